Source: an optimization exercise on an open RTL-to-GDS flow (aim: small area). Production flows keep margins and buffers that such runs may drop. RTL that was checked went through simulation tests only; none was proved equivalent to the original. The runs stand in the order in which they began. Some may have run side by side, so a run need not build on the results above it, and the first need not be the original design. The series may have gaps, and a smaller design here may also do less where the tests do not look. The RTL of runs 3 to 5 was laid out without a check of its function. Power is estimated from default activity; no workload was simulated.

`flow/design.v`:
```
module ava_core (
    input  wire        clk,
    input  wire        rst,           
    input  wire [15:0] prog_len,      
    output wire [15:0] prog_addr,     
    input  wire [7:0]  prog_data,     
    output reg  [31:0] stk_w_data,
    output reg         stk_w_valid,
    input  wire        stk_w_ready,
    input  wire [31:0] stk_r_data,
    input  wire        stk_r_valid,
    output reg         stk_r_ready,
    output reg  [7:0]  out_data,
    output reg         out_valid,
    input  wire        out_ready,
    output wire        halt,
    output wire        fault,
    output wire [2:0]  cause,
    output wire        push_lost,
    output wire        out_lost
);
    localparam [3:0] S_INIT     = 4'd0;
    localparam [3:0] S_DECODE   = 4'd1;
    localparam [3:0] S_PUSHIMM1 = 4'd2;
    localparam [3:0] S_PUSHIMM2 = 4'd3;
    localparam [3:0] S_PUSHVAR1 = 4'd4;
    localparam [3:0] S_PUSHVAR2 = 4'd5;
    localparam [3:0] S_PUSHVAR3 = 4'd6;
    localparam [3:0] S_LET      = 4'd7;
    localparam [3:0] S_PRINT    = 4'd8;
    localparam [3:0] S_ALU1     = 4'd9;
    localparam [3:0] S_ALU2     = 4'd10;
    localparam [3:0] S_ALU3     = 4'd11;
    localparam [3:0] S_ALU4     = 4'd12;
    localparam [3:0] S_DONE     = 4'd13;
    localparam [7:0] OPC_PUSH_IMM  = 8'h01;
    localparam [7:0] OPC_PUSH_VAR  = 8'h0a;
    localparam [7:0] OPC_LET       = 8'h20;
    localparam [7:0] OPC_PRINT     = 8'h80;
    localparam [7:0] OPC_PRINT_LF  = 8'h82;
    localparam [7:0] OPC_ADD       = 8'ha0;
    localparam [7:0] OPC_MUL       = 8'ha5;
    localparam [2:0] OP_ADD  = 3'd0;
    localparam [2:0] OP_MUL  = 3'd1;
    localparam [2:0] TYP_INTEGER = 3'd0;
    localparam [2:0] C_NONE      = 3'd0;
    localparam [2:0] C_END       = 3'd1;
    localparam [2:0] C_UNKNOWN   = 3'd2;
    localparam [2:0] C_TYPE      = 3'd3;
    localparam [2:0] C_UNIMPL    = 3'd4;
    localparam [2:0] C_TRUNC     = 3'd6;
    localparam [2:0] C_BADSLOT   = 3'd7;
    reg  [3:0]  st;
    reg  [15:0] pc;
    reg  [7:0]  immlo;
    reg  [2:0]  op;
    reg  [2:0]  typ;
    reg  [31:0] opa;
    reg  [31:0] opb;
    reg         dst_valid;
    reg  [1:0]  dst;
    reg  [1:0]  sra;
    reg  [31:0] srd;
    reg  [2:0]  cause_r;
    reg         push_lost_r;
    reg         out_lost_r;
    reg  [31:0] slot [0:3];
    wire [7:0] fb = prog_data;    
    assign prog_addr = pc;
    assign halt      = (st == S_DONE);
    assign fault     = (st == S_DONE) && (cause_r >= C_TYPE);
    assign cause     = cause_r;
    assign push_lost = push_lost_r;
    assign out_lost  = out_lost_r;
    wire       first_let = (st == S_LET) && !dst_valid;
    wire       fb_big    = (fb > 8'd3);
    wire       bad_slot  = fb_big && ((st == S_PUSHVAR1) || first_let);
    wire [1:0] let_idx   = dst_valid ? dst : fb[1:0];
    wire       slot_w_en = (st == S_LET) && !bad_slot && stk_r_valid;
    wire signed [15:0] lhs = opa[15:0];
    wire signed [15:0] rhs = opb[15:0];
    wire signed [16:0] sum17  = lhs + rhs;
    wire signed [31:0] prod32 = lhs * rhs;
    reg  [31:0] alu_result;
    reg         alu_fatal;
    reg  [2:0]  alu_cause;
    always @(*) begin
        alu_result = 32'd0;
        alu_fatal  = 1'b0;
        alu_cause  = C_NONE;
        if (typ != TYP_INTEGER) begin
            alu_fatal = 1'b1;
            alu_cause = C_TYPE;
        end else begin
            case (op)
                OP_ADD:  alu_result = {{16{sum17[16]}}, sum17[15:0]};
                OP_MUL:  alu_result = prod32;
                default: begin
                    alu_fatal = 1'b1;
                    alu_cause = C_UNIMPL;
                end
            endcase
        end
    end
    always @(*) begin
        stk_w_valid = 1'b0;
        stk_w_data  = 32'd0;
        stk_r_ready = 1'b0;
        out_valid   = 1'b0;
        out_data    = 8'd0;
        case (st)
            S_DECODE: begin
                if (fb == OPC_PRINT_LF) begin
                    out_valid = 1'b1;
                    out_data  = 8'h0a;
                end
            end
            S_PUSHIMM2: begin
                stk_w_valid = 1'b1;
                stk_w_data  = {16'd0, fb, immlo};
            end
            S_PUSHVAR3: begin
                stk_w_valid = 1'b1;
                stk_w_data  = srd;
            end
            S_LET: begin
                stk_r_ready = stk_r_valid && !bad_slot;
            end
            S_PRINT: begin
                stk_r_ready = stk_r_valid;
                out_valid   = stk_r_valid;
                out_data    = 8'h30 + stk_r_data[7:0];
            end
            S_ALU1, S_ALU3: begin
                stk_r_ready = stk_r_valid;
            end
            S_ALU4: begin
                stk_w_valid = !alu_fatal;
                stk_w_data  = alu_result;
            end
            default: ;
        endcase
    end
    wire at_end = (pc == prog_len);
    always @(posedge clk) begin
        if (rst) begin
            st          <= S_INIT;
            pc          <= 16'd0;
            dst_valid   <= 1'b0;
            cause_r     <= C_NONE;
            push_lost_r <= 1'b0;
            out_lost_r  <= 1'b0;
        end else begin
            if (stk_w_valid && !stk_w_ready)
                push_lost_r <= 1'b1;
            if (out_valid && !out_ready)
                out_lost_r <= 1'b1;
            case (st)
                S_INIT: begin
                    pc <= pc + 16'd1;
                    if (pc + 16'd1 == prog_len) begin
                        st      <= S_DONE;
                        cause_r <= C_END;
                    end else begin
                        st <= S_DECODE;
                    end
                end
                S_DECODE: begin
                    case (fb)
                        OPC_PUSH_IMM, OPC_PUSH_VAR, OPC_LET: begin
                            if (at_end) begin
                                st      <= S_DONE;
                                cause_r <= C_TRUNC;
                            end else begin
                                pc <= pc + 16'd1;
                                if (fb == OPC_PUSH_IMM)
                                    st <= S_PUSHIMM1;
                                else if (fb == OPC_PUSH_VAR)
                                    st <= S_PUSHVAR1;
                                else
                                    st <= S_LET;
                            end
                        end
                        OPC_PRINT: begin
                            st <= S_PRINT;
                        end
                        OPC_PRINT_LF: begin
                            if (at_end) begin
                                st      <= S_DONE;
                                cause_r <= C_END;
                            end else begin
                                pc <= pc + 16'd1;
                                st <= S_DECODE;
                            end
                        end
                        OPC_ADD: begin
                            op  <= OP_ADD;
                            typ <= TYP_INTEGER;
                            st  <= S_ALU1;
                        end
                        OPC_MUL: begin
                            op  <= OP_MUL;
                            typ <= TYP_INTEGER;
                            st  <= S_ALU1;
                        end
                        default: begin
                            st      <= S_DONE;
                            cause_r <= C_UNKNOWN;
                        end
                    endcase
                end
                S_PUSHIMM1: begin
                    immlo <= fb;
                    if (at_end) begin
                        st      <= S_DONE;
                        cause_r <= C_TRUNC;
                    end else begin
                        pc <= pc + 16'd1;
                        st <= S_PUSHIMM2;
                    end
                end
                S_PUSHIMM2, S_PUSHVAR3: begin
                    if (at_end) begin
                        st      <= S_DONE;
                        cause_r <= C_END;
                    end else begin
                        pc <= pc + 16'd1;
                        st <= S_DECODE;
                    end
                end
                S_PUSHVAR1: begin
                    if (bad_slot) begin
                        st      <= S_DONE;
                        cause_r <= C_BADSLOT;
                    end else begin
                        sra <= fb[1:0];
                        st  <= S_PUSHVAR2;
                    end
                end
                S_PUSHVAR2: begin
                    srd <= slot[sra];
                    st  <= S_PUSHVAR3;
                end
                S_LET: begin
                    if (bad_slot) begin
                        st      <= S_DONE;
                        cause_r <= C_BADSLOT;
                    end else if (stk_r_valid) begin
                        dst_valid <= 1'b0;
                        if (at_end) begin
                            st      <= S_DONE;
                            cause_r <= C_END;
                        end else begin
                            pc <= pc + 16'd1;
                            st <= S_DECODE;
                        end
                    end else begin
                        dst       <= let_idx;
                        dst_valid <= 1'b1;
                    end
                end
                S_PRINT: begin
                    if (stk_r_valid) begin
                        if (at_end) begin
                            st      <= S_DONE;
                            cause_r <= C_END;
                        end else begin
                            pc <= pc + 16'd1;
                            st <= S_DECODE;
                        end
                    end
                end
                S_ALU1: begin
                    if (stk_r_valid) begin
                        opb <= stk_r_data;
                        st  <= S_ALU2;
                    end
                end
                S_ALU2: begin
                    st <= S_ALU3;
                end
                S_ALU3: begin
                    if (stk_r_valid) begin
                        opa <= stk_r_data;
                        st  <= S_ALU4;
                    end
                end
                S_ALU4: begin
                    if (alu_fatal) begin
                        st      <= S_DONE;
                        cause_r <= alu_cause;
                    end else if (at_end) begin
                        st      <= S_DONE;
                        cause_r <= C_END;
                    end else begin
                        pc <= pc + 16'd1;
                        st <= S_DECODE;
                    end
                end
                S_DONE: ;
                default: st <= S_DONE;
            endcase
        end
    end
    always @(posedge clk) begin
        if (!rst && slot_w_en)
            slot[let_idx] <= stk_r_data;
    end
endmodule
```
`flow/run.sh`:
```
#!/bin/bash
# synth_recipe.tcl (not shown) runs the flow's synth.tcl, then flattens the netlist and writes it again
# the make line also repeats each setting of config.mk as NAME=value (left out here)
make -C /OpenROAD-flow-scripts/flow DESIGN_CONFIG=/design/flow/config.mk WORK_HOME=/design/flow/orfs CLKGATE_MAP_FILE= SYNTH_SCRIPT=/design/flow/synth_recipe.tcl finish
```
`flow/config.mk`:
```
export PLATFORM = sky130hd
export DESIGN_NAME = ava_core
export DESIGN_NICKNAME = ava_core
export VERILOG_FILES = /design/flow/design.v
export SDC_FILE = /design/flow/constraint.sdc
export NUM_CORES = 4
export LEC_CHECK = 0
export CAP_MARGIN = 20
export CORE_MARGIN = 2
export CORE_UTILIZATION = 40
export SLEW_MARGIN = 20
```
`flow/constraint.sdc`:
```
create_clock -name core_clock -period 12.0 [get_ports {clk}]
set_input_delay 2.4000 -clock core_clock [delete_from_list [all_inputs] [get_ports {clk}]]
set_output_delay 2.4000 -clock core_clock [all_outputs]
set_load 0.01 [all_outputs]
```
==> flow_summary.yaml, run 1 <==
sta:
  final-setup-viol-count: 0
  relSlewSlack: 0.304
  drv_slew: 0
  finalHoldViolations: 0
  min_period_ns: 10.67
  whs_ns: 0.484
  fin_crit_sh: 0.889
  fin_skew_ns: 0.0431
  fmax_ghz: 0.0938
  rsz0062_at_grt: "no"
  fin_tns_setup_ns: 0
  worst_pin_slew_ns: 1.04
routing:
  first_pass_iters: 7
  drc: 0
  vias: 14219
  via_per_inst: 5.27
  wl_mm: 53.6
  routedWlPerCell_um: 19.9
  antenna_left: 0
  first_iter_violations: 892
clocking:
  cts_sinks: 231
  clk_pin_slew_ns: 0.06
  cts-root-buf: "clkbuf_16"
  postCtsSetupBuffers: 0
  cts_hold_buf: 0
  clockBufferDepth: 3
  cts_buffers: 24
  cts_max_level: 1
  clk_latency_ns: 0.57
  tritoncts: "done"
  post_cts_resized: 0
die:
  die_h_um: 232
  num_io_pins: 127
  fp.dieArea_um2: 53700
  start_util: 0.404
  core_area_um2: 51300
  rows: 83
  die_w_um: 232
synth:
  synth_compound_area_frac: 0.0843
  synthTopCellsByArea: "edfxtp_1 (30%), fa_1 (25%), ha_1 (6.1%)"
  postSynthCellCount: 1909
  yosysUniqueCellTypes: 82
  synth_area_um2: 20700
  ys.flop_type: "edfxtp_1"
  seq_area_frac_synth: 0.322
  synth_comb_area_leader: "adder cells"
  synth_fa_ha_area_frac: 0.315
  synthSimpleGateAreaFrac: 0.130
  synth_warnings: 1
  async_flop_share: 0
  synth_common_cells: "inv_1 (310), fa_1 (263), edfxtp_1 (205), nand2_1 (179), and2_1 (119)"
  synth_top_area_share: 0.297
  synthMuxAreaShare: 0.0401
  yosysMostFrequentCell: "inv_1"
  synth_xor_area_frac: 0.0360
  synth_edf_count: 205
  syn_area_per_cell_um2: 10.9
  synth_nets: 2334
  ys_ff_latch: 231
  synth_top_cell_by_area: "edfxtp_1"
power:
  p_switching_uw: 1590
  clkPwrFrac: 0.210
  swShare: 0.417
  seq_power_share: 0.250
  power_frac_comb: 0.540
  intPower_uw: 2220
  irDropWorstVdd_v: 0.000198
  pwr_density_cell_nw_per_um2: 161
  p_leak_uw: 0.00964
global_routing:
  grt_usage: 0.203
  grt_pass1_vias: 14984
  grt_max_degree: 47
  antenna_found_initial: 3
  grt_pass1_wl_mm: 84.4
  overflow: 0
min_path:
  hold_path_depth: 2
  hold_path.class: "reg2reg"
  min_from: "out_lost_r"
  min_to: "out_lost_r"
job:
  maxCapViolations: 0
worst_setup_path:
  r2r-end: "slot[0][15]"
  r2r-start: "st[2]"
  critPathTopFamily: "adder cells"
  cpPeakStageDelay_ns: 0.91
  crit_path_top_delay_cell: "fa_1"
  reg2reg_depth: 7
  rrSetupSlack_ns: 8.46
  worstPathRequired_ns: 9.60
  crit_start: "opb[1]"
  crit_chain: "nand2_1 -> inv_1 -> fa_1 -> fa_1 -> fa_1 -> fa_1 -> fa_1 -> inv_1 -> fa_1 -> inv_1 -> ha_1 -> a211oi_1 -> nor2_1 -> nor2_1 -> nand4_1 -> a2111o_1 -> and4_1 -> o31ai_1 -> a22o_1 -> clkdlybuf4s50_1"
  path_max_fanout: 17
  crit_top_cell: "fa_1"
  crit_type: "reg2out"
  end_kind: "output port"
  crit_arrival_ns: 8.27
  path_buf_inv: 4
  critPathLaunchType: "flip-flop"
layout:
  drive_above_1_share: 0.0630
  n_fill_cell: 4784
  synthToLayoutAreaGrowth_pct: 13.7
  layout.nets: 2423
placed_design:
  port-buffer-count: 126
  place_congestion: 0.907
  hpwlAfterDp_mm: 41.8
run_status:
  status: "complete, no violations"
## cell usage in the layout (no fill, tap or decap), types with 11 or more instances in the layout
cell type	count
nor2_1	97
nor3_1	23
a22oi_1	15
o21ai_0	57
o211ai_1	11
clkdlybuf4s50_1	126
inv_1	310
nand4_1	14
nand2b_1	17
nand3_1	21
a21o_1	15
clkbuf_16	24
a211oi_1	12
xor2_1	32
a21oi_1	54
nand2_1	179
xnor2_1	50
edfxtp_1	205
dfxtp_1	26
mux4_2	32
buf_4	18
o21a_1	13
fa_1	263
ha_1	101
and2_1	119
## how the worst max path moves through the flow
stage / cells past startpoint / slack, ns / endpoint
floorplan: 22 / 3.09 / stk_w_data[31]
global placement: 23 / 2.02 / stk_w_data[31]
detailed placement: 23 / 1.86 / stk_w_data[31]
CTS: 23 / 1.24 / stk_w_data[31]
global route: 20 / 0.88 / stk_w_data[31]
finish: 20 / 1.33 / stk_w_data[31]
## routing by layer
layer / up-vias / part of all wire / global-route usage
met5: - / 0.00052 / 0
met4: 4 / 0.025 / 0.0557
met3: 73 / 0.041 / 0.0190
met2: 348 / 0.49 / 0.343
met1: 7285 / 0.45 / 0.281
li1: 6509 / - / -
## power by group through the flow
stage	Clock, uW	Sequential [uW]	Combinational [uW]
finish	797	952	2060
global route	841	956	2310
CTS	813	950	2060
detailed placement	0	967	2040
global placement	0	965	2020
floorplan	0	933	1480
## tightest hold or removal path: stages (launching register included)
cell	delay (ns)
dfxtp_1	0.33
nor2_1	0.05
nor2_1	0.07
## sequential cells by signal, indices dropped and copies added, names as in the netlist
name / count
cause_r: 3
dst: 2
dst_valid: 1
immlo: 8
op: 1
opa: 16
opb: 16
out_lost_r: 1
pc: 16
push_lost_r: 1
slot: 128
sra: 2
srd: 32
st: 4
## final cells by class
| class | count | area (um2) | share of cell area |
|---|---|---|---|
| tap | 680 | 851 | 0.0361 |
| inverter | 310 | 1160 | 0.0493 |
| multi-input combinational | 1286 | 12600 | 0.535 |
| clock buffer | 30 | 643 | 0.0273 |
| antenna | 1 | 2.50 | 0.000106 |
| clock inverter | 14 | 214 | 0.00907 |
| timing repair buffer | 145 | 1420 | 0.0600 |
| sequential | 231 | 6680 | 0.283 |
## stage by stage
step | setup WS [ns] | total power [uW] | util | area [um2] | instances
after detailed placement | 1.86 | 3000 | 0.443 | 22700 | 2651
final | 1.33 | 3800 | 0.460 | 23600 | 2697
after global routing | 0.876 | 4100 | 0.460 | 23600 | 2696
after floorplan | 3.09 | 2410 | - | 20700 | 1909
after global placement | 2.02 | 2990 | 0.442 | 22700 | 2650
after CTS | 1.24 | 3820 | 0.459 | 23600 | 2695
## cell families (layout without fill, tap and decap cells)
logic type / after synthesis / after routing
and+or+nand+nor: 540 / 540
buffers and inverters: 392 / 499
adders and majority gates: 364 / 364
AOI/OAI and AO/OA: 256 / 256
DFF: 231 / 231
xor gates and xnor gates: 83 / 83
muxes: 43 / 43
other: 0 / 1
==> inputs of run 2 (changes only) <==
==> flow/design.v (replaced) <==
module ava_core (
    input  wire        clk,
    input  wire        rst,           
    input  wire [15:0] prog_len,      
    output wire [15:0] prog_addr,     
    input  wire [7:0]  prog_data,     
    output wire [31:0] stk_w_data,
    output wire        stk_w_valid,
    input  wire        stk_w_ready,
    input  wire [31:0] stk_r_data,
    input  wire        stk_r_valid,
    output wire        stk_r_ready,
    output wire [7:0]  out_data,
    output wire        out_valid,
    input  wire        out_ready,
    output wire        halt,
    output wire        fault,
    output wire [2:0]  cause,
    output wire        push_lost,
    output wire        out_lost
);
    localparam [3:0] S_INIT = 4'd0;
    localparam [3:0] S_DEC  = 4'd1;
    localparam [3:0] S_PI1  = 4'd2;
    localparam [3:0] S_PI2  = 4'd3;
    localparam [3:0] S_PV1  = 4'd4;
    localparam [3:0] S_PV2  = 4'd5;
    localparam [3:0] S_PV3  = 4'd6;
    localparam [3:0] S_LET  = 4'd7;    
    localparam [3:0] S_LETS = 4'd8;    
    localparam [3:0] S_PR   = 4'd9;
    localparam [3:0] S_A1   = 4'd10;
    localparam [3:0] S_A2   = 4'd11;
    localparam [3:0] S_A3   = 4'd12;
    localparam [3:0] S_A4   = 4'd13;
    localparam [3:0] S_DONE = 4'd14;
    localparam [2:0] C_END     = 3'd1;
    localparam [2:0] C_UNKNOWN = 3'd2;
    localparam [2:0] C_TRUNC   = 3'd6;
    localparam [2:0] C_BADSLOT = 3'd7;
    reg  [3:0]  st;
    reg  [15:0] pc;
    reg  [2:0]  cause_r;
    reg         push_lost_r;
    reg         out_lost_r;
    reg         op_mul;        
    reg  [1:0]  idx;           
    reg  [15:0] rb;            
    reg  [7:0]  ahi;           
    reg  [23:0] p0;            
    reg  [31:0] slot0, slot1, slot2, slot3;
    wire [7:0] fb = prog_data;
    wire       big = |fb[7:2];
    wire       at_end = (pc == prog_len);
    wire [15:0] pc_inc = pc + 16'd1;
    wire s_dec  = (st == S_DEC);
    wire s_pi1  = (st == S_PI1);
    wire s_pi2  = (st == S_PI2);
    wire s_pv1  = (st == S_PV1);
    wire s_pv3  = (st == S_PV3);
    wire s_let  = (st == S_LET);
    wire s_lets = (st == S_LETS);
    wire s_pr   = (st == S_PR);
    wire s_a1   = (st == S_A1);
    wire s_a3   = (st == S_A3);
    wire s_a4   = (st == S_A4);
    assign prog_addr = pc;
    assign cause     = cause_r;
    assign halt      = (st == S_DONE);
    assign fault     = (st == S_DONE) && cause_r[2];
    assign push_lost = push_lost_r;
    assign out_lost  = out_lost_r;
    reg  [7:0]  y;
    reg         ys;
    reg  [15:0] c;
    always @(*) begin
        if (s_a3) begin
            y  = op_mul ? stk_r_data[7:0] : 8'd1;
            ys = 1'b0;
            c  = op_mul ? 16'd0 : stk_r_data[15:0];
        end else if (s_a4) begin
            y  = ahi;
            ys = ahi[7];
            c  = p0[23:8];
        end else begin
            y  = 8'd0;
            ys = 1'b0;
            c  = {8'd0, fb};
        end
    end
    wire [15:0] r0 = rb & {16{y[0]}};
    wire [15:0] r1 = rb & {16{y[1]}};
    wire [15:0] r2 = rb & {16{y[2]}};
    wire [15:0] r3 = rb & {16{y[3]}};
    wire [15:0] r4 = rb & {16{y[4]}};
    wire [15:0] r5 = rb & {16{y[5]}};
    wire [15:0] r6 = rb & {16{y[6]}};
    wire [15:0] r7 = rb & {16{y[7]}};
    wire [15:0] r8 = ~(rb & {16{ys}});            
    localparam [23:0] K = 24'h000100;    
    wire [23:0] mac =
          {8'd0, ~r0[15], r0[14:0]}
        + {7'd0, ~r1[15], r1[14:0], 1'b0}
        + {6'd0, ~r2[15], r2[14:0], 2'b0}
        + {5'd0, ~r3[15], r3[14:0], 3'b0}
        + {4'd0, ~r4[15], r4[14:0], 4'b0}
        + {3'd0, ~r5[15], r5[14:0], 5'b0}
        + {2'd0, ~r6[15], r6[14:0], 6'b0}
        + {1'd0, ~r7[15], r7[14:0], 7'b0}
        + {~r8[15], r8[14:0], 8'b0}
        + {8'd0, ~c[15], c[14:0]}
        + K;
    reg [31:0] slot_rd;
    always @(*) begin
        case (idx)
            2'd0: slot_rd = slot0;
            2'd1: slot_rd = slot1;
            2'd2: slot_rd = slot2;
            default: slot_rd = slot3;
        endcase
    end
    wire       let_ok = (s_let && !big) || s_lets;
    wire [1:0] widx   = s_let ? fb[1:0] : idx;
    wire       slot_we = !rst && stk_r_valid && let_ok;
    always @(posedge clk) begin
        if (slot_we && widx == 2'd0) slot0 <= stk_r_data;
        if (slot_we && widx == 2'd1) slot1 <= stk_r_data;
        if (slot_we && widx == 2'd2) slot2 <= stk_r_data;
        if (slot_we && widx == 2'd3) slot3 <= stk_r_data;
    end
    assign stk_w_valid = s_pi2 || s_pv3 || s_a4;
    assign stk_w_data  = s_pv3 ? slot_rd : {mac, p0[7:0]};
    assign stk_r_ready = stk_r_valid && (let_ok || s_pr || s_a1 || s_a3);
    wire   dec_lf      = s_dec && (fb == 8'h82);
    assign out_valid   = dec_lf || (s_pr && stk_r_valid);
    assign out_data    = s_pr ? (8'h30 + stk_r_data[7:0]) : 8'h0a;
    always @(posedge clk) begin
        if (s_dec)         op_mul <= fb[0];
        if (s_pv1 || s_let) idx   <= fb[1:0];
        if (s_a1)          rb     <= stk_r_data[15:0];
        if (s_a3)          ahi    <= op_mul ? stk_r_data[15:8] : 8'd0;
        if (s_a3 || s_pi1) p0     <= mac;
    end
    always @(posedge clk) begin
        if (rst) begin
            st          <= S_INIT;
            pc          <= 16'd0;
            cause_r     <= 3'd0;
            push_lost_r <= 1'b0;
            out_lost_r  <= 1'b0;
        end else begin
            if (stk_w_valid && !stk_w_ready) push_lost_r <= 1'b1;
            if (out_valid && !out_ready)     out_lost_r  <= 1'b1;
            case (st)
                S_INIT: begin
                    pc <= pc_inc;
                    if (prog_len == 16'd1) begin
                        st <= S_DONE; cause_r <= C_END;
                    end else
                        st <= S_DEC;
                end
                S_DEC: begin
                    case (fb)
                        8'h01, 8'h0a, 8'h20: begin
                            if (at_end) begin
                                st <= S_DONE; cause_r <= C_TRUNC;
                            end else begin
                                pc <= pc_inc;
                                st <= (fb == 8'h01) ? S_PI1 : (fb == 8'h0a) ? S_PV1 : S_LET;
                            end
                        end
                        8'h80: st <= S_PR;
                        8'h82: begin
                            if (at_end) begin
                                st <= S_DONE; cause_r <= C_END;
                            end else begin
                                pc <= pc_inc; st <= S_DEC;
                            end
                        end
                        8'ha0, 8'ha5: st <= S_A1;
                        default: begin
                            st <= S_DONE; cause_r <= C_UNKNOWN;
                        end
                    endcase
                end
                S_PI1: begin
                    if (at_end) begin
                        st <= S_DONE; cause_r <= C_TRUNC;
                    end else begin
                        pc <= pc_inc; st <= S_PI2;
                    end
                end
                S_PV1: begin
                    if (big) begin
                        st <= S_DONE; cause_r <= C_BADSLOT;
                    end else
                        st <= S_PV2;
                end
                S_PV2: st <= S_PV3;
                S_LET: begin
                    if (big) begin
                        st <= S_DONE; cause_r <= C_BADSLOT;
                    end else if (stk_r_valid) begin
                        if (at_end) begin
                            st <= S_DONE; cause_r <= C_END;
                        end else begin
                            pc <= pc_inc; st <= S_DEC;
                        end
                    end else
                        st <= S_LETS;
                end
                S_LETS, S_PR: begin
                    if (stk_r_valid) begin
                        if (at_end) begin
                            st <= S_DONE; cause_r <= C_END;
                        end else begin
                            pc <= pc_inc; st <= S_DEC;
                        end
                    end
                end
                S_PI2, S_PV3, S_A4: begin
                    if (at_end) begin
                        st <= S_DONE; cause_r <= C_END;
                    end else begin
                        pc <= pc_inc; st <= S_DEC;
                    end
                end
                S_A1: if (stk_r_valid) st <= S_A2;
                S_A2: st <= S_A3;
                S_A3: if (stk_r_valid) st <= S_A4;
                default: st <= S_DONE;
            endcase
        end
    end
endmodule
==> flow_summary.yaml, run 2 <==
routing:
  antenna_left: 0
  drc: 0
  vias: 10354
  via_per_inst: 5.54
  wl_mm: 39.2
  first_pass_iters: 5
  first_iter_violations: 894
  routedWlPerCell_um: 21.0
sta:
  fin_skew_ns: 0.0132
  whs_ns: 0.475
  worst_slack_ns: 0.493
  final-setup-viol-count: 0
  relSlewSlack: 0.367
  finalHoldViolations: 0
  worst_pin_slew_ns: 0.948
  fmax_ghz: 0.0869
  min_period_ns: 11.51
  drv_slew: 0
  rsz0062_at_grt: "no"
  fin_tns_setup_ns: 0
  fin_crit_sh: 0.959
placed_design:
  hpwlAfterDp_mm: 28.6
  dpl-instance-area_um2: 16100
  place_congestion: 0.924
  port-buffer-count: 126
  pre_cts_slack_ns: 0.509
worst_setup_path:
  cpPeakStageDelay_ns: 0.66
  crit_path_top_delay_cell: "a22o_1"
  critPathLaunchType: "input port"
  path_buf_inv: 5
  crit_chain: "clkdlybuf4s50_1 -> a22o_1 -> nand2_1 -> fa_1 -> inv_1 -> fa_1 -> fa_1 -> fa_1 -> inv_1 -> fa_1 -> inv_1 -> ha_1 -> or2_2 -> or4_1 -> o221ai_1 -> a2111oi_0 -> o31a_1 -> o31ai_1 -> clkdlybuf4s50_1"
  crit_top_cell: "fa_1"
  worstPathRequired_ns: 9.60
  end_kind: "output port"
  rrSetupSlack_ns: 4.72
  crit_arrival_ns: 9.11
  crit_type: "in2out"
  path_max_fanout: 16
  critPathTopFamily: "adder cells"
clocking:
  cts_sinks: 204
  clk_latency_ns: 0.51
  cts_max_level: 1
  post_cts_resized: 0
  cts_buffers: 22
  clockBufferDepth: 3
  cts-root-buf: "clkbuf_16"
  cts_hold_buf: 0
  clk_pin_slew_ns: 0.06
  tritoncts: "done"
  postCtsSetupBuffers: 0
synth:
  synthTopCellsByArea: "edfxtp_1 (38%), fa_1 (16%), ha_1 (5.3%)"
  synth_area_um2: 14300
  synth_top_cell_by_area: "edfxtp_1"
  ys_ff_latch: 204
  yosysUniqueCellTypes: 70
  ys.flop_type: "edfxtp_1"
  synth_nets: 1509
  syn_area_per_cell_um2: 11.2
  yosysMostFrequentCell: "edfxtp_1"
  postSynthCellCount: 1273
  synth_edf_count: 179
  async_flop_share: 0
  synth_common_cells: "edfxtp_1 (179), nand2_1 (170), inv_1 (138), fa_1 (114), ha_1 (61)"
  seq_area_frac_synth: 0.411
  synth_warnings: 1
  synth_top_area_share: 0.376
layout:
  n_fill_cell: 3261
  synthToLayoutAreaGrowth_pct: 17.9
  layout.nets: 1628
  antenna_cells: 0
  stdcell_area_um2: 16900
  drive_above_1_share: 0.0846
  mostFrequentLayoutCells: "edfxtp_1 (179), nand2_1 (170), inv_1 (138)"
  layout_commonest_cell: "edfxtp_1"
die:
  start_util: 0.404
  die_h_um: 193
  rows: 69
  core_area_um2: 35400
  die_w_um: 193
  fp.dieArea_um2: 37300
  num_io_pins: 127
global_routing:
  grt_pass1_wl_mm: 61.1
  grt_max_degree: 37
  grt_usage: 0.215
  overflow: 0
  grt_pass1_vias: 10366
  antenna_found_initial: 0
power:
  total_power_uw: 3470
  irDropWorstVdd_v: 0.000206
  pwr_density_cell_nw_per_um2: 206
  p_leak_uw: 0.00654
run_status:
  status: "complete, no violations"
job:
  maxCapViolations: 0
min_path:
  hold_path.class: "reg2reg"
[run 2: routing by layer]
layer | track usage | vias up | wire, um | share of wire
met3 | 0.0295 | 53 | 2620 | 0.067
met4 | 0.0492 | 0 | 809 | 0.021
li1 | - | 4705 | - | -
met5 | 0 | - | 0 | 0
met2 | 0.334 | 359 | 17900 | 0.46
met1 | 0.320 | 5237 | 17800 | 0.46
[run 2: cells by family (layout without fill, tap and decap cells)]
kind of cell | count (synthesis) | after routing | synth area share
and+or+nand+nor | 425 | 425 | 0.150
AOI/OAI and AO/OA | 186 | 186 | 0.0886
muxes | 48 | 48 | 0.0624
DFF | 204 | 204 | 0.411
adders and majority gates | 175 | 175 | 0.213
xor gates and xnor gates | 35 | 35 | 0.0214
buffers and inverters | 200 | 334 | 0.0536
[run 2: final timing paths]
check,cells past startpoint,start,to
setup / recovery,19,stk_r_data[6],stk_w_data[29]
hold / removal,2,out_lost_r,out_lost_r
setup reg to reg,20,op_mul,p0[21]
hold reg to reg,2,out_lost_r,out_lost_r
[run 2: power by group]
part           internal (uW)  switching, uW  total [uW]
combinational            860           1010        1870
clock                    374            277         651
sequential               898           47.1         945
total                   2130           1340        3470
[run 2: metrics by stage]
step,std cells,utilization
after floorplan,1273,-
after global placement,1828,0.456
after detailed placement,1828,0.456
after CTS,1867,0.476
after global routing,1868,0.476
final,1868,0.476
[run 2: area by class of cell]
type / instances / area, um2 / share of cell area
repair buffers: 156 / 1500 / 0.0889
well taps: 461 / 577 / 0.0342
flip-flops and latches: 204 / 5880 / 0.349
inverters: 139 / 522 / 0.0310
multi-input cells: 869 / 7700 / 0.457
clock buffers: 28 / 594 / 0.0353
clock inverters: 11 / 93.8 / 0.00557
[run 2: worst min-delay path, cell delays in order, from the launching register on]
cell     delay (ns)
dfxtp_1        0.33
a21oi_1        0.05
nor2_1         0.07
==> inputs of run 3 (changes only) <==
--- a/flow/design.v
+++ b/flow/design.v
@@ -129,7 +129,13 @@
         if (slot_we && widx == 2'd3) slot3 <= stk_r_data;
     end
     assign stk_w_valid = s_pi2 || s_pv3 || s_a4;
-    assign stk_w_data  = s_pv3 ? slot_rd : {mac, p0[7:0]};
+    wire   sel_v0 = s_pv3 && (idx == 2'd0);
+    wire   sel_v1 = s_pv3 && (idx == 2'd1);
+    wire   sel_v2 = s_pv3 && (idx == 2'd2);
+    wire   sel_v3 = s_pv3 && (idx == 2'd3);
+    assign stk_w_data  = ({32{sel_v0}} & slot0) | ({32{sel_v1}} & slot1)
+                       | ({32{sel_v2}} & slot2) | ({32{sel_v3}} & slot3)
+                       | ({32{!s_pv3}} & {mac, p0[7:0]});
     assign stk_r_ready = stk_r_valid && (let_ok || s_pr || s_a1 || s_a3);
     wire   dec_lf      = s_dec && (fb == 8'h82);
     assign out_valid   = dec_lf || (s_pr && stk_r_valid);
@@ -138,8 +144,8 @@
         if (s_dec)         op_mul <= fb[0];
         if (s_pv1 || s_let) idx   <= fb[1:0];
         if (s_a1)          rb     <= stk_r_data[15:0];
-        if (s_a3)          ahi    <= op_mul ? stk_r_data[15:8] : 8'd0;
-        if (s_a3 || s_pi1) p0     <= mac;
+        ahi <= (s_a3 && op_mul) ? stk_r_data[15:8] : 8'd0;
+        p0  <= mac;
     end
     always @(posedge clk) begin
         if (rst) begin
==> flow/flow/run.sh (new file) <==
#!/bin/bash
# Standard layout, with the port buffers made from the smallest buffer cell.
set -e
echo 'export BUFFER_PORTS_ARGS = -buffer_cell sky130_fd_sc_hd__buf_1' >> config.mk
bash standard.sh > standard.log 2>&1
==> flow/standard.sh (new file) <==
#!/bin/bash
# synth_recipe.tcl (not shown) runs the flow's synth.tcl, then flattens the netlist and writes it again
# the make line also repeats each setting of config.mk as NAME=value (left out here)
make -C /OpenROAD-flow-scripts/flow DESIGN_CONFIG=/design/flow/config.mk WORK_HOME=/design/flow/orfs CLKGATE_MAP_FILE= SYNTH_SCRIPT=/design/flow/synth_recipe.tcl "${@:-finish}"
--- a/flow/config.mk
+++ b/flow/config.mk
@@ -7,5 +7,7 @@
 export LEC_CHECK = 0
 export CAP_MARGIN = 20
 export CORE_MARGIN = 2
-export CORE_UTILIZATION = 40
+export CORE_UTILIZATION = 65
+export CTS_BUF_LIST = sky130_fd_sc_hd__clkbuf_4 sky130_fd_sc_hd__clkbuf_8
 export SLEW_MARGIN = 20
+export BUFFER_PORTS_ARGS = -buffer_cell sky130_fd_sc_hd__buf_1
removed: flow/run.sh
==> flow_summary.yaml, run 3 <==
run_status:
  status: "complete, no violations"
power:
  pwr_density_cell_nw_per_um2: 167
  irDropWorstVdd_v: 0.000178
  p_leak_uw: 0.00613
  total_power_uw: 2550
layout:
  layout.area.seq_um2: 5560
  layout.nets: 1615
  stdcell_area_um2: 15300
  drive_above_1_share: 0.102
  multiInputGateArea_um2: 7500
  synthToLayoutAreaGrowth_pct: 11.6
  mostFrequentLayoutCells: "nand2_1 (193), edfxtp_1 (147), inv_1 (132)"
  antenna_cells: 0
  layout_commonest_cell: "nand2_1"
  n_fill_cell: 1519
clocking:
  cts-root-buf: "clkbuf_8"
  clockBufferDepth: 3
  cts_buffers: 36
  cts_max_level: 2
  cts_sinks: 204
  post_cts_resized: 0
  clk_latency_ns: 0.55
  postCtsSetupBuffers: 0
  cts_hold_buf: 0
  tritoncts: "done"
  clk_pin_slew_ns: 0.06
synth:
  seq_area_frac_synth: 0.405
  synth_edf_count: 147
  synth_top_cell_by_area: "edfxtp_1"
  async_flop_share: 0
  ys_ff_latch: 204
  yosysUniqueCellTypes: 68
  ys.flop_type: "edfxtp_1"
  postSynthCellCount: 1247
  synthTopCellsByArea: "edfxtp_1 (32%), fa_1 (17%), dfxtp_1 (8.3%)"
  synth_top_area_share: 0.322
  synth_nets: 1483
  synth_area_um2: 13700
  synth_warnings: 1
  yosysMostFrequentCell: "nand2_1"
  synth_common_cells: "nand2_1 (193), edfxtp_1 (147), inv_1 (132), fa_1 (114), and2_1 (68)"
  syn_area_per_cell_um2: 11.0
worst_setup_path:
  cpPeakStageDelay_ns: 0.60
  crit_chain: "buf_1 -> buf_4 -> a21o_1 -> nand2_1 -> fa_1 -> inv_1 -> fa_1 -> fa_1 -> fa_1 -> inv_1 -> fa_1 -> inv_1 -> ha_1 -> o21a_1 -> o211ai_1 -> a311oi_1 -> nor2_1 -> o21ai_0 -> a2111oi_0 -> o41ai_1 -> buf_1"
  path_buf_inv: 6
  crit_arrival_ns: 8.53
  crit_top_cell: "fa_1"
  crit_type: "in2out"
  critPathTopFamily: "adder cells"
  end_kind: "output port"
  crit_path_top_delay_cell: "a21o_1"
  worstPathRequired_ns: 9.60
  path_max_fanout: 16
  critPathLaunchType: "input port"
sta:
  min_period_ns: 10.93
  drv_slew: 0
  whs_ns: 0.479
  fin_skew_ns: 0.0259
  fin_tns_setup_ns: 0
  worst_pin_slew_ns: 1.04
  rsz0062_at_grt: "no"
  final-setup-viol-count: 0
  relSlewSlack: 0.304
  fin_crit_sh: 0.911
  fmax_ghz: 0.0915
  finalHoldViolations: 0
placed_design:
  dpl-instance-area_um2: 14500
  place_congestion: 0.906
  hpwlAfterDp_mm: 25.4
  port-buffer-count: 126
die:
  num_io_pins: 127
  core_area_um2: 20900
  die_h_um: 149
  fp.dieArea_um2: 22300
  die_w_um: 149
  rows: 53
  start_util: 0.656
global_routing:
  antenna_found_initial: 0
  grt_max_degree: 37
  grt_pass1_wl_mm: 54.5
  grt_pass1_vias: 10087
  grt_usage: 0.323
  overflow: 0
routing:
  first_iter_violations: 666
  routedWlPerCell_um: 20.7
  vias: 9975
  wl_mm: 34.9
  drc: 0
  first_pass_iters: 5
  antenna_left: 0
  via_per_inst: 5.93
min_path:
  hold_path.class: "reg2reg"
job:
  maxCapViolations: 0
## run 3: per-stage QoR
stage	setup WS [ns]	std cells	util
floorplan	2.16	1247	-
global placement	1.13	1615	0.695
global route	0.768	1682	0.733
CTS	1.08	1681	0.732
detailed placement	1.11	1615	0.695
finish	1.07	1682	0.733
## run 3: cells by family after synthesis
logic type | Yosys count | share of synthesized area
AO/OA/AOI/OAI | 167 | 0.0805
XOR/XNOR | 41 | 0.0272
adder cells (fa/ha/maj) | 175 | 0.222
buffers and inverters | 185 | 0.0511
flip-flops | 204 | 0.405
multiplexers | 47 | 0.0641
AND/OR/NAND/NOR | 428 | 0.150
## run 3: routing by layer
| layer | track usage | wire (um) |
|---|---|---|
| met1 | 0.457 | 14400 |
| met2 | 0.515 | 16800 |
| met3 | 0.0609 | 2790 |
| met4 | 0.103 | 902 |
| met5 | 0 | 0 |
## run 3: layout make-up
class | count | area share
clock buffers | 55 | 0.0429
multi-input cells | 858 | 0.490
clock inverters | 11 | 0.00744
well taps | 275 | 0.0225
repair buffers | 146 | 0.0420
flip-flops and latches | 204 | 0.363
inverters | 133 | 0.0326
## run 3: worst paths after layout
| path | startpoint | slack, ns | cells past startpoint | endpoint |
|---|---|---|---|---|
| setup / recovery | stk_r_data[7] | 1.07 | 21 | stk_w_data[28] |
| hold / removal | out_lost_r | 0.48 | 2 | out_lost_r |
| setup reg to reg | st[0] | 4.36 | 21 | p0[20] |
| hold reg to reg | out_lost_r | 0.48 | 2 | out_lost_r |
## run 3: worst reg2reg max path, cell delays in order, from the launching register on
cell       delay [ns]
dfxtp_1          0.79
and4b_1          0.28
buf_4            0.36
and2_1           0.62
a21o_1           0.61
nand2_1          0.18
fa_1             0.56
inv_1            0.05
fa_1             0.49
fa_1             0.52
fa_1             0.50
inv_1            0.05
fa_1             0.48
inv_1            0.06
ha_1             0.35
o21a_1           0.21
o211ai_1         0.21
a311oi_1         0.12
nor2_1           0.21
o21ai_0          0.15
a2111oi_0        0.56
nor3_1           0.15
## run 3: where the power goes
group / switching (uW) / internal, uW
clock network: 291 / 379
registers: 47.1 / 820
logic: 638 / 374
==> inputs of run 4 (changes only) <==
--- a/flow/config.mk
+++ b/flow/config.mk
@@ -7,7 +7,6 @@
 export LEC_CHECK = 0
 export CAP_MARGIN = 20
 export CORE_MARGIN = 2
-export CORE_UTILIZATION = 65
-export CTS_BUF_LIST = sky130_fd_sc_hd__clkbuf_4 sky130_fd_sc_hd__clkbuf_8
+export CORE_UTILIZATION = 75
 export SLEW_MARGIN = 20
 export BUFFER_PORTS_ARGS = -buffer_cell sky130_fd_sc_hd__buf_1
==> flow_summary.yaml, run 4 <==
die:
  die_w_um: 139
  fp.dieArea_um2: 19400
  core_area_um2: 18000
  die_h_um: 139
  start_util: 0.763
  rows: 49
  num_io_pins: 127
placed_design:
  hpwlAfterDp_mm: 25.2
  place_congestion: 0.981
  port-buffer-count: 126
  pre_cts_slack_ns: 1.19
clocking:
  cts_sinks: 204
  clk_latency_ns: 0.51
  cts-root-buf: "clkbuf_16"
  clk_pin_slew_ns: 0.06
  postCtsSetupBuffers: 0
  cts_max_level: 1
  cts_buffers: 21
  clockBufferDepth: 3
  cts_hold_buf: 0
  post_cts_resized: 0
  tritoncts: "done"
synth:
  yosysUniqueCellTypes: 68
  synth_area_um2: 13700
  yosysMostFrequentCell: "nand2_1"
  postSynthCellCount: 1247
  synth_warnings: 1
  synth_nets: 1483
  async_flop_share: 0
  syn_area_per_cell_um2: 11.0
  synthTopCellsByArea: "edfxtp_1 (32%), fa_1 (17%), dfxtp_1 (8.3%)"
  synth_edf_count: 147
  seq_area_frac_synth: 0.405
  ys.flop_type: "edfxtp_1"
  synth_common_cells: "nand2_1 (193), edfxtp_1 (147), inv_1 (132), fa_1 (114), and2_1 (68)"
  synth_top_cell_by_area: "edfxtp_1"
  synth_top_area_share: 0.322
  ys_ff_latch: 204
sta:
  finalHoldViolations: 0
  worst_slack_ns: 1.06
  drv_slew: 0
  worst_pin_slew_ns: 1.06
  fin_skew_ns: 0.0192
  relSlewSlack: 0.294
  min_period_ns: 10.94
  fin_crit_sh: 0.912
  final-setup-viol-count: 0
  fmax_ghz: 0.0914
  rsz0062_at_grt: "no"
  fin_tns_setup_ns: 0
worst_setup_path:
  end_kind: "output port"
  critPathLaunchType: "input port"
  path_max_fanout: 16
  reg2reg_depth: 21
  crit_arrival_ns: 8.54
  crit_type: "in2out"
  worstPathRequired_ns: 9.60
power:
  swShare: 0.379
  irDropWorstVdd_v: 0.000199
  seq_power_share: 0.337
  clkPwrFrac: 0.268
  p_switching_uw: 983
  total_power_uw: 2590
  p_leak_uw: 0.00605
  pwr_density_cell_nw_per_um2: 171
  power_frac_comb: 0.395
  intPower_uw: 1610
min_path:
  hold_path_depth: 2
  hold_path.class: "reg2reg"
routing:
  first_iter_violations: 1327
  via_per_inst: 6.46
  antenna_left: 0
  first_pass_iters: 6
  routedWlPerCell_um: 22.1
  vias: 10362
  drc: 0
  wl_mm: 35.5
global_routing:
  grt_pass1_vias: 10623
  grt_max_degree: 37
  antenna_found_initial: 0
  overflow: 0
  grt_pass1_wl_mm: 56.5
  grt_usage: 0.375
layout:
  layout.nets: 1597
  mostFrequentLayoutCells: "nand2_1 (193), edfxtp_1 (147), inv_1 (132)"
  synthToLayoutAreaGrowth_pct: 10.7
  drive_above_1_share: 0.0785
  layout_commonest_cell: "nand2_1"
  antenna_cells: 0
  n_fill_cell: 984
job:
  maxCapViolations: 0
run_status:
  status: "complete, no violations"
==> run 4: cell count changes in the layout (fill, tap and decap cells not counted), sizes merged <==
cell,previous run,this run
clkinv,10,9
buf,146,143
clkinvlp,0,1
bufinv,1,4
clkbuf,55,24
==> run 4: path summary, 6_finish.rpt <==
path	startpoint	endpoint	slack (ns)
hold / removal	cause_r[0]	cause_r[0]	0.47
hold reg to reg	cause_r[0]	cause_r[0]	0.47
setup / recovery	stk_r_data[3]	stk_w_data[28]	1.06
setup reg to reg	st[0]	p0[20]	4.47
==> run 4: logic make-up after synthesis <==
group,after synthesis,synth area share
buf+inv,185,0.0511
simple gates,428,0.150
mux,47,0.0641
compound gates,167,0.0805
xor+xnor,41,0.0272
flops,204,0.405
fa+ha+maj,175,0.222
==> run 4: routing by layer <==
layer | vias up | share of wire | GRT usage | wire length (um)
met5 | - | 0 | 0 | 0
met4 | 0 | 0.040 | 0.129 | 1430
met3 | 130 | 0.11 | 0.0681 | 3830
met2 | 699 | 0.48 | 0.619 | 17200
met1 | 5020 | 0.37 | 0.513 | 13100
li1 | 4513 | - | - | -
==> run 4: cell type report <==
class,count,area [um2],area share
Clock buffer,24,547,0.0360
Clock inverter,14,178,0.0117
Inverter,133,499,0.0329
Multi-Input combinational cell,858,7500,0.494
Sequential cell,204,5560,0.366
Tap cell,229,287,0.0189
Timing Repair Buffer,143,621,0.0409
==> run 4: power groups by stage <==
stage               registers [uW]  logic [uW]  clock network (uW)
floorplan                      853         674                   0
global placement               882         971                   0
detailed placement             884         980                   0
CTS                            871        1000                 693
global route                   878        1080                 715
finish                         874        1020                 694
==> run 4: stage by stage <==
stage | utilization | cell area (um2) | hold WS (ns) | cells
after floorplan | - | 13700 | 0.483 | 1247
after global placement | 0.803 | 14400 | 0.447 | 1566
after detailed placement | 0.803 | 14400 | 0.452 | 1566
after CTS | 0.844 | 15200 | 0.476 | 1604
after global routing | 0.845 | 15200 | 0.502 | 1605
final | 0.845 | 15200 | 0.475 | 1605
==> run 4: critical path, cell delays in order <==
cell and delay, ns:
buf_1 0.31, a22o_1 0.62, nand2_1 0.19, fa_1 0.54, inv_1 0.06, fa_1 0.55, fa_1 0.43, fa_1 0.49
inv_1 0.05, fa_1 0.49, inv_1 0.05, ha_1 0.36, o21a_1 0.15, o211ai_1 0.11, a311oi_1 0.42, nor2_1 0.13
o21ai_0 0.31, a2111oi_0 0.19, o41ai_1 0.48, buf_1 0.19
==> inputs of run 5 (changes only) <==
--- a/flow/config.mk
+++ b/flow/config.mk
@@ -7,6 +7,8 @@
 export LEC_CHECK = 0
 export CAP_MARGIN = 20
 export CORE_MARGIN = 2
-export CORE_UTILIZATION = 75
+export CORE_UTILIZATION = 70
+export CTS_CLUSTER_DIAMETER = 100
+export CTS_CLUSTER_SIZE = 30
 export SLEW_MARGIN = 20
 export BUFFER_PORTS_ARGS = -buffer_cell sky130_fd_sc_hd__buf_1
==> flow_summary.yaml, run 5 <==
clocking:
  postCtsSetupBuffers: 0
  tritoncts: "done"
  cts_buffers: 12
  clk_latency_ns: 0.49
  cts-root-buf: "clkbuf_16"
  cts_sinks: 204
  clockBufferDepth: 3
  cts_max_level: 1
  cts_hold_buf: 0
  post_cts_resized: 0
  clk_pin_slew_ns: 0.11
power:
  p_leak_uw: 0.00587
  seq_power_share: 0.373
  swShare: 0.400
  pwr_density_cell_nw_per_um2: 157
  p_switching_uw: 935
  clkPwrFrac: 0.196
  intPower_uw: 1400
  irDropWorstVdd_v: 0.000177
  power_frac_comb: 0.431
worst_setup_path:
  r2r-start: "st[3]"
  worstPathRequired_ns: 9.60
  reg2reg_depth: 21
  path_max_fanout: 16
  crit_chain: "buf_1 -> a21o_1 -> nand2_1 -> fa_1 -> inv_1 -> fa_1 -> fa_1 -> fa_1 -> inv_1 -> fa_1 -> inv_1 -> ha_1 -> o21a_1 -> o211ai_1 -> a311oi_1 -> nor2_1 -> o21ai_0 -> a2111oi_0 -> o41ai_1 -> buf_1"
  cpPeakStageDelay_ns: 0.55
  crit_top_cell: "fa_1"
  crit_path_top_delay_cell: "fa_1"
  critPathLaunchType: "input port"
  rrSetupSlack_ns: 4.70
  end_kind: "output port"
  crit_arrival_ns: 8.57
  path_buf_inv: 5
  crit_type: "in2out"
  r2r-end: "p0[20]"
  critPathTopFamily: "adder cells"
placed_design:
  place_congestion: 0.965
  pre_cts_slack_ns: 1.11
  port-buffer-count: 126
  hpwlAfterDp_mm: 25.1
synth:
  synth_warnings: 1
  yosysMostFrequentCell: "nand2_1"
  async_flop_share: 0
  syn_area_per_cell_um2: 11.0
  synth_top_area_share: 0.322
  ys.flop_type: "edfxtp_1"
  synth_edf_count: 147
  ys_ff_latch: 204
  synth_nets: 1483
  synth_common_cells: "nand2_1 (193), edfxtp_1 (147), inv_1 (132), fa_1 (114), and2_1 (68)"
  yosysUniqueCellTypes: 68
  synth_area_um2: 13700
  synthTopCellsByArea: "edfxtp_1 (32%), fa_1 (17%), dfxtp_1 (8.3%)"
  synth_top_cell_by_area: "edfxtp_1"
  seq_area_frac_synth: 0.405
  postSynthCellCount: 1247
routing:
  antenna_left: 0
  wl_mm: 33.9
  first_iter_violations: 922
  vias: 9891
  drc: 0
  via_per_inst: 6.11
  routedWlPerCell_um: 20.9
  first_pass_iters: 6
global_routing:
  grt_usage: 0.337
  overflow: 0
  grt_pass1_wl_mm: 52.6
  grt_max_degree: 37
  grt_pass1_vias: 9644
  antenna_found_initial: 1
sta:
  min_period_ns: 10.97
  fmax_ghz: 0.0912
  worst_pin_slew_ns: 1.10
  drv_slew: 0
  relSlewSlack: 0.266
  worst_slack_ns: 1.03
  finalHoldViolations: 0
  fin_tns_setup_ns: 0
  rsz0062_at_grt: "no"
  fin_skew_ns: 0.0334
  fin_crit_sh: 0.914
  final-setup-viol-count: 0
die:
  rows: 51
  die_h_um: 144
  die_w_um: 144
  start_util: 0.709
  fp.dieArea_um2: 20700
  core_area_um2: 19300
  num_io_pins: 127
layout:
  layout_commonest_cell: "nand2_1"
  n_fill_cell: 1311
  mostFrequentLayoutCells: "nand2_1 (193), edfxtp_1 (147), inv_1 (132)"
  synthToLayoutAreaGrowth_pct: 8.51
  layout.nets: 1585
  fin_util: 0.770
  drive_above_1_share: 0.0657
  antenna_cells: 0
min_path:
  min_to: "cause_r[0]"
  min_from: "cause_r[0]"
  hold_path.class: "reg2reg"
  hold_path_depth: 2
job:
  maxCapViolations: 0
run_status:
  status: "complete, no violations"
run 5: cell type report:
| cell class | count | area (um2) | share of cell area |
|---|---|---|---|
| Clock buffer | 15 | 333 | 0.0224 |
| Clock inverter | 5 | 86.3 | 0.00580 |
| Inverter | 133 | 499 | 0.0335 |
| Multi-Input combinational cell | 858 | 7500 | 0.504 |
| Sequential cell | 204 | 5560 | 0.373 |
| Tap cell | 265 | 332 | 0.0223 |
| Timing Repair Buffer | 140 | 578 | 0.0388 |
run 5: through the flow:
stage / instance area (um2) / total power (uW) / hold WS [ns] / std cells
5_1_grt: 14900 / 2450 / 0.498 / 1620
2_1_floorplan: 13700 / 1530 / 0.483 / 1247
6_report: 14900 / 2340 / 0.473 / 1620
3_3_place_gp: 14500 / 1860 / 0.447 / 1600
4_1_cts: 14900 / 2330 / 0.474 / 1620
3_5_place_dp: 14500 / 1870 / 0.454 / 1600
run 5: cells by family (layout without fill, tap and decap cells):
family          count (synthesis)  count (layout)  synth area share
simple gates                  428             428             0.150
buf+inv                       185             293            0.0511
compound gates                167             167            0.0805
xor+xnor                       41              41            0.0272
flops                         204             204             0.405
fa+ha+maj                     175             175             0.222
mux                            47              47            0.0641
run 5: tightest hold or removal path: stages (launching register included):
cell and delay [ns]:
dfxtp_1 0.33, o41ai_1 0.05, a21oi_1 0.06
run 5: worst max path at each step:
stage,from,end,cells past startpoint
floorplan,stk_r_data[4],stk_w_data[28],19
global placement,stk_r_data[7],stk_w_data[28],20
detailed placement,stk_r_data[7],stk_w_data[28],20
CTS,stk_r_data[7],stk_w_data[28],20
global route,stk_r_data[2],stk_w_data[28],20
finish,stk_r_data[7],stk_w_data[28],20
run 5: metal layers:
layer  up-vias  global-route usage  wire length, um
met2       485               0.536            16000
met3        64              0.0803             3270
met1      4870               0.476            13800
met5         -                   0                0
li1       4472                   -                -
met4         0              0.0815              771
run 5: power groups by stage:
stage	sequential [uW]	combinational (uW)	clock, uW
after floorplan	853	674	0
after global placement	883	979	0
after detailed placement	884	988	0
after CTS	869	997	468
after global routing	877	1090	488
final	871	1010	459
==> inputs of run 6 (changes only) <==
--- a/flow/design.v
+++ b/flow/design.v
@@ -51,8 +51,9 @@
     reg  [31:0] slot0, slot1, slot2, slot3;
     wire [7:0] fb = prog_data;
     wire       big = |fb[7:2];
-    wire       at_end = (pc == prog_len);
+    wire       at_end = ({pc[15:1], pc[0] | s_init} == prog_len);
     wire [15:0] pc_inc = pc + 16'd1;
+    wire s_init = (st == S_INIT);
     wire s_dec  = (st == S_DEC);
     wire s_pi1  = (st == S_PI1);
     wire s_pi2  = (st == S_PI2);
@@ -70,46 +71,411 @@
     assign fault     = (st == S_DONE) && cause_r[2];
     assign push_lost = push_lost_r;
     assign out_lost  = out_lost_r;
-    reg  [7:0]  y;
-    reg         ys;
-    reg  [15:0] c;
-    always @(*) begin
-        if (s_a3) begin
-            y  = op_mul ? stk_r_data[7:0] : 8'd1;
-            ys = 1'b0;
-            c  = op_mul ? 16'd0 : stk_r_data[15:0];
-        end else if (s_a4) begin
-            y  = ahi;
-            ys = ahi[7];
-            c  = p0[23:8];
-        end else begin
-            y  = 8'd0;
-            ys = 1'b0;
-            c  = {8'd0, fb};
-        end
-    end
-    wire [15:0] r0 = rb & {16{y[0]}};
-    wire [15:0] r1 = rb & {16{y[1]}};
-    wire [15:0] r2 = rb & {16{y[2]}};
-    wire [15:0] r3 = rb & {16{y[3]}};
-    wire [15:0] r4 = rb & {16{y[4]}};
-    wire [15:0] r5 = rb & {16{y[5]}};
-    wire [15:0] r6 = rb & {16{y[6]}};
-    wire [15:0] r7 = rb & {16{y[7]}};
-    wire [15:0] r8 = ~(rb & {16{ys}});            
-    localparam [23:0] K = 24'h000100;    
-    wire [23:0] mac =
-          {8'd0, ~r0[15], r0[14:0]}
-        + {7'd0, ~r1[15], r1[14:0], 1'b0}
-        + {6'd0, ~r2[15], r2[14:0], 2'b0}
-        + {5'd0, ~r3[15], r3[14:0], 3'b0}
-        + {4'd0, ~r4[15], r4[14:0], 4'b0}
-        + {3'd0, ~r5[15], r5[14:0], 5'b0}
-        + {2'd0, ~r6[15], r6[14:0], 6'b0}
-        + {1'd0, ~r7[15], r7[14:0], 7'b0}
-        + {~r8[15], r8[14:0], 8'b0}
-        + {8'd0, ~c[15], c[14:0]}
-        + K;
+    wire [7:0]  y  = s_a3 ? (op_mul ? stk_r_data[7:0] : 8'd1) : ahi;
+    wire        ys = !s_a3;
+    wire [15:0] c  = s_a4 ? p0[23:8] :
+                     s_a3 ? (op_mul ? 16'd0 : stk_r_data[15:0]) :
+                            {8'd0, fb};
+    wire [23:0] mac;
+    wire m1 = rb[0] & y[0];
+    wire m2 = rb[1] & y[0];
+    wire m3 = rb[2] & y[0];
+    wire m4 = rb[3] & y[0];
+    wire m5 = rb[4] & y[0];
+    wire m6 = rb[5] & y[0];
+    wire m7 = rb[6] & y[0];
+    wire m8 = rb[7] & y[0];
+    wire m9 = rb[8] & y[0];
+    wire m10 = rb[9] & y[0];
+    wire m11 = rb[10] & y[0];
+    wire m12 = rb[11] & y[0];
+    wire m13 = rb[12] & y[0];
+    wire m14 = rb[13] & y[0];
+    wire m15 = rb[14] & y[0];
+    wire m16 = ~(rb[15] & y[0]);
+    wire m17 = rb[0] & y[1];
+    wire m18 = rb[1] & y[1];
+    wire m19 = rb[2] & y[1];
+    wire m20 = rb[3] & y[1];
+    wire m21 = rb[4] & y[1];
+    wire m22 = rb[5] & y[1];
+    wire m23 = rb[6] & y[1];
+    wire m24 = rb[7] & y[1];
+    wire m25 = rb[8] & y[1];
+    wire m26 = rb[9] & y[1];
+    wire m27 = rb[10] & y[1];
+    wire m28 = rb[11] & y[1];
+    wire m29 = rb[12] & y[1];
+    wire m30 = rb[13] & y[1];
+    wire m31 = rb[14] & y[1];
+    wire m32 = ~(rb[15] & y[1]);
+    wire m33 = rb[0] & y[2];
+    wire m34 = rb[1] & y[2];
+    wire m35 = rb[2] & y[2];
+    wire m36 = rb[3] & y[2];
+    wire m37 = rb[4] & y[2];
+    wire m38 = rb[5] & y[2];
+    wire m39 = rb[6] & y[2];
+    wire m40 = rb[7] & y[2];
+    wire m41 = rb[8] & y[2];
+    wire m42 = rb[9] & y[2];
+    wire m43 = rb[10] & y[2];
+    wire m44 = rb[11] & y[2];
+    wire m45 = rb[12] & y[2];
+    wire m46 = rb[13] & y[2];
+    wire m47 = rb[14] & y[2];
+    wire m48 = ~(rb[15] & y[2]);
+    wire m49 = rb[0] & y[3];
+    wire m50 = rb[1] & y[3];
+    wire m51 = rb[2] & y[3];
+    wire m52 = rb[3] & y[3];
+    wire m53 = rb[4] & y[3];
+    wire m54 = rb[5] & y[3];
+    wire m55 = rb[6] & y[3];
+    wire m56 = rb[7] & y[3];
+    wire m57 = rb[8] & y[3];
+    wire m58 = rb[9] & y[3];
+    wire m59 = rb[10] & y[3];
+    wire m60 = rb[11] & y[3];
+    wire m61 = rb[12] & y[3];
+    wire m62 = rb[13] & y[3];
+    wire m63 = rb[14] & y[3];
+    wire m64 = ~(rb[15] & y[3]);
+    wire m65 = rb[0] & y[4];
+    wire m66 = rb[1] & y[4];
+    wire m67 = rb[2] & y[4];
+    wire m68 = rb[3] & y[4];
+    wire m69 = rb[4] & y[4];
+    wire m70 = rb[5] & y[4];
+    wire m71 = rb[6] & y[4];
+    wire m72 = rb[7] & y[4];
+    wire m73 = rb[8] & y[4];
+    wire m74 = rb[9] & y[4];
+    wire m75 = rb[10] & y[4];
+    wire m76 = rb[11] & y[4];
+    wire m77 = rb[12] & y[4];
+    wire m78 = rb[13] & y[4];
+    wire m79 = rb[14] & y[4];
+    wire m80 = ~(rb[15] & y[4]);
+    wire m81 = rb[0] & y[5];
+    wire m82 = rb[1] & y[5];
+    wire m83 = rb[2] & y[5];
+    wire m84 = rb[3] & y[5];
+    wire m85 = rb[4] & y[5];
+    wire m86 = rb[5] & y[5];
+    wire m87 = rb[6] & y[5];
+    wire m88 = rb[7] & y[5];
+    wire m89 = rb[8] & y[5];
+    wire m90 = rb[9] & y[5];
+    wire m91 = rb[10] & y[5];
+    wire m92 = rb[11] & y[5];
+    wire m93 = rb[12] & y[5];
+    wire m94 = rb[13] & y[5];
+    wire m95 = rb[14] & y[5];
+    wire m96 = ~(rb[15] & y[5]);
+    wire m97 = rb[0] & y[6];
+    wire m98 = rb[1] & y[6];
+    wire m99 = rb[2] & y[6];
+    wire m100 = rb[3] & y[6];
+    wire m101 = rb[4] & y[6];
+    wire m102 = rb[5] & y[6];
+    wire m103 = rb[6] & y[6];
+    wire m104 = rb[7] & y[6];
+    wire m105 = rb[8] & y[6];
+    wire m106 = rb[9] & y[6];
+    wire m107 = rb[10] & y[6];
+    wire m108 = rb[11] & y[6];
+    wire m109 = rb[12] & y[6];
+    wire m110 = rb[13] & y[6];
+    wire m111 = rb[14] & y[6];
+    wire m112 = ~(rb[15] & y[6]);
+    wire m113 = y[7] & (rb[0] ^ ys);
+    wire m114 = y[7] & (rb[1] ^ ys);
+    wire m115 = y[7] & (rb[2] ^ ys);
+    wire m116 = y[7] & (rb[3] ^ ys);
+    wire m117 = y[7] & (rb[4] ^ ys);
+    wire m118 = y[7] & (rb[5] ^ ys);
+    wire m119 = y[7] & (rb[6] ^ ys);
+    wire m120 = y[7] & (rb[7] ^ ys);
+    wire m121 = y[7] & (rb[8] ^ ys);
+    wire m122 = y[7] & (rb[9] ^ ys);
+    wire m123 = y[7] & (rb[10] ^ ys);
+    wire m124 = y[7] & (rb[11] ^ ys);
+    wire m125 = y[7] & (rb[12] ^ ys);
+    wire m126 = y[7] & (rb[13] ^ ys);
+    wire m127 = y[7] & (rb[14] ^ ys);
+    wire m128 = ~(y[7] & (rb[15] ^ ys));
+    wire m129 = y[7] & ys;
+    wire m130 = c[0];
+    wire m131 = c[1];
+    wire m132 = c[2];
+    wire m133 = c[3];
+    wire m134 = c[4];
+    wire m135 = c[5];
+    wire m136 = c[6];
+    wire m137 = c[7];
+    wire m138 = c[8];
+    wire m139 = c[9];
+    wire m140 = c[10];
+    wire m141 = c[11];
+    wire m142 = c[12];
+    wire m143 = c[13];
+    wire m144 = c[14];
+    wire m145 = ~(c[15]);
+    wire s146, k147;
+    assign {k147, s146} = m8 + m23;
+    wire s148, k149;
+    assign {k149, s148} = m9 + m24;
+    wire s150, k151;
+    assign {k151, s150} = m10 + m25;
+    wire s152, k153;
+    assign {k153, s152} = m11 + m26;
+    wire s154, k155;
+    assign {k155, s154} = m12 + m27;
+    wire s156, k157;
+    assign {k157, s156} = m13 + m28;
+    wire s158, k159;
+    assign {k159, s158} = m14 + m29;
+    wire s160, k161;
+    assign {k161, s160} = m15 + m30;
+    wire s162, k163;
+    assign {k163, s162} = m16 + m31;
+    wire s164, k165;
+    assign {k165, s164} = m6 + m21;
+    wire s166, k167;
+    assign {k167, s166} = m7 + m22 + m37;
+    wire s168, k169;
+    assign {k169, s168} = m52 + m67;
+    wire s170, k171;
+    assign {k171, s170} = s146 + m38 + m53;
+    wire s172, k173;
+    assign {k173, s172} = m68 + m83 + m98;
+    wire s174, k175;
+    assign {k175, s174} = m113 + m129;
+    wire s176, k177;
+    assign {k177, s176} = k147 + s148 + m39;
+    wire s178, k179;
+    assign {k179, s178} = m54 + m69 + m84;
+    wire s180, k181;
+    assign {k181, s180} = m99 + m114 + m138;
+    wire s182, k183;
+    assign {k183, s182} = k149 + s150 + m40;
+    wire s184, k185;
+    assign {k185, s184} = m55 + m70 + m85;
+    wire s186, k187;
+    assign {k187, s186} = m100 + m115 + m139;
+    wire s188, k189;
+    assign {k189, s188} = k151 + s152 + m41;
+    wire s190, k191;
+    assign {k191, s190} = m56 + m71 + m86;
+    wire s192, k193;
+    assign {k193, s192} = m101 + m116 + m140;
+    wire s194, k195;
+    assign {k195, s194} = k153 + s154 + m42;
+    wire s196, k197;
+    assign {k197, s196} = m57 + m72 + m87;
+    wire s198, k199;
+    assign {k199, s198} = m102 + m117 + m141;
+    wire s200, k201;
+    assign {k201, s200} = k155 + s156 + m43;
+    wire s202, k203;
+    assign {k203, s202} = m58 + m73 + m88;
+    wire s204, k205;
+    assign {k205, s204} = m103 + m118 + m142;
+    wire s206, k207;
+    assign {k207, s206} = k157 + s158 + m44;
+    wire s208, k209;
+    assign {k209, s208} = m59 + m74 + m89;
+    wire s210, k211;
+    assign {k211, s210} = m104 + m119 + m143;
+    wire s212, k213;
+    assign {k213, s212} = k159 + s160 + m45;
+    wire s214, k215;
+    assign {k215, s214} = m60 + m75 + m90;
+    wire s216, k217;
+    assign {k217, s216} = m105 + m120 + m144;
+    wire s218, k219;
+    assign {k219, s218} = k161 + s162 + m46;
+    wire s220, k221;
+    assign {k221, s220} = m61 + m76 + m91;
+    wire s222, k223;
+    assign {k223, s222} = m106 + m121 + m145;
+    wire s224, k225;
+    assign {k225, s224} = k163 + m32 + m47;
+    wire s226, k227;
+    assign {k227, s226} = m62 + m77 + m92;
+    wire s228, k229;
+    assign {k229, s228} = m107 + m122;
+    wire s230, k231;
+    assign {k231, s230} = m48 + m63 + m78;
+    wire s232, k233;
+    assign {k233, s232} = m93 + m108;
+    wire s234, k235;
+    assign {k235, s234} = m64 + m79;
+    wire s236, k237;
+    assign {k237, s236} = m4 + m19;
+    wire s238, k239;
+    assign {k239, s238} = m5 + m20 + m35;
+    wire s240, k241;
+    assign {k241, s240} = m50 + m65;
+    wire s242, k243;
+    assign {k243, s242} = s164 + m36 + m51;
+    wire s244, k245;
+    assign {k245, s244} = m66 + m81 + m135;
+    wire s246, k247;
+    assign {k247, s246} = k165 + s166 + s168;
+    wire s248, k249;
+    assign {k249, s248} = m82 + m97 + m136;
+    wire s250, k251;
+    assign {k251, s250} = k167 + k169 + s170;
+    wire s252, k253;
+    assign {k253, s252} = s172 + s174 + m137;
+    wire s254, k255;
+    assign {k255, s254} = k171 + k173 + k175;
+    wire s256, k257;
+    assign {k257, s256} = s176 + s178 + s180;
+    wire s258, k259;
+    assign {k259, s258} = k177 + k179 + k181;
+    wire s260, k261;
+    assign {k261, s260} = s182 + s184 + s186;
+    wire s262, k263;
+    assign {k263, s262} = k183 + k185 + k187;
+    wire s264, k265;
+    assign {k265, s264} = s188 + s190 + s192;
+    wire s266, k267;
+    assign {k267, s266} = k189 + k191 + k193;
+    wire s268, k269;
+    assign {k269, s268} = s194 + s196 + s198;
+    wire s270, k271;
+    assign {k271, s270} = k195 + k197 + k199;
+    wire s272, k273;
+    assign {k273, s272} = s200 + s202 + s204;
+    wire s274, k275;
+    assign {k275, s274} = k201 + k203 + k205;
+    wire s276, k277;
+    assign {k277, s276} = s206 + s208 + s210;
+    wire s278, k279;
+    assign {k279, s278} = k207 + k209 + k211;
+    wire s280, k281;
+    assign {k281, s280} = s212 + s214 + s216;
+    wire s282, k283;
+    assign {k283, s282} = k213 + k215 + k217;
+    wire s284, k285;
+    assign {k285, s284} = s218 + s220 + s222;
+    wire s286, k287;
+    assign {k287, s286} = k219 + k221 + k223;
+    wire s288, k289;
+    assign {k289, s288} = s224 + s226 + s228;
+    wire s290, k291;
+    assign {k291, s290} = k225 + k227 + k229;
+    wire s292, k293;
+    assign {k293, s292} = s230 + s232 + m123;
+    wire s294, k295;
+    assign {k295, s294} = k231 + k233 + s234;
+    wire s296, k297;
+    assign {k297, s296} = m94 + m109 + m124;
+    wire s298, k299;
+    assign {k299, s298} = k235 + m80 + m95;
+    wire s300, k301;
+    assign {k301, s300} = m110 + m125;
+    wire s302, k303;
+    assign {k303, s302} = m96 + m111;
+    wire s304, k305;
+    assign {k305, s304} = m3 + m18;
+    wire s306, k307;
+    assign {k307, s306} = s236 + m34 + m49;
+    wire s308, k309;
+    assign {k309, s308} = k237 + s238 + s240;
+    wire s310, k311;
+    assign {k311, s310} = k239 + k241 + s242;
+    wire s312, k313;
+    assign {k313, s312} = k243 + k245 + s246;
+    wire s314, k315;
+    assign {k315, s314} = k247 + k249 + s250;
+    wire s316, k317;
+    assign {k317, s316} = k251 + k253 + s254;
+    wire s318, k319;
+    assign {k319, s318} = k255 + k257 + s258;
+    wire s320, k321;
+    assign {k321, s320} = k259 + k261 + s262;
+    wire s322, k323;
+    assign {k323, s322} = k263 + k265 + s266;
+    wire s324, k325;
+    assign {k325, s324} = k267 + k269 + s270;
+    wire s326, k327;
+    assign {k327, s326} = k271 + k273 + s274;
+    wire s328, k329;
+    assign {k329, s328} = k275 + k277 + s278;
+    wire s330, k331;
+    assign {k331, s330} = k279 + k281 + s282;
+    wire s332, k333;
+    assign {k333, s332} = k283 + k285 + s286;
+    wire s334, k335;
+    assign {k335, s334} = k287 + k289 + s290;
+    wire s336, k337;
+    assign {k337, s336} = k291 + k293 + s294;
+    wire s338, k339;
+    assign {k339, s338} = k295 + k297 + s298;
+    wire s340, k341;
+    assign {k341, s340} = k299 + k301 + s302;
+    wire s342, k343;
+    assign {k343, s342} = k303 + m112;
+    wire s344, k345;
+    assign {k345, s344} = m2 + m17;
+    wire s346, k347;
+    assign {k347, s346} = s304 + m33 + m132;
+    wire s348, k349;
+    assign {k349, s348} = k305 + s306 + m133;
+    wire s350, k351;
+    assign {k351, s350} = k307 + s308 + m134;
+    wire s352, k353;
+    assign {k353, s352} = k309 + s310 + s244;
+    wire s354, k355;
+    assign {k355, s354} = k311 + s312 + s248;
+    wire s356, k357;
+    assign {k357, s356} = k313 + s314 + s252;
+    wire s358, k359;
+    assign {k359, s358} = k315 + s316 + s256;
+    wire s360, k361;
+    assign {k361, s360} = k317 + s318 + s260;
+    wire s362, k363;
+    assign {k363, s362} = k319 + s320 + s264;
+    wire s364, k365;
+    assign {k365, s364} = k321 + s322 + s268;
+    wire s366, k367;
+    assign {k367, s366} = k323 + s324 + s272;
+    wire s368, k369;
+    assign {k369, s368} = k325 + s326 + s276;
+    wire s370, k371;
+    assign {k371, s370} = k327 + s328 + s280;
+    wire s372, k373;
+    assign {k373, s372} = k329 + s330 + s284;
+    wire s374, k375;
+    assign {k375, s374} = k331 + s332 + s288;
+    wire s376, k377;
+    assign {k377, s376} = k333 + s334 + s292;
+    wire s378, k379;
+    assign {k379, s378} = k335 + s336 + s296;
+    wire s380, k381;
+    assign {k381, s380} = k337 + s338 + s300;
+    wire s382, k383;
+    assign {k383, s382} = k339 + s340 + m126;
+    wire s384, k385;
+    assign {k385, s384} = k341 + s342 + m127;
+    wire s386, k387;
+    assign {k387, s386} = k343 + m128;
+    wire s388, k389;
+    assign {k389, s388} = m1 + m130;
+    wire s390, k391;
+    assign {k391, s390} = s344 + m131 + k389;
+    wire s392, k393;
+    assign {k393, s392} = k345 + s346 + k391;
+    wire s394, k395;
+    assign {k395, s394} = k347 + s348 + k393;
+    wire [19:0] cpa_a = {k387, k385, k383, k381, k379, k377, k375, k373, k371, k369, k367, k365, k363, k361, k359, k357, k355, k353, k351, k349};
+    wire [19:0] cpa_b = {1'b1, s386, s384, s382, s380, s378, s376, s374, s372, s370, s368, s366, s364, s362, s360, s358, s356, s354, s352, s350};
+    wire [19:0] cpa_s = cpa_a + cpa_b + k395;
+    assign mac = {cpa_s[19], cpa_s[18], cpa_s[17], cpa_s[16], cpa_s[15], cpa_s[14], cpa_s[13], cpa_s[12], cpa_s[11], cpa_s[10], cpa_s[9], cpa_s[8], cpa_s[7], cpa_s[6], cpa_s[5], cpa_s[4], cpa_s[3], cpa_s[2], cpa_s[1], cpa_s[0], s394, s392, s390, s388};
     reg [31:0] slot_rd;
     always @(*) begin
         case (idx)
@@ -160,7 +526,7 @@
             case (st)
                 S_INIT: begin
                     pc <= pc_inc;
-                    if (prog_len == 16'd1) begin
+                    if (at_end) begin
                         st <= S_DONE; cause_r <= C_END;
                     end else
                         st <= S_DEC;
--- a/flow/config.mk
+++ b/flow/config.mk
@@ -7,7 +7,7 @@
 export LEC_CHECK = 0
 export CAP_MARGIN = 20
 export CORE_MARGIN = 2
-export CORE_UTILIZATION = 70
+export CORE_UTILIZATION = 75
 export CTS_CLUSTER_DIAMETER = 100
 export CTS_CLUSTER_SIZE = 30
 export SLEW_MARGIN = 20
==> flow_summary.yaml, run 6 <==
run_status:
  status: "complete, no violations"
power:
  pwr_density_cell_nw_per_um2: 168
  p_leak_uw: 0.00515
  irDropWorstVdd_v: 0.000139
worst_setup_path:
  r2r-end: "p0[17]"
  critPathTopFamily: "adder cells"
  end_kind: "output port"
  crit_arrival_ns: 8.32
  path_max_fanout: 10
  worstPathRequired_ns: 9.60
  cpPeakStageDelay_ns: 0.63
  crit_path_top_delay_cell: "o21ai_1"
  path_buf_inv: 4
  r2r-start: "st[2]"
  rrSetupSlack_ns: 5.01
  crit_type: "in2out"
  reg2reg_depth: 19
  crit_chain: "buf_1 -> nand3b_1 -> o21ai_1 -> nor2b_1 -> ha_1 -> inv_1 -> fa_1 -> fa_1 -> fa_1 -> fa_1 -> inv_1 -> ha_1 -> a21oi_1 -> nand2_1 -> a31o_2 -> nor4_1 -> o31ai_1 -> and3_1 -> a311oi_1 -> buf_1"
  crit_top_cell: "fa_1"
  critPathLaunchType: "input port"
sta:
  min_period_ns: 10.72
  worst_pin_slew_ns: 1.13
  fin_tns_setup_ns: 0
  finalHoldViolations: 0
  fin_crit_sh: 0.894
  fmax_ghz: 0.0933
  final-setup-viol-count: 0
  drv_slew: 0
  rsz0062_at_grt: "no"
  fin_skew_ns: 0.0248
  relSlewSlack: 0.243
  worst_slack_ns: 1.28
die:
  rows: 49
  die_w_um: 139
  fp.dieArea_um2: 19300
  core_area_um2: 17900
  start_util: 0.761
  die_h_um: 139
  num_io_pins: 127
clocking:
  clk_latency_ns: 0.48
  cts_buffers: 10
  cts_max_level: 1
  clockBufferDepth: 3
  postCtsSetupBuffers: 0
  tritoncts: "done"
  cts-root-buf: "clkbuf_16"
  cts_sinks: 204
  cts_hold_buf: 0
  post_cts_resized: 0
  clk_pin_slew_ns: 0.11
routing:
  first_iter_violations: 968
  vias: 10395
  wl_mm: 34.6
  first_pass_iters: 8
  drc: 0
  routedWlPerCell_um: 21.3
  via_per_inst: 6.41
  antenna_left: 0
global_routing:
  grt_max_degree: 44
  grt_usage: 0.360
  overflow: 0
  antenna_found_initial: 1
  grt_pass1_wl_mm: 54.9
  grt_pass1_vias: 10190
layout:
  synthToLayoutAreaGrowth_pct: 7.54
  layout_commonest_cell: "edfxtp_1"
  layout.nets: 1597
  n_fill_cell: 1059
  mostFrequentLayoutCells: "edfxtp_1 (147), nand2_1 (145), inv_1 (127)"
  drive_above_1_share: 0.0618
synth:
  ys.flop_type: "edfxtp_1"
  yosysUniqueCellTypes: 67
  seq_area_frac_synth: 0.408
  ys_ff_latch: 204
  synth_warnings: 1
  syn_area_per_cell_um2: 10.5
  synth_area_um2: 13600
  synth_top_cell_by_area: "edfxtp_1"
  synth_edf_count: 147
  synth_common_cells: "edfxtp_1 (147), nand2_1 (145), inv_1 (127), fa_1 (103), nor2_1 (84)"
  synthTopCellsByArea: "edfxtp_1 (32%), fa_1 (15%), dfxtp_1 (8.4%)"
  postSynthCellCount: 1294
  synth_nets: 1502
  yosysMostFrequentCell: "edfxtp_1"
  async_flop_share: 0
  synth_top_area_share: 0.324
min_path:
  hold_path_depth: 2
  min_from: "push_lost_r"
  min_to: "push_lost_r"
  hold_path.class: "reg2reg"
placed_design:
  pre_cts_slack_ns: 1.40
  port-buffer-count: 126
  place_congestion: 0.996
  hpwlAfterDp_mm: 25.2
job:
  maxCapViolations: 0
-- run 6: cell types whose count changed in the layout (fill, tap and decap cells not counted), moves of 11 or more --
| cell | before | now |
|---|---|---|
| a21oi_1 | 43 | 72 |
| xnor2_1 | 26 | 45 |
| nand2_1 | 193 | 145 |
| fa_1 | 114 | 103 |
| mux4_2 | 32 | 20 |
| nor2b_1 | 7 | 37 |
| and2_1 | 68 | 38 |
| nor2_1 | 51 | 79 |
| ha_1 | 61 | 44 |
-- run 6: worst max-delay path by stage --
stage	start	to	slack (ns)	depth (start not counted)
finish	stk_r_data[0]	stk_w_data[31]	1.28	20
global route	stk_r_data[0]	stk_w_data[31]	0.90	20
CTS	stk_r_data[0]	stk_w_data[31]	1.37	20
detailed placement	stk_r_data[0]	stk_w_data[31]	1.40	20
global placement	stk_r_data[0]	stk_w_data[31]	1.55	20
floorplan	stk_r_data[1]	stk_w_data[31]	2.19	19
-- run 6: metal layers --
metal	track usage	part of all wire	routed length, um
met3	0.0445	0.095	3280
met2	0.616	0.50	17300
met1	0.496	0.37	12900
met5	0	0	0
met4	0.101	0.031	1080
-- run 6: logic make-up (layout without fill, tap and decap cells) --
kind of cell | after synthesis | in the layout | synth area share
other | 0 | 1 | 0
XOR/XNOR | 54 | 54 | 0.0347
AND/OR/NAND/NOR | 433 | 433 | 0.158
buffers and inverters | 194 | 292 | 0.0540
adder cells (fa/ha/maj) | 147 | 147 | 0.192
multiplexers | 47 | 47 | 0.0540
AO/OA/AOI/OAI | 215 | 215 | 0.100
flip-flops | 204 | 204 | 0.408
-- run 6: metrics by stage --
step	power, uW	std cells	utilization	hold slack (ns)	cell area [um2]
6_report	2470	1622	0.819	0.507	14700
4_1_cts	2450	1620	0.817	0.500	14600
3_5_place_dp	2090	1605	0.801	0.472	14300
3_3_place_gp	2050	1605	0.801	0.449	14300
5_1_grt	2600	1622	0.819	0.525	14700
2_1_floorplan	1700	1294	-	0.502	13600
-- run 6: final cells by class --
class | instances | area [um2] | area share
clock inverter | 2 | 23.8 | 0.00162
timing repair buffer | 150 | 673 | 0.0459
tap | 229 | 287 | 0.0195
inverter | 127 | 477 | 0.0325
multi-input combinational | 896 | 7380 | 0.503
sequential | 204 | 5560 | 0.379
clock buffer | 13 | 262 | 0.0178
antenna | 1 | 2.50 | 0.000171
-- run 6: worst reg2reg max path, cell delays in order, from the launching register on --
cell,delay [ns]
dfxtp_1,0.32
buf_4,0.30
nand2_1,0.33
nor3_4,0.65
nand3b_1,0.14
o21ai_1,0.63
nor2b_1,0.17
ha_1,0.38
fa_1,0.52
inv_1,0.06
fa_1,0.53
fa_1,0.45
fa_1,0.50
inv_1,0.05
ha_1,0.33
o2111ai_1,0.16
a31oi_1,0.17
nor4_1,0.45
o21ai_0,0.19
xnor2_1,0.50
-- run 6: power by group --
group	switching (uW)	total [uW]	internal, uW	leakage [uW]
clock network	214	373	159	0.000134
registers	40.5	869	829	0.00179
logic	774	1230	451	0.00322
total	1030	2470	1440	0.00515
==> inputs of run 7 (changes only) <==
==> flow/flow/run.sh (replaced) <==
#!/bin/bash
# Layout flow: the standard ORFS flow with two changes.
#  1. Port buffers use the smallest buffer cell (buffer_ports -buffer_cell).
#  2. After the standard synthesis, flow/invopt.py removes inverters between
#     full adders by using some adders in complemented form (a full adder is
#     self-dual).  Registers and their names are untouched.
# Each tool's output goes to a log file in this folder.
set -euo pipefail
echo 'export BUFFER_PORTS_ARGS = -buffer_cell sky130_fd_sc_hd__buf_1' >> config.mk
bash standard.sh synth > synth.log 2>&1
R=orfs/results/sky130hd/ava_core/base
cp $R/1_2_yosys.v $R/1_2_yosys_standard.v
python3 flow/invopt.py $R/1_2_yosys_standard.v $R/1_2_yosys.v > invopt.log 2>&1
rm -f $R/1_synth.odb $R/1_synth.sdc
bash standard.sh > standard.log 2>&1
==> flow/flow/invopt.py (new file) <==
#!/usr/bin/env python3
"""Remove inverters around full adders in a Yosys gate-level netlist.

A full adder is self-dual: FA(~a, ~b, ~c) = (~sum, ~cout).  Yosys's adder
extraction often leaves inverters between adders.  This pass chooses, for
each sky130 fa cell, whether to use it in complemented form, so that as few
inverters as possible are needed, and rewrites the netlist accordingly.
The function of every output and every register input is unchanged.

usage: invopt.py in.v out.v
"""
import re, sys, random

INV = re.compile(r"sky130_fd_sc_hd__(inv|clkinv)_\d+$")
FA = re.compile(r"sky130_fd_sc_hd__fa_\d+$")
OUTPINS = {"X", "Y", "Q", "Q_N", "SUM", "COUT", "HI", "LO"}

src = open(sys.argv[1]).read()
m = re.search(r"^\s*module\s+(\w+)\s*\((.*?)\);", src, re.S | re.M)
cell_re = re.compile(r"^\s*(sky130_fd_sc_hd__\w+)\s+(\S+)\s*\((.*?)\);\s*$", re.S | re.M)
pin_re = re.compile(r"\.(\w+)\(\s*(.*?)\s*\)\s*(?:,|$)", re.S)

cells = []   # [type, name, [(pin, net)], span]
for cm in cell_re.finditer(src):
    pins = [(p, n.strip()) for p, n in pin_re.findall(cm.group(3))]
    cells.append([cm.group(1), cm.group(2), pins, cm.span()])
if not cells:
    sys.exit("no cells")
head = src[:cells[0][3][0]]
tail = src[cells[-1][3][1]:]
between = "".join(src[cells[i][3][1]:cells[i+1][3][0]] for i in range(len(cells) - 1))
if between.strip():
    sys.exit("unexpected text between cells")
if "assign" in src:
    sys.exit("assign statements are not handled")

# ports
ports = set()
for d in re.finditer(r"^\s*(input|output|inout)\s+(\[\d+:\d+\]\s*)?([^;]+);", head, re.M):
    rng = d.group(2)
    for nm in d.group(3).split(","):
        nm = nm.strip()
        if rng:
            hi, lo = map(int, re.findall(r"\d+", rng))
            for b in range(min(hi, lo), max(hi, lo) + 1):
                ports.add(f"{nm}[{b}]")
        ports.add(nm)
def is_port(net):
    n = net.lstrip("\\").strip()
    return n in ports or re.sub(r"\s+", "", n) in ports

driver = {}
loads = {}
for ci, (t, nm, pins, _) in enumerate(cells):
    for p, n in pins:
        if p in OUTPINS:
            driver[n] = (ci, p)
        else:
            loads.setdefault(n, []).append((ci, p))

def is_inv(ci):
    return INV.match(cells[ci][0]) is not None
def is_fa(ci):
    return FA.match(cells[ci][0]) is not None

# root and parity of each net
root = {}
def find(n):
    if n in root:
        return root[n]
    d = driver.get(n)
    if d and is_inv(d[0]):
        a = dict(cells[d[0]][2])["A"]
        r, p = find(a)
        root[n] = (r, p ^ 1)
    else:
        root[n] = (n, 0)
    return root[n]

allnets = set(driver) | set(loads)
for n in allnets:
    find(n)
tree = {}
for n in allnets:
    tree.setdefault(root[n][0], []).append(n)

# sinks per root: (cell index, pin, parity); frozen roots keep their wiring
sinks = {}
frozen = set()
for r, nets in tree.items():
    lst = []
    for n in nets:
        if is_port(n) and n != r:
            frozen.add(r)
        if is_port(n) and n == r and driver.get(n) is not None and not is_inv(driver[n][0]):
            # an output port driven straight by the cell: its polarity must stay
            frozen.add(r)
        if re.match(r"^\d+'", n):
            frozen.add(r)
        for ci, p in loads.get(n, []):
            if not is_inv(ci):
                lst.append((ci, p, root[n][1]))
    sinks[r] = lst
    if r not in driver and not is_port(r):
        frozen.add(r)

fas = [ci for ci in range(len(cells)) if is_fa(ci)]
locked = set()
for r in frozen:
    d = driver.get(r)
    if d and is_fa(d[0]):
        locked.add(d[0])
    for ci, p, par in sinks[r]:
        if is_fa(ci):
            locked.add(ci)
free = [ci for ci in fas if ci not in locked]
flip = {ci: 0 for ci in fas}

# roots touched by each FA
fa_roots = {ci: set() for ci in fas}
for r in tree:
    d = driver.get(r)
    if d and d[0] in fa_roots:
        fa_roots[d[0]].add(r)
    for ci, p, par in sinks[r]:
        if ci in fa_roots:
            fa_roots[ci].add(r)

def cost_root(r):
    if r in frozen:
        return 0
    d = driver.get(r)
    fd = flip.get(d[0], 0) if d else 0
    return 1 if any(par ^ fd ^ flip.get(ci, 0) for ci, p, par in sinks[r]) else 0

def before():
    return sum(1 for c in cells if INV.match(c[0]))
total = sum(cost_root(r) for r in tree if r not in frozen)
rng = random.Random(1)
best = dict(flip); best_cost = total
for rnd in range(20):
    improved = True
    while improved:
        improved = False
        for ci in free:
            rs = fa_roots[ci]
            c0 = sum(cost_root(r) for r in rs)
            flip[ci] ^= 1
            c1 = sum(cost_root(r) for r in rs)
            if c1 < c0:
                total += c1 - c0
                improved = True
            else:
                flip[ci] ^= 1
    if total < best_cost:
        best, best_cost = dict(flip), total
    # perturb
    flip = dict(best); total = best_cost
    for ci in rng.sample(free, max(1, len(free) // 10)):
        rs = fa_roots[ci]
        c0 = sum(cost_root(r) for r in rs)
        flip[ci] ^= 1
        total += sum(cost_root(r) for r in rs) - c0
flip = best

# rewrite: for each non-frozen root, drop its inverters and rewire sinks
newnet = {}          # (ci, pin) -> net
drop = set()
new_cells = []
new_wires = []
k = 0
for r, nets in tree.items():
    if r in frozen:
        continue
    invs = [driver[n][0] for n in nets if n != r and n in driver and is_inv(driver[n][0])]
    d = driver.get(r)
    fd = flip.get(d[0], 0) if d else 0
    need = [(ci, p) for ci, p, par in sinks[r] if par ^ fd ^ flip.get(ci, 0)]
    ok = [(ci, p) for ci, p, par in sinks[r] if not (par ^ fd ^ flip.get(ci, 0))]
    for ci in invs:
        drop.add(ci)
    for ci, p in ok:
        newnet[(ci, p)] = r
    if need:
        k += 1
        wn = f"_invopt_{k}_"
        new_wires.append(wn)
        new_cells.append(("sky130_fd_sc_hd__inv_1", f"_invopt_c{k}_", [("A", r), ("Y", wn)]))
        for ci, p in need:
            newnet[(ci, p)] = wn

def fmt(n):
    return n + " " if n.startswith("\\") else n

out = [head.rstrip("\n") + "\n"]
for w in new_wires:
    out.append(f"  wire {w};\n")
for ci, (t, nm, pins, _) in enumerate(cells):
    if ci in drop:
        continue
    ps = ",\n".join(f"    .{p}({fmt(newnet.get((ci, p), n))})" for p, n in pins)
    out.append(f"  {t} {nm} (\n{ps}\n  );\n")
for t, nm, pins in new_cells:
    ps = ",\n".join(f"    .{p}({fmt(n)})" for p, n in pins)
    out.append(f"  {t} {nm} (\n{ps}\n  );\n")
out.append(tail.lstrip("\n") if tail.strip() else "endmodule\n")
open(sys.argv[2], "w").write("".join(out))
nin = before()
print(f"invopt: {len(fas)} full adders ({len(locked)} locked), {sum(flip.values())} complemented; "
      f"inverters {nin} -> {nin - len(drop) + len(new_cells)}", file=sys.stderr)
==> flow_summary.yaml, run 7 <==
worst_setup_path:
  path_max_fanout: 16
  crit_arrival_ns: 8.20
  end_kind: "output port"
  critPathLaunchType: "input port"
  rrSetupSlack_ns: 5.07
  worstPathRequired_ns: 9.60
  crit_type: "in2out"
sta:
  relSlewSlack: 0.281
  whs_ns: 0.503
  fin_tns_setup_ns: 0
  rsz0062_at_grt: "no"
  fin_crit_sh: 0.883
  worst_pin_slew_ns: 1.08
  fin_skew_ns: 0.0276
  final-setup-viol-count: 0
  fmax_ghz: 0.0944
  finalHoldViolations: 0
  drv_slew: 0
  min_period_ns: 10.60
synth:
  synth_nets: 1443
  postSynthCellCount: 1235
  synth_warnings: 1
  syn_area_per_cell_um2: 10.9
  synth_area_um2: 13400
job:
  maxCapViolations: 0
layout:
  mostFrequentLayoutCells: "edfxtp_1 (147), nand2_1 (145), buf_1 (126)"
  drive_above_1_share: 0.0602
  synthToLayoutAreaGrowth_pct: 7.17
  layout.nets: 1532
  layout_commonest_cell: "edfxtp_1"
  fin_util: 0.825
power:
  irDropWorstVdd_v: 0.000153
  pwr_density_cell_nw_per_um2: 172
  total_power_uw: 2470
  p_leak_uw: 0.00563
clocking:
  clockBufferDepth: 3
  cts-root-buf: "clkbuf_16"
  postCtsSetupBuffers: 0
  clk_pin_slew_ns: 0.11
  post_cts_resized: 0
  clk_latency_ns: 0.49
  cts_buffers: 10
  cts_hold_buf: 0
  tritoncts: "done"
  cts_sinks: 204
  cts_max_level: 1
die:
  die_w_um: 138
  num_io_pins: 127
  rows: 48
  start_util: 0.770
  core_area_um2: 17400
  die_h_um: 138
  fp.dieArea_um2: 19000
global_routing:
  grt_busiest_layer: "met2"
  grt_usage: 0.382
  grt_max_degree: 44
  overflow: 0
  grt_pass1_vias: 9998
  antenna_found_initial: 2
  grt_use_met3: 0.0688
  met2_usage: 0.635
  grt_pass1_wl_mm: 54.2
  met1_usage: 0.503
routing:
  drc: 0
  vias: 10354
  via_per_inst: 6.66
  first_iter_violations: 1005
  first_pass_iters: 6
  wl_mm: 35.5
  routedWlPerCell_um: 22.8
  antenna_left: 0
min_path:
  hold_path.class: "reg2reg"
placed_design:
  place_congestion: 0.990
  port-buffer-count: 126
  hpwlAfterDp_mm: 25.8
run_status:
  status: "complete, no violations"
## run 7: worst max-delay path: stages
cell and delay, ns:
buf_1 0.38, and3_1 0.24, a21oi_1 0.04, buf_4 0.21, nor2b_1 0.17, ha_1 0.17
inv_1 0.06, fa_1 0.41, fa_1 0.54, inv_1 0.05, fa_1 0.52, fa_1 0.42
ha_1 0.37, a21oi_1 0.22, nand2_1 0.11, a31o_2 0.28, nor4_1 0.50, o31ai_1 0.17
and3_1 0.23, a311oi_1 0.48, buf_1 0.20
## run 7: cell type report
| type | count | area, um2 |
|---|---|---|
| Multi-Input combinational cell | 896 | 7380 |
| Sequential cell | 204 | 5560 |
| Fill cell | 1027 | 3050 |
| Timing Repair Buffer | 144 | 608 |
| Tap cell | 225 | 282 |
| Clock buffer | 14 | 265 |
| Inverter | 68 | 255 |
| Clock inverter | 2 | 23.8 |
| Antenna cell | 1 | 2.50 |
## run 7: worst paths after layout
kind,startpoint,endpoint,depth (start not counted)
setup / recovery,stk_r_data[1],stk_w_data[31],21
hold / removal,push_lost_r,push_lost_r,2
setup reg to reg,st[2],p0[22],20
hold reg to reg,push_lost_r,push_lost_r,2
## run 7: report_power, final
group	total, uW	switching [uW]	internal [uW]
combinational	1220	774	449
clock	377	217	160
sequential	869	40.2	829
total	2470	1030	1440
## run 7: stage by stage
| step | setup slack, ns | cell area [um2] | cells |
|---|---|---|---|
| after global routing | 1.22 | 14400 | 1554 |
| after floorplan | 2.19 | 13400 | 1235 |
| final | 1.40 | 14400 | 1554 |
| after detailed placement | 1.54 | 14100 | 1537 |
| after CTS | 1.55 | 14400 | 1553 |
| after global placement | 1.71 | 14100 | 1537 |
## run 7: layer usage
metal,wire [um],up-vias
li1,-,4517
met1,12800,4997
met2,17400,713
met3,3580,125
met4,1610,2
met5,13,-
==> inputs of run 8 (changes only) <==
--- a/flow/config.mk
+++ b/flow/config.mk
@@ -5,10 +5,11 @@
 export SDC_FILE = /design/flow/constraint.sdc
 export NUM_CORES = 4
 export LEC_CHECK = 0
-export CAP_MARGIN = 20
+export CAP_MARGIN = 0
 export CORE_MARGIN = 2
 export CORE_UTILIZATION = 75
 export CTS_CLUSTER_DIAMETER = 100
 export CTS_CLUSTER_SIZE = 30
-export SLEW_MARGIN = 20
+export GPL_TIMING_DRIVEN = 0
+export SLEW_MARGIN = 0
 export BUFFER_PORTS_ARGS = -buffer_cell sky130_fd_sc_hd__buf_1
==> flow_summary.yaml, run 8 <==
routing:
  via_per_inst: 6.84
  drc: 0
  vias: 10969
  routedWlPerCell_um: 24.4
  wl_mm: 39.2
  first_iter_violations: 1346
  first_pass_iters: 10
  antenna_left: 0
synth:
  postSynthCellCount: 1235
  synth_warnings: 1
  syn_area_per_cell_um2: 10.9
  synth_area_um2: 13400
  synth_nets: 1443
clocking:
  postCtsSetupBuffers: 0
  clk_latency_ns: 0.50
  cts-root-buf: "clkbuf_16"
  tritoncts: "done"
  clk_pin_slew_ns: 0.11
  cts_sinks: 204
  clockBufferDepth: 3
  cts_max_level: 1
  cts_buffers: 10
  cts_hold_buf: 0
global_routing:
  grt_usage: 0.426
  grt_max_degree: 33
  antenna_found_initial: 1
  overflow: 0
  grt_pass1_wl_mm: 59.7
  grt_pass1_vias: 10705
worst_setup_path:
  crit_type: "in2out"
  worstPathRequired_ns: 9.60
  path_max_fanout: 10
  end_kind: "output port"
  crit_arrival_ns: 9.13
  critPathLaunchType: "input port"
run_status:
  status: "complete, no violations"
sta:
  fin_skew_ns: 0.0403
  finalHoldViolations: 0
  fmax_ghz: 0.0867
  final-setup-viol-count: 0
  fin_crit_sh: 0.961
  drv_slew: 0
  rsz0062_at_grt: "no"
  fin_tns_setup_ns: 0
  relSlewSlack: 0.256
  whs_ns: 0.517
  worst_pin_slew_ns: 1.12
  min_period_ns: 11.53
power:
  irDropWorstVdd_v: 0.000161
  p_leak_uw: 0.00567
  pwr_density_cell_nw_per_um2: 174
die:
  num_io_pins: 127
  fp.dieArea_um2: 19000
  rows: 48
  die_h_um: 138
  die_w_um: 138
  core_area_um2: 17400
  start_util: 0.770
layout:
  mostFrequentLayoutCells: "edfxtp_1 (147), nand2_1 (145), buf_1 (138)"
  drive_above_1_share: 0.0523
  synthToLayoutAreaGrowth_pct: 8.62
  stdcell_area_um2: 14600
  finalNonFillerCells: 1604
  layout.nets: 1581
  layout_commonest_cell: "edfxtp_1"
min_path:
  hold_path.class: "reg2reg"
placed_design:
  dpl-instance-area_um2: 14300
  dp_cells: 1586
  hpwlAfterDp_mm: 28.8
  place_congestion: 0.989
  port-buffer-count: 123
job:
  maxCapViolations: 0
run 8: cell type report:
cell class,instances,area [um2]
flip-flops and latches,204,5560
clock inverters,2,23.8
clock buffers,14,265
well taps,225,282
fillers,984,2850
multi-input cells,896,7380
plain buffers,67,259
inverters,68,255
diodes,2,5.00
repair buffers,126,544
run 8: repair_timing:
action | in CTS | in global routing
endpoints found under the setup margin | 0 | 1
resized for setup | 0 | 1
hold endpoints to repair | 0 | 0
run 8: layer usage:
layer	wire, um	track usage	vias up
met5	0	0	-
li1	-	-	4618
met1	13200	0.541	5186
met3	5150	0.118	237
met2	18200	0.680	928
met4	2580	0.213	0
run 8: path summary, 6_finish.rpt:
path,slack [ns],start,depth (start not counted),to
setup / recovery,0.47,stk_r_data[0],19,stk_w_data[31]
hold reg to reg,0.52,push_lost_r,2,push_lost_r
hold / removal,0.52,push_lost_r,2,push_lost_r
setup reg to reg,4.41,st[3],18,p0[17]
run 8: critical path, stage by stage:
cell and delay [ns]:
buf_1 0.21, nand3b_1 0.28, o21ai_1 0.55, clkbuf_1 0.65, nor2b_1 0.14, ha_1 0.35
fa_1 0.40, fa_1 0.48, fa_1 0.46, fa_1 0.47, ha_1 0.35, a21oi_1 0.19
nand2_1 0.10, a31o_2 0.29, nor4_1 0.61, o31ai_1 0.18, and3_1 0.24, a311oi_1 0.54
buf_1 0.21
run 8: stage by stage:
| step | util | power (uW) | setup slack (ns) |
|---|---|---|---|
| 5_1_grt | 0.836 | 2640 | 0.266 |
| 3_3_place_gp | 0.813 | 2080 | 0.668 |
| 4_1_cts | 0.836 | 2490 | 0.435 |
| 2_1_floorplan | - | 1690 | 2.19 |
| 6_report | 0.836 | 2540 | 0.471 |
| 3_5_place_dp | 0.819 | 2120 | 0.455 |
run 8: power by group:
part	total [uW]	switching [uW]	internal [uW]
logic	1290	841	453
clock network	383	222	160
registers	864	35.4	829
total	2540	1100	1440
==> inputs of run 9 (changes only) <==
==> flow/design.v (replaced) <==
module ava_core (
    input  wire        clk,
    input  wire        rst,           
    input  wire [15:0] prog_len,      
    output wire [15:0] prog_addr,     
    input  wire [7:0]  prog_data,     
    output wire [31:0] stk_w_data,
    output wire        stk_w_valid,
    input  wire        stk_w_ready,
    input  wire [31:0] stk_r_data,
    input  wire        stk_r_valid,
    output wire        stk_r_ready,
    output wire [7:0]  out_data,
    output wire        out_valid,
    input  wire        out_ready,
    output wire        halt,
    output wire        fault,
    output wire [2:0]  cause,
    output wire        push_lost,
    output wire        out_lost
);
    localparam [3:0] S_INIT = 4'b0000;
    localparam [3:0] S_DEC  = 4'b0001;
    localparam [3:0] S_PI1  = 4'b0010;
    localparam [3:0] S_PV1  = 4'b0011;
    localparam [3:0] S_PV2  = 4'b0100;
    localparam [3:0] S_LET  = 4'b0101;    
    localparam [3:0] S_A2   = 4'b0110;
    localparam [3:0] S_DONE = 4'b0111;
    localparam [3:0] S_LETS = 4'b1000;    
    localparam [3:0] S_PR   = 4'b1001;
    localparam [3:0] S_A1   = 4'b1010;
    localparam [3:0] S_A3   = 4'b1011;
    localparam [3:0] S_PI2  = 4'b1100;
    localparam [3:0] S_PV3  = 4'b1101;
    localparam [3:0] S_A4   = 4'b1110;
    localparam [2:0] C_END     = 3'd1;
    localparam [2:0] C_UNKNOWN = 3'd2;
    localparam [2:0] C_TRUNC   = 3'd6;
    localparam [2:0] C_BADSLOT = 3'd7;
    reg  [3:0]  st;
    reg  [15:0] pc;
    reg  [2:0]  cause_r;
    reg         push_lost_r;
    reg         out_lost_r;
    reg         op_mul;        
    reg  [1:0]  idx;           
    reg  [15:0] rb;            
    reg  [7:0]  ahi;           
    reg  [23:0] p0;            
    reg  [17:0] t;             
    reg  [31:0] slot0, slot1, slot2, slot3;
    wire [7:0] fb = prog_data;
    wire       big = |fb[7:2];
    wire       at_end = ({pc[15:1], pc[0] | s_init} == prog_len);
    wire [15:0] pc_inc = pc + 16'd1;
    wire s_init = (st == S_INIT);
    wire s_dec  = (st == S_DEC);
    wire s_pi1  = (st == S_PI1);
    wire s_pi2  = (st == S_PI2);
    wire s_pv1  = (st == S_PV1);
    wire s_pv3  = (st == S_PV3);
    wire s_let  = (st == S_LET);
    wire s_lets = (st == S_LETS);
    wire s_pr   = (st == S_PR);
    wire s_a1   = (st == S_A1);
    wire s_a3   = (st == S_A3);
    wire s_a4   = (st == S_A4);
    wire s_a2   = (st == S_A2);
    assign prog_addr = pc;
    assign cause     = cause_r;
    assign halt      = (st == S_DONE);
    assign fault     = (st == S_DONE) && cause_r[2];
    assign push_lost = push_lost_r;
    assign out_lost  = out_lost_r;
    wire [7:0]  y  = s_a3 ? (op_mul ? stk_r_data[7:0] : 8'd1) :
                            (ahi | {6'd0, s_a2, 1'b0});
    wire        ys = !s_a3;
    wire [15:0] c  = s_a4 ? p0[23:8] :
                     s_a3 ? (op_mul ? 16'd0 : stk_r_data[15:0]) :
                     s_a2 ? rb :
                            {8'd0, fb};
    wire [23:0] mac;
    wire r4n = ys & y[7];
    wire r4o0 = ~y[1] & y[0];
    wire r4w0 = y[1] & ~y[0];
    wire r4h0 = y[1] & y[0];
    wire m1 = (r4o0 & rb[0]) | (r4w0 & 1'b0) | (r4h0 & t[0]);
    wire m2 = (r4o0 & rb[1]) | (r4w0 & rb[0]) | (r4h0 & t[1]);
    wire m3 = (r4o0 & rb[2]) | (r4w0 & rb[1]) | (r4h0 & t[2]);
    wire m4 = (r4o0 & rb[3]) | (r4w0 & rb[2]) | (r4h0 & t[3]);
    wire m5 = (r4o0 & rb[4]) | (r4w0 & rb[3]) | (r4h0 & t[4]);
    wire m6 = (r4o0 & rb[5]) | (r4w0 & rb[4]) | (r4h0 & t[5]);
    wire m7 = (r4o0 & rb[6]) | (r4w0 & rb[5]) | (r4h0 & t[6]);
    wire m8 = (r4o0 & rb[7]) | (r4w0 & rb[6]) | (r4h0 & t[7]);
    wire m9 = (r4o0 & rb[8]) | (r4w0 & rb[7]) | (r4h0 & t[8]);
    wire m10 = (r4o0 & rb[9]) | (r4w0 & rb[8]) | (r4h0 & t[9]);
    wire m11 = (r4o0 & rb[10]) | (r4w0 & rb[9]) | (r4h0 & t[10]);
    wire m12 = (r4o0 & rb[11]) | (r4w0 & rb[10]) | (r4h0 & t[11]);
    wire m13 = (r4o0 & rb[12]) | (r4w0 & rb[11]) | (r4h0 & t[12]);
    wire m14 = (r4o0 & rb[13]) | (r4w0 & rb[12]) | (r4h0 & t[13]);
    wire m15 = (r4o0 & rb[14]) | (r4w0 & rb[13]) | (r4h0 & t[14]);
    wire m16 = (r4o0 & rb[15]) | (r4w0 & rb[14]) | (r4h0 & t[15]);
    wire m17 = (r4o0 & rb[15]) | (r4w0 & rb[15]) | (r4h0 & t[16]);
    wire m18 = ~((r4o0 & rb[15]) | (r4w0 & rb[15]) | (r4h0 & t[17]));
    wire r4o1 = ~y[3] & y[2];
    wire r4w1 = y[3] & ~y[2];
    wire r4h1 = y[3] & y[2];
    wire m19 = (r4o1 & rb[0]) | (r4w1 & 1'b0) | (r4h1 & t[0]);
    wire m20 = (r4o1 & rb[1]) | (r4w1 & rb[0]) | (r4h1 & t[1]);
    wire m21 = (r4o1 & rb[2]) | (r4w1 & rb[1]) | (r4h1 & t[2]);
    wire m22 = (r4o1 & rb[3]) | (r4w1 & rb[2]) | (r4h1 & t[3]);
    wire m23 = (r4o1 & rb[4]) | (r4w1 & rb[3]) | (r4h1 & t[4]);
    wire m24 = (r4o1 & rb[5]) | (r4w1 & rb[4]) | (r4h1 & t[5]);
    wire m25 = (r4o1 & rb[6]) | (r4w1 & rb[5]) | (r4h1 & t[6]);
    wire m26 = (r4o1 & rb[7]) | (r4w1 & rb[6]) | (r4h1 & t[7]);
    wire m27 = (r4o1 & rb[8]) | (r4w1 & rb[7]) | (r4h1 & t[8]);
    wire m28 = (r4o1 & rb[9]) | (r4w1 & rb[8]) | (r4h1 & t[9]);
    wire m29 = (r4o1 & rb[10]) | (r4w1 & rb[9]) | (r4h1 & t[10]);
    wire m30 = (r4o1 & rb[11]) | (r4w1 & rb[10]) | (r4h1 & t[11]);
    wire m31 = (r4o1 & rb[12]) | (r4w1 & rb[11]) | (r4h1 & t[12]);
    wire m32 = (r4o1 & rb[13]) | (r4w1 & rb[12]) | (r4h1 & t[13]);
    wire m33 = (r4o1 & rb[14]) | (r4w1 & rb[13]) | (r4h1 & t[14]);
    wire m34 = (r4o1 & rb[15]) | (r4w1 & rb[14]) | (r4h1 & t[15]);
    wire m35 = (r4o1 & rb[15]) | (r4w1 & rb[15]) | (r4h1 & t[16]);
    wire m36 = ~((r4o1 & rb[15]) | (r4w1 & rb[15]) | (r4h1 & t[17]));
    wire r4o2 = ~y[5] & y[4];
    wire r4w2 = y[5] & ~y[4];
    wire r4h2 = y[5] & y[4];
    wire m37 = (r4o2 & rb[0]) | (r4w2 & 1'b0) | (r4h2 & t[0]);
    wire m38 = (r4o2 & rb[1]) | (r4w2 & rb[0]) | (r4h2 & t[1]);
    wire m39 = (r4o2 & rb[2]) | (r4w2 & rb[1]) | (r4h2 & t[2]);
    wire m40 = (r4o2 & rb[3]) | (r4w2 & rb[2]) | (r4h2 & t[3]);
    wire m41 = (r4o2 & rb[4]) | (r4w2 & rb[3]) | (r4h2 & t[4]);
    wire m42 = (r4o2 & rb[5]) | (r4w2 & rb[4]) | (r4h2 & t[5]);
    wire m43 = (r4o2 & rb[6]) | (r4w2 & rb[5]) | (r4h2 & t[6]);
    wire m44 = (r4o2 & rb[7]) | (r4w2 & rb[6]) | (r4h2 & t[7]);
    wire m45 = (r4o2 & rb[8]) | (r4w2 & rb[7]) | (r4h2 & t[8]);
    wire m46 = (r4o2 & rb[9]) | (r4w2 & rb[8]) | (r4h2 & t[9]);
    wire m47 = (r4o2 & rb[10]) | (r4w2 & rb[9]) | (r4h2 & t[10]);
    wire m48 = (r4o2 & rb[11]) | (r4w2 & rb[10]) | (r4h2 & t[11]);
    wire m49 = (r4o2 & rb[12]) | (r4w2 & rb[11]) | (r4h2 & t[12]);
    wire m50 = (r4o2 & rb[13]) | (r4w2 & rb[12]) | (r4h2 & t[13]);
    wire m51 = (r4o2 & rb[14]) | (r4w2 & rb[13]) | (r4h2 & t[14]);
    wire m52 = (r4o2 & rb[15]) | (r4w2 & rb[14]) | (r4h2 & t[15]);
    wire m53 = (r4o2 & rb[15]) | (r4w2 & rb[15]) | (r4h2 & t[16]);
    wire m54 = ~((r4o2 & rb[15]) | (r4w2 & rb[15]) | (r4h2 & t[17]));
    wire r4o3 = (~y[7] & y[6]) | (r4n & y[6]);
    wire r4w3 = y[7] & ~y[6];
    wire r4h3 = y[7] & y[6] & ~r4n;
    wire m55 = ((r4o3 & rb[0]) | (r4w3 & 1'b0) | (r4h3 & t[0])) ^ r4n;
    wire m56 = ((r4o3 & rb[1]) | (r4w3 & rb[0]) | (r4h3 & t[1])) ^ r4n;
    wire m57 = ((r4o3 & rb[2]) | (r4w3 & rb[1]) | (r4h3 & t[2])) ^ r4n;
    wire m58 = ((r4o3 & rb[3]) | (r4w3 & rb[2]) | (r4h3 & t[3])) ^ r4n;
    wire m59 = ((r4o3 & rb[4]) | (r4w3 & rb[3]) | (r4h3 & t[4])) ^ r4n;
    wire m60 = ((r4o3 & rb[5]) | (r4w3 & rb[4]) | (r4h3 & t[5])) ^ r4n;
    wire m61 = ((r4o3 & rb[6]) | (r4w3 & rb[5]) | (r4h3 & t[6])) ^ r4n;
    wire m62 = ((r4o3 & rb[7]) | (r4w3 & rb[6]) | (r4h3 & t[7])) ^ r4n;
    wire m63 = ((r4o3 & rb[8]) | (r4w3 & rb[7]) | (r4h3 & t[8])) ^ r4n;
    wire m64 = ((r4o3 & rb[9]) | (r4w3 & rb[8]) | (r4h3 & t[9])) ^ r4n;
    wire m65 = ((r4o3 & rb[10]) | (r4w3 & rb[9]) | (r4h3 & t[10])) ^ r4n;
    wire m66 = ((r4o3 & rb[11]) | (r4w3 & rb[10]) | (r4h3 & t[11])) ^ r4n;
    wire m67 = ((r4o3 & rb[12]) | (r4w3 & rb[11]) | (r4h3 & t[12])) ^ r4n;
    wire m68 = ((r4o3 & rb[13]) | (r4w3 & rb[12]) | (r4h3 & t[13])) ^ r4n;
    wire m69 = ((r4o3 & rb[14]) | (r4w3 & rb[13]) | (r4h3 & t[14])) ^ r4n;
    wire m70 = ((r4o3 & rb[15]) | (r4w3 & rb[14]) | (r4h3 & t[15])) ^ r4n;
    wire m71 = ((r4o3 & rb[15]) | (r4w3 & rb[15]) | (r4h3 & t[16])) ^ r4n;
    wire m72 = ~(((r4o3 & rb[15]) | (r4w3 & rb[15]) | (r4h3 & t[17])) ^ r4n);
    wire m73 = r4n;
    wire m74 = c[0];
    wire m75 = c[1];
    wire m76 = c[2];
    wire m77 = c[3];
    wire m78 = c[4];
    wire m79 = c[5];
    wire m80 = c[6];
    wire m81 = c[7];
    wire m82 = c[8];
    wire m83 = c[9];
    wire m84 = c[10];
    wire m85 = c[11];
    wire m86 = c[12];
    wire m87 = c[13];
    wire m88 = c[14];
    wire m89 = ~(c[15]);
    wire m90 = ~m89;
    wire m91 = ~m89;
    wire m92 = ~m67;
    wire m93 = ~m69;
    wire m94 = ~m71;
    wire s95, k96;
    assign {k96, s95} = m7 + m23 + m39;
    wire s97, k98;
    assign {k98, s97} = m8 + m24 + m40;
    wire s99, k100;
    assign {k100, s99} = m9 + m25 + m41;
    wire s101, k102;
    assign {k102, s101} = m10 + m26 + m42;
    wire s103, k104;
    assign {k104, s103} = m11 + m27 + m43;
    wire s105, k106;
    assign {k106, s105} = m12 + m28 + m44;
    wire s107, k108;
    assign {k108, s107} = m13 + m29 + m45;
    wire s109, k110;
    assign {k110, s109} = m14 + m30 + m46;
    wire s111, k112;
    assign {k112, s111} = m15 + m31 + m47;
    wire s113, k114;
    assign {k114, s113} = m16 + m32 + m48;
    wire s115, k116;
    assign {k116, s115} = m17 + m33 + m49;
    wire s117, k118;
    assign {k118, s117} = m18 + m34 + m50;
    wire s119, k120;
    assign {k120, s119} = m5 + m21;
    wire s121, k122;
    assign {k122, s121} = m6 + m22 + m38;
    wire s123, k124;
    assign {k124, s123} = s95 + m55 + m73;
    wire s125, k126;
    assign {k126, s125} = k96 + s97 + m56;
    wire s127, k128;
    assign {k128, s127} = k98 + s99 + m57;
    wire s129, k130;
    assign {k130, s129} = k100 + s101 + m58;
    wire s131, k132;
    assign {k132, s131} = k102 + s103 + m59;
    wire s133, k134;
    assign {k134, s133} = k104 + s105 + m60;
    wire s135, k136;
    assign {k136, s135} = k106 + s107 + m61;
    wire s137, k138;
    assign {k138, s137} = k108 + s109 + m62;
    wire s139, k140;
    assign {k140, s139} = k110 + s111 + m63;
    wire s141, k142;
    assign {k142, s141} = k112 + s113 + m64;
    wire s143, k144;
    assign {k144, s143} = k114 + s115 + m65;
    wire s145, k146;
    assign {k146, s145} = k116 + s117 + m66;
    wire s147, k148;
    assign {k148, s147} = k118 + m35 + m51;
    wire s149, k150;
    assign {k150, s149} = m36 + m52 + m68;
    wire s151, k152;
    assign {k152, s151} = m3 + m19;
    wire s153, k154;
    assign {k154, s153} = m4 + m20 + m77;
    wire s155, k156;
    assign {k156, s155} = s119 + m37 + m78;
    wire s157, k158;
    assign {k158, s157} = k120 + s121 + m79;
    wire s159, k160;
    assign {k160, s159} = k122 + s123 + m80;
    wire s161, k162;
    assign {k162, s161} = k124 + s125 + m81;
    wire s163, k164;
    assign {k164, s163} = k126 + s127 + m82;
    wire s165, k166;
    assign {k166, s165} = k128 + s129 + m83;
    wire s167, k168;
    assign {k168, s167} = k130 + s131 + m84;
    wire s169, k170;
    assign {k170, s169} = k132 + s133 + m85;
    wire s171, k172;
    assign {k172, s171} = k134 + s135 + m86;
    wire s173, k174;
    assign {k174, s173} = k136 + s137 + m87;
    wire s175, k176;
    assign {k176, s175} = k138 + s139 + m88;
    wire s177, k178;
    assign {k178, s177} = k140 + s141 + m90;
    wire s179, k180;
    assign {k180, s179} = k142 + s143 + m91;
    wire s181, k182;
    assign {k182, s181} = k144 + s145 + m89;
    wire s183, k184;
    assign {k184, s183} = k146 + s147 + m92;
    wire s185, k186;
    assign {k186, s185} = k148 + s149 + m67;
    wire s187, k188;
    assign {k188, s187} = k150 + m53 + m93;
    wire s189, k190;
    assign {k190, s189} = m54 + m70 + m69;
    wire [23:0] cpa_a = {m72, k190, k188, k186, k184, k182, k180, k178, k176, k174, k172, k170, k168, k166, k164, k162, k160, k158, k156, k154, k152, s151, m2, m1};
    wire [23:0] cpa_b = {m71, m94, s189, s187, s185, s183, s181, s179, s177, s175, s173, s171, s169, s167, s165, s163, s161, s159, s157, s155, s153, m76, m75, m74};
    wire [23:0] cpa_s = cpa_a + cpa_b + 1'b0;
    assign mac = {cpa_s[23], cpa_s[22], cpa_s[21], cpa_s[20], cpa_s[19], cpa_s[18], cpa_s[17], cpa_s[16], cpa_s[15], cpa_s[14], cpa_s[13], cpa_s[12], cpa_s[11], cpa_s[10], cpa_s[9], cpa_s[8], cpa_s[7], cpa_s[6], cpa_s[5], cpa_s[4], cpa_s[3], cpa_s[2], cpa_s[1], cpa_s[0]};
    reg [31:0] slot_rd;
    always @(*) begin
        case (idx)
            2'd0: slot_rd = slot0;
            2'd1: slot_rd = slot1;
            2'd2: slot_rd = slot2;
            default: slot_rd = slot3;
        endcase
    end
    wire       let_ok = (s_let && !big) || s_lets;
    wire [1:0] widx   = s_let ? fb[1:0] : idx;
    wire       slot_we = !rst && stk_r_valid && let_ok;
    always @(posedge clk) begin
        if (slot_we && widx == 2'd0) slot0 <= stk_r_data;
        if (slot_we && widx == 2'd1) slot1 <= stk_r_data;
        if (slot_we && widx == 2'd2) slot2 <= stk_r_data;
        if (slot_we && widx == 2'd3) slot3 <= stk_r_data;
    end
    assign stk_w_valid = st[3] && st[2];
    wire   sel_v0 = s_pv3 && (idx == 2'd0);
    wire   sel_v1 = s_pv3 && (idx == 2'd1);
    wire   sel_v2 = s_pv3 && (idx == 2'd2);
    wire   sel_v3 = s_pv3 && (idx == 2'd3);
    assign stk_w_data  = ({32{sel_v0}} & slot0) | ({32{sel_v1}} & slot1)
                       | ({32{sel_v2}} & slot2) | ({32{sel_v3}} & slot3)
                       | ({32{!s_pv3}} & {mac, p0[7:0]});
    assign stk_r_ready = stk_r_valid && ((s_let && !big) || (st[3] && !st[2]));
    wire   dec_lf      = s_dec && (fb == 8'h82);
    assign out_valid   = dec_lf || (s_pr && stk_r_valid);
    assign out_data    = s_pr ? (8'h30 + stk_r_data[7:0]) : 8'h0a;
    always @(posedge clk) begin
        if (s_dec)         op_mul <= fb[0];
        if (s_pv1 || s_let) idx   <= fb[1:0];
        if (s_a1)          rb     <= stk_r_data[15:0];
        ahi <= (s_a3 && op_mul) ? stk_r_data[15:8] : 8'd0;
        if (s_a2)          t      <= mac[17:0];
        p0  <= mac;
    end
    wire dec_op  = s_dec && (fb == 8'h01 || fb == 8'h0a || fb == 8'h20);
    wire dec_unk = s_dec && !(fb == 8'h01 || fb == 8'h0a || fb == 8'h20 ||
                              fb == 8'h80 || fb == 8'h82 || fb == 8'ha0 || fb == 8'ha5);
    wire complete = stk_w_valid || dec_lf ||
                    (stk_r_valid && (s_lets || s_pr || (s_let && !big)));
    wire advance  = dec_op || s_pi1;
    wire bad      = (s_pv1 || s_let) && big;
    wire step     = complete || advance || s_init;
    wire stop     = (step && at_end) || dec_unk || bad;
    always @(posedge clk) begin
        if (rst) begin
            st          <= S_INIT;
            pc          <= 16'd0;
            cause_r     <= 3'd0;
            push_lost_r <= 1'b0;
            out_lost_r  <= 1'b0;
        end else begin
            if (stk_w_valid && !stk_w_ready) push_lost_r <= 1'b1;
            if (out_valid && !out_ready)     out_lost_r  <= 1'b1;
            if (s_init || (step && !at_end && !bad))
                pc <= pc_inc;
            if (stop) begin
                st <= S_DONE;
                cause_r <= {advance || bad, advance || bad || dec_unk,
                            !advance && !dec_unk};
            end else if (complete || s_init)
                st <= S_DEC;
            else begin
                case (st)
                    S_DEC: begin
                        case (fb)
                            8'h01:        st <= S_PI1;
                            8'h0a:        st <= S_PV1;
                            8'h20:        st <= S_LET;
                            8'h80:        st <= S_PR;
                            default:      st <= S_A1;    
                        endcase
                    end
                    S_PI1: st <= S_PI2;
                    S_PV1: st <= S_PV2;
                    S_PV2: st <= S_PV3;
                    S_LET: st <= S_LETS;
                    S_A1:  if (stk_r_valid) st <= S_A2;
                    S_A2:  st <= S_A3;
                    S_A3:  if (stk_r_valid) st <= S_A4;
                    default: ;
                endcase
            end
        end
    end
endmodule
==> flow/flow/run.sh (replaced) <==
#!/bin/bash
# Layout flow: the standard ORFS flow with three changes.
#  1. Port buffers use the smallest buffer cell (buffer_ports -buffer_cell).
#  2. After the standard synthesis, flow/invopt.py removes inverters between
#     full adders by using some adders in complemented form (a full adder is
#     self-dual).
#  3. flow/resyn.sh then maps the remaining combinational logic again with an
#     area-oriented ABC script (flow/area.abc).
# Registers, their names and cell types are those of the standard synthesis.
# Each tool's output goes to a log file in this folder.
set -euo pipefail
echo 'export BUFFER_PORTS_ARGS = -buffer_cell sky130_fd_sc_hd__buf_1' >> config.mk
bash standard.sh synth > synth.log 2>&1
R=orfs/results/sky130hd/ava_core/base
cp $R/1_2_yosys.v $R/1_2_yosys_standard.v
python3 flow/invopt.py $R/1_2_yosys_standard.v $R/1_2_yosys_invopt.v > invopt.log 2>&1
bash flow/resyn.sh $R/1_2_yosys_invopt.v $R/1_2_yosys.v
rm -f $R/1_synth.odb $R/1_synth.sdc
bash standard.sh > standard.log 2>&1
==> flow/flow/area.abc (new file) <==
&get -n
&st
&syn3
&synch2
&dch -f
&nf -p -R 1000 -E 50
&put
==> flow/flow/resyn.sh (new file) <==
#!/bin/bash
# Re-map the combinational logic of a synthesized netlist for area.
# Registers, full adders and tie cells are kept as they are (as
# black boxes); every other cell is expanded to its liberty function and
# ABC maps that logic again with flow/area.abc.  The a222oi cell is left
# out: its pins are hard to reach and leave routing violations.
# usage: resyn.sh in.v out.v
set -euo pipefail
LIB=$FLOW_HOME/platforms/sky130hd/lib/sky130_fd_sc_hd__tt_025C_1v80.lib
DU=$(grep -o "sky130_fd_sc_hd__\(probe\|lpflow\)[a-z0-9_]*" $FLOW_HOME/platforms/sky130hd/config.mk | sort -u | sed 's/^/-dont_use /' | tr '\n' ' ')
KEEP=$(grep -oE "sky130_fd_sc_hd__[a-z0-9_]+" $1 | sort -u | grep -E "__(e?df|sdf|dl|fa_|conb)" | tr '\n' ' ')
cat > resyn.ys <<EOF
read_liberty -ignore_miss_func $LIB
read_verilog $1
hierarchy -top $FLOW_TOP
blackbox $KEEP
flatten
rename -hide w:*.*
opt_clean
abc -script $PWD/flow/area.abc -liberty $LIB $DU -dont_use sky130_fd_sc_hd__a222oi_1
opt_clean -purge
hilomap -singleton -hicell sky130_fd_sc_hd__conb_1 HI -locell sky130_fd_sc_hd__conb_1 LO
insbuf -buf sky130_fd_sc_hd__buf_4 A X
splitnets
opt_clean -purge
rename -hide w:*\$func\$*
stat -liberty $LIB
write_verilog -noattr -nohex -nodec $2
EOF
yosys -s resyn.ys > resyn.log 2>&1
if grep -q "assign" $2; then echo "resyn: unmapped logic left" >&2; exit 1; fi
==> flow/config.mk (replaced) <==
export PLATFORM = sky130hd
export DESIGN_NAME = ava_core
export DESIGN_NICKNAME = ava_core
export VERILOG_FILES = /design/flow/design.v
export SDC_FILE = /design/flow/constraint.sdc
export NUM_CORES = 4
export LEC_CHECK = 0
export CAP_MARGIN = 20
export CORE_MARGIN = 2
export CORE_UTILIZATION = 75
export CTS_CLUSTER_DIAMETER = 100
export CTS_CLUSTER_SIZE = 30
export SLEW_MARGIN = 20
export BUFFER_PORTS_ARGS = -buffer_cell sky130_fd_sc_hd__buf_1
==> flow_summary.yaml, run 9 <==
run_status:
  status: "complete, no violations"
clocking:
  postCtsSetupBuffers: 0
  tritoncts: "done"
  clk_pin_slew_ns: 0.11
  cts_buffers: 11
  cts_hold_buf: 0
  cts_max_level: 1
  post_cts_resized: 0
  cts_sinks: 222
  clk_latency_ns: 0.47
  clockBufferDepth: 3
  cts-root-buf: "clkbuf_16"
placed_design:
  port-buffer-count: 126
  hpwlAfterDp_mm: 23.3
  place_congestion: 0.996
  dp_cells: 1340
  pre_cts_slack_ns: 0.683
worst_setup_path:
  path_max_fanout: 15
  rrSetupSlack_ns: 4.42
  critPathLaunchType: "input port"
  reg2reg_depth: 25
  end_kind: "output port"
  worstPathRequired_ns: 9.60
  crit_arrival_ns: 8.86
  r2r-start: "st[1]"
  r2r-end: "p0[22]"
  crit_type: "in2out"
sta:
  min_period_ns: 11.26
  worst_slack_ns: 0.736
  worst_pin_slew_ns: 1.07
  fin_crit_sh: 0.939
  final-setup-viol-count: 0
  drv_slew: 0
  rsz0062_at_grt: "no"
  fmax_ghz: 0.0888
  finalHoldViolations: 0
  relSlewSlack: 0.282
  fin_tns_setup_ns: 0
  fin_skew_ns: 0.0213
synth:
  syn_area_per_cell_um2: 11.5
  postSynthCellCount: 1005
  synth_area_um2: 11600
  synth_warnings: 1
  synth_nets: 1112
routing:
  first_pass_iters: 9
  antenna_left: 0
  via_per_inst: 7.22
  vias: 9795
  first_iter_violations: 1770
  drc: 0
  wl_mm: 33.7
  routedWlPerCell_um: 24.9
power:
  power_frac_comb: 0.260
  seq_power_share: 0.516
  irDropWorstVdd_v: 0.000179
  intPower_uw: 1230
  pwr_density_cell_nw_per_um2: 142
  clkPwrFrac: 0.224
  swShare: 0.322
  p_switching_uw: 587
  p_leak_uw: 0.00417
min_path:
  hold_path_depth: 2
  hold_path.class: "reg2reg"
  min_from: "cause_r[1]"
  min_to: "cause_r[1]"
layout:
  layout.nets: 1272
  drive_above_1_share: 0.0402
  synthToLayoutAreaGrowth_pct: 10.8
  antenna_cells: 0
  finalNonFillerCells: 1357
  n_fill_cell: 829
  mostFrequentLayoutCells: "edfxtp_1 (165), buf_1 (126), nand2_1 (104)"
  layout_commonest_cell: "edfxtp_1"
die:
  rows: 45
  core_area_um2: 15100
  start_util: 0.766
  die_h_um: 128
  fp.dieArea_um2: 16500
  die_w_um: 128
  num_io_pins: 127
global_routing:
  overflow: 0
  grt_pass1_vias: 9385
  grt_max_degree: 37
  grt_pass1_wl_mm: 52.2
  grt_usage: 0.416
  antenna_found_initial: 2
job:
  maxCapViolations: 0
run 9: area by class of cell:
class	instances	area [um2]	area share
Sequential cell	222	6100	0.475
Multi-Input combinational cell	755	5470	0.426
Timing Repair Buffer	147	631	0.0491
Clock buffer	15	290	0.0226
Tap cell	188	235	0.0183
Inverter	28	105	0.00818
Clock inverter	2	21.3	0.00166
run 9: metrics by stage:
stage,cell area (um2),utilization,hold WS (ns),power [uW]
after floorplan,11600,-,0.474,1230
after global placement,12500,0.826,0.446,1390
after detailed placement,12500,0.826,0.454,1400
after CTS,12800,0.847,0.468,1800
after global routing,12800,0.848,0.503,1880
final,12800,0.848,0.465,1820
run 9: worst max-delay path by stage:
| stage | start | endpoint | cells past startpoint |
|---|---|---|---|
| floorplan | stk_r_data[2] | stk_w_data[30] | 22 |
| global placement | stk_r_data[0] | stk_w_data[30] | 26 |
| global route | stk_r_data[0] | stk_w_data[30] | 26 |
| CTS | stk_r_data[0] | stk_w_data[30] | 26 |
| finish | stk_r_data[0] | stk_w_data[30] | 26 |
| detailed placement | stk_r_data[0] | stk_w_data[30] | 26 |
run 9: power by group through the flow:
stage / registers (uW) / logic [uW] / clock network, uW
2_1_floorplan: 938 / 295 / 0
3_3_place_gp: 949 / 438 / 0
3_5_place_dp: 953 / 451 / 0
4_1_cts: 936 / 460 / 406
5_1_grt: 945 / 508 / 432
6_report: 939 / 473 / 407
run 9: layer usage:
layer	vias up	part of all wire	global-route usage
met4	2	0.049	0.165
met2	843	0.47	0.661
li1	4173	-	-
met1	4610	0.34	0.556
met3	167	0.14	0.110
met5	-	0.00033	0
run 9: worst max-delay path: stages:
cell,delay [ns]
buf_1,0.15
clkinv_1,0.09
a21oi_1,0.07
a21oi_1,0.30
nor2b_2,0.75
a22o_1,0.23
a21oi_1,0.06
fa_1,0.52
fa_1,0.49
clkinv_1,0.07
fa_1,0.51
xnor2_1,0.27
nor4_1,0.12
a311oi_1,0.48
nor2_1,0.14
or4_1,0.48
o21ai_0,0.18
o211ai_1,0.15
nand2_1,0.13
o21ai_0,0.18
or3b_1,0.42
nand3_1,0.12
nor2_1,0.07
a21oi_1,0.14
a221o_1,0.16
buf_1,0.18
==> inputs of run 10 (changes only) <==
--- a/flow/flow/resyn.sh
+++ b/flow/flow/resyn.sh
@@ -2,8 +2,7 @@
 # Re-map the combinational logic of a synthesized netlist for area.
 # Registers, full adders and tie cells are kept as they are (as
 # black boxes); every other cell is expanded to its liberty function and
-# ABC maps that logic again with flow/area.abc.  The a222oi cell is left
-# out: its pins are hard to reach and leave routing violations.
+# ABC maps that logic again with flow/area.abc.
 # usage: resyn.sh in.v out.v
 set -euo pipefail
 LIB=$FLOW_HOME/platforms/sky130hd/lib/sky130_fd_sc_hd__tt_025C_1v80.lib
@@ -15,7 +14,6 @@
 hierarchy -top $FLOW_TOP
 blackbox $KEEP
 flatten
-rename -hide w:*.*
 opt_clean
 abc -script $PWD/flow/area.abc -liberty $LIB $DU -dont_use sky130_fd_sc_hd__a222oi_1
 opt_clean -purge
--- a/flow/config.mk
+++ b/flow/config.mk
@@ -7,7 +7,7 @@
 export LEC_CHECK = 0
 export CAP_MARGIN = 20
 export CORE_MARGIN = 2
-export CORE_UTILIZATION = 75
+export CORE_UTILIZATION = 70
 export CTS_CLUSTER_DIAMETER = 100
 export CTS_CLUSTER_SIZE = 30
 export SLEW_MARGIN = 20
==> flow_summary.yaml, run 10 <==
clocking:
  cts_sinks: 222
  cts-root-buf: "clkbuf_16"
  cts_buffers: 11
  tritoncts: "done"
  cts_max_level: 1
  clockBufferDepth: 3
  post_cts_resized: 0
  clk_pin_slew_ns: 0.12
  clk_latency_ns: 0.47
  postCtsSetupBuffers: 0
  cts_hold_buf: 0
run_status:
  status: "complete, no violations"
routing:
  first_iter_violations: 1238
  first_pass_iters: 6
  routedWlPerCell_um: 22.5
  vias: 9437
  drc: 0
  antenna_left: 0
  via_per_inst: 6.77
  wl_mm: 31.4
die:
  die_h_um: 133
  rows: 47
  core_area_um2: 16500
  die_w_um: 133
  num_io_pins: 127
  start_util: 0.712
  fp.dieArea_um2: 17800
sta:
  min_period_ns: 11.18
  final-setup-viol-count: 0
  fin_tns_setup_ns: 0
  finalHoldViolations: 0
  drv_slew: 0
  rsz0062_at_grt: "no"
  fmax_ghz: 0.0895
  relSlewSlack: 0.185
  fin_crit_sh: 0.931
  worst_pin_slew_ns: 1.22
  fin_skew_ns: 0.0235
global_routing:
  antenna_found_initial: 0
  grt_pass1_vias: 8706
  grt_pass1_wl_mm: 48.8
  overflow: 0
  grt_usage: 0.355
  grt_max_degree: 36
layout:
  n_fill_cell: 1084
  antenna_cells: 0
  layout.nets: 1277
  layout_commonest_cell: "edfxtp_1"
  multiInputGateArea_um2: 5440
  drive_above_1_share: 0.0409
  fin_util: 0.783
  mostFrequentLayoutCells: "edfxtp_1 (165), buf_1 (126), nand2_1 (106)"
  layout.area.seq_um2: 6100
  synthToLayoutAreaGrowth_pct: 9.92
worst_setup_path:
  worstPathRequired_ns: 9.60
  path_max_fanout: 11
  crit_top_cell: "a21oi_1"
  crit_type: "in2out"
  critPathLaunchType: "input port"
  crit_arrival_ns: 8.78
  cpPeakStageDelay_ns: 0.53
  end_kind: "output port"
  crit_path_top_delay_cell: "fa_1"
  rrSetupSlack_ns: 4.42
job:
  maxCapViolations: 0
power:
  clkPwrFrac: 0.227
  pwr_density_cell_nw_per_um2: 140
  irDropWorstVdd_v: 0.000164
  intPower_uw: 1230
  swShare: 0.320
  seq_power_share: 0.520
  p_switching_uw: 578
  p_leak_uw: 0.00421
  power_frac_comb: 0.253
synth:
  postSynthCellCount: 1026
  synth_nets: 1133
  synth_area_um2: 11700
  synth_warnings: 1
  syn_area_per_cell_um2: 11.4
placed_design:
  hpwlAfterDp_mm: 22.1
  port-buffer-count: 126
  place_congestion: 0.976
min_path:
  hold_path.class: "reg2reg"
run 10: final timing paths:
kind | from | to | depth (start not counted)
setup / recovery | stk_r_data[0] | stk_w_data[30] | 27
hold / removal | cause_r[2] | cause_r[2] | 2
setup reg to reg | st[3] | p0[23] | 23
hold reg to reg | cause_r[2] | cause_r[2] | 2
run 10: routing by layer:
layer | track usage | up-vias | wire, um
li1 | - | 4170 | -
met1 | 0.526 | 4543 | 12500
met2 | 0.564 | 637 | 14500
met3 | 0.0609 | 87 | 3570
met4 | 0.0715 | 0 | 775
met5 | 0 | - | 0
run 10: final cells by class:
class                      count  share of cell area
clock inverter                 1             0.00155
clock buffer                  16              0.0228
multi-input combinational    756               0.422
inverter                      29             0.00845
timing repair buffer         150              0.0507
sequential                   222               0.473
tap                          220              0.0214
run 10: power by group through the flow:
| stage | Clock [uW] | Sequential [uW] | Combinational, uW |
|---|---|---|---|
| after floorplan | 0 | 935 | 301 |
| after CTS | 410 | 938 | 449 |
| final | 410 | 940 | 458 |
| after global routing | 432 | 946 | 496 |
| after detailed placement | 0 | 955 | 441 |
| after global placement | 0 | 953 | 435 |
run 10: through the flow:
step | instances | total power (uW) | hold WS [ns] | instance area (um2) | worst slack [ns]
2_1_floorplan | 1026 | 1240 | 0.431 | 11700 | 1.82
3_3_place_gp | 1377 | 1390 | 0.442 | 12600 | 1.31
3_5_place_dp | 1377 | 1400 | 0.459 | 12600 | 1.16
4_1_cts | 1394 | 1800 | 0.476 | 12900 | 1.07
5_1_grt | 1394 | 1870 | 0.500 | 12900 | 0.456
6_report | 1394 | 1810 | 0.475 | 12900 | 0.823
run 10: critical path: cells and delay by family:
kind                     cells  cell delay, ns
AO/OA/AOI/OAI               10            1.66
XOR/XNOR                     1            0.20
adder cells (fa/ha/maj)      3            1.52
buffers and inverters        5            1.02
AND/OR/NAND/NOR              8            1.96
==> inputs of run 11 (changes only) <==
--- a/flow/design.v
+++ b/flow/design.v
@@ -79,7 +79,7 @@
     wire [15:0] c  = s_a4 ? p0[23:8] :
                      s_a3 ? (op_mul ? 16'd0 : stk_r_data[15:0]) :
                      s_a2 ? rb :
-                            {8'd0, fb};
+                     (s_pi1 || s_pi2) ? {8'd0, fb} : 16'd0;
     wire [23:0] mac;
     wire r4n = ys & y[7];
     wire r4o0 = ~y[1] & y[0];
@@ -313,7 +313,7 @@
     wire   sel_v3 = s_pv3 && (idx == 2'd3);
     assign stk_w_data  = ({32{sel_v0}} & slot0) | ({32{sel_v1}} & slot1)
                        | ({32{sel_v2}} & slot2) | ({32{sel_v3}} & slot3)
-                       | ({32{!s_pv3}} & {mac, p0[7:0]});
+                       | {mac, p0[7:0]};    
     assign stk_r_ready = stk_r_valid && ((s_let && !big) || (st[3] && !st[2]));
     wire   dec_lf      = s_dec && (fb == 8'h82);
     assign out_valid   = dec_lf || (s_pr && stk_r_valid);
--- a/flow/flow/resyn.sh
+++ b/flow/flow/resyn.sh
@@ -2,7 +2,8 @@
 # Re-map the combinational logic of a synthesized netlist for area.
 # Registers, full adders and tie cells are kept as they are (as
 # black boxes); every other cell is expanded to its liberty function and
-# ABC maps that logic again with flow/area.abc.
+# ABC maps that logic again with flow/area.abc.  The a222oi cell is left
+# out: its pins are hard to reach and leave routing violations.
 # usage: resyn.sh in.v out.v
 set -euo pipefail
 LIB=$FLOW_HOME/platforms/sky130hd/lib/sky130_fd_sc_hd__tt_025C_1v80.lib
@@ -14,6 +15,7 @@
 hierarchy -top $FLOW_TOP
 blackbox $KEEP
 flatten
+rename -hide w:*.*
 opt_clean
 abc -script $PWD/flow/area.abc -liberty $LIB $DU -dont_use sky130_fd_sc_hd__a222oi_1
 opt_clean -purge
--- a/flow/config.mk
+++ b/flow/config.mk
@@ -7,7 +7,7 @@
 export LEC_CHECK = 0
 export CAP_MARGIN = 20
 export CORE_MARGIN = 2
-export CORE_UTILIZATION = 70
+export CORE_UTILIZATION = 75
 export CTS_CLUSTER_DIAMETER = 100
 export CTS_CLUSTER_SIZE = 30
 export SLEW_MARGIN = 20
==> flow_summary.yaml, run 11 <==
sta:
  relSlewSlack: 0.271
  worst_slack_ns: 0.979
  drv_slew: 0
  worst_pin_slew_ns: 1.09
  min_period_ns: 11.02
  fin_crit_sh: 0.918
  rsz0062_at_grt: "no"
  fin_tns_setup_ns: 0
  final-setup-viol-count: 0
  fmax_ghz: 0.0907
  fin_skew_ns: 0.0436
  finalHoldViolations: 0
routing:
  wl_mm: 33.2
  routedWlPerCell_um: 24.8
  via_per_inst: 7.19
  drc: 0
  first_pass_iters: 5
  first_iter_violations: 1352
  antenna_left: 0
  vias: 9622
layout:
  finalNonFillerCells: 1338
  mostFrequentLayoutCells: "edfxtp_1 (165), buf_1 (126), a21oi_1 (102)"
  n_fill_cell: 828
  layout_commonest_cell: "edfxtp_1"
  layout.nets: 1250
  stdcell_area_um2: 12800
  drive_above_1_share: 0.0426
  synthToLayoutAreaGrowth_pct: 11.5
global_routing:
  grt_max_degree: 33
  grt_usage: 0.410
  grt_pass1_wl_mm: 51.1
  grt_pass1_vias: 9240
  overflow: 0
  antenna_found_initial: 0
die:
  die_h_um: 128
  core_area_um2: 15100
  die_w_um: 128
  start_util: 0.762
  fp.dieArea_um2: 16300
  rows: 45
  num_io_pins: 127
worst_setup_path:
  critPathLaunchType: "input port"
  crit_type: "in2out"
  path_max_fanout: 15
  end_kind: "output port"
  worstPathRequired_ns: 9.60
  crit_arrival_ns: 8.62
placed_design:
  pre_cts_slack_ns: 1.20
  port-buffer-count: 126
  place_congestion: 0.965
  dpl-instance-area_um2: 12400
  dp_cells: 1317
  hpwlAfterDp_mm: 22.5
clocking:
  clockBufferDepth: 3
  postCtsSetupBuffers: 0
  cts-root-buf: "clkbuf_16"
  tritoncts: "done"
  cts_sinks: 222
  post_cts_resized: 0
  cts_max_level: 1
  clk_pin_slew_ns: 0.11
  cts_buffers: 12
  clk_latency_ns: 0.51
  cts_hold_buf: 0
synth:
  synth_nets: 1091
  synth_area_um2: 11500
  postSynthCellCount: 984
  synth_warnings: 1
  syn_area_per_cell_um2: 11.7
run_status:
  status: "complete, no violations"
min_path:
  hold_path.class: "reg2reg"
power:
  irDropWorstVdd_v: 0.000177
  p_leak_uw: 0.00417
  pwr_density_cell_nw_per_um2: 143
job:
  maxCapViolations: 0
==> run 11: layout make-up <==
class | instances | area [um2] | area share
Tap cell | 188 | 235 | 0.0184
Clock buffer | 16 | 315 | 0.0246
Antenna cell | 1 | 2.50 | 0.000195
Sequential cell | 222 | 6100 | 0.476
Multi-Input combinational cell | 739 | 5380 | 0.420
Inverter | 21 | 78.8 | 0.00615
Clock inverter | 4 | 73.8 | 0.00576
Timing Repair Buffer | 147 | 631 | 0.0492
==> run 11: through the flow <==
step,hold WS [ns],total power (uW),util
final,0.467,1830,0.849
after global routing,0.483,1880,0.849
after CTS,0.465,1810,0.849
after detailed placement,0.447,1360,0.823
after global placement,0.437,1350,0.823
after floorplan,0.463,1200,-
==> run 11: final timing paths <==
| check | from | end | slack [ns] | cells past startpoint |
|---|---|---|---|---|
| setup reg to reg | st[0] | p0[22] | 4.71 | 23 |
| hold reg to reg | cause_r[0] | cause_r[0] | 0.47 | 2 |
| setup / recovery | stk_r_data[0] | stk_w_data[30] | 0.98 | 26 |
| hold / removal | cause_r[0] | cause_r[0] | 0.47 | 2 |
==> run 11: power breakdown <==
group | internal, uW | switching, uW
logic | 158 | 278
clock network | 201 | 260
registers | 880 | 53.4
==> run 11: routing by layer <==
layer  share of wire  vias up  track usage
met2            0.46      844        0.639
met3            0.13      147        0.105
li1                -     4089            -
met5               0        -            0
met1            0.36     4542        0.561
met4           0.044        0        0.165
==> run 11: worst max-delay path: stages <==
cell and delay (ns):
buf_1 0.07, buf_4 0.16, clkinv_1 0.06, a21oi_1 0.05, a21oi_1 0.32, nor2b_1 0.90
a22o_1 0.26, a21oi_1 0.06, fa_1 0.46, fa_1 0.53, clkinv_1 0.07, fa_1 0.53
xnor2_1 0.15, a21oi_1 0.06, o21ai_0 0.12, a21oi_1 0.07, a21oi_1 0.36, o221ai_1 0.17
nand2_1 0.13, a21oi_1 0.13, a311oi_1 0.46, o21ai_0 0.19, a221oi_1 0.34, xor2_1 0.25
nand2b_1 0.14, buf_1 0.16
==> inputs of run 12 (changes only) <==
--- a/flow/flow/run.sh
+++ b/flow/flow/run.sh
@@ -10,6 +10,7 @@
 # Each tool's output goes to a log file in this folder.
 set -euo pipefail
 echo 'export BUFFER_PORTS_ARGS = -buffer_cell sky130_fd_sc_hd__buf_1' >> config.mk
+echo 'export CTS_ARGS = -sink_clustering_enable -repair_clock_nets -sink_clustering_size 30 -sink_clustering_max_diameter 100 -dont_use_dummy_load' >> config.mk
 bash standard.sh synth > synth.log 2>&1
 R=orfs/results/sky130hd/ava_core/base
 cp $R/1_2_yosys.v $R/1_2_yosys_standard.v
--- a/flow/flow/resyn.sh
+++ b/flow/flow/resyn.sh
@@ -17,7 +17,7 @@
 flatten
 rename -hide w:*.*
 opt_clean
-abc -script $PWD/flow/area.abc -liberty $LIB $DU -dont_use sky130_fd_sc_hd__a222oi_1
+abc -script $PWD/flow/area.abc -liberty $LIB $DU
 opt_clean -purge
 hilomap -singleton -hicell sky130_fd_sc_hd__conb_1 HI -locell sky130_fd_sc_hd__conb_1 LO
 insbuf -buf sky130_fd_sc_hd__buf_4 A X
--- a/flow/config.mk
+++ b/flow/config.mk
@@ -6,9 +6,11 @@
 export NUM_CORES = 4
 export LEC_CHECK = 0
 export CAP_MARGIN = 20
+export CELL_PAD_IN_SITES_DETAIL_PLACEMENT = 1
 export CORE_MARGIN = 2
-export CORE_UTILIZATION = 75
+export CORE_UTILIZATION = 70
 export CTS_CLUSTER_DIAMETER = 100
 export CTS_CLUSTER_SIZE = 30
 export SLEW_MARGIN = 20
 export BUFFER_PORTS_ARGS = -buffer_cell sky130_fd_sc_hd__buf_1
+export CTS_ARGS = -sink_clustering_enable -repair_clock_nets -sink_clustering_size 30 -sink_clustering_max_diameter 100 -dont_use_dummy_load
==> flow_summary.yaml, run 12 <==
run_status:
  status: "did not finish"
  haltStage: "detailed placement"
  error_line: "[ERROR DPL-0033] detailed placement checks failed during check placement."
die:
  start_util: 0.713
  die_w_um: 131
  rows: 46
  die_h_um: 131
  num_io_pins: 127
placed_design:
  place_congestion: 0.961
  port-buffer-count: 126
  hpwlAfterDp_mm: 33.9
synth:
  synth_area_um2: 11200
  postSynthCellCount: 908
  synth_nets: 1015
  synth_warnings: 1
  syn_area_per_cell_um2: 12.4
==> run 12: worst min path at each step <==
stage | startpoint | cells after the start | to | slack (ns)
2_1_floorplan | cause_r[0] | 2 | cause_r[0] | 0.46
3_3_place_gp | cause_r[0] | 2 | cause_r[0] | 0.44
==> run 12: power groups by stage <==
| stage | clock, uW | combinational [uW] | sequential, uW |
|---|---|---|---|
| 2_1_floorplan | 0 | 263 | 931 |
| 3_3_place_gp | 0 | 391 | 947 |
==> run 12: through the flow <==
stage                   instance area, um2  hold WS, ns
after floorplan                      11200        0.463
after global placement               12200        0.436
==> inputs of run 13 (changes only) <==
--- a/flow/flow/resyn.sh
+++ b/flow/flow/resyn.sh
@@ -17,7 +17,7 @@
 flatten
 rename -hide w:*.*
 opt_clean
-abc -script $PWD/flow/area.abc -liberty $LIB $DU
+abc -script $PWD/flow/area.abc -liberty $LIB $DU -dont_use sky130_fd_sc_hd__a222oi_1
 opt_clean -purge
 hilomap -singleton -hicell sky130_fd_sc_hd__conb_1 HI -locell sky130_fd_sc_hd__conb_1 LO
 insbuf -buf sky130_fd_sc_hd__buf_4 A X
--- a/flow/config.mk
+++ b/flow/config.mk
@@ -6,9 +6,8 @@
 export NUM_CORES = 4
 export LEC_CHECK = 0
 export CAP_MARGIN = 20
-export CELL_PAD_IN_SITES_DETAIL_PLACEMENT = 1
 export CORE_MARGIN = 2
-export CORE_UTILIZATION = 70
+export CORE_UTILIZATION = 75
 export CTS_CLUSTER_DIAMETER = 100
 export CTS_CLUSTER_SIZE = 30
 export SLEW_MARGIN = 20
==> flow_summary.yaml, run 13 <==
run_status:
  status: "complete, no violations"
synth:
  postSynthCellCount: 985
  syn_area_per_cell_um2: 11.7
  synth_area_um2: 11500
  synth_nets: 1092
  synth_warnings: 1
placed_design:
  dp_cells: 1316
  hpwlAfterDp_mm: 23.0
  place_congestion: 0.953
  pre_cts_slack_ns: 1.53
  port-buffer-count: 126
routing:
  first_iter_violations: 1356
  first_pass_iters: 5
  drc: 0
  wl_mm: 32.8
  via_per_inst: 7.18
  routedWlPerCell_um: 24.7
  antenna_left: 0
  vias: 9541
power:
  clkPwrFrac: 0.221
  irDropWorstVdd_v: 0.000166
  intPower_uw: 1200
  seq_power_share: 0.533
  p_leak_uw: 0.00410
  swShare: 0.313
  power_frac_comb: 0.245
  pwr_density_cell_nw_per_um2: 138
  p_switching_uw: 548
worst_setup_path:
  crit_type: "in2out"
  critPathLaunchType: "input port"
  end_kind: "output port"
  crit_top_cell: "a21oi_1"
  worstPathRequired_ns: 9.60
  cpPeakStageDelay_ns: 0.55
  crit_path_top_delay_cell: "fa_1"
  crit_arrival_ns: 8.24
  path_max_fanout: 12
clocking:
  clk_latency_ns: 0.48
  cts-root-buf: "clkbuf_16"
  clockBufferDepth: 3
  cts_max_level: 1
  cts_hold_buf: 0
  cts_buffers: 11
  tritoncts: "done"
  postCtsSetupBuffers: 0
  post_cts_resized: 0
  clk_pin_slew_ns: 0.10
  cts_sinks: 222
layout:
  drive_above_1_share: 0.0369
  finalNonFillerCells: 1328
  fin_util: 0.840
  mostFrequentLayoutCells: "edfxtp_1 (165), buf_1 (126), a21oi_1 (102)"
  layout.nets: 1248
  synthToLayoutAreaGrowth_pct: 10.3
  layout_commonest_cell: "edfxtp_1"
global_routing:
  antenna_found_initial: 1
  grt_pass1_vias: 8995
  grt_usage: 0.404
  overflow: 0
  grt_pass1_wl_mm: 50.2
  grt_max_degree: 33
min_path:
  hold_path.class: "reg2reg"
die:
  rows: 45
  core_area_um2: 15100
  fp.dieArea_um2: 16300
  die_w_um: 128
  num_io_pins: 127
  start_util: 0.762
  die_h_um: 128
sta:
  worst_slack_ns: 1.36
  fin_crit_sh: 0.887
  rsz0062_at_grt: "no"
  relSlewSlack: 0.292
  fin_tns_setup_ns: 0
  fin_skew_ns: 0.0262
  fmax_ghz: 0.0939
  worst_pin_slew_ns: 1.06
  finalHoldViolations: 0
  drv_slew: 0
  whs_ns: 0.462
  final-setup-viol-count: 0
  min_period_ns: 10.64
job:
  maxCapViolations: 0
[run 13: area by class of cell]
class,count,area (um2)
Fill cell,825,2410
Inverter,22,82.6
Tap cell,188,235
Timing Repair Buffer,145,616
Multi-Input combinational cell,739,5370
Sequential cell,222,6100
Antenna cell,1,2.50
Clock buffer,11,275
[run 13: stage by stage]
step,power (uW),instance area (um2)
6_report,1750,12700
5_1_grt,1800,12700
4_1_cts,1730,12700
3_5_place_dp,1360,12400
3_3_place_gp,1340,12400
2_1_floorplan,1200,11500
[run 13: power groups by stage]
stage	Combinational, uW	Sequential (uW)	Clock (uW)
detailed placement	412	946	0
global route	461	936	405
floorplan	267	932	0
global placement	400	942	0
CTS	418	929	384
finish	429	933	387
[run 13: worst paths after layout]
path | start | end | slack (ns) | cells after the start
hold / removal | cause_r[0] | cause_r[0] | 0.46 | 2
setup / recovery | stk_r_data[0] | stk_w_data[30] | 1.36 | 25
hold reg to reg | cause_r[0] | cause_r[0] | 0.46 | 2
setup reg to reg | st[0] | p0[22] | 5.15 | 23
[run 13: worst max-delay path, delay by kind of cell]
family / cells / cell delay [ns]
buffers and inverters: 5 / 0.97
AOI/OAI and AO/OA: 12 / 2.24
xor gates and xnor gates: 2 / 0.40
and+or+nand+nor: 3 / 0.68
adders and majority gates: 3 / 1.58
[run 13: layer usage]
metal	track usage	share of wire	up-vias
met1	0.585	0.37	4557
met5	0	0	-
li1	-	-	4076
met3	0.0822	0.13	109
met4	0.131	0.037	0
met2	0.628	0.46	799
==> inputs of run 14 (changes only) <==
--- a/flow/flow/run.sh
+++ b/flow/flow/run.sh
@@ -10,7 +10,7 @@
 # Each tool's output goes to a log file in this folder.
 set -euo pipefail
 echo 'export BUFFER_PORTS_ARGS = -buffer_cell sky130_fd_sc_hd__buf_1' >> config.mk
-echo 'export CTS_ARGS = -sink_clustering_enable -repair_clock_nets -sink_clustering_size 30 -sink_clustering_max_diameter 100 -dont_use_dummy_load' >> config.mk
+echo 'export CTS_ARGS = -sink_clustering_enable -repair_clock_nets -sink_clustering_size 26 -sink_clustering_max_diameter 100 -dont_use_dummy_load -root_buf sky130_fd_sc_hd__clkbuf_8' >> config.mk
 bash standard.sh synth > synth.log 2>&1
 R=orfs/results/sky130hd/ava_core/base
 cp $R/1_2_yosys.v $R/1_2_yosys_standard.v
--- a/flow/config.mk
+++ b/flow/config.mk
@@ -12,4 +12,4 @@
 export CTS_CLUSTER_SIZE = 30
 export SLEW_MARGIN = 20
 export BUFFER_PORTS_ARGS = -buffer_cell sky130_fd_sc_hd__buf_1
-export CTS_ARGS = -sink_clustering_enable -repair_clock_nets -sink_clustering_size 30 -sink_clustering_max_diameter 100 -dont_use_dummy_load
+export CTS_ARGS = -sink_clustering_enable -repair_clock_nets -sink_clustering_size 26 -sink_clustering_max_diameter 100 -dont_use_dummy_load -root_buf sky130_fd_sc_hd__clkbuf_8
==> flow_summary.yaml, run 14 <==
die:
  rows: 45
  num_io_pins: 127
  die_h_um: 128
  core_area_um2: 15100
  die_w_um: 128
  fp.dieArea_um2: 16300
  start_util: 0.762
layout:
  layout_commonest_cell: "edfxtp_1"
  synthToLayoutAreaGrowth_pct: 10.2
  layout.nets: 1246
  mostFrequentLayoutCells: "edfxtp_1 (165), buf_1 (126), a21oi_1 (99)"
  drive_above_1_share: 0.0378
  n_fill_cell: 832
  antenna_cells: 0
  finalNonFillerCells: 1325
synth:
  synth_nets: 1089
  postSynthCellCount: 982
  syn_area_per_cell_um2: 11.7
  synth_area_um2: 11500
  synth_warnings: 1
routing:
  first_iter_violations: 1157
  drc: 0
  wl_mm: 32.5
  routedWlPerCell_um: 24.5
  antenna_left: 0
  first_pass_iters: 5
  vias: 9472
  via_per_inst: 7.15
clocking:
  tritoncts: "done"
  postCtsSetupBuffers: 0
  post_cts_resized: 0
  clk_latency_ns: 0.51
  cts_hold_buf: 0
  cts_max_level: 1
  cts_buffers: 12
  clk_pin_slew_ns: 0.10
  cts_sinks: 222
  clockBufferDepth: 3
  cts-root-buf: "clkbuf_8"
worst_setup_path:
  crit_end: "stk_w_data[30]"
  critPathTopFamily: "compound AO/OA/AOI/OAI gates"
  cpPeakStageDelay_ns: 0.55
  crit_start: "stk_r_data[0]"
  crit_path_top_delay_cell: "fa_1"
  crit_type: "in2out"
  path_max_fanout: 15
  end_kind: "output port"
  reg2reg_depth: 22
  path_buf_inv: 5
  r2r-end: "p0[21]"
  critPathLaunchType: "input port"
  rrSetupSlack_ns: 5.21
  r2r-start: "st[3]"
  crit_top_cell: "a21oi_1"
  critical_path_depth: 25
  crit_arrival_ns: 8.01
  worstPathRequired_ns: 9.60
sta:
  fin_skew_ns: 0.0420
  rsz0062_at_grt: "no"
  fmax_ghz: 0.0961
  drv_slew: 0
  fin_crit_sh: 0.868
  final-setup-viol-count: 0
  finalHoldViolations: 0
  worst_pin_slew_ns: 1.12
  min_period_ns: 10.41
  relSlewSlack: 0.253
  fin_tns_setup_ns: 0
power:
  p_leak_uw: 0.00411
  irDropWorstVdd_v: 0.000172
  pwr_density_cell_nw_per_um2: 138
placed_design:
  place_congestion: 0.976
  hpwlAfterDp_mm: 22.0
  port-buffer-count: 126
  dp_cells: 1313
min_path:
  min_from: "cause_r[0]"
  hold_path.class: "reg2reg"
global_routing:
  grt_max_degree: 33
  grt_usage: 0.398
  overflow: 0
  grt_pass1_vias: 8932
  antenna_found_initial: 1
  grt_pass1_wl_mm: 49.8
run_status:
  status: "complete, no violations"
job:
  maxCapViolations: 0
run 14: cell type report:
cell class              count  area, um2  area share
clock buffers              12        267      0.0210
inverters                  21       78.8     0.00622
multi-input cells         737       5380       0.425
flip-flops and latches    222       6100       0.481
well taps                 188        235      0.0186
repair buffers            145        616      0.0486
run 14: per-layer routing:
layer / vias up / routed length (um) / GRT usage
met5: - / 7 / 0
met4: 2 / 985 / 0.130
met3: 103 / 4470 / 0.0893
met2: 802 / 14900 / 0.613
met1: 4488 / 12100 / 0.575
li1: 4077 / - / -
run 14: worst min-delay path by stage:
| stage | endpoint | cells after the start |
|---|---|---|
| 4_1_cts | cause_r[0] | 2 |
| 3_3_place_gp | cause_r[0] | 2 |
| 3_5_place_dp | cause_r[0] | 2 |
| 6_report | cause_r[0] | 2 |
| 2_1_floorplan | cause_r[0] | 2 |
| 5_1_grt | cause_r[0] | 2 |
run 14: through the flow:
step	setup slack [ns]	cell area [um2]	util	power (uW)	hold slack (ns)
final	1.59	12700	0.840	1750	0.467
after global routing	1.19	12700	0.840	1800	0.488
after CTS	1.68	12700	0.840	1730	0.468
after detailed placement	1.77	12400	0.822	1350	0.451
after global placement	1.94	12400	0.822	1340	0.437
after floorplan	2.34	11500	-	1200	0.463
run 14: worst reg2reg max path: stages (launching register included):
cell      delay (ns)
dfxtp_1         0.33
buf_4           0.31
nor2b_1         0.46
nand3_1         0.38
nand2_1         0.95
o32ai_2         0.19
buf_4           0.26
a21oi_1         0.21
xnor2_1         0.11
fa_1            0.59
clkinv_1        0.09
fa_1            0.50
xnor2_1         0.17
a211o_1         0.24
a21oi_1         0.17
a21oi_1         0.09
o21a_1          0.22
o21ai_0         0.38
nand2_1         0.10
a31oi_1         0.29
a211oi_1        0.13
nor2_1          0.14
xor2_1          0.33
run 14: power breakdown:
group          internal, uW  leakage, uW  switching [uW]  total, uW
clock network           158     0.000132             222        380
registers               880      0.00195            54.3        934
logic                   155      0.00202             277        431
==> inputs of run 15 (changes only) <==
--- a/flow/flow/run.sh
+++ b/flow/flow/run.sh
@@ -10,7 +10,8 @@
 # Each tool's output goes to a log file in this folder.
 set -euo pipefail
 echo 'export BUFFER_PORTS_ARGS = -buffer_cell sky130_fd_sc_hd__buf_1' >> config.mk
-echo 'export CTS_ARGS = -sink_clustering_enable -repair_clock_nets -sink_clustering_size 26 -sink_clustering_max_diameter 100 -dont_use_dummy_load -root_buf sky130_fd_sc_hd__clkbuf_8' >> config.mk
+echo 'export RECOVER_POWER = 100' >> config.mk
+echo 'export CTS_ARGS = -sink_clustering_enable -repair_clock_nets -sink_clustering_size 30 -sink_clustering_max_diameter 100 -dont_use_dummy_load' >> config.mk
 bash standard.sh synth > synth.log 2>&1
 R=orfs/results/sky130hd/ava_core/base
 cp $R/1_2_yosys.v $R/1_2_yosys_standard.v
--- a/flow/config.mk
+++ b/flow/config.mk
@@ -12,4 +12,5 @@
 export CTS_CLUSTER_SIZE = 30
 export SLEW_MARGIN = 20
 export BUFFER_PORTS_ARGS = -buffer_cell sky130_fd_sc_hd__buf_1
-export CTS_ARGS = -sink_clustering_enable -repair_clock_nets -sink_clustering_size 26 -sink_clustering_max_diameter 100 -dont_use_dummy_load -root_buf sky130_fd_sc_hd__clkbuf_8
+export RECOVER_POWER = 100
+export CTS_ARGS = -sink_clustering_enable -repair_clock_nets -sink_clustering_size 30 -sink_clustering_max_diameter 100 -dont_use_dummy_load
==> flow_summary.yaml, run 15 <==
worst_setup_path:
  worstPathRequired_ns: 9.60
  end_kind: "output port"
  crit_path_top_delay_cell: "clkbuf_1"
  path_max_fanout: 29
  crit_type: "reg2out"
  path_buf_inv: 5
  crit_arrival_ns: 8.43
  critPathLaunchType: "flip-flop"
  crit_top_cell: "a21oi_1"
  critPathTopFamily: "buffers and inverters"
  cpPeakStageDelay_ns: 1.04
  rrSetupSlack_ns: 4.27
routing:
  first_iter_violations: 1122
  drc: 0
  first_pass_iters: 6
  wl_mm: 32.3
  routedWlPerCell_um: 24.4
  vias: 9432
  antenna_left: 0
  via_per_inst: 7.11
layout:
  layout_commonest_cell: "edfxtp_1"
  antenna_cells: 0
  drive_above_1_share: 0.0281
  finalNonFillerCells: 1327
  synthToLayoutAreaGrowth_pct: 9.97
  layout.nets: 1248
  layout.area.seq_um2: 6100
  mostFrequentLayoutCells: "edfxtp_1 (165), buf_1 (107), a21oi_1 (104)"
  multiInputGateArea_um2: 5320
  n_fill_cell: 863
die:
  core_area_um2: 15100
  fp.dieArea_um2: 16300
  die_h_um: 128
  rows: 45
  num_io_pins: 127
  start_util: 0.761
  die_w_um: 128
sta:
  relSlewSlack: -1.02
  worst_pin_slew_ns: 3.02
  min_period_ns: 10.83
  rsz0062_at_grt: "no"
  finalHoldViolations: 0
  fin_tns_setup_ns: 0
  final-setup-viol-count: 0
  fin_crit_sh: 0.903
  drv_slew: 194
  fin_skew_ns: 0.0391
  fmax_ghz: 0.0923
placed_design:
  place_congestion: 0.967
  port-buffer-count: 126
  dp_cells: 1316
  hpwlAfterDp_mm: 22.2
synth:
  synth_area_um2: 11500
  postSynthCellCount: 981
  synth_nets: 1088
  syn_area_per_cell_um2: 11.7
  synth_warnings: 1
clocking:
  cts-root-buf: "clkbuf_16"
  postCtsSetupBuffers: 0
  clk_pin_slew_ns: 0.07
  cts_max_level: 1
  clockBufferDepth: 3
  cts_hold_buf: 0
  post_cts_resized: 0
  cts_sinks: 222
  clk_latency_ns: 0.48
  tritoncts: "done"
  cts_buffers: 11
power:
  irDropWorstVdd_v: 0.000153
  clkPwrFrac: 0.222
  pwr_density_cell_nw_per_um2: 138
  seq_power_share: 0.534
  p_leak_uw: 0.00411
  swShare: 0.313
  total_power_uw: 1750
  p_switching_uw: 547
  power_frac_comb: 0.244
  intPower_uw: 1200
global_routing:
  met1_usage: 0.572
  met2_usage: 0.632
  grt_max_degree: 33
  grt_pass1_vias: 9025
  antenna_found_initial: 2
  grt_usage: 0.399
  grt_use_met3: 0.0818
  overflow: 0
  grt_busiest_layer: "met2"
  grt_pass1_wl_mm: 49.8
run_status:
  violations: "capacitance limit, slew limit"
  status: "finished with violations"
min_path:
  hold_path.class: "reg2reg"
job:
  maxCapViolations: 6
-- run 15: final timing paths --
check / startpoint / depth (start not counted) / end
min: cause_r[0] / 2 / cause_r[0]
max: st[3] / 27 / stk_w_data[28]
min reg2reg: cause_r[0] / 2 / cause_r[0]
max reg2reg: st[3] / 25 / p0[20]
-- run 15: final cells by class --
cell class / instances / area share
inverter: 23 / 0.00684
multi-input combinational: 734 / 0.421
sequential: 222 / 0.483
timing repair buffer: 149 / 0.0487
clock buffer: 11 / 0.0218
tap: 188 / 0.0186
-- run 15: worst min-delay path, delay by kind of cell, from the launching register on --
| family | cells | cell delay, ns |
|---|---|---|
| flip-flops | 1 | 0.32 |
| buffers and inverters | 1 | 0.05 |
| AO/OA/AOI/OAI | 1 | 0.05 |
-- run 15: power by group through the flow --
stage	sequential (uW)	clock [uW]	combinational (uW)
floorplan	932	0	265
global placement	943	0	401
detailed placement	945	0	412
CTS	929	386	418
global route	935	410	457
finish	932	388	426
-- run 15: stage by stage --
step	setup WS (ns)	utilization	instance area, um2	hold WS [ns]
final	1.17	0.837	12600	0.469
after CTS	1.72	0.842	12700	0.465
after floorplan	2.42	-	11500	0.463
after global placement	1.99	0.823	12400	0.438
after detailed placement	1.76	0.823	12400	0.453
after global routing	0.645	0.837	12600	0.475
-- run 15: layer usage --
metal	wire length [um]	part of all wire	vias to the layer above
li1	-	-	4076
met1	12000	0.37	4501
met2	14900	0.46	757
met3	4450	0.14	96
met4	963	0.030	2
met5	11	0.00034	-

port drivers added, routing unchanged:
The results above use ideal ports. As a check the final layouts listed here were re-extracted and re-timed, cells and wires unchanged.
Step 1 (the two cells are an assumption about what drives the block):
set clk [get_ports {clk}]
set_driving_cell -lib_cell sky130_fd_sc_hd__clkbuf_16 $clk
set_driving_cell -lib_cell sky130_fd_sc_hd__buf_2 [delete_from_list [all_inputs] $clk]
Step 2, shift: input delay + t, output delay - t, t = (earliest + latest rising clock arrival at the registers) / 2. This alone moves slack from input paths to output paths.
a / b / c = ideal ports / drivers / drivers and shift; a / b = the first two.
| run | t (ns) | setup WS [ns] | worst hold slack (ns) |
|---|---|---|---|
| run 1 | 0.598 | 1.335 / 1.280 / 1.878 | 0.484 / 0.484 / 0.484 |
| run 2 | 0.550 | 0.493 / 0.470 / 0.470 | 0.475 / 0.475 / 0.475 |
| run 3 | 0.578 | 1.067 / 1.044 / 1.044 | 0.479 / 0.479 / 0.479 |
| run 4 | 0.548 | 1.058 / 1.032 / 1.032 | 0.475 / 0.475 / 0.475 |
| run 5 | 0.525 | 1.030 / 0.967 / 0.967 | 0.473 / 0.473 / 0.473 |
| run 6 | 0.516 | 1.277 / 1.254 / 1.254 | 0.507 / 0.507 / 0.507 |
| run 7 | 0.522 | 1.402 / 1.374 / 1.374 | 0.503 / 0.503 / 0.503 |
| run 8 | 0.528 | 0.471 / 0.446 / 0.446 | 0.517 / 0.517 / 0.517 |
| run 9 | 0.510 | 0.736 / 0.712 / 0.712 | 0.465 / 0.465 / 0.465 |
| run 10 | 0.503 | 0.823 / 0.790 / 0.790 | 0.475 / 0.475 / 0.475 |
| run 11 | 0.530 | 0.979 / 0.938 / 0.938 | 0.467 / 0.467 / 0.467 |
| run 13 | 0.502 | 1.356 / 1.318 / 1.318 | 0.462 / 0.462 / 0.462 |
| run 14 | 0.532 | 1.590 / 1.554 / 1.554 | 0.467 / 0.467 / 0.467 |
| run 15 | 0.497 | 1.170 / 1.129 / 1.226 | 0.469 / 0.469 / 0.469 |
For run 5, which loses most, drivers alone change the setup slack by -0.063 ns; drivers and shift together by -0.063 ns.
